Source: an optimization exercise on an open RTL-to-GDS flow (aim: small area, a short achievable clock period and few clock cycles). Production flows keep margins and buffers that such runs may drop.
RTL that was checked went through simulation tests only; none was proved equivalent to the original.
Runs are listed by start time; runs that overlapped did not see each other's results, and the first one shown may already differ from the original design.
The series may have gaps, and a smaller design here may also do less where the tests do not look.
No functional check of the RTL was part of runs 3 and 4.
Power figures rest on the tool's default switching activity, not on a simulated workload.

<file path="design/flow/run.sh">
#!/bin/bash
# synth_recipe.tcl (not shown) runs the flow's synth.tcl, then flattens the netlist and writes it again
# the make line also repeats each setting of config.mk as NAME=value (left out here)
make -C /OpenROAD-flow-scripts/flow DESIGN_CONFIG=/design/flow/config.mk WORK_HOME=/design/flow/orfs CLKGATE_MAP_FILE= SYNTH_SCRIPT=/design/flow/synth_recipe.tcl finish
</file>
<file path="design/flow/design.v">
module gsh_core (
    input  wire        clk,
    input  wire        rst,           
    input  wire        req_valid,
    output wire        req_ready,
    input  wire        req_we,
    input  wire [18:0] req_addr,
    input  wire [31:0] req_wdata,
    output reg         rsp_valid,
    output reg  [31:0] rsp_rdata
);
    localparam MSG_CAP = 16;
    localparam MW      = 4;         
    localparam FW      = 5;         
    localparam FRM_CAP = MSG_CAP + 8;
    localparam ST_OK        = 4'd0;
    localparam ST_OUT_RANGE = 4'd1;
    localparam ST_MALFORMED = 4'd2;
    localparam ST_TRUNCATED = 4'd3;
    localparam ST_LEN_OVF   = 4'd4;
    localparam ST_ILLEGAL   = 4'd5;
    localparam S_IDLE    = 4'd0;
    localparam S_EXEC    = 4'd1;
    localparam S_CREATE  = 4'd2;
    localparam S_SETSTR  = 4'd3;
    localparam S_GETSTR  = 4'd4;
    localparam S_XOR     = 4'd5;
    localparam S_CRCBYTE = 4'd6;
    localparam S_CRCBIT  = 4'd7;
    localparam S_ENC_TRL = 4'd8;
    localparam S_ENC_X3  = 4'd9;
    localparam S_ENC_CP  = 4'd10;
    localparam S_DEC_X3  = 4'd11;
    localparam S_DEC_X2  = 4'd12;
    localparam S_DEC_CP  = 4'd13;
    reg  [3:0]  code;
    reg         sticky;
    reg  [15:0] msg_len;
    reg  [23:0] frm_len;
    reg  [15:0] data_r;
    reg  [15:0] count_r;
    reg  [7:0]  xor1;
    reg  [7:0]  xor2;
    reg  [15:0] crc_r;
    reg  [7:0]  msg [0:MSG_CAP-1];
    reg  [7:0]  str [0:MSG_CAP-1];
    reg  [7:0]  frm [0:FRM_CAP-1];
    reg  [3:0]  state;
    reg  [31:0] cmd_q;
    reg  [5:0]  idx;         
    reg  [2:0]  bitn;        
    reg  [5:0]  len_q;       
    reg  [MW-1:0] off_q;       
    reg  [7:0]  key_q;       
    reg  [7:0]  k2_q;        
    reg  [15:0] acc;         
    reg         crc_enc;     
    assign req_ready = (state == S_IDLE);
    wire acc_req = req_valid && req_ready;
    wire [7:0]  opc  = cmd_q[31:24];
    wire [15:0] op_a = cmd_q[23:8];
    wire [7:0]  op_b = cmd_q[7:0];
    wire [23:0] op_l = cmd_q[23:0];
    reg legal;
    always @(*) begin
        case (opc)
            8'h01, 8'h02, 8'h11, 8'h12, 8'h13, 8'h14, 8'h15:
                legal = (op_b == 8'd0);
            8'h10, 8'h31:
                legal = 1'b1;
            8'h20, 8'h30, 8'h32:
                legal = (op_l == 24'd0);
            8'h21:
                legal = (op_a == 16'd0);
            default:
                legal = 1'b0;
        endcase
    end
    wire [16:0] a_plus_1     = {1'b0, op_a} + 17'd1;
    wire [16:0] a_plus_count = {1'b0, op_a} + {1'b0, count_r};
    wire [15:0] dec_n    = {frm[1], frm[2]};
    wire [5:0]  dec_n6   = dec_n[5:0];
    wire [7:0]  dec_k1   = frm[0];
    wire [15:0] dec_c    = {frm[3 + dec_n6], frm[4 + dec_n6]};
    wire [7:0]  dec_k2   = frm[6 + dec_n6] ^ dec_n[7:0];
    function [15:0] crc_step;
        input [15:0] a;
        begin
            if (a[0])
                crc_step = (a >> 1) ^ 16'hA001;
            else
                crc_step = a >> 1;
        end
    endfunction
    reg [31:0] rd_val;
    always @(*) begin
        rd_val = 32'd0;
        case (req_addr[18:16])
            3'd0: begin
                case (req_addr[15:0])
                    16'h0004: rd_val = {24'd0, sticky, 3'd0, code};
                    16'h0008: rd_val = {16'd0, msg_len};
                    16'h000C: rd_val = {8'd0, frm_len};
                    16'h0010: rd_val = {16'd0, data_r};
                    16'h0014: rd_val = {16'd0, count_r};
                    16'h0018: rd_val = {24'd0, xor1};
                    16'h001C: rd_val = {24'd0, xor2};
                    16'h0020: rd_val = {16'd0, crc_r};
                    16'h0024: rd_val = MSG_CAP;
                    default:  rd_val = 32'd0;
                endcase
            end
            3'd1: if (req_addr[15:0] < MSG_CAP) rd_val = {24'd0, msg[req_addr[MW-1:0]]};
            3'd2: if (req_addr[15:0] < MSG_CAP) rd_val = {24'd0, str[req_addr[MW-1:0]]};
            3'd4, 3'd5:
                  if (req_addr[16:0] < FRM_CAP) rd_val = {24'd0, frm[req_addr[FW-1:0]]};
            default: rd_val = 32'd0;
        endcase
    end
    always @(posedge clk) begin
        if (rst) begin
            rsp_valid <= 1'b0;
            rsp_rdata <= 32'd0;
        end else begin
            rsp_valid <= acc_req && !req_we;
            if (acc_req && !req_we)
                rsp_rdata <= rd_val;
        end
    end
    task set_status;
        input [3:0] c;
        begin
            code <= c;
            if (c != ST_OK)
                sticky <= 1'b1;
        end
    endtask
    always @(posedge clk) begin
        if (rst) begin
            state   <= S_IDLE;
            code    <= ST_OK;
            sticky  <= 1'b0;
            msg_len <= 16'd0;
            frm_len <= 24'd0;
            data_r  <= 16'd0;
            count_r <= 16'd0;
            xor1    <= 8'd0;
            xor2    <= 8'd0;
            crc_r   <= 16'd0;
            cmd_q   <= 32'd0;
            idx     <= 6'd0;
            bitn    <= 3'd0;
            len_q   <= 6'd0;
            off_q   <= {MW{1'b0}};
            key_q   <= 8'd0;
            k2_q    <= 8'd0;
            acc     <= 16'd0;
            crc_enc <= 1'b0;
        end else begin
            case (state)
            S_IDLE: begin
                if (acc_req && req_we) begin
                    case (req_addr[18:16])
                        3'd0: begin
                            case (req_addr[15:0])
                                16'h0000: begin
                                    cmd_q <= req_wdata;
                                    state <= S_EXEC;
                                end
                                16'h0004: if (req_wdata[7]) sticky <= 1'b0;
                                16'h0010: data_r  <= req_wdata[15:0];
                                16'h0014: count_r <= req_wdata[15:0];
                                16'h0018: xor1    <= req_wdata[7:0];
                                16'h001C: xor2    <= req_wdata[7:0];
                                default: ;
                            endcase
                        end
                        3'd1: if (req_addr[15:0] < MSG_CAP) msg[req_addr[MW-1:0]] <= req_wdata[7:0];
                        3'd2: if (req_addr[15:0] < MSG_CAP) str[req_addr[MW-1:0]] <= req_wdata[7:0];
                        3'd4, 3'd5:
                              if (req_addr[16:0] < FRM_CAP) frm[req_addr[FW-1:0]] <= req_wdata[7:0];
                        default: ;
                    endcase
                end
            end
            S_EXEC: begin
                idx   <= 6'd0;
                state <= S_IDLE;
                if (!legal) begin
                    set_status(ST_ILLEGAL);
                end else begin
                    case (opc)
                    8'h01: begin  
                        if (op_a > MSG_CAP) begin
                            set_status(ST_LEN_OVF);
                        end else begin
                            msg_len <= op_a;
                            len_q   <= op_a[5:0];
                            state   <= S_CREATE;
                        end
                    end
                    8'h02: begin  
                        if (op_a > MSG_CAP) begin
                            set_status(ST_LEN_OVF);
                        end else begin
                            msg_len <= op_a;
                            set_status(ST_OK);
                        end
                    end
                    8'h10: begin  
                        if (op_a >= msg_len) begin
                            set_status(ST_OUT_RANGE);
                        end else begin
                            msg[op_a[MW-1:0]] <= op_b;
                            set_status(ST_OK);
                        end
                    end
                    8'h11: begin  
                        if (op_a >= msg_len) begin
                            set_status(ST_OUT_RANGE);
                        end else begin
                            data_r <= {8'd0, msg[op_a[MW-1:0]]};
                            set_status(ST_OK);
                        end
                    end
                    8'h12: begin  
                        if (a_plus_1 >= {1'b0, msg_len}) begin
                            set_status(ST_OUT_RANGE);
                        end else begin
                            msg[op_a[MW-1:0]]       <= data_r[15:8];
                            msg[a_plus_1[MW-1:0]]   <= data_r[7:0];
                            set_status(ST_OK);
                        end
                    end
                    8'h13: begin  
                        if (a_plus_1 >= {1'b0, msg_len}) begin
                            set_status(ST_OUT_RANGE);
                        end else begin
                            data_r <= {msg[op_a[MW-1:0]], msg[a_plus_1[MW-1:0]]};
                            set_status(ST_OK);
                        end
                    end
                    8'h14, 8'h15: begin  
                        if (a_plus_count >= {1'b0, msg_len}) begin
                            set_status(ST_OUT_RANGE);
                        end else begin
                            off_q <= op_a[MW-1:0];
                            len_q <= count_r[5:0];
                            state <= (opc == 8'h14) ? S_SETSTR : S_GETSTR;
                        end
                    end
                    8'h20: begin  
                        acc     <= 16'hFFFF;
                        len_q   <= msg_len[5:0];
                        crc_enc <= 1'b0;
                        state   <= S_CRCBYTE;
                    end
                    8'h21: begin  
                        key_q   <= op_b;
                        len_q   <= msg_len[5:0];
                        crc_enc <= 1'b0;
                        state   <= S_XOR;
                    end
                    8'h30: begin  
                        frm[0]  <= xor1;
                        frm[1]  <= msg_len[15:8];
                        frm[2]  <= msg_len[7:0];
                        key_q   <= xor2;
                        len_q   <= msg_len[5:0];
                        crc_enc <= 1'b1;
                        state   <= S_XOR;
                    end
                    8'h31: begin  
                        if (op_l > FRM_CAP) begin
                            set_status(ST_LEN_OVF);
                        end else begin
                            frm_len <= op_l;
                            set_status(ST_OK);
                        end
                    end
                    8'h32: begin  
                        if (frm_len < 24'd8 || {8'd0, dec_n} > frm_len - 24'd8) begin
                            msg_len <= 16'd0;
                            xor1    <= 8'd0;
                            xor2    <= 8'd0;
                            crc_r   <= 16'd0;
                            set_status(frm_len < 24'd8 ? ST_MALFORMED : ST_TRUNCATED);
                        end else begin
                            len_q <= dec_n6;
                            crc_r <= dec_c;
                            xor1  <= dec_k1;
                            xor2  <= dec_k2;
                            key_q <= dec_k1 ^ dec_c[15:8];
                            k2_q  <= dec_k2;
                            state <= S_DEC_X3;
                        end
                    end
                    default: set_status(ST_ILLEGAL);
                    endcase
                end
            end
            S_CREATE: begin
                if (idx < len_q) begin
                    msg[idx[MW-1:0]] <= 8'd0;
                    idx <= idx + 6'd1;
                end else begin
                    set_status(ST_OK);
                    state <= S_IDLE;
                end
            end
            S_SETSTR: begin
                if (idx < len_q) begin
                    msg[off_q + idx[MW-1:0]] <= str[idx[MW-1:0]];
                    idx <= idx + 6'd1;
                end else begin
                    set_status(ST_OK);
                    state <= S_IDLE;
                end
            end
            S_GETSTR: begin
                if (idx < len_q) begin
                    str[idx[MW-1:0]] <= msg[off_q + idx[MW-1:0]];
                    idx <= idx + 6'd1;
                end else begin
                    set_status(ST_OK);
                    state <= S_IDLE;
                end
            end
            S_XOR: begin  
                if (idx < len_q) begin
                    msg[idx[MW-1:0]] <= msg[idx[MW-1:0]] ^ key_q;
                    idx <= idx + 6'd1;
                end else begin
                    idx <= 6'd0;
                    if (crc_enc) begin
                        acc   <= 16'hFFFF;
                        state <= S_CRCBYTE;
                    end else begin
                        set_status(ST_OK);
                        state <= S_IDLE;
                    end
                end
            end
            S_CRCBYTE: begin
                if (idx < len_q) begin
                    acc   <= acc ^ {8'd0, msg[idx[MW-1:0]]};
                    bitn  <= 3'd0;
                    state <= S_CRCBIT;
                end else begin
                    crc_r <= acc;
                    if (crc_enc) begin
                        state <= S_ENC_TRL;
                    end else begin
                        set_status(ST_OK);
                        state <= S_IDLE;
                    end
                end
            end
            S_CRCBIT: begin
                acc  <= crc_step(acc);
                bitn <= bitn + 3'd1;
                if (bitn == 3'd7) begin
                    idx   <= idx + 6'd1;
                    state <= S_CRCBYTE;
                end
            end
            S_ENC_TRL: begin  
                frm[3 + len_q] <= acc[15:8];
                frm[4 + len_q] <= acc[7:0];
                frm[5 + len_q] <= xor2;
                frm[6 + len_q] <= xor2 ^ msg_len[7:0];
                frm[7 + len_q] <= 8'd0;
                key_q <= xor1 ^ acc[15:8];
                idx   <= 6'd0;
                state <= S_ENC_X3;
            end
            S_ENC_X3: begin
                if (idx < len_q) begin
                    msg[idx[MW-1:0]] <= msg[idx[MW-1:0]] ^ key_q;
                    idx <= idx + 6'd1;
                end else begin
                    idx   <= 6'd0;
                    state <= S_ENC_CP;
                end
            end
            S_ENC_CP: begin
                if (idx < len_q) begin
                    frm[3 + idx] <= msg[idx[MW-1:0]];
                    idx <= idx + 6'd1;
                end else begin
                    frm_len <= {18'd0, len_q} + 24'd8;
                    set_status(ST_OK);
                    state <= S_IDLE;
                end
            end
            S_DEC_X3: begin
                if (idx < len_q) begin
                    frm[3 + idx] <= frm[3 + idx] ^ key_q;
                    idx <= idx + 6'd1;
                end else begin
                    idx   <= 6'd0;
                    state <= S_DEC_X2;
                end
            end
            S_DEC_X2: begin
                if (idx < len_q) begin
                    frm[3 + idx] <= frm[3 + idx] ^ k2_q;
                    idx <= idx + 6'd1;
                end else begin
                    idx   <= 6'd0;
                    state <= S_DEC_CP;
                end
            end
            S_DEC_CP: begin
                if (idx < len_q) begin
                    msg[idx[MW-1:0]] <= frm[3 + idx];
                    idx <= idx + 6'd1;
                end else begin
                    msg_len <= {10'd0, len_q};
                    set_status(ST_OK);
                    state <= S_IDLE;
                end
            end
            default: state <= S_IDLE;
            endcase
        end
    end
endmodule
</file>
<file path="design/flow/constraint.sdc">
create_clock -name core_clock -period 10.0 [get_ports {clk}]
set_input_delay 2.0000 -clock core_clock [delete_from_list [all_inputs] [get_ports {clk}]]
set_output_delay 2.0000 -clock core_clock [all_outputs]
set_load 0.01 [all_outputs]
</file>
<file path="design/flow/config.mk">
export PLATFORM = sky130hd
export DESIGN_NAME = gsh_core
export DESIGN_NICKNAME = gsh_core
export VERILOG_FILES = /design/flow/design.v
export SDC_FILE = /design/flow/constraint.sdc
export NUM_CORES = 4
export LEC_CHECK = 0
export CAP_MARGIN = 20
export CORE_MARGIN = 2
export CORE_UTILIZATION = 35
export SLEW_MARGIN = 20
</file>
==> impl_metrics.csv, run 1 <==
group,metric,value,unit
sta,skew,0.0513,ns
power_and_ir_drop,swShare,25.5,%
sta,worst_pin_slew,1.32,ns
grt,antenna_found_initial,14,
clock_tree,htree_levels,3,
yosys,ys_seq_area_share,30.1,%
drt,num_vias,53800,
sta,setup_violations,0,
yosys,synth_top_area_share,23.1,%
sta,finalHoldViolCount,0,
critical_path,worstSetupEndpointType,"flop",
power_and_ir_drop,power.net_switching,1690,uW
sta,rsz0062_at_grt,"no",
power_and_ir_drop,ir_drop,141,uV
grt,grt_use_met3,15.1,%
drt,wl,272,mm
sta,period_needed,7.07,ns
yosys,synth_comb_area_leader,"multiplexers",
critical_path,cp_data_required_time,10.60,ns
placement,dpl.hpwl,187,mm
yosys,yosysMostFrequentCell,"nor2_1",
critical_path,crit_path_start_kind,"flop",
yosys,synthCells,5494,
critical_path,arrival,7.67,ns
sta,fin_crit_sh,70.7,%
grt,grt_overflow,0,
finish,finalInstanceArea,59500,um2
yosys,synth_seq_cells,677,
sta,max-slew-margin-rel,11.2,%
sta,slew_viol_final,0,
floorplan,die_area,156000,um2
yosys,synthAdderAreaFrac,2.85,%
power_and_ir_drop,p_comb_share,6.4,%
drt,drtIter0Drc,10500,
yosys,yosysTopAreaCell,"mux4_2",
grt,globalRouteMet2Util,46.7,%
yosys,netlist_area,53600,um2
finish,final_nets,5540,
power_and_ir_drop,pwr-share-seq,43.8,%
floorplan,rows,143,
yosys,async_flop_share,0,%
yosys,synthSimpleGateAreaFrac,14.2,%
hold_path,holdPathStages,2,
yosys,synth-compound-area-share,18.9,%
clock_tree,numCtsBuffers,83,
sta,tns,0,ns
power_and_ir_drop,power.leakage,0.0196,uW
power_and_ir_drop,clkPwrFrac,49.8,%
grt,track_usage,33.7,%
yosys,synth_flop_cell,"dfxtp_1",
yosys,synth.avg_cell_area,9.75,um2
clock_tree,cts_setup_buffers,0,
grt,grt.busiest_layer,"met2",
yosys,synthMuxAreaShare,27.8,%
drt,wl_per_cell,36.5,um
yosys,synthTopCellsByCount,"nor2_1, mux4_2, nand2_1",
finish,final_util,39.2,%
yosys,synthTopCellsByArea,"mux4_2, dfxtp_1, edfxtp_1",
power_and_ir_drop,cellPowerDensity,111,nW/um2
critical_path,rr_worst_depth,12,
floorplan,io_pins,89,
critical_path,reg2reg_slack,2.93,ns
sta,layout_setup_ws,2.93,ns
finish,area_growth,11.2,%
yosys,synth-xor-area-share,1.99,%
placement,placed_area,56600,um2
critical_path,rr_endpoint,"frm[0][7]",
drt,ant_nets,0,
status,status,"complete, no violations",
drt,drtPass1Iterations,12,
placement,place_ws,3.40,ns
critical_path,crit_fanout,20,
drt,drc,0,
grt,use_met1,41.4,%
critical_path,r2r-start,"len_q[2]",
clock_tree,cts.sink_count,677,
clock_tree,clock_latency,0.74,ns
finish,largest_reg_flops,192,
floorplan,core,152000,um2
hold_path,whs_endpoint,"code[1]",
finish,regMostFlops,"frm",
drt,viasPerCell,7.21,
clock_tree,clk_path_buf_depth,3,
clock_tree,clk_pin_slew_worst_paths,0.06,ns
floorplan,dieHeight,395,um
yosys,ys.warnings.count,1,
grt,grt_pass1_vias,49500,
clock_tree,clockRootBuffer,"clkbuf_16",
run,maxCapViolCount,0,
clock_tree,cts_tree,"done",
sta,clock.fmax,141,MHz
grt,grt_pass1_wl,379,mm
placement,gp_congestion,1.15,
yosys,synth_cell_type_count,105,
clock_tree,cts_hold_buf,0,
hold_path,hold_class,"flop to flop",
critical_path,path_class,"flop to flop",
clock_tree,cts_resized,0,
floorplan,fp.dieW,395,um
floorplan,initial_core_util,35.3,%
power_and_ir_drop,internal_power,4940,uW
placement,io_buffers,80,
grt,grt_max_degree,94,
yosys,synth_edf_count,256,
finish,layout-drive-gt1-share,20.3,%
hold_path,min-delay-start,"code[1]",
[critical path, stage by stage (launching register included)]
cell      delay [ns]
dfxtp_1         0.94
inv_1           0.86
ha_1            0.60
a21o_1          0.20
a31oi_1         0.19
o21a_1          0.71
a21oi_1         0.21
nor4bb_4        1.14
nand2b_1        0.90
buf_4           0.50
nand2b_1        0.25
o211ai_1        0.30
a31oi_1         0.15
[power by group through the flow]
stage | combinational, uW | clock, uW | sequential (uW)
after global placement | 391 | 0 | 2960
final | 422 | 3300 | 2900
after floorplan | 231 | 0 | 2940
after CTS | 396 | 3300 | 2900
after global routing | 424 | 3410 | 2900
after detailed placement | 394 | 0 | 2960
[metal layers]
layer | share of wire [%] | routed length (um) | up-vias
met1 | 34 | 93400 | 26100
met2 | 40 | 109000 | 5118
met3 | 17 | 45000 | 1385
met5 | 0.18 | 486 | -
met4 | 9.1 | 24800 | 22
li1 | - | - | 21200
[kinds of logic after synthesis]
logic type / count (synthesis)
and+or+nand+nor: 1693
AOI/OAI and AO/OA: 1534
muxes: 782
DFF: 677
buffers and inverters: 564
xor gates and xnor gates: 122
adders and majority gates: 121
other: 1
[cell usage in the layout, fill, tap and decap left out, types with 46 or more instances in the layout]
cell,instances
nor2_1,591
mux4_2,550
nand2_1,515
dfxtp_1,413
a21oi_1,377
o21ai_0,331
edfxtp_1,256
buf_4,179
nor3_1,151
nand3_1,139
mux2_2,133
ha_1,115
a22oi_1,102
mux2i_1,86
clkbuf_16,84
xnor2_1,77
a211oi_1,77
clkdlybuf4s50_1,76
inv_1,73
and3_1,62
o2111ai_1,54
o22ai_1,53
o21bai_1,46
[metrics by stage]
step	total power [uW]	hold slack (ns)	std cells
3_5_place_dp	3350	0.471	7309
6_report	6630	0.486	7468
5_1_grt	6740	0.500	7464
3_3_place_gp	3350	0.469	7307
4_1_cts	6600	0.481	7462
2_1_floorplan	3170	0.434	5501
[worst max-delay path by stage]
stage          slack [ns]          from  cells after the start         end
2_1_floorplan        4.74   req_addr[3]                      9   msg[5][0]
3_3_place_gp         3.48           rst                      9   frm[0][7]
3_5_place_dp         3.40  req_addr[12]                      8  str[11][5]
6_report             2.93      len_q[2]                     12   frm[0][7]
5_1_grt              3.17      len_q[2]                     12   frm[0][7]
4_1_cts              3.78      len_q[2]                     12   frm[0][7]
[cell type report]
cell class | instances | area (um2)
inverter | 80 | 300
clock buffer | 115 | 2350
sequential | 677 | 16100
antenna | 6 | 15.0
clock inverter | 38 | 542
tap | 2030 | 2540
timing repair buffer | 262 | 2200
multi-input combinational | 4260 | 35500
fill | 14700 | 92400
Testbench counts, summed over its fixed seeds: cycles 47,906.
==> inputs of run 2 (changes only) <==
==> design/flow/design.v (replaced) <==
module gsh_core (
    input  wire        clk,
    input  wire        rst,           
    input  wire        req_valid,
    output wire        req_ready,
    input  wire        req_we,
    input  wire [18:0] req_addr,
    input  wire [31:0] req_wdata,
    output reg         rsp_valid,
    output wire [31:0] rsp_rdata
);
    localparam ST_OK        = 3'd0;
    localparam ST_OUT_RANGE = 3'd1;
    localparam ST_MALFORMED = 3'd2;
    localparam ST_TRUNCATED = 3'd3;
    localparam ST_LEN_OVF   = 3'd4;
    localparam ST_ILLEGAL   = 3'd5;
    localparam E_SETU16 = 3'd1;
    localparam E_GETU16 = 3'd2;
    localparam E_SETSTR = 3'd3;
    localparam E_GETSTR = 3'd4;
    localparam E_CRC    = 3'd5;
    localparam E_ENC    = 3'd6;
    localparam E_DEC    = 3'd7;
    reg  [2:0]  code;
    reg         sticky;
    reg  [4:0]  msg_len;     
    reg  [4:0]  frm_len;     
    reg  [15:0] data_r;
    reg  [15:0] count_r;
    reg  [7:0]  xor1;
    reg  [7:0]  xor2;
    reg  [15:0] crc_r;       
    reg  [447:0] mem;        
    reg         busy;
    reg         sv;          
    reg         swe;
    reg         sreg;        
    reg         sbuf;        
    reg  [5:0]  sba;
    reg  [31:0] sw;
    assign req_ready = !busy;
    wire acc_req = req_valid && !busy;
    wire a_reg = (req_addr[18:6] == 13'd0) && (req_addr[1:0] == 2'd0) && (req_addr[5:2] <= 4'd9);
    wire a_msg = (req_addr[18:16] == 3'd1) && (req_addr[15:4] == 12'd0);
    wire a_str = (req_addr[18:16] == 3'd2) && (req_addr[15:4] == 12'd0);
    wire a_frm = (req_addr[18:17] == 2'b10) && (req_addr[16:5] == 12'd0) && (req_addr[4:3] != 2'b11);
    wire [5:0] a_ba = a_frm ? {1'b1, req_addr[4:0]} :
                      a_str ? {2'b01, req_addr[3:0]} :
                      a_msg ? {2'b00, req_addr[3:0]} : {2'b00, req_addr[5:2]};
    wire [7:0] a_opc = req_wdata[31:24];
    wire a_multi = req_we && (req_addr[18:0] == 19'd0) &&
                   (a_opc == 8'h12 || a_opc == 8'h13 || a_opc == 8'h14 || a_opc == 8'h15 ||
                    a_opc == 8'h20 || a_opc == 8'h30 || a_opc == 8'h32);
    always @(posedge clk) begin
        if (acc_req) begin
            swe  <= req_we;
            sreg <= a_reg;
            sbuf <= a_msg | a_str | a_frm;
            sba  <= a_ba;
            sw   <= req_wdata;
        end
    end
    reg  [5:0] r_ba;
    wire [7:0] r1 = mem[{r_ba, 3'd0} +: 8];
    wire [127:0] msg_v = mem[127:0];
    wire [127:0] frb_v = mem[8*35 +: 128];
    reg        erun;
    reg [2:0]  eop;
    reg [4:0]  ej;
    reg [4:0]  ejl;          
    wire [7:0]  opc  = sw[31:24];
    wire [15:0] op_a = sw[23:8];
    wire [7:0]  op_b = sw[7:0];
    wire [23:0] op_l = sw[23:0];
    wire c_first = sv && swe && sreg && (sba[3:0] == 4'd0);
    reg legal;
    always @(*) begin
        case (opc)
            8'h01, 8'h02, 8'h11, 8'h12, 8'h13, 8'h14, 8'h15:
                legal = (op_b == 8'd0);
            8'h10, 8'h31:
                legal = 1'b1;
            8'h20, 8'h30, 8'h32:
                legal = (op_l == 24'd0);
            8'h21:
                legal = (op_a == 16'd0);
            default:
                legal = 1'b0;
        endcase
    end
    wire a_hi   = (op_a[15:5] != 11'd0);
    wire a_gt16 = a_hi || (op_a[4:0] > 5'd16);
    wire oor_1  = a_hi || (op_a[4:0] >= msg_len);
    wire [5:0] a_p1 = {1'b0, op_a[4:0]} + 6'd1;
    wire oor_2  = a_hi || (a_p1 >= {1'b0, msg_len});
    wire [5:0] a_pc = {1'b0, op_a[4:0]} + {1'b0, count_r[4:0]};
    wire oor_s  = a_hi || (count_r[15:5] != 11'd0) || (a_pc >= {1'b0, msg_len});
    wire [15:0] dec_n   = {mem[8*33 +: 8], mem[8*34 +: 8]};
    wire        dec_mal = (frm_len < 5'd8);
    wire [4:0]  flm8    = frm_len - 5'd8;
    wire        dec_tr  = (dec_n[15:5] != 11'd0) || (dec_n[4:0] > flm8);
    wire [4:0] enc_last = ((msg_len > 5'd6) ? msg_len : 5'd6) + 5'd1;
    function [15:0] crc_byte;
        input [15:0] a;
        input [7:0]  d;
        integer k;
        reg [15:0] x;
        begin
            x = a ^ {8'd0, d};
            for (k = 0; k < 8; k = k + 1)
                x = x[0] ? ((x >> 1) ^ 16'hA001) : (x >> 1);
            crc_byte = x;
        end
    endfunction
    reg        n_run;        
    reg [2:0]  n_op;
    reg [4:0]  n_jl;
    reg        w_en;         
    reg [5:0]  w_ba;
    reg [7:0]  w_d;
    reg        p_msg;        
    reg        p_frm;        
    reg [4:0]  p_len;
    reg        p_selm, p_self;
    reg [7:0]  p_key;
    reg        crc_en;
    reg        crc_one;      
    reg [15:0] crc_in;
    reg [7:0]  crc_d;
    reg        st_en;
    reg [2:0]  st_c;
    wire [4:0] ejn = ej + 5'd1;
    always @(*) begin
        n_run  = 1'b0;
        n_op   = eop;
        n_jl   = ejl;
        w_en   = 1'b0;
        w_ba   = sba;
        w_d    = sw[7:0];
        p_msg  = 1'b0;
        p_frm  = 1'b0;
        p_len  = msg_len;
        p_selm = 1'b1;
        p_self = 1'b0;
        p_key  = op_b;
        crc_en = 1'b0;
        crc_one = 1'b0;
        crc_in = crc_r;
        crc_d  = r1;
        st_en  = 1'b0;
        st_c   = ST_OK;
        r_ba   = sba;
        if (erun) begin
            case (eop)
            E_SETU16: begin
                w_en  = 1'b1;
                w_ba  = {2'b00, a_p1[3:0]};
                w_d   = data_r[7:0];
            end
            E_GETU16: begin
                r_ba  = {2'b00, a_p1[3:0]};
            end
            E_SETSTR: begin
                r_ba  = {2'b01, ej[3:0]};
                w_en  = 1'b1;
                w_ba  = {2'b00, op_a[3:0] + ej[3:0]};
                w_d   = r1;
            end
            E_GETSTR: begin
                r_ba  = {2'b00, op_a[3:0] + ej[3:0]};
                w_en  = 1'b1;
                w_ba  = {2'b01, ej[3:0]};
                w_d   = r1;
            end
            E_CRC: begin
                r_ba   = {2'b00, ej[3:0]};
                crc_en = 1'b1;
            end
            E_ENC: begin
                r_ba   = {2'b00, ej[3:0]};
                crc_d  = r1 ^ xor2;
                crc_en = (ej < msg_len);
                p_key  = xor1 ^ xor2 ^ crc_r[15:8];
                case (ej)
                    5'd1: begin w_en = 1'b1; w_ba = 6'd33; w_d = 8'd0; end
                    5'd2: begin w_en = 1'b1; w_ba = 6'd34; w_d = {3'd0, msg_len}; end
                    5'd3: begin w_en = 1'b1; w_ba = 6'd37 + msg_len; w_d = xor2; end
                    5'd4: begin w_en = 1'b1; w_ba = 6'd38 + msg_len; w_d = xor2 ^ {3'd0, msg_len}; end
                    5'd5: begin w_en = 1'b1; w_ba = 6'd39 + msg_len; w_d = 8'd0; end
                    default: ;
                endcase
                if (ej == ejl - 5'd1) begin
                    p_msg = 1'b1;
                    p_frm = 1'b1;
                    w_en  = 1'b1;
                    w_ba  = 6'd35 + msg_len;
                    w_d   = crc_r[15:8];
                end
                if (ej == ejl) begin
                    w_en  = 1'b1;
                    w_ba  = 6'd36 + msg_len;
                    w_d   = crc_r[7:0];
                end
            end
            E_DEC: begin
                case (ej)
                    5'd1: r_ba = 6'd36 + msg_len;
                    5'd2: r_ba = 6'd38 + msg_len;
                    default: r_ba = 6'd35 + msg_len;
                endcase
                if (ej == 5'd3) begin
                    p_msg  = 1'b1;
                    p_frm  = 1'b1;
                    p_selm = 1'b0;
                    p_self = 1'b1;
                    p_key  = xor1 ^ xor2 ^ crc_r[15:8];
                end
            end
            default: ;
            endcase
            if (ej != ejl) begin
                n_run = 1'b1;
            end else begin
                st_en = 1'b1;
            end
        end else if (sv && swe && sbuf) begin
            w_en = 1'b1;
        end else if (c_first) begin
            st_en = 1'b1;
            if (!legal) begin
                st_c = ST_ILLEGAL;
            end else begin
                case (opc)
                8'h01: begin  
                    if (a_gt16) st_c = ST_LEN_OVF;
                    else begin
                        p_msg  = 1'b1;
                        p_len  = op_a[4:0];
                        p_selm = 1'b0;
                        p_key  = 8'd0;
                    end
                end
                8'h02: if (a_gt16) st_c = ST_LEN_OVF;
                8'h10: begin  
                    if (oor_1) st_c = ST_OUT_RANGE;
                    else begin
                        w_en = 1'b1;
                        w_ba = {2'b00, op_a[3:0]};
                        w_d  = op_b;
                    end
                end
                8'h11: begin  
                    r_ba = {2'b00, op_a[3:0]};
                    if (oor_1) st_c = ST_OUT_RANGE;
                end
                8'h12: begin  
                    if (oor_2) st_c = ST_OUT_RANGE;
                    else begin
                        w_en = 1'b1;
                        w_ba = {2'b00, op_a[3:0]};
                        w_d  = data_r[15:8];
                        st_en = 1'b0;
                        n_run = 1'b1; n_op = E_SETU16; n_jl = 5'd1;
                    end
                end
                8'h13: begin  
                    r_ba = {2'b00, op_a[3:0]};
                    if (oor_2) st_c = ST_OUT_RANGE;
                    else begin
                        st_en = 1'b0;
                        n_run = 1'b1; n_op = E_GETU16; n_jl = 5'd1;
                    end
                end
                8'h14: begin  
                    r_ba = 6'd16;
                    if (oor_s) st_c = ST_OUT_RANGE;
                    else if (count_r[4:0] != 5'd0) begin
                        w_en = 1'b1;
                        w_ba = {2'b00, op_a[3:0]};
                        w_d  = r1;
                        if (count_r[4:0] != 5'd1) begin
                            st_en = 1'b0;
                            n_run = 1'b1; n_op = E_SETSTR; n_jl = count_r[4:0] - 5'd1;
                        end
                    end
                end
                8'h15: begin  
                    r_ba = {2'b00, op_a[3:0]};
                    if (oor_s) st_c = ST_OUT_RANGE;
                    else if (count_r[4:0] != 5'd0) begin
                        w_en = 1'b1;
                        w_ba = 6'd16;
                        w_d  = r1;
                        if (count_r[4:0] != 5'd1) begin
                            st_en = 1'b0;
                            n_run = 1'b1; n_op = E_GETSTR; n_jl = count_r[4:0] - 5'd1;
                        end
                    end
                end
                8'h20: begin  
                    r_ba   = 6'd0;
                    crc_in = 16'hFFFF;
                    crc_en = (msg_len != 5'd0);
                    crc_one = 1'b1;
                    if (msg_len > 5'd1) begin
                        st_en = 1'b0;
                        n_run = 1'b1; n_op = E_CRC; n_jl = msg_len - 5'd1;
                    end
                end
                8'h21: begin  
                    p_msg = 1'b1;
                end
                8'h30: begin  
                    r_ba   = 6'd0;
                    crc_in = 16'hFFFF;
                    crc_d  = r1 ^ xor2;
                    crc_en = (msg_len != 5'd0);
                    crc_one = 1'b1;
                    w_en   = 1'b1;
                    w_ba   = 6'd32;
                    w_d    = xor1;
                    st_en  = 1'b0;
                    n_run  = 1'b1; n_op = E_ENC; n_jl = enc_last;
                end
                8'h31: if (op_l > 24'd24) st_c = ST_LEN_OVF;
                8'h32: begin  
                    r_ba = 6'd35 + {1'b0, dec_n[4:0]};
                    if (dec_mal) st_c = ST_MALFORMED;
                    else if (dec_tr) st_c = ST_TRUNCATED;
                    else begin
                        st_en = 1'b0;
                        n_run = 1'b1; n_op = E_DEC; n_jl = 5'd3;
                    end
                end
                default: st_c = ST_ILLEGAL;
                endcase
            end
        end
    end
    wire [127:0] p_t = (({128{p_selm}} & msg_v) | ({128{p_self}} & frb_v)) ^ {16{p_key}};
    integer b;
    always @(posedge clk) begin
        for (b = 0; b < 56; b = b + 1) begin
            if (b < 16 && p_msg && b < p_len)
                mem[8*b +: 8] <= p_t[8*b +: 8];
            else if (b >= 35 && b < 51 && p_frm && (b - 35) < p_len)
                mem[8*b +: 8] <= p_t[8*(b-35) +: 8];
            else if (w_en && w_ba == b)
                mem[8*b +: 8] <= w_d;
        end
    end
    reg [15:0] rd_q;
    reg [15:0] reg_val;
    always @(*) begin
        case (sba[3:0])
            4'd1: reg_val = {8'd0, sticky, 4'd0, code};
            4'd2: reg_val = {11'd0, msg_len};
            4'd3: reg_val = {11'd0, frm_len};
            4'd4: reg_val = data_r;
            4'd5: reg_val = count_r;
            4'd6: reg_val = {8'd0, xor1};
            4'd7: reg_val = {8'd0, xor2};
            4'd8: reg_val = crc_r;
            4'd9: reg_val = 16'd16;
            default: reg_val = 16'd0;
        endcase
    end
    always @(posedge clk) begin
        if (sv && !swe)
            rd_q <= sreg ? reg_val : (sbuf ? {8'd0, r1} : 16'd0);
    end
    assign rsp_rdata = {16'd0, rd_q};
    always @(posedge clk) begin
        if (rst) begin
            busy      <= 1'b0;
            sv        <= 1'b0;
            rsp_valid <= 1'b0;
            erun      <= 1'b0;
            code      <= ST_OK;
            sticky    <= 1'b0;
            msg_len   <= 5'd0;
            frm_len   <= 5'd0;
            data_r    <= 16'd0;
            count_r   <= 16'd0;
            xor1      <= 8'd0;
            xor2      <= 8'd0;
            crc_r     <= 16'd0;
        end else begin
            sv        <= acc_req;
            rsp_valid <= sv && !swe;
            erun      <= n_run;
            busy      <= (acc_req && a_multi) || (n_run && (erun ? (ejn != ejl) : (n_jl != 5'd1)));
            if (st_en) begin
                code <= st_c;
                if (st_c != ST_OK) sticky <= 1'b1;
            end
            if (crc_en)
                crc_r <= crc_byte(crc_in, crc_d);
            else if (crc_one)
                crc_r <= 16'hFFFF;
            if (sv && swe && sreg) begin
                case (sba[3:0])
                    4'd1: if (sw[7]) sticky <= 1'b0;
                    4'd4: data_r  <= sw[15:0];
                    4'd5: count_r <= sw[15:0];
                    4'd6: xor1    <= sw[7:0];
                    4'd7: xor2    <= sw[7:0];
                    default: ;
                endcase
            end
            if (c_first && legal) begin
                case (opc)
                    8'h01, 8'h02: if (!a_gt16) msg_len <= op_a[4:0];
                    8'h11: if (!oor_1) data_r <= {8'd0, r1};
                    8'h13: if (!oor_2) data_r[15:8] <= r1;
                    8'h31: if (op_l <= 24'd24) frm_len <= op_l[4:0];
                    8'h32: begin
                        if (dec_mal || dec_tr) begin
                            msg_len <= 5'd0;
                            xor1    <= 8'd0;
                            xor2    <= 8'd0;
                            crc_r   <= 16'd0;
                        end else begin
                            msg_len <= dec_n[4:0];
                            xor1    <= mem[8*32 +: 8];
                            crc_r[15:8] <= r1;
                        end
                    end
                    default: ;
                endcase
            end
            if (erun) begin
                case (eop)
                    E_GETU16: data_r[7:0] <= r1;
                    E_ENC: if (ej == ejl) frm_len <= msg_len + 5'd8;
                    E_DEC: begin
                        if (ej == 5'd1) crc_r[7:0] <= r1;
                        if (ej == 5'd2) xor2 <= r1 ^ {3'd0, msg_len};
                    end
                    default: ;
                endcase
            end
        end
    end
    always @(posedge clk) begin
        eop <= n_op;
        ejl <= n_jl;
        ej  <= erun ? ejn : 5'd1;
    end
endmodule
==> run 2 against run 1 <==
- still clean on timing, DRC and antenna
- hold slack about the same
- setup slack worse by 0.59 ns
- power down 11%
- via count down 42%
- clock power down about 20%
- final area down 31%
- sequential share of layout area up 14 points
- register-to-register slack worse by 0.59 ns
- global-route usage down 7.3 points
- highest routed layer unchanged
==> impl_metrics.csv, run 2 <==
group,metric,value,unit
status,status,"complete, no violations",
power_and_ir_drop,clkPwrFrac,44.7,%
placement,dpl.hpwl,101,mm
critical_path,path_class,"flop to flop",
finish,layout-drive-gt1-share,7.94,%
grt,grt_overflow,0,
yosys,synth_flop_cell,"edfxtp_1",
sta,finalHoldViolCount,0,
power_and_ir_drop,p_comb_share,8.7,%
drt,num_vias,31100,
clock_tree,clk_path_buf_depth,3,
clock_tree,cts_tree,"done",
finish,largest_reg_flops,448,
clock_tree,cts_resized,0,
drt,drtPass1Iterations,6,
clock_tree,cts_setup_buffers,0,
drt,drtIter0Drc,4107,
drt,ant_nets,0,
yosys,synth_edf_count,508,
clock_tree,clk_pin_slew_worst_paths,0.06,ns
placement,io_buffers,72,
drt,viasPerCell,6.16,
sta,setup_violations,0,
yosys,async_flop_share,0,%
sta,fin_crit_sh,76.6,%
floorplan,io_pins,89,
power_and_ir_drop,internal_power,4430,uW
clock_tree,clock_latency,0.65,ns
critical_path,cpMostUsedCell,"nand2_1",
yosys,yosysTopAreaCell,"edfxtp_1",
critical_path,crit_fanout,21,
critical_path,cp_data_required_time,10.25,ns
sta,worst_pin_slew,1.21,ns
power_and_ir_drop,cellPowerDensity,143,nW/um2
finish,final_nets,3729,
grt,grt_max_degree,78,
power_and_ir_drop,ir_drop,108,uV
grt,grt_pass1_vias,29600,
power_and_ir_drop,power.net_switching,1470,uW
drt,drc,0,
finish,regMostFlops,"mem",
yosys,synthTopCellsByArea,"edfxtp_1, mux2i_1, dfxtp_1",
floorplan,rows,118,
finish,final_common_cell,"edfxtp_1",
yosys,synthCells,3637,
yosys,ys.warnings.count,81,
finish,area_growth,12.9,%
power_and_ir_drop,power.leakage,0.0150,uW
floorplan,dieHeight,327,um
hold_path,hold_class,"flop to flop",
power_and_ir_drop,swShare,24.9,%
yosys,ys_seq_area_share,46.8,%
clock_tree,clockRootBuffer,"clkbuf_16",
critical_path,crit_path_start_kind,"flop",
grt,antenna_found_initial,2,
yosys,synth_seq_cells,600,
drt,wl,145,mm
yosys,yosysMostFrequentCell,"edfxtp_1",
placement,dp.cells,4918,
yosys,synthTopCellsByCount,"edfxtp_1, mux2i_1, nand2_1",
floorplan,initial_core_util,35.3,%
yosys,synth_top_area_share,41.8,%
grt,grt_pass1_wl,210,mm
floorplan,fp.dieW,327,um
sta,max-slew-margin-rel,19.3,%
critical_path,worst_path_largest_cell_delay,0.87,ns
clock_tree,cts_hold_buf,0,
yosys,synth_cell_type_count,98,
sta,slew_viol_final,0,
critical_path,arrival,7.91,ns
sta,skew,0.0372,ns
floorplan,core,103000,um2
sta,rsz0062_at_grt,"no",
finish,final_cells,5044,
clock_tree,numCtsBuffers,70,
yosys,synth.avg_cell_area,10.0,um2
floorplan,die_area,107000,um2
placement,gp_congestion,1.02,
run,maxCapViolCount,0,
sta,tns,0,ns
clock_tree,cts.sink_count,600,
sta,clock.fmax,131,MHz
yosys,netlist_area,36500,um2
drt,wl_per_cell,28.7,um
sta,period_needed,7.66,ns
critical_path,cp_cell_sequence,"or4_1, nor3_1, nand2_1, nor2_1, nand3_1, nor2_1, mux2i_1, nand2_1, nand2_1, nor2b_1, buf_4, nor2b_1, o21bai_1",
grt,track_usage,26.4,%
finish,final_cell_mix,"edfxtp_1, mux2i_1, nand2_1",
clock_tree,htree_levels,3,
critical_path,worst_path_max_delay_cell,"nor2b_1",
power_and_ir_drop,pwr-share-seq,46.5,%
critical_path,worstSetupEndpointType,"flop",
[run 2: cell count changes in the layout (fill, tap and decap cells not counted), sizes merged, moves of 107 or more]
cell / before / now
edfxtp: 256 / 508
mux2: 146 / 11
mux4: 550 / 2
dfxtp: 421 / 92
o21ai: 370 / 131
nor3: 155 / 48
mux2i: 86 / 433
nor2: 595 / 248
[run 2: kinds of logic after synthesis]
logic type | count (synthesis) | share of synthesized area [%]
AND/OR/NAND/NOR | 1144 | 14.7
other | 1 | 0.0103
AO/OA/AOI/OAI | 826 | 14.5
multiplexers | 446 | 12.3
adder cells (fa/ha/maj) | 63 | 2.22
flip-flops | 600 | 46.8
XOR/XNOR | 214 | 5.29
buffers and inverters | 343 | 4.07
[run 2: final timing paths]
path              slack (ns)     endpoint   startpoint  cells after the start
setup reg to reg        2.34      mem[81]       sba[2]                     13
hold reg to reg         0.49  count_r[13]  count_r[13]                      2
hold / removal          0.49  count_r[13]  count_r[13]                      2
setup / recovery        2.34      mem[81]       sba[2]                     13
[run 2: per-layer routing]
layer / vias up / routed length (um) / global-route usage [%]
met2: 1982 / 63900 / 40.5
met4: 2 / 8080 / 13.6
met1: 15300 / 57700 / 35.2
met5: - / 13 / 0
met3: 382 / 15200 / 5.26
li1: 13400 / - / -
[run 2: power groups by stage]
stage               clock network, uW  logic, uW  registers (uW)
finish                           2640        515            2740
global route                     2750        538            2740
CTS                              2660        500            2740
detailed placement                  0        498            2790
global placement                    0        488            2790
floorplan                           0        318            2780
[run 2: worst max-delay path, delay by kind of cell (launching register included)]
| kind | cells | cell delay (ns) |
|---|---|---|
| flip-flops | 1 | 0.82 |
| AND/OR/NAND/NOR | 10 | 5.34 |
| AO/OA/AOI/OAI | 1 | 0.50 |
| buffers and inverters | 1 | 0.24 |
| multiplexers | 1 | 0.35 |
[run 2: through the flow]
step                      total power, uW  hold slack [ns]  utilization [%]  cell area (um2)  setup slack, ns
final                                5890            0.487             39.8            41200             2.34
after global routing                 6020            0.500             39.8            41200             2.00
after CTS                            5900            0.481             39.8            41200             2.51
after detailed placement             3290            0.470             37.6            38900             2.51
after global placement               3280            0.462             37.5            38800             2.60
after floorplan                      3100            0.443                -            36600             4.07
[run 2: cell type report]
type	instances	area, um2
fillers	10000	62300
multi-input cells	2709	18300
flip-flops and latches	600	17100
clock buffers	84	1870
well taps	1380	1730
repair buffers	182	1650
clock inverters	40	443
inverters	48	180
diodes	1	2.50
Testbench counts for the RTL of run 2, summed over its fixed seeds: cycles 16,269.
==> inputs of run 3 (changes only) <==
==> design/flow/design.v (replaced) <==
module gsh_core (
    input  wire        clk,
    input  wire        rst,           
    input  wire        req_valid,
    output wire        req_ready,
    input  wire        req_we,
    input  wire [18:0] req_addr,
    input  wire [31:0] req_wdata,
    output reg         rsp_valid,
    output wire [31:0] rsp_rdata
);
    localparam ST_OK        = 3'd0;
    localparam ST_OUT_RANGE = 3'd1;
    localparam ST_MALFORMED = 3'd2;
    localparam ST_TRUNCATED = 3'd3;
    localparam ST_LEN_OVF   = 3'd4;
    localparam ST_ILLEGAL   = 3'd5;
    localparam O_ILL    = 4'd0;
    localparam O_CREATE = 4'd1;
    localparam O_WRAP   = 4'd2;
    localparam O_SETU8  = 4'd3;
    localparam O_GETU8  = 4'd4;
    localparam O_SETU16 = 4'd5;
    localparam O_GETU16 = 4'd6;
    localparam O_SETSTR = 4'd7;
    localparam O_GETSTR = 4'd8;
    localparam O_CRC    = 4'd9;
    localparam O_XOR    = 4'd10;
    localparam O_ENC    = 4'd11;
    localparam O_FWRAP  = 4'd12;
    localparam O_DEC    = 4'd13;
    reg  [2:0]  code;
    reg         sticky;
    reg  [4:0]  msg_len;     
    reg  [4:0]  frm_len;     
    reg  [15:0] data_r;
    reg  [15:0] count_r;
    reg  [7:0]  xor1;
    reg  [7:0]  xor2;
    reg  [15:0] crc_r;       
    reg  [447:0] mem;        
    reg         busy;
    reg         sv;          
    reg         s_rd;        
    reg         s_reg;       
    reg         s_buf;       
    reg         s_cmd;       
    reg  [3:0]  s_op;
    reg         s_ahi;       
    reg         s_lbig;      
    reg  [15:0] sw;          
    reg  [5:0]  r_ba;        
    reg  [5:0]  w_ba;        
    assign req_ready = !busy;
    wire acc_req = req_valid && !busy;
    wire a_reg = (req_addr[18:6] == 13'd0) && (req_addr[1:0] == 2'd0) && (req_addr[5:2] <= 4'd9);
    wire a_msg = (req_addr[18:16] == 3'd1) && (req_addr[15:4] == 12'd0);
    wire a_str = (req_addr[18:16] == 3'd2) && (req_addr[15:4] == 12'd0);
    wire a_frm = (req_addr[18:17] == 2'b10) && (req_addr[16:5] == 12'd0) && (req_addr[4:3] != 2'b11);
    wire [5:0] a_ba = a_frm ? {1'b1, req_addr[4:0]} :
                      a_str ? {2'b01, req_addr[3:0]} :
                      a_msg ? {2'b00, req_addr[3:0]} : {2'b00, req_addr[5:2]};
    wire a_cmd = req_we && (req_addr == 19'd0);
    wire [7:0]  i_opc = req_wdata[31:24];
    wire        i_a0  = (req_wdata[23:8] == 16'd0);
    wire        i_b0  = (req_wdata[7:0] == 8'd0);
    reg  [3:0]  i_op;
    always @(*) begin
        case (i_opc)
            8'h01: i_op = i_b0 ? O_CREATE : O_ILL;
            8'h02: i_op = i_b0 ? O_WRAP   : O_ILL;
            8'h10: i_op = O_SETU8;
            8'h11: i_op = i_b0 ? O_GETU8  : O_ILL;
            8'h12: i_op = i_b0 ? O_SETU16 : O_ILL;
            8'h13: i_op = i_b0 ? O_GETU16 : O_ILL;
            8'h14: i_op = i_b0 ? O_SETSTR : O_ILL;
            8'h15: i_op = i_b0 ? O_GETSTR : O_ILL;
            8'h20: i_op = (i_a0 && i_b0) ? O_CRC : O_ILL;
            8'h21: i_op = i_a0 ? O_XOR : O_ILL;
            8'h30: i_op = (i_a0 && i_b0) ? O_ENC : O_ILL;
            8'h31: i_op = O_FWRAP;
            8'h32: i_op = (i_a0 && i_b0) ? O_DEC : O_ILL;
            default: i_op = O_ILL;
        endcase
    end
    wire i_multi = (i_op == O_SETU16) || (i_op == O_GETU16) || (i_op == O_SETSTR) ||
                   (i_op == O_GETSTR) || (i_op == O_CRC) || (i_op == O_ENC) || (i_op == O_DEC);
    wire [5:0] i_rba = (i_op == O_SETSTR) ? 6'd16 :
                       (i_op == O_CRC || i_op == O_ENC) ? 6'd0 : {2'b00, req_wdata[11:8]};
    wire [5:0] i_wba = (i_op == O_GETSTR) ? 6'd16 :
                       (i_op == O_ENC) ? 6'd32 : {2'b00, req_wdata[11:8]};
    reg        erun;
    reg [4:0]  ej;
    reg [4:0]  ejl;          
    wire        c_first = sv && s_cmd;
    wire [4:0]  op_a = sw[12:8];
    wire [7:0]  op_b = sw[7:0];
    wire [3:0]  eop  = s_op;
    reg  [7:0] r1;
    integer rb;
    always @(*) begin
        r1 = 8'd0;
        for (rb = 0; rb < 56; rb = rb + 1)
            r1 = r1 | ({8{r_ba == rb}} & mem[8*rb +: 8]);
    end
    wire [127:0] msg_v = mem[127:0];
    wire [127:0] frb_v = mem[8*35 +: 128];
    wire a_gt16 = s_ahi || (op_a > 5'd16);
    wire oor_1  = s_ahi || (op_a >= msg_len);                        
    wire [5:0] a_p1 = {1'b0, op_a} + 6'd1;
    wire oor_2  = s_ahi || (a_p1 >= {1'b0, msg_len});                
    wire [5:0] a_pc = {1'b0, op_a} + {1'b0, count_r[4:0]};
    wire oor_s  = s_ahi || (count_r[15:5] != 11'd0) || (a_pc >= {1'b0, msg_len});
    wire [15:0] dec_n   = {mem[8*33 +: 8], mem[8*34 +: 8]};
    wire        dec_mal = (frm_len < 5'd8);
    wire [4:0]  flm8    = frm_len - 5'd8;
    wire        dec_tr  = (dec_n[15:5] != 11'd0) || (dec_n[4:0] > flm8);
    wire [4:0] enc_f    = (msg_len > 5'd6) ? msg_len : 5'd6;
    function [15:0] crc_byte;
        input [15:0] a;
        input [7:0]  d;
        integer k;
        reg [15:0] x;
        begin
            x = a ^ {8'd0, d};
            for (k = 0; k < 8; k = k + 1)
                x = x[0] ? ((x >> 1) ^ 16'hA001) : (x >> 1);
            crc_byte = x;
        end
    endfunction
    reg        n_run;        
    reg [4:0]  n_jl;
    reg        w_en;
    reg [7:0]  w_d;
    reg [5:0]  n_rba, n_wba;
    reg        p_msg, p_frm;
    reg [4:0]  p_len;
    reg        p_selm, p_self;
    reg [7:0]  p_key;
    reg        crc_en, crc_one, crc_init;
    reg        st_en;
    reg [2:0]  st_c;
    wire [4:0] ejn = ej + 5'd1;
    wire [4:0] j   = erun ? ej : 5'd0;
    wire       run = erun || c_first;
    wire [7:0] kx3 = xor1 ^ xor2 ^ crc_r[15:8];
    always @(*) begin
        n_run   = 1'b0;
        n_jl    = ejl;
        w_en    = 1'b0;
        w_d     = sw[7:0];
        n_rba   = r_ba + 6'd1;
        n_wba   = w_ba + 6'd1;
        p_msg   = 1'b0;
        p_frm   = 1'b0;
        p_len   = msg_len;
        p_selm  = 1'b1;
        p_self  = 1'b0;
        p_key   = kx3;
        crc_en  = 1'b0;
        crc_one = 1'b0;
        crc_init = c_first;
        st_en   = 1'b0;
        st_c    = ST_OK;
        if (run) begin
            st_en = erun ? (ej == ejl) : 1'b1;
            n_run = erun && (ej != ejl);
            case (eop)
            O_ILL: st_c = ST_ILLEGAL;
            O_CREATE: begin
                if (a_gt16) st_c = ST_LEN_OVF;
                else begin
                    p_msg  = 1'b1;
                    p_len  = op_a;
                    p_selm = 1'b0;
                    p_key  = 8'd0;
                end
            end
            O_WRAP: if (a_gt16) st_c = ST_LEN_OVF;
            O_FWRAP: if (s_lbig) st_c = ST_LEN_OVF;
            O_SETU8: begin
                if (oor_1) st_c = ST_OUT_RANGE;
                else w_en = 1'b1;
            end
            O_GETU8: if (oor_1) st_c = ST_OUT_RANGE;
            O_XOR: begin
                p_msg = 1'b1;
                p_key = op_b;
            end
            O_SETU16: begin
                w_d = erun ? data_r[7:0] : data_r[15:8];
                if (c_first) begin
                    if (oor_2) st_c = ST_OUT_RANGE;
                    else begin
                        w_en = 1'b1;
                        st_en = 1'b0;
                        n_run = 1'b1; n_jl = 5'd1;
                    end
                end else begin
                    w_en = 1'b1;
                end
            end
            O_GETU16: begin
                if (c_first) begin
                    if (oor_2) st_c = ST_OUT_RANGE;
                    else begin
                        st_en = 1'b0;
                        n_run = 1'b1; n_jl = 5'd1;
                    end
                end
            end
            O_SETSTR, O_GETSTR: begin
                w_d = r1;
                if (c_first) begin
                    if (oor_s) st_c = ST_OUT_RANGE;
                    else if (count_r[4:0] != 5'd0) begin
                        w_en = 1'b1;
                        if (count_r[4:0] != 5'd1) begin
                            st_en = 1'b0;
                            n_run = 1'b1; n_jl = count_r[4:0] - 5'd1;
                        end
                    end
                end else begin
                    w_en = 1'b1;
                end
            end
            O_CRC: begin
                crc_en  = (msg_len != 5'd0);
                crc_one = c_first;
                if (c_first && msg_len > 5'd1) begin
                    st_en = 1'b0;
                    n_run = 1'b1; n_jl = msg_len - 5'd1;
                end
            end
            O_ENC: begin
                crc_en  = (j < msg_len);
                crc_one = c_first;
                if (c_first) begin
                    st_en = 1'b0;
                    n_run = 1'b1; n_jl = enc_f + 5'd1;
                end
                case (j)
                    5'd0: begin w_en = 1'b1; w_d = xor1; end
                    5'd1: begin w_en = 1'b1; w_d = 8'd0; end
                    5'd2: begin w_en = 1'b1; w_d = {3'd0, msg_len}; n_wba = 6'd37 + {1'b0, msg_len}; end
                    5'd3: begin w_en = 1'b1; w_d = xor2; end
                    5'd4: begin w_en = 1'b1; w_d = xor2 ^ {3'd0, msg_len}; end
                    5'd5: begin w_en = 1'b1; w_d = 8'd0; n_wba = 6'd35 + {1'b0, msg_len}; end
                    default: n_wba = w_ba;
                endcase
                if (erun && ej == ejl - 5'd1) begin
                    p_msg = 1'b1;
                    p_frm = 1'b1;
                    w_en  = 1'b1;
                    w_d   = crc_r[15:8];
                    n_wba = w_ba + 6'd1;
                end
                if (erun && ej == ejl) begin
                    w_en  = 1'b1;
                    w_d   = crc_r[7:0];
                end
            end
            O_DEC: begin
                if (c_first) begin
                    n_rba = 6'd35 + {1'b0, dec_n[4:0]};
                    if (dec_mal) st_c = ST_MALFORMED;
                    else if (dec_tr) st_c = ST_TRUNCATED;
                    else begin
                        st_en = 1'b0;
                        n_run = 1'b1; n_jl = 5'd4;
                    end
                end
                if (erun && ej == 5'd2) n_rba = r_ba + 6'd2;
                if (erun && ej == 5'd4) begin
                    p_msg  = 1'b1;
                    p_frm  = 1'b1;
                    p_selm = 1'b0;
                    p_self = 1'b1;
                end
            end
            default: ;
            endcase
        end else if (sv && !s_rd && s_buf) begin
            w_en = 1'b1;
        end
    end
    wire [7:0] kx = p_msg ? p_key : 8'd0;
    wire [7:0] wx = w_d ^ kx;
    reg  [127:0] p_t;
    reg  [15:0]  in_rng;
    integer i;
    always @(*) begin
        for (i = 0; i < 16; i = i + 1) begin
            in_rng[i] = p_msg && (i < p_len);
            p_t[8*i +: 8] = (({8{in_rng[i] && p_selm}} & msg_v[8*i +: 8]) |
                             ({8{in_rng[i] && p_self}} & frb_v[8*i +: 8]) |
                             ({8{!in_rng[i]}} & wx)) ^ kx;
        end
    end
    integer b;
    always @(posedge clk) begin
        for (b = 0; b < 56; b = b + 1) begin
            if (b < 16) begin
                if (in_rng[b] || (w_en && w_ba == b))
                    mem[8*b +: 8] <= p_t[8*b +: 8];
            end else if (b >= 35 && b < 51) begin
                if ((p_frm && in_rng[b-35]) || (w_en && w_ba == b))
                    mem[8*b +: 8] <= p_t[8*(b-35) +: 8];
            end else begin
                if (w_en && w_ba == b)
                    mem[8*b +: 8] <= w_d;
            end
        end
    end
    reg [15:0] rd_q;
    reg [15:0] reg_val;
    always @(*) begin
        case (w_ba[3:0])
            4'd1: reg_val = {8'd0, sticky, 4'd0, code};
            4'd2: reg_val = {11'd0, msg_len};
            4'd3: reg_val = {11'd0, frm_len};
            4'd4: reg_val = data_r;
            4'd5: reg_val = count_r;
            4'd6: reg_val = {8'd0, xor1};
            4'd7: reg_val = {8'd0, xor2};
            4'd8: reg_val = crc_r;
            4'd9: reg_val = 16'd16;
            default: reg_val = 16'd0;
        endcase
    end
    always @(posedge clk) begin
        if (sv && s_rd)
            rd_q <= s_reg ? reg_val : (s_buf ? {8'd0, r1} : 16'd0);
    end
    assign rsp_rdata = {16'd0, rd_q};
    always @(posedge clk) begin
        if (acc_req) begin
            s_rd   <= !req_we;
            s_reg  <= a_reg && !a_cmd;
            s_buf  <= a_msg | a_str | a_frm;
            s_cmd  <= a_cmd;
            s_op   <= i_op;
            s_ahi  <= (req_wdata[23:13] != 11'd0);
            s_lbig <= (req_wdata[23:5] != 19'd0) || (req_wdata[4:0] > 5'd24);
            sw     <= req_wdata[15:0];
            r_ba   <= a_cmd ? i_rba : a_ba;
            w_ba   <= a_cmd ? i_wba : a_ba;
        end else if (run) begin
            r_ba   <= n_rba;
            w_ba   <= n_wba;
        end
        ejl <= n_jl;
        ej  <= erun ? ejn : 5'd1;
    end
    always @(posedge clk) begin
        if (rst) begin
            busy      <= 1'b0;
            sv        <= 1'b0;
            rsp_valid <= 1'b0;
            erun      <= 1'b0;
            code      <= ST_OK;
            sticky    <= 1'b0;
            msg_len   <= 5'd0;
            frm_len   <= 5'd0;
            data_r    <= 16'd0;
            count_r   <= 16'd0;
            xor1      <= 8'd0;
            xor2      <= 8'd0;
            crc_r     <= 16'd0;
        end else begin
            sv        <= acc_req;
            rsp_valid <= sv && s_rd;
            erun      <= n_run;
            busy      <= (acc_req && a_cmd && i_multi) ||
                         (n_run && (erun ? (ejn != ejl) : (n_jl != 5'd1)));
            if (st_en) begin
                code <= st_c;
                if (st_c != ST_OK) sticky <= 1'b1;
            end
            if (crc_en)
                crc_r <= crc_byte(crc_init ? 16'hFFFF : crc_r, (eop == O_ENC) ? (r1 ^ xor2) : r1);
            else if (crc_one)
                crc_r <= 16'hFFFF;
            if (sv && !s_rd && s_reg) begin
                case (w_ba[3:0])
                    4'd1: if (sw[7]) sticky <= 1'b0;
                    4'd4: data_r  <= sw;
                    4'd5: count_r <= sw;
                    4'd6: xor1    <= sw[7:0];
                    4'd7: xor2    <= sw[7:0];
                    default: ;
                endcase
            end
            if (run) begin
                case (eop)
                    O_CREATE, O_WRAP: if (!a_gt16) msg_len <= op_a;
                    O_GETU8: if (!oor_1) data_r <= {8'd0, r1};
                    O_GETU16: begin
                        if (erun) data_r[7:0] <= r1;
                        else if (!oor_2) data_r[15:8] <= r1;
                    end
                    O_FWRAP: if (!s_lbig) frm_len <= sw[4:0];
                    O_ENC: if (erun && ej == ejl) frm_len <= msg_len + 5'd8;
                    O_DEC: begin
                        if (c_first) begin
                            if (dec_mal || dec_tr) begin
                                msg_len <= 5'd0;
                                xor1    <= 8'd0;
                                xor2    <= 8'd0;
                                crc_r   <= 16'd0;
                            end else begin
                                msg_len <= dec_n[4:0];
                                xor1    <= mem[8*32 +: 8];
                            end
                        end
                        if (erun && ej == 5'd1) crc_r[15:8] <= r1;
                        if (erun && ej == 5'd2) crc_r[7:0]  <= r1;
                        if (erun && ej == 5'd3) xor2 <= r1 ^ {3'd0, msg_len};
                    end
                    default: ;
                endcase
            end
        end
    end
endmodule
--- a/design/flow/config.mk
+++ b/design/flow/config.mk
@@ -5,7 +5,9 @@
 export SDC_FILE = /design/flow/constraint.sdc
 export NUM_CORES = 4
 export LEC_CHECK = 0
+export ABC_CLOCK_PERIOD_IN_PS = 3000
 export CAP_MARGIN = 20
 export CORE_MARGIN = 2
 export CORE_UTILIZATION = 35
+export SETUP_SLACK_MARGIN = 5
 export SLEW_MARGIN = 20
==> run 3 against run 2 <==
- clock power barely moved
- clock-buffer cell count rose by 7
- combinational power rose by 43%
- global-route usage rose by 3.8 points
- largest cell class is now registers
==> impl_metrics.csv, run 3 <==
group,metric,value,unit
floorplan,initial_core_util,35.3,%
yosys,yosysMostFrequentCell,"edfxtp_1",
clock_tree,clock_latency,0.66,ns
yosys,synthTopCellsByCount,"edfxtp_1, nand2_1, nor2_1",
critical_path,reg2reg_slack,4.87,ns
critical_path,rr_worst_depth,13,
critical_path,cp_data_required_time,10.18,ns
sta,fin_crit_sh,51.3,%
critical_path,cp_top_family,"simple AND/OR/NAND/NOR gates",
power_and_ir_drop,swShare,26.6,%
grt,grt_pass1_wl,211,mm
drt,drtIter0Drc,4919,
yosys,synth_flop_cell,"edfxtp_1",
yosys,synthCells,3223,
drt,ant_nets,0,
sta,period_needed,5.13,ns
floorplan,io_pins,89,
yosys,yosysTopAreaCell,"edfxtp_1",
floorplan,core,94900,um2
floorplan,fp.dieW,313,um
drt,wl,153,mm
hold_path,holdPathStages,2,
grt,grt_pass1_vias,27000,
yosys,async_flop_share,0,%
hold_path,hold_class,"flop to flop",
sta,hold_ws,0.489,ns
power_and_ir_drop,pwr-share-seq,44.9,%
critical_path,arrival,5.31,ns
finish,finalInstanceArea,38700,um2
yosys,synth_cell_type_count,89,
run,maxCapViolCount,0,
grt,antenna_found_initial,11,
grt,grt_max_degree,62,
finish,final_common_cell,"edfxtp_1",
yosys,ys_seq_area_share,50.5,%
sta,setup_violations,0,
placement,placed_area,35600,um2
finish,area_growth,15.5,%
finish,final_cell_mix,"edfxtp_1, nand2_1, nor2_1",
clock_tree,cts.sink_count,594,
floorplan,die_area,98100,um2
power_and_ir_drop,clkPwrFrac,43.0,%
clock_tree,htree_levels,3,
placement,io_buffers,72,
drt,wl_per_cell,33.4,um
critical_path,worst_path_largest_cell_delay,0.82,ns
power_and_ir_drop,p_comb_share,12.0,%
drt,drtPass1Iterations,9,
sta,worst_pin_slew,1.18,ns
placement,place_ws,4.21,ns
power_and_ir_drop,internal_power,4500,uW
sta,rsz0062_at_grt,"yes",
sta,finalHoldViolCount,0,
sta,skew,0.0313,ns
sta,clock.fmax,195,MHz
clock_tree,clk_pin_slew_worst_paths,0.06,ns
grt,track_usage,30.1,%
sta,tns,0,ns
placement,gp_congestion,1.10,
status,status,"complete, no violations",
clock_tree,numCtsBuffers,69,
critical_path,cp.depth,13,
power_and_ir_drop,power.net_switching,1630,uW
placement,dpl.hpwl,108,mm
finish,largest_reg_flops,448,
yosys,synth_edf_count,502,
clock_tree,clk_path_buf_depth,3,
critical_path,path_class,"flop to flop",
floorplan,rows,113,
yosys,synthTopCellsByArea,"edfxtp_1, dfxtp_1, mux2i_1",
sta,slew_viol_final,0,
critical_path,worstSetupEndpointType,"flop",
sta,max-slew-margin-rel,20.3,%
finish,layout-drive-gt1-share,11.1,%
drt,num_vias,30100,
clock_tree,cts_hold_buf,0,
floorplan,dieHeight,313,um
yosys,synth.avg_cell_area,10.4,um2
sta,layout_setup_ws,4.87,ns
yosys,synth_top_area_share,45.0,%
critical_path,path_buf_inv,4,
yosys,synth_seq_cells,594,
drt,viasPerCell,6.57,
clock_tree,cts_tree,"done",
yosys,netlist_area,33500,um2
clock_tree,clockRootBuffer,"clkbuf_16",
finish,regMostFlops,"mem",
grt,grt_overflow,0,
critical_path,worst_path_max_delay_cell,"a2111oi_0",
finish,final_nets,3378,
power_and_ir_drop,cellPowerDensity,159,nW/um2
critical_path,crit_path_start_kind,"flop",
yosys,ys.warnings.count,1,
critical_path,cp_cell_sequence,"inv_1, ha_1, and3b_1, and3_1, a2111oi_0, nand4_1, nor4_4, buf_4, o22ai_1, a21oi_1, a21o_1, buf_4, inv_1",
power_and_ir_drop,ir_drop,122,uV
critical_path,crit_fanout,24,
power_and_ir_drop,power.leakage,0.0136,uW
drt,drc,0,
run 3: changes by cell type after synthesis, sizes merged, moves of 29 or more:
cell     delta
nand3      +86
and3       +36
buf        -36
xor2       +43
a22oi     +115
xnor2      -59
nand4      +44
a2111oi    +45
nand2     -193
nor2       -29
a21oi     -203
mux2i     -304
run 3: worst paths after layout:
kind	from	end
min reg2reg	count_r[8]	count_r[8]
max	r_ba[1]	mem[233]
min	count_r[8]	count_r[8]
max reg2reg	r_ba[1]	mem[233]
run 3: repair_timing:
item,CTS,global route
setup endpoints to repair,591,486
setup buffers,37,7
gates resized for setup,61,28
gates cloned,2,2
pin swaps,20,2
run 3: metrics by stage:
step | cells | power, uW | utilization, %
2_1_floorplan | 3238 | 3200 | -
3_3_place_gp | 4409 | 3450 | 37.5
3_5_place_dp | 4409 | 3450 | 37.5
4_1_cts | 4575 | 6090 | 40.5
5_1_grt | 4585 | 6250 | 40.7
6_report | 4586 | 6130 | 40.7
run 3: kinds of logic after synthesis:
logic type / after synthesis / share of synthesized area (%)
AO/OA/AOI/OAI: 772 / 15.9
other: 1 / 0.0112
adder cells (fa/ha/maj): 59 / 2.25
XOR/XNOR: 196 / 5.24
AND/OR/NAND/NOR: 1142 / 17.9
buffers and inverters: 320 / 4.03
multiplexers: 139 / 4.19
flip-flops: 594 / 50.5
run 3: area by class of cell:
cell class,count,area (um2)
fillers,9077,56200
flip-flops and latches,594,16900
multi-input cells,2324,15700
clock buffers,91,1900
repair buffers,212,1840
well taps,1265,1580
clock inverters,36,394
inverters,59,240
repair inverters,4,30.0
diodes,1,2.50
run 3: worst register-to-register path: cells and delay by family (launching register included):
family	cells	cell delay [ns]
AND/OR/NAND/NOR	4	1.44
flip-flops	1	0.46
buffers and inverters	4	1.17
AO/OA/AOI/OAI	4	1.20
adder cells (fa/ha/maj)	1	0.39
run 3: power groups by stage:
stage	sequential, uW	clock (uW)	combinational (uW)
finish	2750	2640	738
global placement	2800	0	645
CTS	2750	2640	698
detailed placement	2800	0	649
global route	2750	2740	756
floorplan	2780	0	419
run 3: metal layers:
layer  up-vias  wire, um  GRT usage, %
li1      12300         -             -
met1     14800     59200          41.3
met2      2534     63100          43.5
met3       486     21500          8.72
met4        14      9190          14.5
met5         -       108        0.0484
==> inputs of run 4 (changes only) <==
==> design/flow/design.v (replaced) <==
module gsh_core (
    input  wire        clk,
    input  wire        rst,           
    input  wire        req_valid,
    output wire        req_ready,
    input  wire        req_we,
    input  wire [18:0] req_addr,
    input  wire [31:0] req_wdata,
    output reg         rsp_valid,
    output wire [31:0] rsp_rdata
);
    localparam ST_OK        = 3'd0;
    localparam ST_OUT_RANGE = 3'd1;
    localparam ST_MALFORMED = 3'd2;
    localparam ST_TRUNCATED = 3'd3;
    localparam ST_LEN_OVF   = 3'd4;
    localparam ST_ILLEGAL   = 3'd5;
    localparam O_ILL    = 4'd0;
    localparam O_CREATE = 4'd1;
    localparam O_WRAP   = 4'd2;
    localparam O_SETU8  = 4'd3;
    localparam O_GETU8  = 4'd4;
    localparam O_SETU16 = 4'd5;
    localparam O_GETU16 = 4'd6;
    localparam O_SETSTR = 4'd7;
    localparam O_GETSTR = 4'd8;
    localparam O_CRC    = 4'd9;
    localparam O_XOR    = 4'd10;
    localparam O_ENC    = 4'd11;
    localparam O_FWRAP  = 4'd12;
    localparam O_DEC    = 4'd13;
    localparam W_SW   = 4'd0;    
    localparam W_DHI  = 4'd1;
    localparam W_DLO  = 4'd2;
    localparam W_RB   = 4'd3;    
    localparam W_K1   = 4'd4;
    localparam W_ZERO = 4'd5;
    localparam W_N    = 4'd6;
    localparam W_K2   = 4'd7;
    localparam W_K2N  = 4'd8;
    localparam W_CHI  = 4'd9;
    localparam W_CLO  = 4'd10;
    reg  [2:0]  code;
    reg         sticky;
    reg  [4:0]  msg_len;     
    reg  [4:0]  frm_len;     
    reg  [15:0] data_r;
    reg  [15:0] count_r;
    reg  [7:0]  xor1;
    reg  [7:0]  xor2;
    reg  [15:0] crc_r;       
    reg  [447:0] mem;        
    reg         busy;
    reg         sv;          
    reg         s_rd;        
    reg         s_reg;       
    reg         s_buf;       
    reg         s_cmd;       
    reg  [3:0]  s_op;
    reg         s_ahi;       
    reg         s_agt16;     
    reg         s_lbig;      
    reg  [15:0] sw;          
    reg  [5:0]  r_ba;        
    reg  [5:0]  w_ba;        
    reg         w_en;
    reg  [3:0]  w_sel;
    reg         p_on;        
    reg         p_cr;        
    reg         p_xo;        
    reg         p_dc;        
    reg         crc_en;
    reg         crc_init;
    reg  [7:0]  rbyte;
    assign req_ready = !busy;
    wire acc_req = req_valid && !busy;
    wire a_reg = (req_addr[18:6] == 13'd0) && (req_addr[1:0] == 2'd0) && (req_addr[5:2] <= 4'd9);
    wire a_msg = (req_addr[18:16] == 3'd1) && (req_addr[15:4] == 12'd0);
    wire a_str = (req_addr[18:16] == 3'd2) && (req_addr[15:4] == 12'd0);
    wire a_frm = (req_addr[18:17] == 2'b10) && (req_addr[16:5] == 12'd0) && (req_addr[4:3] != 2'b11);
    wire [5:0] a_ba = a_frm ? {1'b1, req_addr[4:0]} :
                      a_str ? {2'b01, req_addr[3:0]} :
                      a_msg ? {2'b00, req_addr[3:0]} : {2'b00, req_addr[5:2]};
    wire a_cmd = req_we && (req_addr == 19'd0);
    wire [7:0]  i_opc = req_wdata[31:24];
    wire        i_a0  = (req_wdata[23:8] == 16'd0);
    wire        i_b0  = (req_wdata[7:0] == 8'd0);
    wire        i_ahi = (req_wdata[23:13] != 11'd0);
    wire        i_agt16 = i_ahi || (req_wdata[12:8] > 5'd16);
    reg  [3:0]  i_op;
    always @(*) begin
        case (i_opc)
            8'h01: i_op = i_b0 ? O_CREATE : O_ILL;
            8'h02: i_op = i_b0 ? O_WRAP   : O_ILL;
            8'h10: i_op = O_SETU8;
            8'h11: i_op = i_b0 ? O_GETU8  : O_ILL;
            8'h12: i_op = i_b0 ? O_SETU16 : O_ILL;
            8'h13: i_op = i_b0 ? O_GETU16 : O_ILL;
            8'h14: i_op = i_b0 ? O_SETSTR : O_ILL;
            8'h15: i_op = i_b0 ? O_GETSTR : O_ILL;
            8'h20: i_op = (i_a0 && i_b0) ? O_CRC : O_ILL;
            8'h21: i_op = i_a0 ? O_XOR : O_ILL;
            8'h30: i_op = (i_a0 && i_b0) ? O_ENC : O_ILL;
            8'h31: i_op = O_FWRAP;
            8'h32: i_op = (i_a0 && i_b0) ? O_DEC : O_ILL;
            default: i_op = O_ILL;
        endcase
    end
    wire i_multi = (i_opc == 8'h10) || (i_opc == 8'h12) || (i_opc == 8'h13) ||
                   (i_opc == 8'h14) || (i_opc == 8'h15) || (i_opc == 8'h20) ||
                   (i_opc == 8'h30) || (i_opc == 8'h32);
    wire [5:0] i_rba = (i_opc == 8'h14) ? 6'd16 : {2'b00, req_wdata[11:8]};
    wire [5:0] i_wba = (i_opc == 8'h15) ? 6'd16 :
                       (i_opc == 8'h30) ? 6'd32 : {2'b00, req_wdata[11:8]};
    reg        erun;
    reg [4:0]  ej;           
    reg [4:0]  erem;         
    wire        c_first = sv && s_cmd;
    wire [4:0]  op_a = sw[12:8];
    wire [7:0]  op_b = sw[7:0];
    wire [3:0]  eop  = s_op;
    reg  [7:0] r1;
    integer rb;
    always @(*) begin
        r1 = 8'd0;
        for (rb = 0; rb < 56; rb = rb + 1)
            r1 = r1 | ({8{r_ba == rb}} & mem[8*rb +: 8]);
    end
    wire [127:0] msg_v = mem[127:0];
    wire [127:0] frb_v = mem[8*35 +: 128];
    wire oor_1  = s_ahi || (op_a >= msg_len);                        
    wire [5:0] a_p1 = {1'b0, op_a} + 6'd1;
    wire oor_2  = s_ahi || (a_p1 >= {1'b0, msg_len});                
    wire [5:0] a_pc = {1'b0, op_a} + {1'b0, count_r[4:0]};
    wire oor_s  = s_ahi || (count_r[15:5] != 11'd0) || (a_pc >= {1'b0, msg_len});
    wire [15:0] dec_n   = {mem[8*33 +: 8], mem[8*34 +: 8]};
    wire        dec_mal = (frm_len < 5'd8);
    wire [4:0]  flm8    = frm_len - 5'd8;
    wire        dec_tr  = (dec_n[15:5] != 11'd0) || (dec_n[4:0] > flm8);
    wire [4:0] enc_f    = (msg_len > 5'd6) ? msg_len + 5'd1 : 5'd7;
    function [15:0] crc_byte;
        input [15:0] a;
        input [7:0]  d;
        integer k;
        reg [15:0] x;
        begin
            x = a ^ {8'd0, d};
            for (k = 0; k < 8; k = k + 1)
                x = x[0] ? ((x >> 1) ^ 16'hA001) : (x >> 1);
            crc_byte = x;
        end
    endfunction
    reg        n_run;
    reg        n_busy;       
    reg [4:0]  n_rem;
    reg [5:0]  n_rba, n_wba;
    reg        n_wen;
    reg [3:0]  n_wsel;
    reg        n_pon;
    reg        n_crc, n_crci;
    reg        crc_one;      
    reg        st_en;
    reg [2:0]  st_c;
    wire [4:0] ejn = ej + 5'd1;
    wire [4:0] jn  = erun ? ejn : 5'd1;      
    wire       run = erun || c_first;
    always @(*) begin
        n_run   = 1'b0;
        n_busy  = 1'b0;
        n_rem   = erem - 5'd1;
        n_rba   = r_ba + 6'd1;
        n_wba   = w_ba + 6'd1;
        n_wen   = 1'b0;
        n_wsel  = w_sel;
        n_pon   = 1'b0;
        n_crc   = 1'b0;
        n_crci  = 1'b0;
        crc_one = 1'b0;
        st_en   = c_first;
        st_c    = ST_OK;
        if (run) begin
            n_run  = erun && (erem != 5'd0);
            n_busy = erun && (erem[4:1] != 4'd0);
            case (eop)
            O_ILL: st_c = ST_ILLEGAL;
            O_CREATE, O_WRAP: if (s_agt16) st_c = ST_LEN_OVF;
            O_FWRAP: if (s_lbig) st_c = ST_LEN_OVF;
            O_GETU8: if (oor_1) st_c = ST_OUT_RANGE;
            O_SETU8: begin
                if (c_first) begin
                    if (oor_1) st_c = ST_OUT_RANGE;
                    else begin
                        n_run = 1'b1; n_rem = 5'd0;
                        n_wen = 1'b1; n_wsel = W_SW; n_wba = w_ba;
                    end
                end
            end
            O_SETU16: begin
                if (c_first) begin
                    if (oor_2) st_c = ST_OUT_RANGE;
                    else begin
                        n_run = 1'b1; n_rem = 5'd1; n_busy = 1'b1;
                        n_wen = 1'b1; n_wsel = W_DHI; n_wba = w_ba;
                    end
                end else if (ej == 5'd1) begin
                    n_wen = 1'b1; n_wsel = W_DLO;
                end
            end
            O_GETU16: begin
                if (c_first) begin
                    if (oor_2) st_c = ST_OUT_RANGE;
                    else begin
                        n_run = 1'b1; n_rem = 5'd0;
                    end
                end
            end
            O_SETSTR, O_GETSTR: begin
                n_wsel = W_RB;
                if (c_first) begin
                    n_wba = w_ba;
                    if (oor_s) st_c = ST_OUT_RANGE;
                    else if (count_r[4:0] != 5'd0) begin
                        n_run = 1'b1; n_rem = count_r[4:0] - 5'd1;
                        n_busy = (count_r[4:1] != 4'd0);
                        n_wen = 1'b1;
                    end
                end else begin
                    n_wen = (erem != 5'd0);
                end
            end
            O_CRC: begin
                crc_one = c_first;
                n_crci  = c_first;
                if (c_first) begin
                    if (msg_len != 5'd0) begin
                        n_run = 1'b1; n_rem = msg_len - 5'd1;
                        n_busy = (msg_len[4:1] != 4'd0);
                        n_crc = 1'b1;
                    end
                end else begin
                    n_crc = (erem != 5'd0);
                end
            end
            O_ENC: begin
                crc_one = c_first;
                n_crci  = c_first;
                n_crc   = (jn <= msg_len);
                if (c_first) begin
                    n_run = 1'b1; n_rem = enc_f; n_busy = 1'b1;
                end
                n_pon = erun && (erem == 5'd2);
                n_wen = (jn <= 5'd6) || (erun && erem[4:2] == 3'd0 && (erem[1] ^ erem[0]));
                case (jn)
                    5'd1: begin n_wsel = W_K1;   n_wba = w_ba; end
                    5'd2: n_wsel = W_ZERO;
                    5'd3: n_wsel = W_N;
                    5'd4: begin n_wsel = W_K2;  n_wba = 6'd37 + {1'b0, msg_len}; end
                    5'd5: n_wsel = W_K2N;
                    5'd6: n_wsel = W_ZERO;
                    5'd7: n_wba = 6'd35 + {1'b0, msg_len};
                    default: n_wba = w_ba;
                endcase
                if (erun && erem == 5'd2) n_wsel = W_CHI;
                if (erun && erem == 5'd1) begin
                    n_wsel = W_CLO;
                    n_wba  = w_ba + 6'd1;
                end
            end
            O_DEC: begin
                if (c_first) begin
                    n_rba = 6'd35 + {1'b0, dec_n[4:0]};
                    if (dec_mal) st_c = ST_MALFORMED;
                    else if (dec_tr) st_c = ST_TRUNCATED;
                    else begin
                        n_run = 1'b1; n_rem = 5'd3; n_busy = 1'b1;
                    end
                end
                if (erun && ej == 5'd2) n_rba = r_ba + 6'd2;
                n_pon = erun && (ej == 5'd3);
            end
            default: ;
            endcase
        end
    end
    reg [7:0] w_d;
    always @(*) begin
        case (w_sel)
            W_SW:   w_d = sw[7:0];
            W_DHI:  w_d = data_r[15:8];
            W_DLO:  w_d = data_r[7:0];
            W_RB:   w_d = rbyte;
            W_K1:   w_d = xor1;
            W_N:    w_d = {3'd0, msg_len};
            W_K2:   w_d = xor2;
            W_K2N:  w_d = xor2 ^ {3'd0, msg_len};
            W_CHI:  w_d = crc_r[15:8];
            W_CLO:  w_d = crc_r[7:0];
            default: w_d = 8'd0;
        endcase
    end
    wire [7:0] p_key = p_cr ? 8'd0 : p_xo ? op_b : (xor1 ^ xor2 ^ crc_r[15:8]);
    wire [4:0] p_len = p_cr ? op_a : msg_len;
    wire       p_selm = !p_cr && !p_dc;
    wire       p_self = p_dc;
    wire       p_frm  = p_on && !p_cr && !p_xo;
    wire [7:0] kx = p_on ? p_key : 8'd0;
    wire [7:0] wx = w_d ^ kx;
    reg  [127:0] p_t;
    reg  [15:0]  in_rng;
    integer i;
    always @(*) begin
        for (i = 0; i < 16; i = i + 1) begin
            in_rng[i] = p_on && (i < p_len);
            p_t[8*i +: 8] = (({8{in_rng[i] && p_selm}} & msg_v[8*i +: 8]) |
                             ({8{in_rng[i] && p_self}} & frb_v[8*i +: 8]) |
                             ({8{!in_rng[i]}} & wx)) ^ kx;
        end
    end
    integer b;
    always @(posedge clk) begin
        for (b = 0; b < 56; b = b + 1) begin
            if (b < 16) begin
                if (in_rng[b] || (w_en && w_ba == b))
                    mem[8*b +: 8] <= p_t[8*b +: 8];
            end else if (b >= 35 && b < 51) begin
                if ((p_frm && in_rng[b-35]) || (w_en && w_ba == b))
                    mem[8*b +: 8] <= p_t[8*(b-35) +: 8];
            end else begin
                if (w_en && w_ba == b)
                    mem[8*b +: 8] <= w_d;
            end
        end
    end
    reg [15:0] rd_q;
    reg [15:0] reg_val;
    always @(*) begin
        case (w_ba[3:0])
            4'd1: reg_val = {8'd0, sticky, 4'd0, code};
            4'd2: reg_val = {11'd0, msg_len};
            4'd3: reg_val = {11'd0, frm_len};
            4'd4: reg_val = data_r;
            4'd5: reg_val = count_r;
            4'd6: reg_val = {8'd0, xor1};
            4'd7: reg_val = {8'd0, xor2};
            4'd8: reg_val = crc_r;
            4'd9: reg_val = 16'd16;
            default: reg_val = 16'd0;
        endcase
    end
    always @(posedge clk) begin
        if (sv && s_rd)
            rd_q <= s_reg ? reg_val : (s_buf ? {8'd0, r1} : 16'd0);
    end
    assign rsp_rdata = {16'd0, rd_q};
    always @(posedge clk) begin
        rbyte <= r1;
        if (acc_req) begin
            s_rd    <= !req_we;
            s_reg   <= a_reg && !a_cmd;
            s_buf   <= a_msg | a_str | a_frm;
            s_cmd   <= a_cmd;
            s_op    <= i_op;
            s_ahi   <= i_ahi;
            s_agt16 <= i_agt16;
            s_lbig  <= (req_wdata[23:5] != 19'd0) || (req_wdata[4:0] > 5'd24);
            sw      <= req_wdata[15:0];
            r_ba    <= a_cmd ? i_rba : a_ba;
            w_ba    <= a_cmd ? i_wba : a_ba;
            w_sel   <= W_SW;
        end else if (run) begin
            r_ba    <= n_rba;
            w_ba    <= n_wba;
            w_sel   <= n_wsel;
        end
        crc_init <= n_crci;
        erem <= n_rem;
        ej   <= erun ? ejn : 5'd1;
    end
    always @(posedge clk) begin
        if (rst) begin
            busy      <= 1'b0;
            sv        <= 1'b0;
            rsp_valid <= 1'b0;
            erun      <= 1'b0;
            w_en      <= 1'b0;
            p_on      <= 1'b0;
            p_cr      <= 1'b0;
            p_xo      <= 1'b0;
            p_dc      <= 1'b0;
            crc_en    <= 1'b0;
            code      <= ST_OK;
            sticky    <= 1'b0;
            msg_len   <= 5'd0;
            frm_len   <= 5'd0;
            data_r    <= 16'd0;
            count_r   <= 16'd0;
            xor1      <= 8'd0;
            xor2      <= 8'd0;
            crc_r     <= 16'd0;
        end else begin
            sv        <= acc_req;
            rsp_valid <= sv && s_rd;
            erun      <= n_run;
            busy      <= (acc_req && a_cmd && i_multi) || n_busy;
            crc_en    <= n_crc;
            if (acc_req) begin
                w_en <= req_we && (a_msg | a_str | a_frm);
                p_on <= a_cmd && ((i_opc == 8'h01 && i_b0 && !i_agt16) || (i_opc == 8'h21 && i_a0));
                p_cr <= (i_opc == 8'h01);
                p_xo <= (i_opc == 8'h21);
                p_dc <= 1'b0;
            end else begin
                w_en <= run && n_wen;
                p_on <= run && n_pon;
                p_cr <= 1'b0;
                p_xo <= 1'b0;
                p_dc <= (eop == O_DEC);
            end
            if (st_en) begin
                code <= st_c;
                if (st_c != ST_OK) sticky <= 1'b1;
            end
            if (crc_en)
                crc_r <= crc_byte(crc_init ? 16'hFFFF : crc_r, (eop == O_ENC) ? (rbyte ^ xor2) : rbyte);
            else if (crc_one)
                crc_r <= 16'hFFFF;
            if (sv && !s_rd && s_reg) begin
                case (w_ba[3:0])
                    4'd1: if (sw[7]) sticky <= 1'b0;
                    4'd4: data_r  <= sw;
                    4'd5: count_r <= sw;
                    4'd6: xor1    <= sw[7:0];
                    4'd7: xor2    <= sw[7:0];
                    default: ;
                endcase
            end
            if (run) begin
                case (eop)
                    O_CREATE, O_WRAP: if (c_first && !s_agt16) msg_len <= op_a;
                    O_GETU8: if (!oor_1) data_r <= {8'd0, r1};
                    O_GETU16: begin
                        if (erun) data_r[7:0] <= r1;
                        else if (!oor_2) data_r[15:8] <= r1;
                    end
                    O_FWRAP: if (!s_lbig) frm_len <= sw[4:0];
                    O_ENC: if (erun && erem == 5'd0) frm_len <= msg_len + 5'd8;
                    O_DEC: begin
                        if (c_first) begin
                            if (dec_mal || dec_tr) begin
                                msg_len <= 5'd0;
                                xor1    <= 8'd0;
                                xor2    <= 8'd0;
                                crc_r   <= 16'd0;
                            end else begin
                                msg_len <= dec_n[4:0];
                                xor1    <= mem[8*32 +: 8];
                            end
                        end
                        if (erun && ej == 5'd1) crc_r[15:8] <= r1;
                        if (erun && ej == 5'd2) crc_r[7:0]  <= r1;
                        if (erun && ej == 5'd3) xor2 <= r1 ^ {3'd0, msg_len};
                    end
                    default: ;
                endcase
            end
        end
    end
endmodule
==> design/flow/flow/run.sh (new file) <==
#!/bin/bash
set -euo pipefail
MARGIN=6.4
sed -e "s/SETUP_SLACK_MARGIN=[0-9.-]*/SETUP_SLACK_MARGIN=${MARGIN}/" standard.sh > standard_margin.sh
grep -q "SETUP_SLACK_MARGIN=${MARGIN}" standard_margin.sh
bash standard_margin.sh > standard_margin.log 2>&1
==> design/flow/standard.sh (new file) <==
#!/bin/bash
# synth_recipe.tcl (not shown) runs the flow's synth.tcl, then flattens the netlist and writes it again
# the make line also repeats each setting of config.mk as NAME=value (left out here)
make -C /OpenROAD-flow-scripts/flow DESIGN_CONFIG=/design/flow/config.mk WORK_HOME=/design/flow/orfs CLKGATE_MAP_FILE= SYNTH_SCRIPT=/design/flow/synth_recipe.tcl "${@:-finish}"
--- a/design/flow/config.mk
+++ b/design/flow/config.mk
@@ -8,6 +8,7 @@
 export ABC_CLOCK_PERIOD_IN_PS = 3000
 export CAP_MARGIN = 20
 export CORE_MARGIN = 2
-export CORE_UTILIZATION = 35
+export CORE_UTILIZATION = 50
+export PLACE_DENSITY = 0.65
 export SETUP_SLACK_MARGIN = 5
 export SLEW_MARGIN = 20
removed: design/flow/run.sh
==> run 4 against run 3 <==
- still clean
- die area down 30%
- clock-buffer cell count down 3
- combinational power down 4.3%
- synthesized area down 0.44%
- setup slack better by 1.4 ns
- first-iteration DRC count down 1.8%
- synthesized cell count up 0.22%
==> impl_metrics.csv, run 4 <==
group,metric,value,unit
drt,drtIter0Drc,4828,
placement,dpl.hpwl,108,mm
drt,wl,153,mm
yosys,netlist_area,33300,um2
sta,clock.fmax,271,MHz
clock_tree,numCtsBuffers,70,
yosys,synth-xor-area-share,5.89,%
sta,tns,0,ns
yosys,ys.warnings.count,1,
finish,area_growth,14.7,%
finish,final_util,58.1,%
clock_tree,cts.sink_count,614,
critical_path,cp_cell_sequence,"ha_1, nand3b_2, nor2_1, a22oi_1, nand4_1, nor3_1, nand3_2, nand2_1, o21ai_0",
finish,final_nets,3434,
yosys,synthSimpleGateAreaFrac,15.9,%
status,status,"complete, no violations",
drt,drtPass1Iterations,6,
yosys,async_flop_share,0,%
floorplan,core,65900,um2
sta,rsz0062_at_grt,"yes",
yosys,ys_seq_area_share,52.0,%
floorplan,rows,94,
yosys,synthCells,3230,
yosys,synth_top_area_share,45.3,%
critical_path,reg2reg_slack,6.32,ns
drt,ant_nets,0,
critical_path,rr_endpoint,"rd_q[6]",
hold_path,holdPathStages,2,
power_and_ir_drop,cellPowerDensity,161,nW/um2
yosys,synthTopCellsByArea,"edfxtp_1, dfxtp_1, a22oi_1",
critical_path,rr_worst_depth,9,
clock_tree,clk_pin_slew_worst_paths,0.06,ns
yosys,synth_edf_count,503,
grt,grt_overflow,0,
sta,max-slew-margin-rel,17.1,%
yosys,synth-compound-area-share,18.2,%
finish,final_cell_mix,"edfxtp_1, a21oi_1, nor2_1",
floorplan,dieHeight,262,um
finish,regMostFlops,"mem",
finish,finalInstanceArea,38200,um2
sta,worst_pin_slew,1.24,ns
hold_path,whs_endpoint,"count_r[9]",
run,maxCapViolCount,0,
yosys,yosysTopAreaCell,"edfxtp_1",
yosys,synth_comb_area_leader,"compound AO/OA/AOI/OAI gates",
placement,gp_congestion,1.06,
critical_path,cp_data_required_time,10.45,ns
yosys,synth_cell_type_count,98,
drt,wl_per_cell,36.2,um
grt,grt_pass1_wl,211,mm
sta,setup_violations,0,
grt,grt_pass1_vias,27800,
finish,layout-drive-gt1-share,12.7,%
yosys,synthMuxAreaShare,2.12,%
power_and_ir_drop,ir_drop,104,uV
clock_tree,cts_tree,"done",
floorplan,die_area,68700,um2
placement,placed_area,35200,um2
power_and_ir_drop,power.leakage,0.0130,uW
clock_tree,clock_latency,0.63,ns
yosys,synth_seq_cells,614,
critical_path,worstSetupEndpointType,"flop",
sta,finalHoldViolCount,0,
critical_path,r2r-start,"r_ba[1]",
clock_tree,clk_path_buf_depth,3,
sta,hold_ws,0.474,ns
critical_path,startpoint,"r_ba[1]",
clock_tree,cts_hold_buf,0,
power_and_ir_drop,power,6150,uW
hold_path,min-delay-start,"count_r[9]",
placement,io_buffers,72,
yosys,synthTopCellsByCount,"edfxtp_1, a21oi_1, nor2_1",
drt,drc,0,
critical_path,crit_fanout,9,
yosys,yosysMostFrequentCell,"edfxtp_1",
critical_path,worst_path_max_delay_cell,"nor2_1",
yosys,synth.avg_cell_area,10.3,um2
floorplan,initial_core_util,50.6,%
clock_tree,htree_levels,3,
sta,skew,0.0232,ns
sta,slew_viol_final,0,
drt,viasPerCell,7.00,
yosys,synthAdderAreaFrac,2.22,%
sta,period_needed,3.68,ns
critical_path,worst_path_largest_cell_delay,0.96,ns
grt,track_usage,44.0,%
hold_path,hold_class,"flop to flop",
critical_path,crit_path_start_kind,"flop",
finish,num_antenna_cells,0,
finish,largest_reg_flops,448,
drt,num_vias,29700,
critical_path,arrival,4.14,ns
floorplan,fp.dieW,262,um
yosys,synth_flop_cell,"edfxtp_1",
floorplan,io_pins,89,
critical_path,path_class,"flop to flop",
sta,fin_crit_sh,36.8,%
clock_tree,clockRootBuffer,"clkbuf_16",
grt,grt_max_degree,91,
finish,final_common_cell,"edfxtp_1",
grt,antenna_found_initial,3,
[run 4: repair_timing]
| action | CTS | global route |
|---|---|---|
| gates resized for setup | 61 | 50 |
| gates cloned | 0 | 0 |
| setup endpoints to repair | 178 | 133 |
| pin swaps | 12 | 19 |
| setup buffers | 19 | 32 |
[run 4: stage by stage]
step           instances  worst slack, ns
2_1_floorplan       3245             6.12
3_3_place_gp        4061             5.38
3_5_place_dp        4062             5.36
4_1_cts             4210             6.33
5_1_grt             4242             6.35
6_report            4242             6.32
[run 4: layout make-up]
class / count / area (um2)
fillers: 5653 / 27600
flip-flops and latches: 614 / 17300
multi-input cells: 2353 / 15500
repair buffers: 225 / 1900
clock buffers: 88 / 1850
well taps: 864 / 1080
clock inverters: 41 / 398
inverters: 57 / 219
[run 4: critical path, delay by kind of cell, from the launching register on]
| family | cells | cell delay [ns] |
|---|---|---|
| AO/OA/AOI/OAI | 2 | 0.50 |
| adder cells (fa/ha/maj) | 1 | 0.47 |
| flip-flops | 1 | 0.47 |
| AND/OR/NAND/NOR | 6 | 2.05 |
[run 4: where the power goes]
| part | leakage [uW] | internal (uW) | switching [uW] |
|---|---|---|---|
| clock | 0.00109 | 1460 | 1130 |
| combinational | 0.00647 | 242 | 464 |
| sequential | 0.00546 | 2810 | 51.4 |
[run 4: worst max-delay path by stage]
stage,to,depth (start not counted)
2_1_floorplan,s_op[2],6
3_3_place_gp,s_op[2],7
3_5_place_dp,s_op[2],7
4_1_cts,busy,13
5_1_grt,r_ba[0],8
6_report,rd_q[6],9
[run 4: logic make-up (layout without fill, tap and decap cells)]
| kind of cell | Yosys count | after routing |
|---|---|---|
| fa+ha+maj | 58 | 58 |
| xor+xnor | 217 | 217 |
| mux | 67 | 67 |
| buf+inv | 278 | 411 |
| other cells | 1 | 16 |
| flops | 614 | 614 |
| compound gates | 958 | 958 |
| simple gates | 1037 | 1037 |
[run 4: layer usage]
metal	GRT usage (%)	share of wire (%)
met1	54.1	35
met2	68.6	45
met3	8.42	11
met4	33.8	9.3
met5	0	0
==> inputs of run 5 (changes only) <==
--- a/design/flow/design.v
+++ b/design/flow/design.v
@@ -70,8 +70,10 @@
     reg         p_xo;        
     reg         p_dc;        
     reg         crc_en;
+    reg         crc_en2;     
     reg         crc_init;
     reg  [7:0]  rbyte;
+    reg  [7:0]  rbyte2;      
     assign req_ready = !busy;
     wire acc_req = req_valid && !busy;
     wire a_reg = (req_addr[18:6] == 13'd0) && (req_addr[1:0] == 2'd0) && (req_addr[5:2] <= 4'd9);
@@ -127,6 +129,19 @@
             r1 = r1 | ({8{r_ba == rb}} & mem[8*rb +: 8]);
     end
     wire [127:0] msg_v = mem[127:0];
+    reg  [7:0] r2;
+    always @(*) begin
+        case (r_ba[3:1])
+            3'd0: r2 = mem[8*1 +: 8];
+            3'd1: r2 = mem[8*3 +: 8];
+            3'd2: r2 = mem[8*5 +: 8];
+            3'd3: r2 = mem[8*7 +: 8];
+            3'd4: r2 = mem[8*9 +: 8];
+            3'd5: r2 = mem[8*11 +: 8];
+            3'd6: r2 = mem[8*13 +: 8];
+            default: r2 = mem[8*15 +: 8];
+        endcase
+    end
     wire [127:0] frb_v = mem[8*35 +: 128];
     wire oor_1  = s_ahi || (op_a >= msg_len);                        
     wire [5:0] a_p1 = {1'b0, op_a} + 6'd1;
@@ -137,7 +152,10 @@
     wire        dec_mal = (frm_len < 5'd8);
     wire [4:0]  flm8    = frm_len - 5'd8;
     wire        dec_tr  = (dec_n[15:5] != 11'd0) || (dec_n[4:0] > flm8);
-    wire [4:0] enc_f    = (msg_len > 5'd6) ? msg_len + 5'd1 : 5'd7;
+    wire [4:0] dec_n2  = (sv && w_en && w_ba == 6'd34) ? sw[4:0] : mem[8*34 +: 5];
+    wire [5:0] dec_rba = 6'd35 + {1'b0, dec_n2};
+    wire [4:0] crc_pairs = {1'b0, msg_len[4:1]} + {4'd0, msg_len[0]};
+    wire [4:0] enc_f     = (crc_pairs > 5'd2) ? crc_pairs + 5'd1 : 5'd4;
     function [15:0] crc_byte;
         input [15:0] a;
         input [7:0]  d;
@@ -157,7 +175,7 @@
     reg        n_wen;
     reg [3:0]  n_wsel;
     reg        n_pon;
-    reg        n_crc, n_crci;
+    reg        n_crc, n_crc2, n_crci;
     reg        crc_one;      
     reg        st_en;
     reg [2:0]  st_c;
@@ -174,6 +192,7 @@
         n_wsel  = w_sel;
         n_pon   = 1'b0;
         n_crc   = 1'b0;
+        n_crc2  = 1'b0;
         n_crci  = 1'b0;
         crc_one = 1'b0;
         st_en   = c_first;
@@ -231,33 +250,32 @@
             O_CRC: begin
                 crc_one = c_first;
                 n_crci  = c_first;
+                n_rba   = r_ba + 6'd2;
+                n_crc   = ({1'b0, r_ba[4:0]} < {1'b0, msg_len});
+                n_crc2  = ({1'b0, r_ba[4:1], 1'b1} < {1'b0, msg_len});
                 if (c_first) begin
                     if (msg_len != 5'd0) begin
-                        n_run = 1'b1; n_rem = msg_len - 5'd1;
-                        n_busy = (msg_len[4:1] != 4'd0);
-                        n_crc = 1'b1;
+                        n_run = 1'b1; n_rem = crc_pairs - 5'd1;
+                        n_busy = (msg_len > 5'd2);
                     end
-                end else begin
-                    n_crc = (erem != 5'd0);
                 end
             end
             O_ENC: begin
                 crc_one = c_first;
                 n_crci  = c_first;
-                n_crc   = (jn <= msg_len);
+                n_rba   = r_ba + 6'd2;
+                n_crc   = ({1'b0, r_ba[4:0]} < {1'b0, msg_len});
+                n_crc2  = ({1'b0, r_ba[4:1], 1'b1} < {1'b0, msg_len});
                 if (c_first) begin
                     n_run = 1'b1; n_rem = enc_f; n_busy = 1'b1;
                 end
                 n_pon = erun && (erem == 5'd2);
-                n_wen = (jn <= 5'd6) || (erun && erem[4:2] == 3'd0 && (erem[1] ^ erem[0]));
+                n_wen = (jn <= 5'd3) || (erun && erem[4:2] == 3'd0 && (erem[1] ^ erem[0]));
                 case (jn)
-                    5'd1: begin n_wsel = W_K1;   n_wba = w_ba; end
-                    5'd2: n_wsel = W_ZERO;
-                    5'd3: n_wsel = W_N;
-                    5'd4: begin n_wsel = W_K2;  n_wba = 6'd37 + {1'b0, msg_len}; end
-                    5'd5: n_wsel = W_K2N;
-                    5'd6: n_wsel = W_ZERO;
-                    5'd7: n_wba = 6'd35 + {1'b0, msg_len};
+                    5'd1: begin n_wsel = W_K2;  n_wba = 6'd37 + {1'b0, msg_len}; end
+                    5'd2: n_wsel = W_K2N;
+                    5'd3: n_wsel = W_ZERO;
+                    5'd4: n_wba = 6'd35 + {1'b0, msg_len};
                     default: n_wba = w_ba;
                 endcase
                 if (erun && erem == 5'd2) n_wsel = W_CHI;
@@ -268,15 +286,14 @@
             end
             O_DEC: begin
                 if (c_first) begin
-                    n_rba = 6'd35 + {1'b0, dec_n[4:0]};
                     if (dec_mal) st_c = ST_MALFORMED;
                     else if (dec_tr) st_c = ST_TRUNCATED;
                     else begin
-                        n_run = 1'b1; n_rem = 5'd3; n_busy = 1'b1;
+                        n_run = 1'b1; n_rem = 5'd2; n_busy = 1'b1;
                     end
                 end
-                if (erun && ej == 5'd2) n_rba = r_ba + 6'd2;
-                n_pon = erun && (ej == 5'd3);
+                if (erun && ej == 5'd1) n_rba = r_ba + 6'd2;
+                n_pon = erun && (ej == 5'd2);
             end
             default: ;
             endcase
@@ -303,6 +320,7 @@
     wire       p_selm = !p_cr && !p_dc;
     wire       p_self = p_dc;
     wire       p_frm  = p_on && !p_cr && !p_xo;
+    wire       p_hdr  = p_frm && !p_dc;       
     wire [7:0] kx = p_on ? p_key : 8'd0;
     wire [7:0] wx = w_d ^ kx;
     reg  [127:0] p_t;
@@ -325,12 +343,21 @@
             end else if (b >= 35 && b < 51) begin
                 if ((p_frm && in_rng[b-35]) || (w_en && w_ba == b))
                     mem[8*b +: 8] <= p_t[8*(b-35) +: 8];
+            end else if (b >= 32 && b < 35) begin
+                if (p_hdr)
+                    mem[8*b +: 8] <= (b == 32) ? xor1 : (b == 33) ? 8'd0 : {3'd0, msg_len};
+                else if (w_en && w_ba == b)
+                    mem[8*b +: 8] <= w_d;
             end else begin
                 if (w_en && w_ba == b)
                     mem[8*b +: 8] <= w_d;
             end
         end
     end
+    wire [15:0] crc_a  = crc_init ? 16'hFFFF : crc_r;
+    wire [7:0]  crc_k  = (eop == O_ENC) ? xor2 : 8'd0;
+    wire [7:0]  crc_b0 = rbyte ^ crc_k;
+    wire [7:0]  crc_b1 = rbyte2 ^ crc_k;
     reg [15:0] rd_q;
     reg [15:0] reg_val;
     always @(*) begin
@@ -353,7 +380,9 @@
     end
     assign rsp_rdata = {16'd0, rd_q};
     always @(posedge clk) begin
-        rbyte <= r1;
+        rbyte  <= r1;
+        rbyte2 <= r2;
+        crc_en2 <= n_crc2;
         if (acc_req) begin
             s_rd    <= !req_we;
             s_reg   <= a_reg && !a_cmd;
@@ -364,7 +393,7 @@
             s_agt16 <= i_agt16;
             s_lbig  <= (req_wdata[23:5] != 19'd0) || (req_wdata[4:0] > 5'd24);
             sw      <= req_wdata[15:0];
-            r_ba    <= a_cmd ? i_rba : a_ba;
+            r_ba    <= a_cmd ? ((i_opc == 8'h32) ? dec_rba : i_rba) : a_ba;
             w_ba    <= a_cmd ? i_wba : a_ba;
             w_sel   <= W_SW;
         end else if (run) begin
@@ -421,7 +450,7 @@
                 if (st_c != ST_OK) sticky <= 1'b1;
             end
             if (crc_en)
-                crc_r <= crc_byte(crc_init ? 16'hFFFF : crc_r, (eop == O_ENC) ? (rbyte ^ xor2) : rbyte);
+                crc_r <= crc_en2 ? crc_byte(crc_byte(crc_a, crc_b0), crc_b1) : crc_byte(crc_a, crc_b0);
             else if (crc_one)
                 crc_r <= 16'hFFFF;
             if (sv && !s_rd && s_reg) begin
@@ -456,9 +485,9 @@
                                 xor1    <= mem[8*32 +: 8];
                             end
                         end
-                        if (erun && ej == 5'd1) crc_r[15:8] <= r1;
-                        if (erun && ej == 5'd2) crc_r[7:0]  <= r1;
-                        if (erun && ej == 5'd3) xor2 <= r1 ^ {3'd0, msg_len};
+                        if (c_first && !(dec_mal || dec_tr)) crc_r[15:8] <= r1;
+                        if (erun && ej == 5'd1) crc_r[7:0]  <= r1;
+                        if (erun && ej == 5'd2) xor2 <= r1 ^ {3'd0, msg_len};
                     end
                     default: ;
                 endcase
==> design/flow/flow/run.sh (replaced) <==
#!/bin/bash
set -euo pipefail
MARGIN=6.8
export BUFFER_PORTS_ARGS="-buffer_cell sky130_fd_sc_hd__buf_4"
sed -e "s/SETUP_SLACK_MARGIN=[0-9.-]*/SETUP_SLACK_MARGIN=${MARGIN}/" standard.sh > standard_margin.sh
grep -q "SETUP_SLACK_MARGIN=${MARGIN}" standard_margin.sh
bash standard_margin.sh > standard_margin.log 2>&1
==> run 5 against run 4 <==
- clock skew rose by 0.0098 ns
- via count rose by 15%
- die area grew 4.8%
- critical endpoint is now rd_q[2]
- highest routed layer is now met5
==> impl_metrics.csv, run 5 <==
group,metric,value,unit
hold_path,hold_class,"flop to flop",
run,maxCapViolCount,0,
finish,fill_cells,5735,
clock_tree,htree_levels,3,
grt,grt_overflow,0,
yosys,synthTopCellsByArea,"edfxtp_1, dfxtp_1, a21oi_1",
finish,regMostFlops,"mem",
critical_path,worst_path_max_delay_cell,"edfxtp_1",
yosys,synthTopCellsByCount,"edfxtp_1, nor2_1, a21oi_1",
drt,wl,182,mm
placement,io_buffers,72,
floorplan,fp.dieW,268,um
hold_path,holdPathStages,2,
drt,ant_nets,0,
clock_tree,cts_hold_buf,0,
sta,max-slew-margin-rel,14.0,%
yosys,async_flop_share,0,%
critical_path,path_buf_inv,6,
power_and_ir_drop,cellPowerDensity,163,nW/um2
grt,track_usage,49.2,%
yosys,yosysMostFrequentCell,"edfxtp_1",
yosys,synth_edf_count,492,
hold_path,min-delay-start,"code[0]",
drt,drc,0,
power_and_ir_drop,power.leakage,0.0145,uW
critical_path,worst_path_largest_cell_delay,0.45,ns
grt,grt_pass1_wl,244,mm
sta,rsz0062_at_grt,"yes",
grt,grt_max_degree,197,
critical_path,rr_endpoint,"rd_q[2]",
finish,layout-drive-gt1-share,21.0,%
yosys,synth_cell_type_count,88,
finish,final_cell_mix,"edfxtp_1, a21oi_1, nor2_1",
finish,area_growth,20.8,%
critical_path,arrival,3.79,ns
yosys,ys_seq_area_share,49.8,%
sta,slew_viol_final,0,
drt,wl_per_cell,38.7,um
critical_path,crit_path_start_kind,"flop",
sta,tns,0,ns
critical_path,r2r-start,"r_ba[0]",
drt,num_vias,34300,
floorplan,dieHeight,268,um
sta,skew,0.0330,ns
critical_path,cpMostUsedCell,"buf_6",
yosys,netlist_area,35000,um2
power_and_ir_drop,ir_drop,157,uV
hold_path,whs_endpoint,"code[0]",
yosys,synthCells,3500,
drt,drtPass1Iterations,10,
clock_tree,clockRootBuffer,"clkbuf_16",
status,status,"complete, no violations",
finish,final_common_cell,"edfxtp_1",
critical_path,path_class,"flop to flop",
sta,setup_violations,0,
critical_path,worstSetupEndpointType,"flop",
yosys,ys.warnings.count,1,
clock_tree,cts_tree,"done",
sta,worst_pin_slew,1.29,ns
floorplan,initial_core_util,50.7,%
drt,drtIter0Drc,7318,
floorplan,rows,96,
finish,largest_reg_flops,448,
power_and_ir_drop,power,6870,uW
sta,finalHoldViolCount,0,
clock_tree,numCtsBuffers,71,
placement,gp_congestion,1.15,
drt,viasPerCell,7.31,
critical_path,cp_cell_sequence,"buf_6, ha_4, buf_12, nand3b_1, buf_6, buf_4, nor2_4, a22oi_2, nand4_1, or4_4, nor4_4, buf_6, clkinvlp_4, a21o_1",
yosys,yosysTopAreaCell,"edfxtp_1",
critical_path,startpoint,"r_ba[0]",
finish,final_nets,3812,
clock_tree,clock_latency,0.65,ns
critical_path,reg2reg_slack,6.62,ns
sta,clock.fmax,296,MHz
yosys,synth_seq_cells,623,
sta,period_needed,3.38,ns
clock_tree,clk_path_buf_depth,3,
floorplan,die_area,72100,um2
clock_tree,cts.sink_count,623,
yosys,synth_top_area_share,42.3,%
floorplan,io_pins,89,
grt,grt_pass1_vias,30500,
grt,antenna_found_initial,13,
yosys,synth_flop_cell,"edfxtp_1",
critical_path,rr_worst_depth,14,
critical_path,crit_fanout,6,
critical_path,cp_data_required_time,10.41,ns
yosys,synth.avg_cell_area,9.99,um2
placement,dpl.hpwl,127,mm
critical_path,cp_top_family,"simple AND/OR/NAND/NOR gates",
clock_tree,clk_pin_slew_worst_paths,0.07,ns
floorplan,core,68900,um2
sta,fin_crit_sh,33.8,%
-- run 5: cell types whose count changed after synthesis, moves of 27 or more --
cell      before  now
clkbuf_1     143  203
a21oi_1      344  374
nand2_1      241  268
a22oi_1      246  204
xnor2_1      128  183
nor2_1       326  386
-- run 5: how the worst max path moves through the flow --
stage,endpoint,slack (ns),depth (start not counted)
final,rd_q[2],6.62,14
after global routing,erem[2],6.55,16
after CTS,erem[2],6.59,16
after detailed placement,rd_q[2],5.47,9
after global placement,data_r[15],5.32,12
after floorplan,r_ba[0],6.32,9
-- run 5: final cells by class --
| type | instances | area [um2] | area share [%] |
|---|---|---|---|
| clock buffer | 91 | 1970 | 4.65 |
| timing repair inverter | 3 | 20.0 | 0.0474 |
| inverter | 60 | 262 | 0.619 |
| clock inverter | 39 | 447 | 1.06 |
| tap | 931 | 1160 | 2.76 |
| antenna | 14 | 35.0 | 0.0829 |
| sequential | 623 | 17400 | 41.2 |
| timing repair buffer | 361 | 3120 | 7.39 |
| multi-input combinational | 2570 | 17800 | 42.2 |
-- run 5: per-layer routing --
layer  GRT usage [%]  up-vias  share of wire, %
met5               0        -              0.12
met4            24.1       18               6.9
met3            24.3      755                18
met2            64.8     3417                38
met1            66.4    16600                37
li1                -    13500                 -
-- run 5: cell families after synthesis --
group / count (synthesis) / synth area share, %
mux: 104 / 3.10
simple gates: 1095 / 15.2
compound gates: 1037 / 19.1
buf+inv: 322 / 3.71
xor+xnor: 251 / 6.63
fa+ha+maj: 67 / 2.44
other cells: 1 / 0.0107
flops: 623 / 49.8
-- run 5: metrics by stage --
step                      area, um2  utilization, %  worst slack (ns)  hold slack (ns)  std cells
after floorplan               35100               -              6.32            0.437       3515
after global placement        36800            53.3              5.32            0.449       4375
after detailed placement      36800            53.4              5.47            0.464       4377
after CTS                     41000            59.4              6.59            0.472       4609
after global routing          42200            61.2              6.55            0.494       4678
final                         42300            61.3              6.62            0.473       4692
-- run 5: what timing repair did --
item,in CTS,in global routing
gates cloned,5,1
endpoints found under the setup margin,426,214
setup buffers,97,68
endpoints found under the hold margin,0,0
gates resized for setup,230,157
pin swaps,60,79
-- run 5: worst register-to-register path, delay by kind of cell (launching register included) --
family / cells / cell delay [ns]
flops: 1 / 0.45
fa+ha+maj: 1 / 0.17
simple gates: 5 / 1.15
compound gates: 2 / 0.43
buf+inv: 6 / 0.95
-- run 5: power breakdown --
group / total (uW) / switching, uW / internal, uW
Combinational: 1210 / 712 / 498
Sequential: 2890 / 52.4 / 2840
Clock: 2770 / 1140 / 1630
Total: 6870 / 1910 / 4960
Testbench counts for the RTL of run 5, summed over its fixed seeds: cycles 15,402.
==> inputs of run 6 (changes only) <==
--- a/design/flow/design.v
+++ b/design/flow/design.v
@@ -70,10 +70,8 @@
     reg         p_xo;        
     reg         p_dc;        
     reg         crc_en;
-    reg         crc_en2;     
     reg         crc_init;
     reg  [7:0]  rbyte;
-    reg  [7:0]  rbyte2;      
     assign req_ready = !busy;
     wire acc_req = req_valid && !busy;
     wire a_reg = (req_addr[18:6] == 13'd0) && (req_addr[1:0] == 2'd0) && (req_addr[5:2] <= 4'd9);
@@ -129,19 +127,6 @@
             r1 = r1 | ({8{r_ba == rb}} & mem[8*rb +: 8]);
     end
     wire [127:0] msg_v = mem[127:0];
-    reg  [7:0] r2;
-    always @(*) begin
-        case (r_ba[3:1])
-            3'd0: r2 = mem[8*1 +: 8];
-            3'd1: r2 = mem[8*3 +: 8];
-            3'd2: r2 = mem[8*5 +: 8];
-            3'd3: r2 = mem[8*7 +: 8];
-            3'd4: r2 = mem[8*9 +: 8];
-            3'd5: r2 = mem[8*11 +: 8];
-            3'd6: r2 = mem[8*13 +: 8];
-            default: r2 = mem[8*15 +: 8];
-        endcase
-    end
     wire [127:0] frb_v = mem[8*35 +: 128];
     wire oor_1  = s_ahi || (op_a >= msg_len);                        
     wire [5:0] a_p1 = {1'b0, op_a} + 6'd1;
@@ -154,8 +139,7 @@
     wire        dec_tr  = (dec_n[15:5] != 11'd0) || (dec_n[4:0] > flm8);
     wire [4:0] dec_n2  = (sv && w_en && w_ba == 6'd34) ? sw[4:0] : mem[8*34 +: 5];
     wire [5:0] dec_rba = 6'd35 + {1'b0, dec_n2};
-    wire [4:0] crc_pairs = {1'b0, msg_len[4:1]} + {4'd0, msg_len[0]};
-    wire [4:0] enc_f     = (crc_pairs > 5'd2) ? crc_pairs + 5'd1 : 5'd4;
+    wire [4:0] enc_f    = (msg_len > 5'd6) ? msg_len + 5'd1 : 5'd7;
     function [15:0] crc_byte;
         input [15:0] a;
         input [7:0]  d;
@@ -175,7 +159,7 @@
     reg        n_wen;
     reg [3:0]  n_wsel;
     reg        n_pon;
-    reg        n_crc, n_crc2, n_crci;
+    reg        n_crc, n_crci;
     reg        crc_one;      
     reg        st_en;
     reg [2:0]  st_c;
@@ -192,7 +176,6 @@
         n_wsel  = w_sel;
         n_pon   = 1'b0;
         n_crc   = 1'b0;
-        n_crc2  = 1'b0;
         n_crci  = 1'b0;
         crc_one = 1'b0;
         st_en   = c_first;
@@ -250,32 +233,33 @@
             O_CRC: begin
                 crc_one = c_first;
                 n_crci  = c_first;
-                n_rba   = r_ba + 6'd2;
-                n_crc   = ({1'b0, r_ba[4:0]} < {1'b0, msg_len});
-                n_crc2  = ({1'b0, r_ba[4:1], 1'b1} < {1'b0, msg_len});
                 if (c_first) begin
                     if (msg_len != 5'd0) begin
-                        n_run = 1'b1; n_rem = crc_pairs - 5'd1;
-                        n_busy = (msg_len > 5'd2);
+                        n_run = 1'b1; n_rem = msg_len - 5'd1;
+                        n_busy = (msg_len[4:1] != 4'd0);
+                        n_crc = 1'b1;
                     end
+                end else begin
+                    n_crc = (erem != 5'd0);
                 end
             end
             O_ENC: begin
                 crc_one = c_first;
                 n_crci  = c_first;
-                n_rba   = r_ba + 6'd2;
-                n_crc   = ({1'b0, r_ba[4:0]} < {1'b0, msg_len});
-                n_crc2  = ({1'b0, r_ba[4:1], 1'b1} < {1'b0, msg_len});
+                n_crc   = (jn <= msg_len);
                 if (c_first) begin
                     n_run = 1'b1; n_rem = enc_f; n_busy = 1'b1;
                 end
                 n_pon = erun && (erem == 5'd2);
-                n_wen = (jn <= 5'd3) || (erun && erem[4:2] == 3'd0 && (erem[1] ^ erem[0]));
+                n_wen = (jn <= 5'd6) || (erun && erem[4:2] == 3'd0 && (erem[1] ^ erem[0]));
                 case (jn)
-                    5'd1: begin n_wsel = W_K2;  n_wba = 6'd37 + {1'b0, msg_len}; end
-                    5'd2: n_wsel = W_K2N;
-                    5'd3: n_wsel = W_ZERO;
-                    5'd4: n_wba = 6'd35 + {1'b0, msg_len};
+                    5'd1: begin n_wsel = W_K1;   n_wba = w_ba; end
+                    5'd2: n_wsel = W_ZERO;
+                    5'd3: n_wsel = W_N;
+                    5'd4: begin n_wsel = W_K2;  n_wba = 6'd37 + {1'b0, msg_len}; end
+                    5'd5: n_wsel = W_K2N;
+                    5'd6: n_wsel = W_ZERO;
+                    5'd7: n_wba = 6'd35 + {1'b0, msg_len};
                     default: n_wba = w_ba;
                 endcase
                 if (erun && erem == 5'd2) n_wsel = W_CHI;
@@ -320,7 +304,6 @@
     wire       p_selm = !p_cr && !p_dc;
     wire       p_self = p_dc;
     wire       p_frm  = p_on && !p_cr && !p_xo;
-    wire       p_hdr  = p_frm && !p_dc;       
     wire [7:0] kx = p_on ? p_key : 8'd0;
     wire [7:0] wx = w_d ^ kx;
     reg  [127:0] p_t;
@@ -343,21 +326,12 @@
             end else if (b >= 35 && b < 51) begin
                 if ((p_frm && in_rng[b-35]) || (w_en && w_ba == b))
                     mem[8*b +: 8] <= p_t[8*(b-35) +: 8];
-            end else if (b >= 32 && b < 35) begin
-                if (p_hdr)
-                    mem[8*b +: 8] <= (b == 32) ? xor1 : (b == 33) ? 8'd0 : {3'd0, msg_len};
-                else if (w_en && w_ba == b)
-                    mem[8*b +: 8] <= w_d;
             end else begin
                 if (w_en && w_ba == b)
                     mem[8*b +: 8] <= w_d;
             end
         end
     end
-    wire [15:0] crc_a  = crc_init ? 16'hFFFF : crc_r;
-    wire [7:0]  crc_k  = (eop == O_ENC) ? xor2 : 8'd0;
-    wire [7:0]  crc_b0 = rbyte ^ crc_k;
-    wire [7:0]  crc_b1 = rbyte2 ^ crc_k;
     reg [15:0] rd_q;
     reg [15:0] reg_val;
     always @(*) begin
@@ -380,9 +354,7 @@
     end
     assign rsp_rdata = {16'd0, rd_q};
     always @(posedge clk) begin
-        rbyte  <= r1;
-        rbyte2 <= r2;
-        crc_en2 <= n_crc2;
+        rbyte <= r1;
         if (acc_req) begin
             s_rd    <= !req_we;
             s_reg   <= a_reg && !a_cmd;
@@ -450,7 +422,7 @@
                 if (st_c != ST_OK) sticky <= 1'b1;
             end
             if (crc_en)
-                crc_r <= crc_en2 ? crc_byte(crc_byte(crc_a, crc_b0), crc_b1) : crc_byte(crc_a, crc_b0);
+                crc_r <= crc_byte(crc_init ? 16'hFFFF : crc_r, (eop == O_ENC) ? (rbyte ^ xor2) : rbyte);
             else if (crc_one)
                 crc_r <= 16'hFFFF;
             if (sv && !s_rd && s_reg) begin
==> run 6 against run 5 <==
- power fell by 10%
- non-clock buffer count fell by 47
- synthesized area fell by 2.8%
- register-to-register slack got worse by 0.23 ns
- still clean on timing, DRC and antenna
- sequential cell count fell by 9
- largest cell class is now registers
- maximum frequency fell by 6.4%
- highest routed layer unchanged
==> impl_metrics.csv, run 6 <==
group,metric,value,unit
finish,final_common_cell,"edfxtp_1",
placement,place_ws,5.45,ns
floorplan,core,67300,um2
placement,placed_area,35700,um2
clock_tree,cts.sink_count,614,
drt,viasPerCell,7.32,
yosys,synthCells,3391,
yosys,ys_seq_area_share,51.0,%
yosys,async_flop_share,0,%
grt,grt_max_degree,92,
drt,drtIter0Drc,5487,
clock_tree,clk_pin_slew_worst_paths,0.06,ns
critical_path,path_class,"flop to flop",
sta,setup_violations,0,
floorplan,io_pins,89,
critical_path,arrival,4.10,ns
run,maxCapViolCount,0,
drt,wl_per_cell,38.5,um
floorplan,fp.dieW,265,um
grt,antenna_found_initial,11,
clock_tree,cts_hold_buf,0,
critical_path,crit_fanout,17,
grt,grt_pass1_vias,30500,
finish,final_cell_mix,"edfxtp_1, a21oi_1, nor2_1",
finish,area_growth,19.5,%
yosys,synth.avg_cell_area,10.0,um2
yosys,netlist_area,34000,um2
sta,worst_pin_slew,1.24,ns
yosys,synthTopCellsByArea,"edfxtp_1, dfxtp_1, a21oi_1",
critical_path,path_buf_inv,3,
placement,io_buffers,72,
critical_path,cp_data_required_time,10.49,ns
critical_path,crit_path_start_kind,"flop",
yosys,synthTopCellsByCount,"edfxtp_1, a21oi_1, nor2_1",
sta,max-slew-margin-rel,17.5,%
placement,gp_congestion,1.16,
finish,regMostFlops,"mem",
drt,drc,0,
clock_tree,htree_levels,3,
power_and_ir_drop,power,6160,uW
sta,skew,0.0391,ns
finish,finalInstanceArea,40600,um2
sta,fin_crit_sh,36.1,%
power_and_ir_drop,cellPowerDensity,152,nW/um2
critical_path,worst_path_largest_cell_delay,0.68,ns
grt,grt_overflow,0,
floorplan,initial_core_util,50.5,%
sta,finalHoldViolCount,0,
power_and_ir_drop,ir_drop,140,uV
yosys,synth_flop_cell,"edfxtp_1",
sta,tns,0,ns
power_and_ir_drop,power.leakage,0.0140,uW
critical_path,cp_cell_sequence,"inv_1, ha_2, buf_12, nor3b_2, buf_6, and2_2, a222oi_1, and4_1, nand4_1, or4_4, a22oi_2, nor2_1",
sta,rsz0062_at_grt,"yes",
drt,drtPass1Iterations,7,
yosys,synth_seq_cells,614,
status,status,"complete, no violations",
clock_tree,cts_tree,"done",
clock_tree,clock_latency,0.65,ns
yosys,yosysTopAreaCell,"edfxtp_1",
critical_path,cp_top_family,"simple AND/OR/NAND/NOR gates",
sta,slew_viol_final,0,
finish,final_cells,4462,
floorplan,dieHeight,265,um
yosys,ys.warnings.count,1,
yosys,synth_cell_type_count,90,
clock_tree,numCtsBuffers,71,
grt,grt_pass1_wl,235,mm
hold_path,hold_class,"flop to flop",
critical_path,worst_path_max_delay_cell,"or4_4",
yosys,synth_top_area_share,44.4,%
placement,dpl.hpwl,114,mm
clock_tree,clockRootBuffer,"clkbuf_16",
yosys,synth_edf_count,503,
finish,final_nets,3639,
clock_tree,clk_path_buf_depth,3,
placement,dp.cells,4194,
finish,largest_reg_flops,448,
finish,layout-drive-gt1-share,19.1,%
floorplan,rows,95,
finish,fill_cells,5655,
sta,period_needed,3.61,ns
drt,ant_nets,0,
critical_path,worstSetupEndpointType,"flop",
drt,wl,172,mm
grt,track_usage,47.8,%
drt,num_vias,32600,
sta,clock.fmax,277,MHz
yosys,yosysMostFrequentCell,"edfxtp_1",
floorplan,die_area,70100,um2
sta,layout_setup_ws,6.39,ns
run 6: cell types whose count changed in the layout (fill, tap and decap cells not counted), sizes merged, moves of 31 or more:
cell   change
a21oi     -50
a22oi    -125
a32oi     +31
buf       -50
nand2     -54
nand3    +195
nand4     +44
nor2      -87
xnor2     -34
run 6: path summary, 6_finish.rpt:
check / startpoint / to / slack, ns / cells past startpoint
min: code[1] / code[1] / 0.46 / 2
max reg2reg: r_ba[1] / crc_r[5] / 6.39 / 12
min reg2reg: code[1] / code[1] / 0.46 / 2
max: r_ba[1] / crc_r[5] / 6.39 / 12
run 6: layout make-up:
class	instances	area, um2	area share [%]
Multi-Input combinational cell	2473	16800	41.3
Clock buffer	93	1970	4.86
Inverter	51	224	0.551
Sequential cell	614	17300	42.7
Clock inverter	35	365	0.899
Tap cell	873	1090	2.69
Timing Repair Buffer	314	2810	6.92
Antenna cell	8	20.0	0.0493
Timing Repair inverter	1	7.51	0.0185
run 6: cells by family (layout without fill, tap and decap cells):
logic type | count (synthesis) | count (layout) | share of synthesized area (%)
xor+xnor | 227 | 227 | 6.01
flops | 614 | 614 | 51.0
simple gates | 1265 | 1265 | 19.3
compound gates | 841 | 841 | 15.6
buf+inv | 319 | 494 | 3.92
other cells | 1 | 24 | 0.0110
fa+ha+maj | 59 | 59 | 2.21
mux | 65 | 65 | 2.01
run 6: what timing repair did:
item                                    4_1_cts  5_1_grt
endpoints found under the hold margin         0        0
pin swaps                                    38       55
gates resized for setup                     166      140
cloned                                        3        1
setup buffers                                83       43
endpoints found under the setup margin      742      328
run 6: through the flow:
stage	utilization, %	hold WS, ns
2_1_floorplan	-	0.436
3_3_place_gp	53.0	0.450
3_5_place_dp	53.1	0.449
4_1_cts	58.8	0.456
5_1_grt	60.4	0.474
6_report	60.4	0.460
run 6: power breakdown:
group          switching, uW  total, uW  internal [uW]
clock                   1120       2690           1570
combinational            428        658            230
sequential              26.2       2810           2780
run 6: worst min-delay path, delay by kind of cell (launching register included):
family          cells  cell delay [ns]
flops               1             0.31
simple gates        1             0.05
compound gates      1             0.05
run 6: per-layer routing:
metal	track usage (%)	up-vias	routed length [um]
met5	0.139	-	115
met4	37.3	14	18000
met3	18.8	892	24600
met2	70.2	3050	71700
met1	56.1	15700	57100
li1	-	13000	-
Testbench counts for the RTL of run 6, summed over its fixed seeds: cycles 16,590.
==> inputs of run 7 (changes only) <==
--- a/design/flow/design.v
+++ b/design/flow/design.v
@@ -70,17 +70,20 @@
     reg         p_xo;        
     reg         p_dc;        
     reg         crc_en;
+    reg         crc_en2;     
     reg         crc_init;
     reg  [7:0]  rbyte;
+    reg  [7:0]  rbyte2;      
     assign req_ready = !busy;
     wire acc_req = req_valid && !busy;
     wire a_reg = (req_addr[18:6] == 13'd0) && (req_addr[1:0] == 2'd0) && (req_addr[5:2] <= 4'd9);
     wire a_msg = (req_addr[18:16] == 3'd1) && (req_addr[15:4] == 12'd0);
     wire a_str = (req_addr[18:16] == 3'd2) && (req_addr[15:4] == 12'd0);
     wire a_frm = (req_addr[18:17] == 2'b10) && (req_addr[16:5] == 12'd0) && (req_addr[4:3] != 2'b11);
-    wire [5:0] a_ba = a_frm ? {1'b1, req_addr[4:0]} :
-                      a_str ? {2'b01, req_addr[3:0]} :
-                      a_msg ? {2'b00, req_addr[3:0]} : {2'b00, req_addr[5:2]};
+    wire [5:0] a_ba = req_addr[18] ? {1'b1, req_addr[4:0]} :
+                      req_addr[17] ? {2'b01, req_addr[3:0]} :
+                      req_addr[16] ? {2'b00, req_addr[3:0]} : {2'b00, req_addr[5:2]};
+    wire       a_r0 = (req_addr[18:16] == 3'd0) && (req_addr[5:2] == 4'd0);
     wire a_cmd = req_we && (req_addr == 19'd0);
     wire [7:0]  i_opc = req_wdata[31:24];
     wire        i_a0  = (req_wdata[23:8] == 16'd0);
@@ -106,7 +109,7 @@
             default: i_op = O_ILL;
         endcase
     end
-    wire i_multi = (i_opc == 8'h10) || (i_opc == 8'h12) || (i_opc == 8'h13) ||
+    wire i_multi = (i_opc == 8'h12) || (i_opc == 8'h13) ||
                    (i_opc == 8'h14) || (i_opc == 8'h15) || (i_opc == 8'h20) ||
                    (i_opc == 8'h30) || (i_opc == 8'h32);
     wire [5:0] i_rba = (i_opc == 8'h14) ? 6'd16 : {2'b00, req_wdata[11:8]};
@@ -127,19 +130,37 @@
             r1 = r1 | ({8{r_ba == rb}} & mem[8*rb +: 8]);
     end
     wire [127:0] msg_v = mem[127:0];
+    reg  [7:0] r2;
+    always @(*) begin
+        case (r_ba[3:1])
+            3'd0: r2 = mem[8*1 +: 8];
+            3'd1: r2 = mem[8*3 +: 8];
+            3'd2: r2 = mem[8*5 +: 8];
+            3'd3: r2 = mem[8*7 +: 8];
+            3'd4: r2 = mem[8*9 +: 8];
+            3'd5: r2 = mem[8*11 +: 8];
+            3'd6: r2 = mem[8*13 +: 8];
+            default: r2 = mem[8*15 +: 8];
+        endcase
+    end
     wire [127:0] frb_v = mem[8*35 +: 128];
-    wire oor_1  = s_ahi || (op_a >= msg_len);                        
-    wire [5:0] a_p1 = {1'b0, op_a} + 6'd1;
-    wire oor_2  = s_ahi || (a_p1 >= {1'b0, msg_len});                
-    wire [5:0] a_pc = {1'b0, op_a} + {1'b0, count_r[4:0]};
-    wire oor_s  = s_ahi || (count_r[15:5] != 11'd0) || (a_pc >= {1'b0, msg_len});
+    wire [4:0]  len_e = (c_first && (s_op == O_WRAP || s_op == O_CREATE) && !s_agt16) ? op_a : msg_len;
+    wire [15:0] cnt_e = (sv && !s_rd && s_reg && w_ba[3:0] == 4'd5) ? sw : count_r;
+    wire [4:0]  i_a   = req_wdata[12:8];
+    wire [5:0]  i_ap1 = {1'b0, i_a} + 6'd1;
+    wire [5:0]  i_apc = {1'b0, i_a} + {1'b0, cnt_e[4:0]};
+    wire i_oor1 = i_ahi || (i_a >= len_e);                                       
+    wire i_oor2 = i_ahi || (i_ap1 >= {1'b0, len_e});                             
+    wire i_oors = i_ahi || (cnt_e[15:5] != 11'd0) || (i_apc >= {1'b0, len_e});   
+    reg  oor_1, oor_2, oor_s;
     wire [15:0] dec_n   = {mem[8*33 +: 8], mem[8*34 +: 8]};
     wire        dec_mal = (frm_len < 5'd8);
     wire [4:0]  flm8    = frm_len - 5'd8;
     wire        dec_tr  = (dec_n[15:5] != 11'd0) || (dec_n[4:0] > flm8);
     wire [4:0] dec_n2  = (sv && w_en && w_ba == 6'd34) ? sw[4:0] : mem[8*34 +: 5];
     wire [5:0] dec_rba = 6'd35 + {1'b0, dec_n2};
-    wire [4:0] enc_f    = (msg_len > 5'd6) ? msg_len + 5'd1 : 5'd7;
+    wire [4:0] crc_pairs = {1'b0, msg_len[4:1]} + {4'd0, msg_len[0]};
+    wire [4:0] enc_f     = (crc_pairs > 5'd2) ? crc_pairs + 5'd1 : 5'd4;
     function [15:0] crc_byte;
         input [15:0] a;
         input [7:0]  d;
@@ -159,7 +180,7 @@
     reg        n_wen;
     reg [3:0]  n_wsel;
     reg        n_pon;
-    reg        n_crc, n_crci;
+    reg        n_crc, n_crc2, n_crci;
     reg        crc_one;      
     reg        st_en;
     reg [2:0]  st_c;
@@ -176,6 +197,7 @@
         n_wsel  = w_sel;
         n_pon   = 1'b0;
         n_crc   = 1'b0;
+        n_crc2  = 1'b0;
         n_crci  = 1'b0;
         crc_one = 1'b0;
         st_en   = c_first;
@@ -188,24 +210,14 @@
             O_CREATE, O_WRAP: if (s_agt16) st_c = ST_LEN_OVF;
             O_FWRAP: if (s_lbig) st_c = ST_LEN_OVF;
             O_GETU8: if (oor_1) st_c = ST_OUT_RANGE;
-            O_SETU8: begin
-                if (c_first) begin
-                    if (oor_1) st_c = ST_OUT_RANGE;
-                    else begin
-                        n_run = 1'b1; n_rem = 5'd0;
-                        n_wen = 1'b1; n_wsel = W_SW; n_wba = w_ba;
-                    end
-                end
-            end
-            O_SETU16: begin
+            O_SETU8: if (oor_1) st_c = ST_OUT_RANGE;     
+            O_SETU16: begin                              
                 if (c_first) begin
                     if (oor_2) st_c = ST_OUT_RANGE;
                     else begin
-                        n_run = 1'b1; n_rem = 5'd1; n_busy = 1'b1;
-                        n_wen = 1'b1; n_wsel = W_DHI; n_wba = w_ba;
+                        n_run = 1'b1; n_rem = 5'd0;
+                        n_wen = 1'b1; n_wsel = W_DLO;
                     end
-                end else if (ej == 5'd1) begin
-                    n_wen = 1'b1; n_wsel = W_DLO;
                 end
             end
             O_GETU16: begin
@@ -233,33 +245,32 @@
             O_CRC: begin
                 crc_one = c_first;
                 n_crci  = c_first;
+                n_rba   = r_ba + 6'd2;
+                n_crc   = ({1'b0, r_ba[4:0]} < {1'b0, msg_len});
+                n_crc2  = ({1'b0, r_ba[4:1], 1'b1} < {1'b0, msg_len});
                 if (c_first) begin
                     if (msg_len != 5'd0) begin
-                        n_run = 1'b1; n_rem = msg_len - 5'd1;
-                        n_busy = (msg_len[4:1] != 4'd0);
-                        n_crc = 1'b1;
+                        n_run = 1'b1; n_rem = crc_pairs - 5'd1;
+                        n_busy = (msg_len > 5'd2);
                     end
-                end else begin
-                    n_crc = (erem != 5'd0);
                 end
             end
             O_ENC: begin
                 crc_one = c_first;
                 n_crci  = c_first;
-                n_crc   = (jn <= msg_len);
+                n_rba   = r_ba + 6'd2;
+                n_crc   = ({1'b0, r_ba[4:0]} < {1'b0, msg_len});
+                n_crc2  = ({1'b0, r_ba[4:1], 1'b1} < {1'b0, msg_len});
                 if (c_first) begin
                     n_run = 1'b1; n_rem = enc_f; n_busy = 1'b1;
                 end
                 n_pon = erun && (erem == 5'd2);
-                n_wen = (jn <= 5'd6) || (erun && erem[4:2] == 3'd0 && (erem[1] ^ erem[0]));
+                n_wen = (jn <= 5'd3) || (erun && erem[4:2] == 3'd0 && (erem[1] ^ erem[0]));
                 case (jn)
-                    5'd1: begin n_wsel = W_K1;   n_wba = w_ba; end
-                    5'd2: n_wsel = W_ZERO;
-                    5'd3: n_wsel = W_N;
-                    5'd4: begin n_wsel = W_K2;  n_wba = 6'd37 + {1'b0, msg_len}; end
-                    5'd5: n_wsel = W_K2N;
-                    5'd6: n_wsel = W_ZERO;
-                    5'd7: n_wba = 6'd35 + {1'b0, msg_len};
+                    5'd1: begin n_wsel = W_K2;  n_wba = 6'd37 + {1'b0, msg_len}; end
+                    5'd2: n_wsel = W_K2N;
+                    5'd3: n_wsel = W_ZERO;
+                    5'd4: n_wba = 6'd35 + {1'b0, msg_len};
                     default: n_wba = w_ba;
                 endcase
                 if (erun && erem == 5'd2) n_wsel = W_CHI;
@@ -304,6 +315,7 @@
     wire       p_selm = !p_cr && !p_dc;
     wire       p_self = p_dc;
     wire       p_frm  = p_on && !p_cr && !p_xo;
+    wire       p_hdr  = p_frm && !p_dc;       
     wire [7:0] kx = p_on ? p_key : 8'd0;
     wire [7:0] wx = w_d ^ kx;
     reg  [127:0] p_t;
@@ -326,12 +338,21 @@
             end else if (b >= 35 && b < 51) begin
                 if ((p_frm && in_rng[b-35]) || (w_en && w_ba == b))
                     mem[8*b +: 8] <= p_t[8*(b-35) +: 8];
+            end else if (b >= 32 && b < 35) begin
+                if (p_hdr)
+                    mem[8*b +: 8] <= (b == 32) ? xor1 : (b == 33) ? 8'd0 : {3'd0, msg_len};
+                else if (w_en && w_ba == b)
+                    mem[8*b +: 8] <= w_d;
             end else begin
                 if (w_en && w_ba == b)
                     mem[8*b +: 8] <= w_d;
             end
         end
     end
+    wire [15:0] crc_a  = crc_init ? 16'hFFFF : crc_r;
+    wire [7:0]  crc_k  = (eop == O_ENC) ? xor2 : 8'd0;
+    wire [7:0]  crc_b0 = rbyte ^ crc_k;
+    wire [7:0]  crc_b1 = rbyte2 ^ crc_k;
     reg [15:0] rd_q;
     reg [15:0] reg_val;
     always @(*) begin
@@ -349,15 +370,16 @@
         endcase
     end
     always @(posedge clk) begin
-        if (sv && s_rd)
-            rd_q <= s_reg ? reg_val : (s_buf ? {8'd0, r1} : 16'd0);
+        rd_q <= s_reg ? reg_val : (s_buf ? {8'd0, r1} : 16'd0);
     end
     assign rsp_rdata = {16'd0, rd_q};
     always @(posedge clk) begin
-        rbyte <= r1;
+        rbyte  <= r1;
+        rbyte2 <= r2;
+        crc_en2 <= n_crc2;
         if (acc_req) begin
             s_rd    <= !req_we;
-            s_reg   <= a_reg && !a_cmd;
+            s_reg   <= a_reg && (req_addr[5:2] != 4'd0);     
             s_buf   <= a_msg | a_str | a_frm;
             s_cmd   <= a_cmd;
             s_op    <= i_op;
@@ -365,9 +387,12 @@
             s_agt16 <= i_agt16;
             s_lbig  <= (req_wdata[23:5] != 19'd0) || (req_wdata[4:0] > 5'd24);
             sw      <= req_wdata[15:0];
-            r_ba    <= a_cmd ? ((i_opc == 8'h32) ? dec_rba : i_rba) : a_ba;
-            w_ba    <= a_cmd ? i_wba : a_ba;
-            w_sel   <= W_SW;
+            oor_1   <= i_oor1;
+            oor_2   <= i_oor2;
+            oor_s   <= i_oors;
+            r_ba    <= a_r0 ? ((i_opc == 8'h32) ? dec_rba : i_rba) : a_ba;
+            w_ba    <= a_r0 ? i_wba : a_ba;
+            w_sel   <= (a_cmd && i_opc == 8'h12) ? W_DHI : W_SW;
         end else if (run) begin
             r_ba    <= n_rba;
             w_ba    <= n_wba;
@@ -405,7 +430,9 @@
             busy      <= (acc_req && a_cmd && i_multi) || n_busy;
             crc_en    <= n_crc;
             if (acc_req) begin
-                w_en <= req_we && (a_msg | a_str | a_frm);
+                w_en <= req_we && (a_msg | a_str | a_frm) ||
+                        a_cmd && (i_opc == 8'h10) && !i_oor1 ||
+                        a_cmd && (i_opc == 8'h12) && i_b0 && !i_oor2;
                 p_on <= a_cmd && ((i_opc == 8'h01 && i_b0 && !i_agt16) || (i_opc == 8'h21 && i_a0));
                 p_cr <= (i_opc == 8'h01);
                 p_xo <= (i_opc == 8'h21);
@@ -422,7 +449,7 @@
                 if (st_c != ST_OK) sticky <= 1'b1;
             end
             if (crc_en)
-                crc_r <= crc_byte(crc_init ? 16'hFFFF : crc_r, (eop == O_ENC) ? (rbyte ^ xor2) : rbyte);
+                crc_r <= crc_en2 ? crc_byte(crc_byte(crc_a, crc_b0), crc_b1) : crc_byte(crc_a, crc_b0);
             else if (crc_one)
                 crc_r <= 16'hFFFF;
             if (sv && !s_rd && s_reg) begin
==> run 7 against run 6 <==
- global-route usage is 0.85 points higher
- synthesized cell count grew 2.8%
- setup slack improved by 0.26 ns
- critical path type unchanged
==> impl_metrics.csv, run 7 <==
group,metric,value,unit
grt,grt_overflow,0,
grt,use_met1,66.3,%
finish,final_common_cell,"edfxtp_1",
floorplan,dieHeight,267,um
finish,final_cells,4634,
drt,viasPerCell,7.28,
power_and_ir_drop,p_comb_share,18.6,%
yosys,synthTopCellsByCount,"edfxtp_1, nor2_1, a21oi_1",
clock_tree,htree_levels,3,
run,maxCapViolCount,0,
status,status,"complete, no violations",
clock_tree,numCtsBuffers,70,
placement,place_ws,5.36,ns
placement,io_buffers,72,
grt,grt_pass1_vias,30300,
yosys,synthTopCellsByArea,"edfxtp_1, dfxtp_1, a21oi_1",
drt,wl,179,mm
finish,area_growth,18.7,%
yosys,synth_flop_cell,"edfxtp_1",
clock_tree,cts_hold_buf,0,
clock_tree,cts_tree,"done",
grt,grt_pass1_wl,240,mm
critical_path,rr_worst_depth,14,
drt,drc,0,
drt,num_vias,33800,
critical_path,arrival,3.85,ns
critical_path,crit_fanout,7,
sta,fin_crit_sh,33.5,%
grt,grt_max_degree,99,
drt,drtPass1Iterations,11,
floorplan,core,68700,um2
power_and_ir_drop,cellPowerDensity,164,nW/um2
grt,track_usage,48.7,%
hold_path,min-delay-start,"code[2]",
power_and_ir_drop,ir_drop,143,uV
hold_path,whs_endpoint,"code[2]",
clock_tree,clk_path_buf_depth,3,
sta,period_needed,3.35,ns
finish,regMostFlops,"mem",
power_and_ir_drop,internal_power,4770,uW
yosys,synthCells,3486,
critical_path,cp_data_required_time,10.50,ns
floorplan,io_pins,89,
sta,max-slew-margin-rel,18.7,%
hold_path,holdPathStages,2,
sta,setup_violations,0,
sta,worst_pin_slew,1.22,ns
grt,grt.busiest_layer,"met1",
floorplan,initial_core_util,50.5,%
yosys,synth.avg_cell_area,9.96,um2
yosys,synth_top_area_share,41.7,%
clock_tree,clock_latency,0.67,ns
placement,gp_congestion,1.13,
placement,dpl.hpwl,127,mm
sta,slew_viol_final,0,
yosys,netlist_area,34700,um2
power_and_ir_drop,clkPwrFrac,38.0,%
power_and_ir_drop,pwr-share-seq,43.4,%
yosys,async_flop_share,0,%
finish,largest_reg_flops,448,
sta,skew,0.0525,ns
finish,final_nets,3764,
sta,layout_setup_ws,6.65,ns
finish,final_util,60.0,%
power_and_ir_drop,power,6750,uW
drt,ant_nets,0,
sta,rsz0062_at_grt,"yes",
yosys,yosysTopAreaCell,"edfxtp_1",
clock_tree,cts.sink_count,625,
finish,final_cell_mix,"edfxtp_1, nor2_1, a21oi_1",
clock_tree,clockRootBuffer,"clkbuf_16",
placement,dp.cells,4368,
critical_path,rr_endpoint,"data_r[14]",
yosys,ys_seq_area_share,49.9,%
power_and_ir_drop,power.net_switching,1980,uW
drt,drtIter0Drc,7476,
finish,layout-drive-gt1-share,19.1,%
grt,antenna_found_initial,23,
critical_path,path_class,"flop to flop",
yosys,synth_seq_cells,625,
critical_path,worstSetupEndpointType,"flop",
yosys,yosysMostFrequentCell,"edfxtp_1",
floorplan,fp.dieW,267,um
sta,finalHoldViolCount,0,
floorplan,die_area,71500,um2
clock_tree,clk_pin_slew_worst_paths,0.06,ns
sta,clock.fmax,299,MHz
sta,tns,0,ns
drt,wl_per_cell,38.6,um
power_and_ir_drop,power.leakage,0.0142,uW
critical_path,crit_path_start_kind,"flop",
yosys,synth_cell_type_count,83,
grt,globalRouteMet2Util,64.1,%
critical_path,reg2reg_slack,6.65,ns
yosys,synth_edf_count,482,
hold_path,hold_class,"flop to flop",
critical_path,r2r-start,"r_ba[0]",
grt,grt_use_met3,24.9,%
floorplan,rows,96,
power_and_ir_drop,swShare,29.4,%
yosys,ys.warnings.count,1,
run 7: cell count changes in the layout (fill, tap and decap cells not counted), moves of 33 or more:
cell	previous run	this run
nand4_1	81	44
a21oi_1	312	350
nand2_1	210	246
nor2_1	264	353
a22oi_1	70	188
xnor2_1	147	195
dfxtp_1	102	135
nand3_1	247	42
run 7: routing by layer:
metal  wire length (um)  vias up
li1                   -    13300
met1              65500    16300
met2              68700     3451
met3              34000      657
met4              10200       24
met5                337        -
run 7: timing repair:
item / 4_1_cts / 5_1_grt
endpoints found under the hold margin: 0 / 0
cloned: 3 / 5
setup endpoints to repair: 489 / 411
pin swaps: 42 / 31
gates resized for setup: 177 / 122
setup buffers: 88 / 35
run 7: power by group through the flow:
stage                     Sequential [uW]  Combinational [uW]  Clock (uW)
after floorplan                      2960                 692           0
after global placement               2990                1010           0
after detailed placement             2990                1040           0
after CTS                            2930                1150        2550
after global routing                 2930                1290        2650
final                                2930                1260        2570
run 7: cells by family after synthesis:
logic type                 share of synthesized area [%]
and+or+nand+nor                                     15.4
AOI/OAI and AO/OA                                   18.4
DFF                                                 49.9
buffers and inverters                               3.69
xor gates and xnor gates                            6.99
muxes                                               2.96
adders and majority gates                           2.59
other                                             0.0108
run 7: metrics by stage:
step	area, um2	hold WS [ns]
after floorplan	34900	0.437
after global placement	36600	0.455
after detailed placement	36600	0.458
final	41200	0.467
after CTS	40300	0.467
after global routing	41200	0.495
run 7: worst max path at each step:
stage / from / end / slack, ns / depth (start not counted)
after CTS: req_addr[11] / w_en / 6.69 / 10
after global routing: req_addr[7] / w_en / 6.60 / 10
after global placement: msg_len[3] / mem[349] / 5.47 / 6
final: r_ba[0] / data_r[14] / 6.65 / 14
after detailed placement: msg_len[3] / mem[351] / 5.36 / 6
after floorplan: req_wdata[8] / oor_s / 6.32 / 10
run 7: area by class of cell:
cell class / instances / area (um2)
Clock buffer: 88 / 1880
Clock inverter: 38 / 339
Timing Repair Buffer: 310 / 2610
Tap cell: 931 / 1160
Sequential cell: 625 / 17400
Multi-Input combinational cell: 2564 / 17500
Antenna cell: 9 / 22.5
Timing Repair inverter: 6 / 45.0
Inverter: 63 / 298
Fill cell: 5748 / 27500
run 7: critical path, stage by stage (launching register included):
cell and delay [ns]:
edfxtp_1 0.47, buf_6 0.17, ha_4 0.15, buf_8 0.14, or3b_4 0.27, nor2_2 0.04, buf_6 0.14, a22oi_2 0.28
nand2_1 0.14, or3_4 0.37, nor4_4 0.29, buf_6 0.20, clkinvlp_4 0.25, a21oi_2 0.19, o22ai_1 0.09
Testbench counts for the RTL of run 7, summed over its fixed seeds: cycles 15,330.
==> inputs of run 8 (changes only) <==
--- a/design/flow/design.v
+++ b/design/flow/design.v
@@ -122,12 +122,19 @@
     wire [4:0]  op_a = sw[12:8];
     wire [7:0]  op_b = sw[7:0];
     wire [3:0]  eop  = s_op;
+    reg  [6:0] r_hi;
+    reg  [7:0] r_lo;
     reg  [7:0] r1;
-    integer rb;
+    reg  [7:0] r1g;
+    integer rg, rk;
     always @(*) begin
         r1 = 8'd0;
-        for (rb = 0; rb < 56; rb = rb + 1)
-            r1 = r1 | ({8{r_ba == rb}} & mem[8*rb +: 8]);
+        for (rg = 0; rg < 7; rg = rg + 1) begin
+            r1g = 8'd0;
+            for (rk = 0; rk < 8; rk = rk + 1)
+                r1g = r1g | ({8{r_lo[rk]}} & mem[8*(8*rg + rk) +: 8]);
+            r1 = r1 | ({8{r_hi[rg]}} & r1g);
+        end
     end
     wire [127:0] msg_v = mem[127:0];
     reg  [7:0] r2;
@@ -373,6 +380,13 @@
         rd_q <= s_reg ? reg_val : (s_buf ? {8'd0, r1} : 16'd0);
     end
     assign rsp_rdata = {16'd0, rd_q};
+    wire [5:0] r_ba_n = acc_req ? (a_r0 ? ((i_opc == 8'h32) ? dec_rba : i_rba) : a_ba) :
+                        run ? n_rba : r_ba;
+    integer oh;
+    always @(posedge clk) begin
+        for (oh = 0; oh < 7; oh = oh + 1) r_hi[oh] <= (r_ba_n[5:3] == oh);
+        for (oh = 0; oh < 8; oh = oh + 1) r_lo[oh] <= (r_ba_n[2:0] == oh);
+    end
     always @(posedge clk) begin
         rbyte  <= r1;
         rbyte2 <= r2;
@@ -390,11 +404,11 @@
             oor_1   <= i_oor1;
             oor_2   <= i_oor2;
             oor_s   <= i_oors;
-            r_ba    <= a_r0 ? ((i_opc == 8'h32) ? dec_rba : i_rba) : a_ba;
+            r_ba    <= r_ba_n;
             w_ba    <= a_r0 ? i_wba : a_ba;
             w_sel   <= (a_cmd && i_opc == 8'h12) ? W_DHI : W_SW;
         end else if (run) begin
-            r_ba    <= n_rba;
+            r_ba    <= r_ba_n;
             w_ba    <= n_wba;
             w_sel   <= n_wsel;
         end
==> design/flow/flow/run.sh (replaced) <==
#!/bin/bash
set -euo pipefail
MARGIN=7.2
export BUFFER_PORTS_ARGS="-buffer_cell sky130_fd_sc_hd__buf_4"
sed -e "s/SETUP_SLACK_MARGIN=[0-9.-]*/SETUP_SLACK_MARGIN=${MARGIN}/" standard.sh > standard_margin.sh
grep -q "SETUP_SLACK_MARGIN=${MARGIN}" standard_margin.sh
bash standard_margin.sh > standard_margin.log 2>&1
--- a/design/flow/config.mk
+++ b/design/flow/config.mk
@@ -12,3 +12,4 @@
 export PLACE_DENSITY = 0.65
 export SETUP_SLACK_MARGIN = 5
 export SLEW_MARGIN = 20
+export TNS_END_PERCENT = 0
==> run 8 against run 7 <==
- clock skew down 0.025 ns
- final area down 6.8%
- still clean
- final cell count down 9.6%
- clock power up 7%
- largest cell class is now registers
- power up 1.3%
==> impl_metrics.csv, run 8 <==
group,metric,value,unit
finish,layout-drive-gt1-share,12.0,%
placement,dpl.hpwl,91.0,mm
finish,fill_cells,5682,
status,status,"complete, no violations",
floorplan,die_area,70300,um2
grt,antenna_found_initial,4,
floorplan,core,67300,um2
yosys,synthAdderAreaFrac,2.46,%
drt,num_vias,29300,
floorplan,io_pins,89,
power_and_ir_drop,ir_drop,183,uV
clock_tree,clk_path_buf_depth,3,
finish,regMostFlops,"mem",
yosys,synth.avg_cell_area,10.5,um2
sta,setup_violations,0,
yosys,synth_seq_cells,640,
finish,area_growth,12.6,%
power_and_ir_drop,cellPowerDensity,178,nW/um2
critical_path,path_class,"flop to flop",
yosys,synthCells,3260,
floorplan,dieHeight,265,um
floorplan,rows,95,
yosys,yosysTopAreaCell,"edfxtp_1",
clock_tree,cts_tree,"done",
sta,rsz0062_at_grt,"yes",
sta,period_needed,3.59,ns
drt,wl,133,mm
yosys,netlist_area,34100,um2
sta,worst_pin_slew,1.23,ns
finish,seqCellArea,17700,um2
sta,clock.fmax,278,MHz
clock_tree,clk_pin_slew_worst_paths,0.06,ns
grt,track_usage,36.9,%
grt,grt_pass1_vias,27700,
critical_path,crit_path_start_kind,"flop",
sta,tns,0,ns
finish,final_common_cell,"edfxtp_1",
grt,grt_max_degree,83,
drt,drc,0,
clock_tree,clock_latency,0.65,ns
yosys,synth-compound-area-share,19.7,%
sta,slew_viol_final,0,
hold_path,hold_class,"flop to flop",
critical_path,worstSetupEndpointType,"flop",
yosys,synth_edf_count,482,
yosys,synth_cell_type_count,80,
yosys,synth_comb_area_leader,"compound AO/OA/AOI/OAI gates",
yosys,yosysMostFrequentCell,"edfxtp_1",
drt,viasPerCell,7.00,
finish,final_cell_mix,"edfxtp_1, a22oi_1, nor2_1",
yosys,synth-xor-area-share,7.12,%
drt,wl_per_cell,31.7,um
clock_tree,clockRootBuffer,"clkbuf_16",
clock_tree,htree_levels,3,
drt,route.met2.wl,56.3,mm
placement,io_buffers,72,
critical_path,arrival,4.06,ns
clock_tree,numCtsBuffers,74,
yosys,ys_seq_area_share,51.7,%
run,maxCapViolCount,0,
finish,final_nets,3373,
placement,gp_congestion,0.969,
finish,multi_input_area,15600,um2
grt,grt_overflow,0,
clock_tree,cts.sink_count,640,
critical_path,crit_fanout,16,
yosys,synthTopCellsByCount,"edfxtp_1, a22oi_1, nor2_1",
drt,wl_met3,18.0,mm
power_and_ir_drop,power,6840,uW
sta,fin_crit_sh,35.9,%
clock_tree,cts_hold_buf,0,
yosys,async_flop_share,0,%
grt,grt_pass1_wl,191,mm
floorplan,fp.dieW,265,um
yosys,synthSimpleGateAreaFrac,11.5,%
power_and_ir_drop,power.leakage,0.0135,uW
yosys,synthTopCellsByArea,"edfxtp_1, dfxtp_1, a22oi_1",
sta,finalHoldViolCount,0,
finish,largest_reg_flops,448,
yosys,synth_top_area_share,42.5,%
drt,highest_layer,"met5",
yosys,ys.warnings.count,1,
sta,skew,0.0277,ns
yosys,synthMuxAreaShare,3.38,%
sta,max-slew-margin-rel,18.0,%
yosys,synth_flop_cell,"edfxtp_1",
drt,drtIter0Drc,5247,
floorplan,initial_core_util,50.7,%
critical_path,cp_data_required_time,10.46,ns
drt,ant_nets,0,
drt,drt-met1-wl,52.4,mm
drt,drtPass1Iterations,7,
==> run 8: changes by cell type after synthesis, moves of 21 or more <==
cell	change
nand2_1	-61
a21oi_1	-134
a22oi_1	+140
nand4_1	+21
nor3b_1	-84
a22o_1	-21
nor2_1	-102
==> run 8: final timing paths <==
kind	start	to	slack (ns)	cells after the start
hold / removal	code[1]	code[1]	0.46	2
hold reg to reg	code[1]	code[1]	0.46	2
setup / recovery	r_ba[3]	rbyte2[2]	6.41	4
setup reg to reg	r_ba[3]	rbyte2[2]	6.41	4
==> run 8: what timing repair did <==
item / in CTS / in global routing
pin swaps: 13 / 3
gates cloned: 1 / 0
resized for setup: 60 / 12
setup endpoints to repair: 836 / 872
setup buffers: 30 / 4
==> run 8: area by class of cell <==
| type | count | area share (%) |
|---|---|---|
| Multi-Input combinational cell | 2291 | 40.6 |
| Clock buffer | 96 | 5.20 |
| Timing Repair Buffer | 174 | 3.48 |
| Sequential cell | 640 | 46.0 |
| Tap cell | 873 | 2.84 |
| Clock inverter | 39 | 1.15 |
| Inverter | 72 | 0.756 |
| Antenna cell | 2 | 0.0130 |
==> run 8: logic make-up after synthesis <==
family / count (synthesis)
AOI/OAI and AO/OA: 1007
xor gates and xnor gates: 261
adders and majority gates: 66
buffers and inverters: 345
DFF: 640
muxes: 113
other: 1
and+or+nand+nor: 827
==> run 8: stage by stage <==
step,std cells,instance area [um2],setup WS [ns],utilization (%),hold slack (ns)
after floorplan,3275,34200,6.17,-,0.436
after global placement,4012,35300,5.25,52.5,0.447
after detailed placement,4014,35300,5.21,52.5,0.450
after CTS,4180,38300,6.66,56.9,0.458
after global routing,4185,38400,6.50,57.1,0.488
final,4187,38400,6.41,57.1,0.460
==> run 8: report_power, final <==
group / switching [uW] / internal, uW
registers: 97.0 / 2930
logic: 666 / 404
clock network: 1180 / 1560
total: 1950 / 4890
==> run 8: layer usage <==
metal | vias up | GRT usage, %
li1 | 12300 | -
met1 | 14300 | 52.3
met2 | 2269 | 53.4
met3 | 419 | 10.4
met4 | 4 | 14.7
met5 | - | 0
==> run 8: critical path, stage by stage (launching register included) <==
cell	delay, ns
edfxtp_1	0.88
inv_2	0.39
ha_1	0.56
or4_1	0.91
a21oi_1	0.65
Testbench counts for the RTL of run 8, summed over its fixed seeds: cycles 15,330.
==> inputs of run 9 (changes only) <==
--- a/design/flow/config.mk
+++ b/design/flow/config.mk
@@ -9,6 +9,7 @@
 export CAP_MARGIN = 20
 export CORE_MARGIN = 2
 export CORE_UTILIZATION = 50
+export CTS_BUF_LIST = sky130_fd_sc_hd__clkbuf_4 sky130_fd_sc_hd__clkbuf_8
 export PLACE_DENSITY = 0.65
 export SETUP_SLACK_MARGIN = 5
 export SLEW_MARGIN = 20
==> run 9 against run 8 <==
- still clean on timing, DRC and antenna
- via count grew 1.0%
- synthesized area unchanged
- final area barely moved
- sequential share of layout area increased by 0.051 points
- clock skew up 0.012 ns
- power decreased by 3.6%
- clock power decreased by 9.5%
- setup slack gained 0.074 ns
- hold slack barely moved
- final cell count rose by 1.9%
- critical path depth up 4
- critical endpoint is now xor2[7]
==> impl_metrics.csv, run 9 <==
group,metric,value,unit
yosys,synthTopCellsByCount,"edfxtp_1, a22oi_1, nor2_1",
drt,ant_nets,0,
placement,place_ws,5.21,ns
power_and_ir_drop,cellPowerDensity,172,nW/um2
clock_tree,cts.sink_count,640,
floorplan,fp.dieW,265,um
critical_path,rr_endpoint,"xor2[7]",
grt,grt_overflow,0,
floorplan,dieHeight,265,um
critical_path,worstSetupEndpointType,"flop",
clock_tree,cts_tree,"done",
hold_path,holdPathStages,2,
finish,fill_cells,5774,
finish,finalInstanceArea,38400,um2
drt,drtIter0Drc,4883,
critical_path,worst_path_max_delay_cell,"a222oi_1",
yosys,synth_cell_type_count,80,
drt,route.met2.wl,56.2,mm
placement,io_buffers,72,
sta,clock.fmax,284,MHz
yosys,synth_edf_count,482,
hold_path,hold_class,"flop to flop",
yosys,synth_top_area_share,42.5,%
drt,highest_layer,"met5",
sta,max-slew-margin-rel,10.9,%
critical_path,path_buf_inv,2,
hold_path,whs_endpoint,"code[1]",
floorplan,initial_core_util,50.7,%
clock_tree,htree_levels,3,
floorplan,core,67300,um2
placement,dpl.hpwl,91.0,mm
floorplan,rows,95,
sta,tns,0,ns
yosys,ys_seq_area_share,51.7,%
yosys,yosysMostFrequentCell,"edfxtp_1",
clock_tree,clk_path_buf_depth,3,
yosys,synth.avg_cell_area,10.5,um2
sta,slew_viol_final,0,
drt,wl_met3,18.3,mm
yosys,netlist_area,34100,um2
finish,largest_reg_flops,448,
clock_tree,cts_hold_buf,0,
critical_path,cp_top_family,"compound AO/OA/AOI/OAI gates",
sta,layout_setup_ws,6.48,ns
sta,period_needed,3.52,ns
drt,drc,0,
status,status,"complete, no violations",
finish,final_common_cell,"edfxtp_1",
drt,drtPass1Iterations,8,
critical_path,worst_path_largest_cell_delay,1.09,ns
critical_path,rr_worst_depth,8,
drt,wl,134,mm
critical_path,crit_fanout,44,
critical_path,path_class,"flop to flop",
drt,viasPerCell,6.94,
sta,worst_pin_slew,1.34,ns
floorplan,die_area,70300,um2
finish,layout-drive-gt1-share,14.7,%
critical_path,cp_data_required_time,10.58,ns
sta,skew,0.0398,ns
drt,wl_per_cell,31.3,um
grt,track_usage,37.1,%
clock_tree,clockRootBuffer,"clkbuf_8",
hold_path,min-delay-start,"code[1]",
sta,setup_violations,0,
finish,final_nets,3421,
critical_path,r2r-start,"r_lo[0]",
grt,grt_pass1_wl,192,mm
yosys,async_flop_share,0,%
yosys,synth_flop_cell,"edfxtp_1",
sta,finalHoldViolCount,0,
finish,area_growth,12.5,%
finish,final_cell_mix,"edfxtp_1, a22oi_1, nor2_1",
drt,drt-met1-wl,53.1,mm
power_and_ir_drop,power,6590,uW
finish,regMostFlops,"mem",
clock_tree,numCtsBuffers,111,
placement,gp_congestion,0.969,
grt,antenna_found_initial,9,
yosys,synthCells,3260,
placement,placed_area,35300,um2
yosys,yosysTopAreaCell,"edfxtp_1",
yosys,synthTopCellsByArea,"edfxtp_1, dfxtp_1, a22oi_1",
critical_path,arrival,4.10,ns
power_and_ir_drop,power.leakage,0.0136,uW
sta,fin_crit_sh,35.2,%
clock_tree,clk_pin_slew_worst_paths,0.06,ns
critical_path,cp_cell_sequence,"buf_4, a22oi_1, nand4_1, a222oi_1, and3_4, inv_1, o21ai_0, a21oi_1",
yosys,synth_seq_cells,640,
run,maxCapViolCount,0,
sta,rsz0062_at_grt,"yes",
yosys,ys.warnings.count,1,
clock_tree,clock_latency,0.76,ns
drt,num_vias,29600,
grt,grt_pass1_vias,28100,
critical_path,crit_path_start_kind,"flop",
floorplan,io_pins,89,
grt,grt_max_degree,83,
power_and_ir_drop,ir_drop,126,uV
critical_path,reg2reg_slack,6.48,ns
==> run 9: cell type report <==
type	instances	area (um2)	area share (%)
Sequential cell	640	17700	46.0
Multi-Input combinational cell	2291	15600	40.7
Clock buffer	154	1880	4.89
Timing Repair Buffer	184	1430	3.72
Tap cell	873	1090	2.85
Clock inverter	49	389	1.01
Inverter	72	285	0.744
Timing Repair inverter	1	5.00	0.0130
Antenna cell	2	5.00	0.0130
==> run 9: routing by layer <==
layer / track usage, % / up-vias
met4: 14.8 / 10
met1: 52.0 / 14500
met5: 0.347 / -
li1: - / 12400
met3: 11.4 / 433
met2: 53.7 / 2327
==> run 9: worst min-delay path: stages (launching register included) <==
cell,delay (ns)
dfxtp_1,0.31
nand2_1,0.05
a21oi_1,0.05
==> run 9: worst max path at each step <==
stage | cells past startpoint | endpoint | slack (ns) | start
finish | 8 | xor2[7] | 6.48 | r_lo[0]
global route | 10 | r_hi[2] | 6.57 | req_wdata[29]
CTS | 2 | req_ready | 6.74 | busy
detailed placement | 7 | s_op[3] | 5.21 | req_wdata[13]
global placement | 7 | s_op[3] | 5.25 | req_wdata[13]
floorplan | 12 | w_en | 6.17 | req_wdata[8]
==> run 9: through the flow <==
step	util, %	std cells	hold slack, ns
final	57.0	4266	0.460
after global routing	57.0	4265	0.488
after CTS	56.7	4254	0.458
after detailed placement	52.5	4014	0.450
after global placement	52.5	4012	0.447
after floorplan	-	3275	0.436
==> run 9: timing repair <==
action                     in CTS  in global routing
pin swaps                      11                  4
setup buffers                  36                  8
cloned                          1                  1
setup endpoints to repair     834                801
gates resized for setup        70                 21
==> run 9: power by group <==
| group | internal (uW) | switching, uW |
|---|---|---|
| registers | 2930 | 93.3 |
| logic | 409 | 677 |
| clock network | 1350 | 1140 |
==> run 9: kinds of logic (layout without fill, tap and decap cells) <==
group                      after synthesis  count (layout)  synth area share [%]
xor gates and xnor gates               261             261                  7.12
other                                    1              18                0.0110
and+or+nand+nor                        827             828                  11.5
muxes                                  113             113                  3.38
AOI/OAI and AO/OA                     1007            1007                  19.7
adders and majority gates               66              66                  2.46
buffers and inverters                  345             460                  4.13
DFF                                    640             640                  51.7
==> inputs of run 10 (changes only) <==
==> design/flow/flow/run.sh (replaced) <==
#!/bin/bash
set -euo pipefail
MARGIN=6.8
export BUFFER_PORTS_ARGS="-buffer_cell sky130_fd_sc_hd__buf_4"
sed -e "s/SETUP_SLACK_MARGIN=[0-9.-]*/SETUP_SLACK_MARGIN=${MARGIN}/" standard.sh > standard_margin.sh
grep -q "SETUP_SLACK_MARGIN=${MARGIN}" standard_margin.sh
bash standard_margin.sh > standard_margin.log 2>&1
--- a/design/flow/config.mk
+++ b/design/flow/config.mk
@@ -13,4 +13,3 @@
 export PLACE_DENSITY = 0.65
 export SETUP_SLACK_MARGIN = 5
 export SLEW_MARGIN = 20
-export TNS_END_PERCENT = 0
==> run 10 against run 9 <==
- still clean on timing, DRC and antenna
- sequential cell count did not move
- die area did not move
- final area rose by 1.9%
- critical path type is now primary input to flop
- critical endpoint is now w_en
==> impl_metrics.csv, run 10 <==
group,metric,value,unit
floorplan,initial_core_util,50.7,%
yosys,synth_edf_count,482,
floorplan,die_area,70300,um2
placement,io_buffers,72,
power_and_ir_drop,ir_drop,122,uV
finish,layout-drive-gt1-share,17.0,%
sta,period_needed,3.36,ns
clock_tree,clock_latency,0.78,ns
finish,final_nets,3446,
drt,ant_nets,0,
drt,viasPerCell,6.97,
finish,final_common_cell,"edfxtp_1",
power_and_ir_drop,cellPowerDensity,173,nW/um2
sta,fin_crit_sh,33.6,%
critical_path,startpoint,"req_wdata[8]",
drt,drc,0,
sta,setup_violations,0,
critical_path,path_class,"primary input to flop",
run,maxCapViolCount,0,
sta,hold_ws,0.459,ns
critical_path,arrival,4.06,ns
grt,grt_pass1_vias,28000,
hold_path,min-delay-start,"code[2]",
sta,rsz0062_at_grt,"yes",
finish,largest_reg_flops,448,
power_and_ir_drop,power.leakage,0.0138,uW
finish,multi_input_area,15900,um2
status,status,"complete, no violations",
grt,grt_overflow,0,
drt,drtIter0Drc,5055,
clock_tree,cts.sink_count,640,
sta,tns,0,ns
finish,seqCellArea,17700,um2
drt,drtPass1Iterations,10,
sta,worst_pin_slew,1.26,ns
critical_path,worstSetupEndpointType,"flop",
finish,final_util,58.1,%
yosys,ys.warnings.count,1,
finish,fill_cells,5701,
yosys,synth_flop_cell,"edfxtp_1",
yosys,synth_cell_type_count,80,
power_and_ir_drop,power,6770,uW
floorplan,fp.dieW,265,um
yosys,ys_seq_area_share,51.7,%
sta,slew_viol_final,0,
sta,clock.fmax,298,MHz
yosys,yosysMostFrequentCell,"edfxtp_1",
sta,skew,0.0433,ns
placement,gp_congestion,0.971,
sta,finalHoldViolCount,0,
finish,area_growth,14.7,%
yosys,synth_top_area_share,42.5,%
clock_tree,clockRootBuffer,"clkbuf_8",
drt,num_vias,30000,
finish,final_cell_mix,"edfxtp_1, a22oi_1, nor2_1",
grt,grt_pass1_wl,192,mm
critical_path,crit_path_start_kind,"primary input",
clock_tree,cts_hold_buf,0,
yosys,synthTopCellsByCount,"edfxtp_1, a22oi_1, nor2_1",
yosys,synth.avg_cell_area,10.5,um2
floorplan,rows,95,
clock_tree,htree_levels,3,
yosys,synthCells,3260,
critical_path,crit_fanout,6,
yosys,async_flop_share,0,%
hold_path,hold_class,"flop to flop",
floorplan,dieHeight,265,um
critical_path,r2r-start,"s_op[0]",
clock_tree,clk_pin_slew_worst_paths,0.06,ns
grt,grt_max_degree,96,
yosys,synthTopCellsByArea,"edfxtp_1, dfxtp_1, a22oi_1",
drt,wl,134,mm
yosys,yosysTopAreaCell,"edfxtp_1",
clock_tree,numCtsBuffers,108,
yosys,synth_seq_cells,640,
sta,max-slew-margin-rel,15.5,%
clock_tree,cts_tree,"done",
grt,antenna_found_initial,3,
drt,wl_per_cell,31.3,um
clock_tree,clk_path_buf_depth,3,
critical_path,cp_data_required_time,10.70,ns
yosys,netlist_area,34100,um2
placement,dpl.hpwl,90.1,mm
critical_path,reg2reg_slack,6.73,ns
floorplan,io_pins,89,
floorplan,core,67300,um2
grt,track_usage,37.2,%
finish,regMostFlops,"mem",
==> run 10: cell counts after synthesis <==
Identical to the previous run, type by type.
==> run 10: kinds of logic after synthesis <==
logic type | synth area share, %
and+or+nand+nor | 11.5
AOI/OAI and AO/OA | 19.7
xor gates and xnor gates | 7.12
buffers and inverters | 4.13
other | 0.0110
DFF | 51.7
muxes | 3.38
adders and majority gates | 2.46
==> run 10: critical path, stage by stage <==
cell	delay (ns)
buf_12	0.10
inv_8	0.04
ha_4	0.26
ha_4	0.19
a21boi_2	0.14
o21a_1	0.16
o21a_1	0.16
o21ai_1	0.11
nand2_1	0.09
o32ai_2	0.36
a32o_1	0.22
nand2_1	0.06
a21oi_1	0.14
==> run 10: metal layers <==
metal | wire (um) | share of wire, % | GRT usage, % | up-vias
li1 | - | - | - | 12500
met1 | 52300 | 39 | 52.1 | 14600
met2 | 56600 | 42 | 53.8 | 2498
met3 | 19000 | 14 | 10.6 | 444
met4 | 6530 | 4.9 | 16.7 | 0
met5 | 0 | 0 | 0 | -
==> run 10: cell type report <==
type,instances,area share [%]
repair inverters,1,0.0128
multi-input cells,2291,40.6
well taps,873,2.79
clock inverters,65,1.54
inverters,72,0.803
clock buffers,139,4.54
repair buffers,212,4.43
diodes,3,0.0192
flip-flops and latches,640,45.2
==> run 10: final timing paths <==
kind / to / cells past startpoint
setup / recovery: w_en / 13
hold reg to reg: code[2] / 2
setup reg to reg: w_en / 16
hold / removal: code[2] / 2
==> run 10: where the power goes <==
part	switching [uW]	leakage [uW]	total [uW]	internal, uW
registers	86.5	0.00574	3010	2930
clock network	1190	0.00124	2610	1420
logic	727	0.00683	1140	418
==> run 10: what timing repair did <==
item / CTS / global route
endpoints found under the setup margin: 368 / 170
resized for setup: 98 / 65
pin swaps: 5 / 29
setup buffers: 36 / 38
gates cloned: 2 / 0
==> run 10: per-stage QoR <==
stage | setup slack (ns) | area [um2] | instances
after floorplan | 6.22 | 34400 | 3275
after global placement | 5.66 | 35400 | 4010
after detailed placement | 5.50 | 35500 | 4012
after CTS | 6.71 | 38500 | 4254
after global routing | 6.60 | 39100 | 4294
final | 6.64 | 39100 | 4296
==> inputs of run 11 (changes only) <==
==> design/flow/flow/run.sh (replaced) <==
#!/bin/bash
set -euo pipefail
MARGIN=7.2
export BUFFER_PORTS_ARGS="-buffer_cell sky130_fd_sc_hd__buf_4"
sed -e "s/SETUP_SLACK_MARGIN=[0-9.-]*/SETUP_SLACK_MARGIN=${MARGIN}/" standard.sh > standard_margin.sh
grep -q "SETUP_SLACK_MARGIN=${MARGIN}" standard_margin.sh
bash standard_margin.sh > standard_margin.log 2>&1
--- a/design/flow/config.mk
+++ b/design/flow/config.mk
@@ -8,8 +8,9 @@
 export ABC_CLOCK_PERIOD_IN_PS = 3000
 export CAP_MARGIN = 20
 export CORE_MARGIN = 2
-export CORE_UTILIZATION = 50
+export CORE_UTILIZATION = 55
 export CTS_BUF_LIST = sky130_fd_sc_hd__clkbuf_4 sky130_fd_sc_hd__clkbuf_8
-export PLACE_DENSITY = 0.65
+export PLACE_DENSITY = 0.68
 export SETUP_SLACK_MARGIN = 5
 export SLEW_MARGIN = 20
+export TNS_END_PERCENT = 0
==> run 11 against run 10 <==
- critical endpoint is now rd_q[1]
- utilization is 4.1 points higher
- sequential cell count stayed put
- power is 2.8% lower
- synthesized area stayed put
- highest routed layer is now met5
- still clean
- die area is 9.0% lower
- largest cell class unchanged
- final cell count is 2.7% lower
- setup slack worse by 0.069 ns
- register-to-register slack worse by 0.16 ns
- clock power is 7% lower
- sequential share of layout area is 0.90 points higher
- wire length is 1.8% higher
==> impl_metrics.csv, run 11 <==
group,metric,value,unit
finish,final_cell_mix,"edfxtp_1, a22oi_1, nor2_1",
critical_path,path_buf_inv,1,
placement,place_ws,5.29,ns
yosys,synth_top_area_share,42.5,%
sta,worst_pin_slew,1.19,ns
critical_path,cp_data_required_time,10.50,ns
critical_path,crit_path_start_kind,"flop",
grt,grt_max_degree,99,
drt,viasPerCell,7.11,
clock_tree,clk_path_buf_depth,3,
critical_path,worst_path_max_delay_cell,"and3_1",
drt,drtPass1Iterations,10,
yosys,synth_flop_cell,"edfxtp_1",
power_and_ir_drop,power.leakage,0.0136,uW
clock_tree,cts.sink_count,640,
floorplan,fp.dieW,253,um
yosys,synthTopCellsByArea,"edfxtp_1, dfxtp_1, a22oi_1",
yosys,yosysTopAreaCell,"edfxtp_1",
sta,clock.fmax,292,MHz
power_and_ir_drop,cellPowerDensity,172,nW/um2
floorplan,io_pins,89,
grt,grt_pass1_wl,194,mm
drt,drtIter0Drc,5305,
sta,setup_violations,0,
yosys,synth_seq_cells,640,
drt,wl,137,mm
hold_path,holdPathStages,2,
critical_path,rr_endpoint,"rd_q[1]",
clock_tree,clock_latency,0.76,ns
sta,slew_viol_final,0,
floorplan,dieHeight,253,um
yosys,netlist_area,34100,um2
sta,fin_crit_sh,34.3,%
sta,rsz0062_at_grt,"yes",
yosys,synth.avg_cell_area,10.5,um2
critical_path,arrival,3.93,ns
sta,tns,0,ns
yosys,synthTopCellsByCount,"edfxtp_1, a22oi_1, nor2_1",
critical_path,rr_worst_depth,6,
clock_tree,cts_hold_buf,0,
grt,grt_overflow,0,
drt,drc,0,
finish,area_growth,12.3,%
clock_tree,clk_pin_slew_worst_paths,0.06,ns
clock_tree,clockRootBuffer,"clkbuf_8",
critical_path,cp_top_family,"compound AO/OA/AOI/OAI gates",
yosys,ys.warnings.count,1,
placement,io_buffers,72,
yosys,ys_seq_area_share,51.7,%
critical_path,worst_path_largest_cell_delay,0.80,ns
critical_path,r2r-start,"r_lo[4]",
critical_path,worstSetupEndpointType,"flop",
status,status,"complete, no violations",
grt,track_usage,42.1,%
yosys,synth_edf_count,482,
run,maxCapViolCount,0,
sta,layout_setup_ws,6.57,ns
sta,max-slew-margin-rel,20.1,%
floorplan,die_area,64000,um2
critical_path,crit_fanout,48,
sta,period_needed,3.43,ns
yosys,yosysMostFrequentCell,"edfxtp_1",
yosys,async_flop_share,0,%
drt,wl_per_cell,32.7,um
floorplan,initial_core_util,55.4,%
sta,skew,0.0367,ns
critical_path,startpoint,"r_lo[4]",
clock_tree,htree_levels,3,
critical_path,reg2reg_slack,6.57,ns
placement,dpl.hpwl,92.5,mm
finish,largest_reg_flops,448,
yosys,synth_cell_type_count,80,
floorplan,core,61500,um2
power_and_ir_drop,power,6570,uW
hold_path,hold_class,"flop to flop",
hold_path,whs_endpoint,"code[2]",
critical_path,cp_cell_sequence,"buf_4, a22oi_1, nand4_1, a222oi_1, and3_1, o21ai_0",
finish,layout-drive-gt1-share,14.6,%
critical_path,path_class,"flop to flop",
hold_path,min-delay-start,"code[2]",
finish,regMostFlops,"mem",
clock_tree,numCtsBuffers,104,
grt,antenna_found_initial,6,
floorplan,rows,91,
drt,ant_nets,0,
sta,hold_ws,0.460,ns
finish,finalInstanceArea,38300,um2
power_and_ir_drop,ir_drop,163,uV
finish,final_common_cell,"edfxtp_1",
finish,final_nets,3419,
sta,finalHoldViolCount,0,
yosys,synthCells,3260,
drt,num_vias,29700,
placement,gp_congestion,0.992,
grt,grt_pass1_vias,27800,
placement,placed_area,35200,um2
clock_tree,cts_tree,"done",
-- run 11: cell types whose count changed in the layout (fill, tap and decap cells not counted), sizes merged --
cell,previous run,this run
clkinv,51,31
diode,3,4
buf,212,190
nand4b,3,2
clkinvlp,8,5
bufinv,9,3
clkbuf,139,158
-- run 11: area by class of cell --
type | count | area (um2)
diodes | 4 | 10.0
clock buffers | 158 | 1920
clock inverters | 36 | 298
fillers | 5171 | 23200
inverters | 72 | 293
multi-input cells | 2290 | 15600
flip-flops and latches | 640 | 17700
well taps | 790 | 988
repair buffers | 190 | 1510
repair inverters | 1 | 5.00
-- run 11: where the power goes --
part           switching (uW)  internal, uW
Clock                    1130          1310
Sequential               85.3          2930
Combinational             714           407
-- run 11: tightest hold or removal path, stage by stage, from the launching register on --
cell     delay, ns
dfxtp_1       0.31
nand2_1       0.05
a21oi_1       0.05
-- run 11: worst max-delay path by stage --
| stage | to | slack [ns] | cells after the start |
|---|---|---|---|
| after CTS | req_ready | 6.74 | 2 |
| after global placement | s_op[3] | 5.30 | 7 |
| after global routing | crc_r[0] | 6.60 | 12 |
| after floorplan | w_en | 6.17 | 12 |
| after detailed placement | s_op[3] | 5.29 | 7 |
| final | rd_q[1] | 6.57 | 6 |
-- run 11: cells by family after synthesis --
family / Yosys count / share of synthesized area (%)
AOI/OAI and AO/OA: 1007 / 19.7
xor gates and xnor gates: 261 / 7.12
adders and majority gates: 66 / 2.46
buffers and inverters: 345 / 4.13
DFF: 640 / 51.7
muxes: 113 / 3.38
other: 1 / 0.0110
and+or+nand+nor: 827 / 11.5
-- run 11: metrics by stage --
| stage | cells | util, % |
|---|---|---|
| global route | 4178 | 62.3 |
| finish | 4181 | 62.3 |
| detailed placement | 3933 | 57.3 |
| CTS | 4158 | 61.9 |
| floorplan | 3275 | - |
| global placement | 3933 | 57.3 |
-- run 11: routing by layer --
metal  vias to the layer above  track usage, %  wire, um
met5                         -               0       127
met4                         8            21.2      8150
met3                       527            13.5     20400
met2                      2503            59.9     57000
met1                     14300            57.8     51200
li1                      12400               -         -
-- run 11: repair_timing --
| action | in CTS | in global routing |
|---|---|---|
| pin swaps | 8 | 11 |
| setup buffers | 30 | 18 |
| endpoints found under the setup margin | 862 | 784 |
| gates cloned | 1 | 0 |
| resized for setup | 78 | 21 |
==> inputs of run 12 (changes only) <==
==> design/flow/flow/run.sh (replaced) <==
#!/bin/bash
set -euo pipefail
MARGIN=6.8
export BUFFER_PORTS_ARGS="-buffer_cell sky130_fd_sc_hd__buf_4"
sed -e "s/SETUP_SLACK_MARGIN=[0-9.-]*/SETUP_SLACK_MARGIN=${MARGIN}/" standard.sh > standard_margin.sh
grep -q "SETUP_SLACK_MARGIN=${MARGIN}" standard_margin.sh
bash standard_margin.sh > standard_margin.log 2>&1
--- a/design/flow/config.mk
+++ b/design/flow/config.mk
@@ -8,9 +8,8 @@
 export ABC_CLOCK_PERIOD_IN_PS = 3000
 export CAP_MARGIN = 20
 export CORE_MARGIN = 2
-export CORE_UTILIZATION = 55
+export CORE_UTILIZATION = 60
 export CTS_BUF_LIST = sky130_fd_sc_hd__clkbuf_4 sky130_fd_sc_hd__clkbuf_8
-export PLACE_DENSITY = 0.68
+export PLACE_DENSITY = 0.72
 export SETUP_SLACK_MARGIN = 5
 export SLEW_MARGIN = 20
-export TNS_END_PERCENT = 0
==> run 12 against run 11 <==
- largest power group unchanged
- clock power increased by 4%
- final cell count is 0.57% lower
- highest routed layer unchanged
- still clean on timing, DRC and antenna
- combinational power barely moved
- utilization rose by 6.5 points
==> impl_metrics.csv, run 12 <==
group,metric,value,unit
critical_path,cp_cell_sequence,"buf_4, a22oi_1, nand4_1, a222oi_1, and3_4, inv_1, o21ai_0, a21oi_1",
drt,wl_met3,20.5,mm
drt,highest_layer,"met5",
run,maxCapViolCount,0,
critical_path,path_buf_inv,2,
finish,multi_input_area,15800,um2
clock_tree,cts_tree,"done",
finish,area_growth,13.5,%
placement,dp.cells,3896,
yosys,yosysTopAreaCell,"edfxtp_1",
floorplan,core,56300,um2
sta,skew,0.0542,ns
floorplan,fp.dieW,242,um
critical_path,worst_path_largest_cell_delay,0.71,ns
critical_path,cp_top_family,"compound AO/OA/AOI/OAI gates",
finish,regMostFlops,"mem",
finish,final_nets,3426,
sta,tns,0,ns
yosys,synth_flop_cell,"edfxtp_1",
sta,setup_violations,0,
placement,dpl.hpwl,87.2,mm
critical_path,worst_path_max_delay_cell,"a222oi_1",
critical_path,rr_worst_depth,8,
sta,finalHoldViolCount,0,
hold_path,hold_class,"flop to flop",
drt,viasPerCell,7.12,
placement,gp_congestion,1.00,
clock_tree,cts_hold_buf,0,
sta,rsz0062_at_grt,"yes",
drt,wl,129,mm
sta,fin_crit_sh,32.5,%
critical_path,rr_endpoint,"xor2[7]",
finish,seqCellArea,17700,um2
clock_tree,cts.sink_count,640,
critical_path,r2r-start,"r_lo[6]",
grt,grt_overflow,0,
yosys,ys_seq_area_share,51.7,%
yosys,synthCells,3260,
yosys,netlist_area,34100,um2
yosys,synthTopCellsByCount,"edfxtp_1, a22oi_1, nor2_1",
drt,wl_per_cell,31.1,um
critical_path,crit_path_start_kind,"flop",
critical_path,cp_data_required_time,10.64,ns
sta,max-slew-margin-rel,18.0,%
drt,num_vias,29600,
critical_path,arrival,3.90,ns
grt,track_usage,42.9,%
grt,grt_max_degree,93,
placement,io_buffers,72,
clock_tree,numCtsBuffers,106,
drt,drt-met1-wl,47.5,mm
floorplan,rows,87,
yosys,yosysMostFrequentCell,"edfxtp_1",
power_and_ir_drop,power.leakage,0.0137,uW
sta,slew_viol_final,0,
grt,antenna_found_initial,6,
floorplan,die_area,58700,um2
critical_path,worstSetupEndpointType,"flop",
clock_tree,clk_path_buf_depth,3,
drt,drtIter0Drc,5303,
yosys,synth_cell_type_count,80,
clock_tree,clockRootBuffer,"clkbuf_8",
finish,layout-drive-gt1-share,16.4,%
critical_path,cp.depth,8,
floorplan,initial_core_util,60.6,%
critical_path,crit_fanout,36,
yosys,synth_edf_count,482,
clock_tree,htree_levels,3,
yosys,async_flop_share,0,%
power_and_ir_drop,cellPowerDensity,172,nW/um2
hold_path,holdPathStages,2,
yosys,ys.warnings.count,1,
finish,fill_cells,4259,
finish,final_common_cell,"edfxtp_1",
critical_path,startpoint,"r_lo[6]",
floorplan,io_pins,89,
finish,final_cells,4157,
drt,ant_nets,0,
grt,grt_pass1_vias,27600,
finish,largest_reg_flops,448,
clock_tree,clock_latency,0.78,ns
placement,placed_area,35300,um2
sta,period_needed,3.25,ns
finish,finalInstanceArea,38700,um2
yosys,synth.avg_cell_area,10.5,um2
critical_path,cp-endpoint,"xor2[7]",
drt,route.met2.wl,54.5,mm
sta,clock.fmax,307,MHz
drt,drc,0,
yosys,synthTopCellsByArea,"edfxtp_1, dfxtp_1, a22oi_1",
sta,worst_pin_slew,1.22,ns
critical_path,reg2reg_slack,6.75,ns
grt,grt_pass1_wl,186,mm
finish,final_cell_mix,"edfxtp_1, a22oi_1, nor2_1",
yosys,synth_seq_cells,640,
clock_tree,clk_pin_slew_worst_paths,0.07,ns
critical_path,path_class,"flop to flop",
drt,drtPass1Iterations,13,
power_and_ir_drop,ir_drop,185,uV
status,status,"complete, no violations",
floorplan,dieHeight,242,um
yosys,synth_top_area_share,42.5,%
run 12: cell counts after synthesis:
No cell type changed its count.
run 12: how the worst min path moves through the flow:
stage / startpoint / endpoint / slack (ns)
after floorplan: code[1] / code[1] / 0.44
after global placement: code[1] / code[1] / 0.44
after detailed placement: code[1] / code[1] / 0.45
after CTS: code[1] / code[1] / 0.46
after global routing: code[2] / code[2] / 0.49
final: code[2] / code[2] / 0.46
run 12: final cells by class:
class                           count  share of cell area [%]
Multi-Input combinational cell   2291                    40.9
Sequential cell                   640                    45.7
Timing Repair inverter              2                  0.0259
Clock inverter                     42                    1.13
Antenna cell                        2                  0.0129
Clock buffer                      159                    4.86
Inverter                           72                   0.799
Tap cell                          756                    2.44
Timing Repair Buffer              193                    4.11
run 12: logic make-up (layout without fill, tap and decap cells):
family                     count (synthesis)  count (layout)  share of synthesized area [%]
AOI/OAI and AO/OA                       1007            1007                           19.7
adders and majority gates                 66              66                           2.46
DFF                                      640             640                           51.7
and+or+nand+nor                          827             828                           11.5
buffers and inverters                    345             468                           4.13
xor gates and xnor gates                 261             261                           7.12
other                                      1              18                         0.0110
muxes                                    113             113                           3.38
run 12: worst reg2reg max path, cell delays in order, from the launching register on:
cell and delay, ns:
dfxtp_2 0.52, buf_4 0.42, a22oi_1 0.26, nand4_1 0.35, a222oi_1 0.72, and3_4 0.46, inv_1 0.15, o21ai_0 0.20
a21oi_1 0.08
run 12: repair_timing:
| action | 4_1_cts | 5_1_grt |
|---|---|---|
| cloned | 0 | 3 |
| resized for setup | 90 | 50 |
| setup buffers | 32 | 23 |
| setup endpoints to repair | 255 | 235 |
| pin swaps | 13 | 15 |
run 12: stage by stage:
stage / hold WS [ns] / power [uW] / util (%) / setup WS (ns)
after detailed placement: 0.453 / 4080 / 62.8 / 5.64
after CTS: 0.461 / 6580 / 68.0 / 6.72
after global placement: 0.445 / 4060 / 62.8 / 5.82
after global routing: 0.486 / 6800 / 68.8 / 6.67
final: 0.462 / 6660 / 68.8 / 6.75
after floorplan: 0.436 / 3730 / - / 6.22
run 12: metal layers:
metal  global-route usage [%]  vias up
met5                        0        -
met4                     17.9        8
li1                         -    12400
met2                     61.6     2524
met1                     60.1    14200
met3                     13.5      466
run 12: power by group:
part	total [uW]	switching (uW)	leakage [uW]	internal (uW)
Combinational	1110	689	0.00676	419
Sequential	3020	90.1	0.00574	2930
Clock	2540	1150	0.00123	1380
==> inputs of run 13 (changes only) <==
--- a/design/flow/design.v
+++ b/design/flow/design.v
@@ -154,11 +154,11 @@
     wire [4:0]  len_e = (c_first && (s_op == O_WRAP || s_op == O_CREATE) && !s_agt16) ? op_a : msg_len;
     wire [15:0] cnt_e = (sv && !s_rd && s_reg && w_ba[3:0] == 4'd5) ? sw : count_r;
     wire [4:0]  i_a   = req_wdata[12:8];
-    wire [5:0]  i_ap1 = {1'b0, i_a} + 6'd1;
-    wire [5:0]  i_apc = {1'b0, i_a} + {1'b0, cnt_e[4:0]};
-    wire i_oor1 = i_ahi || (i_a >= len_e);                                       
-    wire i_oor2 = i_ahi || (i_ap1 >= {1'b0, len_e});                             
-    wire i_oors = i_ahi || (cnt_e[15:5] != 11'd0) || (i_apc >= {1'b0, len_e});   
+    wire [5:0]  lm1   = {1'b0, len_e} - 6'd1;
+    wire [5:0]  lmc   = {1'b0, len_e} - {1'b0, cnt_e[4:0]};
+    wire i_oor1 = i_ahi || (i_a >= len_e);                                           
+    wire i_oor2 = i_ahi || lm1[5] || ({1'b0, i_a} >= lm1);                           
+    wire i_oors = i_ahi || (cnt_e[15:5] != 11'd0) || lmc[5] || ({1'b0, i_a} >= lmc);  
     reg  oor_1, oor_2, oor_s;
     wire [15:0] dec_n   = {mem[8*33 +: 8], mem[8*34 +: 8]};
     wire        dec_mal = (frm_len < 5'd8);
==> run 13 against run 12 <==
- still clean
- hold slack gained 0.0025 ns
- critical path depth grew 7
- clock-buffer cell count shrank 11
- clock skew grew 0.015 ns
- setup slack lost 0.27 ns
- largest cell class unchanged
- largest power group unchanged
==> impl_metrics.csv, run 13 <==
group,metric,value,unit
hold_path,min-delay-start,"code[0]",
status,status,"complete, no violations",
critical_path,cp_data_required_time,10.50,ns
grt,track_usage,42.9,%
sta,skew,0.0688,ns
floorplan,dieHeight,242,um
finish,regMostFlops,"mem",
clock_tree,cts_tree,"done",
grt,grt_pass1_wl,186,mm
hold_path,hold_class,"flop to flop",
yosys,synthCells,3261,
critical_path,worst_path_largest_cell_delay,0.56,ns
yosys,synth_cell_type_count,83,
power_and_ir_drop,power.leakage,0.0133,uW
clock_tree,clk_pin_slew_worst_paths,0.06,ns
drt,drtIter0Drc,5262,
yosys,synth.avg_cell_area,10.4,um2
yosys,synthTopCellsByCount,"edfxtp_1, a22oi_1, nor2_1",
sta,fin_crit_sh,35.2,%
finish,layout-drive-gt1-share,16.6,%
clock_tree,cts_hold_buf,0,
yosys,synth_edf_count,482,
sta,slew_viol_final,0,
placement,io_buffers,72,
yosys,ys_seq_area_share,52.1,%
grt,grt_max_degree,85,
yosys,ys.warnings.count,1,
drt,wl,129,mm
sta,rsz0062_at_grt,"yes",
clock_tree,clk_path_buf_depth,3,
sta,tns,0,ns
power_and_ir_drop,ir_drop,164,uV
sta,worst_pin_slew,1.12,ns
floorplan,io_pins,89,
floorplan,fp.dieW,242,um
sta,setup_violations,0,
critical_path,reg2reg_slack,6.48,ns
finish,finalInstanceArea,38500,um2
clock_tree,cts.sink_count,640,
clock_tree,clockRootBuffer,"clkbuf_8",
floorplan,rows,87,
clock_tree,htree_levels,3,
finish,final_common_cell,"edfxtp_1",
grt,grt_pass1_vias,27800,
yosys,synthTopCellsByArea,"edfxtp_1, dfxtp_1, a22oi_1",
placement,dpl.hpwl,87.5,mm
sta,finalHoldViolCount,0,
yosys,synth_flop_cell,"edfxtp_1",
critical_path,r2r-start,"s_op[2]",
clock_tree,numCtsBuffers,105,
critical_path,rr_worst_depth,15,
yosys,netlist_area,33900,um2
sta,clock.fmax,284,MHz
critical_path,rr_endpoint,"oor_s",
critical_path,cp_cell_sequence,"or2_4, or4_4, mux2_4, inv_4, buf_12, ha_4, inv_2, fa_2, inv_1, ha_1, a21o_1, a21oi_2, nor2b_1, o21ai_1, nand2_1",
drt,viasPerCell,7.19,
critical_path,path_class,"flop to flop",
drt,ant_nets,0,
grt,grt_overflow,0,
sta,max-slew-margin-rel,25.5,%
clock_tree,clock_latency,0.78,ns
yosys,synth_top_area_share,42.7,%
sta,period_needed,3.52,ns
drt,drtPass1Iterations,17,
drt,drc,0,
drt,num_vias,30000,
finish,final_cell_mix,"edfxtp_1, a22oi_1, nor2_1",
critical_path,arrival,4.02,ns
yosys,yosysMostFrequentCell,"edfxtp_1",
yosys,synth_seq_cells,640,
critical_path,crit_fanout,4,
placement,gp_congestion,1.02,
hold_path,whs_endpoint,"code[0]",
power_and_ir_drop,cellPowerDensity,162,nW/um2
grt,antenna_found_initial,12,
floorplan,die_area,58400,um2
run,maxCapViolCount,0,
floorplan,core,56100,um2
yosys,async_flop_share,0,%
finish,largest_reg_flops,448,
critical_path,crit_path_start_kind,"flop",
drt,wl_per_cell,31.0,um
yosys,yosysTopAreaCell,"edfxtp_1",
critical_path,worst_path_max_delay_cell,"or4_4",
finish,final_nets,3439,
critical_path,worstSetupEndpointType,"flop",
floorplan,initial_core_util,60.4,%
placement,placed_area,35100,um2
hold_path,holdPathStages,2,
finish,area_growth,13.5,%
## run 13: changes by cell type after synthesis, moves of 8 or more
cell,previous run,this run
nand4_1,65,56
xor2_1,74,53
mux2i_1,97,71
nor2_1,302,344
a31oi_1,30,22
a41oi_1,0,9
a22oi_1,367,383
nor3b_1,42,15
a21oi_1,230,247
xnor2_1,176,190
o22a_1,9,0
## run 13: how the worst max path moves through the flow
stage,endpoint,depth (start not counted),startpoint
2_1_floorplan,oor_s,17,s_op[3]
3_3_place_gp,r_lo[1],7,req_valid
3_5_place_dp,r_lo[5],7,req_valid
4_1_cts,oor_s,13,w_ba[2]
5_1_grt,oor_s,15,s_op[2]
6_report,oor_s,15,s_op[2]
## run 13: cell families after synthesis
logic type                 Yosys count  synth area share, %
AOI/OAI and AO/OA                 1043                 20.7
xor gates and xnor gates           251                 6.82
adders and majority gates           65                 2.44
buffers and inverters              344                 4.10
DFF                                640                 52.1
muxes                               87                 2.63
other                                1               0.0111
and+or+nand+nor                    830                 11.3
## run 13: final cells by class
class                           instances  area (um2)
Timing Repair Buffer                  204        1650
Sequential cell                       640       17700
Clock buffer                          148        1870
Tap cell                              756         946
Antenna cell                            4        10.0
Multi-Input combinational cell       2292       15500
Fill cell                            4356       17600
Timing Repair inverter                  3        22.5
Inverter                               74         315
Clock inverter                         44         454
## run 13: layer usage
| layer | routed length [um] | part of all wire (%) | vias to the layer above | GRT usage [%] |
|---|---|---|---|---|
| met5 | 68 | 0.053 | - | 0 |
| met4 | 7510 | 5.8 | 10 | 21.5 |
| met3 | 20000 | 15 | 549 | 12.8 |
| met2 | 53500 | 41 | 2617 | 60.4 |
| met1 | 47900 | 37 | 14300 | 60.2 |
| li1 | - | - | 12500 | - |
## run 13: per-stage QoR
stage	instances	hold slack, ns	power [uW]	util (%)	worst slack [ns]
after floorplan	3276	0.437	3420	-	6.50
after global placement	3903	0.450	3660	62.6	5.74
after detailed placement	3905	0.453	3670	62.6	5.67
after CTS	4123	0.462	6160	67.7	6.48
after global routing	4163	0.473	6390	68.6	6.38
final	4165	0.465	6250	68.6	6.48
## run 13: timing repair
item                                    CTS  global route
hold endpoints to repair                  0             0
pin swaps                                18            27
setup buffers                            26            34
endpoints found under the setup margin  436           225
gates cloned                              0             3
resized for setup                        88            56
## run 13: critical path: cells and delay by family, from the launching register on
kind,cells,cell delay [ns]
AND/OR/NAND/NOR,4,0.95
buffers and inverters,4,0.27
adder cells (fa/ha/maj),3,0.90
AO/OA/AOI/OAI,3,0.39
multiplexers,1,0.35
flip-flops,1,0.42
## run 13: power breakdown
part / internal [uW] / switching [uW]
sequential: 2900 / 58.2
combinational: 266 / 487
clock: 1380 / 1150
Testbench counts for the RTL of run 13, summed over its fixed seeds: cycles 15,330.
==> inputs of run 14 (changes only) <==
==> design/flow/flow/run.sh (replaced) <==
#!/bin/bash
set -euo pipefail
MARGIN=7.2
export BUFFER_PORTS_ARGS="-buffer_cell sky130_fd_sc_hd__buf_4"
sed -e "s/SETUP_SLACK_MARGIN=[0-9.-]*/SETUP_SLACK_MARGIN=${MARGIN}/" standard.sh > standard_margin.sh
grep -q "SETUP_SLACK_MARGIN=${MARGIN}" standard_margin.sh
bash standard_margin.sh > standard_margin.log 2>&1
--- a/design/flow/config.mk
+++ b/design/flow/config.mk
@@ -13,3 +13,4 @@
 export PLACE_DENSITY = 0.72
 export SETUP_SLACK_MARGIN = 5
 export SLEW_MARGIN = 20
+export TNS_END_PERCENT = 0
==> run 14 against run 13 <==
- still clean on timing, DRC and antenna
- clock-buffer cell count decreased by 8
- sequential power hardly changed
- via count fell by 0.69%
- register-to-register slack worse by 0.19 ns
- sequential share of layout area rose by 1.0 points
- synthesized area is the same
- combinational power decreased by 6.8%
- non-clock buffer count is 38 lower
- global-route usage is 0.51 points lower
- die area is the same
- setup slack worse by 0.19 ns
- highest routed layer unchanged
==> impl_metrics.csv, run 14 <==
group,metric,value,unit
status,status,"complete, no violations",
floorplan,initial_core_util,60.4,%
clock_tree,htree_levels,3,
drt,drtPass1Iterations,9,
clock_tree,clock_latency,0.76,ns
finish,largest_reg_flops,448,
finish,final_nets,3397,
critical_path,worst_path_largest_cell_delay,0.90,ns
yosys,synthCells,3261,
critical_path,crit_fanout,45,
yosys,synth_edf_count,482,
power_and_ir_drop,power.leakage,0.0130,uW
sta,slew_viol_final,0,
yosys,async_flop_share,0,%
placement,io_buffers,72,
yosys,synthMuxAreaShare,2.63,%
floorplan,dieHeight,242,um
power_and_ir_drop,cellPowerDensity,161,nW/um2
sta,rsz0062_at_grt,"yes",
grt,track_usage,42.4,%
sta,fin_crit_sh,37.1,%
yosys,synth_cell_type_count,83,
yosys,synth-compound-area-share,20.7,%
yosys,yosysMostFrequentCell,"edfxtp_1",
yosys,synth-xor-area-share,6.82,%
yosys,synthTopCellsByArea,"edfxtp_1, dfxtp_1, a22oi_1",
yosys,synth.avg_cell_area,10.4,um2
finish,area_growth,10.9,%
floorplan,core,56100,um2
clock_tree,cts_tree,"done",
finish,final_common_cell,"edfxtp_1",
critical_path,cp_data_required_time,10.63,ns
drt,ant_nets,0,
drt,drc,0,
yosys,synth_flop_cell,"edfxtp_1",
clock_tree,cts_hold_buf,0,
critical_path,path_class,"flop to flop",
critical_path,worstSetupEndpointType,"flop",
finish,final_cells,4124,
yosys,synthAdderAreaFrac,2.44,%
drt,drtIter0Drc,5057,
floorplan,io_pins,89,
sta,period_needed,3.71,ns
yosys,netlist_area,33900,um2
clock_tree,numCtsBuffers,104,
finish,regMostFlops,"mem",
hold_path,holdPathStages,2,
grt,grt_overflow,0,
critical_path,arrival,4.35,ns
drt,num_vias,29800,
yosys,ys.warnings.count,1,
grt,grt_pass1_vias,27800,
critical_path,cp_cell_sequence,"buf_4, a22oi_1, nand4_1, a222oi_1, and3_2, xnor2_1, o221ai_1, and2_1",
critical_path,crit_path_start_kind,"flop",
clock_tree,clockRootBuffer,"clkbuf_8",
yosys,synth_comb_area_leader,"compound AO/OA/AOI/OAI gates",
power_and_ir_drop,ir_drop,176,uV
yosys,synthSimpleGateAreaFrac,11.3,%
run,maxCapViolCount,0,
clock_tree,clk_path_buf_depth,3,
critical_path,rr_worst_depth,8,
drt,viasPerCell,7.22,
sta,finalHoldViolCount,0,
grt,grt_max_degree,80,
sta,skew,0.0282,ns
grt,grt_pass1_wl,184,mm
clock_tree,clk_pin_slew_worst_paths,0.06,ns
yosys,synth_seq_cells,640,
floorplan,rows,87,
yosys,yosysTopAreaCell,"edfxtp_1",
sta,tns,0,ns
floorplan,fp.dieW,242,um
sta,clock.fmax,269,MHz
placement,dpl.hpwl,86.2,mm
drt,wl_per_cell,30.7,um
grt,antenna_found_initial,7,
yosys,ys_seq_area_share,52.1,%
sta,setup_violations,0,
placement,gp_congestion,1.02,
yosys,synth_top_area_share,42.7,%
floorplan,die_area,58400,um2
clock_tree,cts.sink_count,640,
finish,final_cell_mix,"edfxtp_1, a22oi_1, nor2_1",
hold_path,hold_class,"flop to flop",
drt,wl,127,mm
sta,max-slew-margin-rel,23.7,%
finish,layout-drive-gt1-share,12.9,%
sta,worst_pin_slew,1.14,ns
critical_path,worst_path_max_delay_cell,"a222oi_1",
yosys,synthTopCellsByCount,"edfxtp_1, a22oi_1, nor2_1",
placement,dp.cells,3907,
## run 14: changes by cell type in the layout (fill, tap and decap cells not counted), moves of 6 or more
cell / change
inv_1: +6
buf_6: -14
nor2_1: +7
clkbuf_8: -12
nor2_2: -6
dfxtp_1: +14
dfxtp_2: -12
clkinvlp_4: -7
buf_4: -21
clkinv_1: +16
## run 14: metrics by stage
| stage | util (%) | area, um2 | setup WS [ns] | total power (uW) | hold WS (ns) |
|---|---|---|---|---|---|
| final | 67.0 | 37600 | 6.29 | 6040 | 0.463 |
| after global routing | 67.0 | 37600 | 6.38 | 6180 | 0.509 |
| after CTS | 66.6 | 37300 | 6.47 | 5980 | 0.462 |
| after detailed placement | 62.5 | 35000 | 5.71 | 3660 | 0.453 |
| after global placement | 62.4 | 35000 | 5.83 | 3650 | 0.455 |
| after floorplan | - | 34000 | 6.50 | 3410 | 0.437 |
## run 14: kinds of logic (layout without fill, tap and decap cells)
logic type      Yosys count  in the layout
compound gates         1043           1043
simple gates            830            830
flops                   640            640
buf+inv                 344            430
xor+xnor                251            251
mux                      87             87
fa+ha+maj                65             65
other cells               1             22
## run 14: final timing paths
kind,end,slack [ns],from
setup reg to reg,xor2[0],6.29,r_lo[1]
hold / removal,code[1],0.46,code[1]
hold reg to reg,code[1],0.46,code[1]
setup / recovery,xor2[0],6.29,r_lo[1]
## run 14: critical path, delay by kind of cell (launching register included)
kind	cells	cell delay (ns)
compound gates	3	1.55
simple gates	3	1.02
flops	1	0.42
buf+inv	1	0.40
xor+xnor	1	0.16
## run 14: per-layer routing
| metal | share of wire, % | up-vias | wire length [um] | global-route usage [%] |
|---|---|---|---|---|
| met5 | 0.018 | - | 23 | 0 |
| met4 | 5.8 | 4 | 7380 | 20.2 |
| met3 | 16 | 533 | 20400 | 14.4 |
| met2 | 42 | 2671 | 52600 | 59.6 |
| met1 | 36 | 14200 | 46100 | 58.8 |
| li1 | - | 12400 | - | - |
## run 14: area by class of cell
class                   count  area, um2
clock buffers             140       1730
fillers                  4352      18500
diodes                      6       15.0
multi-input cells        2292      15300
repair buffers            166       1270
inverters                  74        287
clock inverters            50        398
well taps                 756        946
flip-flops and latches    640      17700
## run 14: power by group
part	internal, uW	switching (uW)	total, uW
Combinational	232	469	702
Sequential	2900	58.5	2960
Clock	1250	1130	2380
## run 14: timing repair
item                       4_1_cts  5_1_grt
setup buffers                   13        8
setup endpoints to repair      796      878
resized for setup               25       24
pin swaps                       12       12

-- re-timing with driven ports --
How much do the figures lean on ideal ports? The routed layouts below were timed once more, with nothing changed but the port constraints.
Step 1 (the two cells are an assumption about what drives the block):
set clk [get_ports {clk}]
set_driving_cell -lib_cell sky130_fd_sc_hd__clkbuf_16 $clk
set_driving_cell -lib_cell sky130_fd_sc_hd__buf_2 [delete_from_list [all_inputs] $clk]
Step 2 adds t to the input delays and takes it off the output delays; t is the mean of the earliest and latest rising clock arrival at the registers after step 1. Input paths then give back, and output paths get back, about the clock's delay inside the block.
Three values: ideal ports, drivers, drivers and shift; two values: the first two.
| run | t (ns) | setup slack, ns | worst setup path after step 2 | slew at the worst register clock pin (ns) |
|---|---|---|---|---|
| run 1 | 0.790 | 2.926 / 2.926 / 2.926 | register to register | 0.07 / 0.07 |
| run 2 | 0.703 | 2.338 / 2.338 / 2.338 | register to register | 0.07 / 0.07 |
| run 3 | 0.714 | 4.867 / 4.867 / 4.867 | register to register | 0.07 / 0.07 |
| run 4 | 0.688 | 6.315 / 6.315 / 5.764 | input to register | 0.07 / 0.07 |
| run 5 | 0.706 | 6.621 / 6.621 / 5.974 | input to register | 0.07 / 0.07 |
| run 6 | 0.697 | 6.391 / 6.391 / 6.022 | input to register | 0.07 / 0.07 |
| run 7 | 0.718 | 6.651 / 6.651 / 6.036 | input to register | 0.08 / 0.08 |
| run 8 | 0.704 | 6.407 / 6.407 / 5.877 | input to register | 0.07 / 0.07 |
| run 9 | 0.802 | 6.481 / 6.481 / 5.858 | input to register | 0.07 / 0.07 |
| run 10 | 0.814 | 6.639 / 6.630 / 5.816 | input to register | 0.07 / 0.07 |
| run 11 | 0.794 | 6.570 / 6.570 / 5.866 | input to register | 0.07 / 0.07 |
| run 12 | 0.811 | 6.746 / 6.708 / 5.924 | input to register | 0.07 / 0.07 |
| run 13 | 0.808 | 6.479 / 6.479 / 6.009 | input to register | 0.07 / 0.07 |
| run 14 | 0.799 | 6.288 / 6.288 / 5.806 | input to register | 0.07 / 0.07 |
After both steps every run listed still meets setup and hold. The setup slack of run 10, which loses most, moves by -0.009 ns with the drivers and by -0.823 ns with both steps.
